This is an optimization exercise on Yosys and OpenROAD, whose aim is small area, a short achievable clock period and few clock cycles per item, not a production implementation.
At most, simulation tests tie the RTL to the original design; equivalence was not proved.
Runs are listed by start time; runs that overlapped did not see each other's results, and the first one shown may already differ from the original design.
Not every run is shown, and edits may drop behaviour that the tests do not exercise.
No functional check of the RTL was part of runs 5 to 9.
No activity file was given, so power comes from the tool's default toggle rates.

**flow/config.mk**
```make
export PLATFORM = sky130hd
export DESIGN_NAME = sha1_core
export DESIGN_NICKNAME = sha1_core
export VERILOG_FILES = /design/flow/design.v
export SDC_FILE = /design/flow/constraint.sdc
export NUM_CORES = 4
export LEC_CHECK = 0
export CAP_MARGIN = 20
export CORE_MARGIN = 2
export CORE_UTILIZATION = 40
export SLEW_MARGIN = 20
```
**flow/constraint.sdc**
```tcl
create_clock -name core_clock -period 10.0 [get_ports {clk}]
set_input_delay 2.0000 -clock core_clock [delete_from_list [all_inputs] [get_ports {clk}]]
set_output_delay 2.0000 -clock core_clock [all_outputs]
set_load 0.01 [all_outputs]
```
**flow/design.v**
```verilog
module sha1_core (
    input  wire         clk,
    input  wire         rst,       
    input  wire         start,     
    output wire         ready,
    input  wire [511:0] chunk,     
    input  wire [159:0] h_in,      
    output reg          done,      
    output wire [159:0] h_out      
);
    localparam [31:0] K0 = 32'h5A827999;
    localparam [31:0] K1 = 32'h6ED9EBA1;
    localparam [31:0] K2 = 32'h8F1BBCDC;
    localparam [31:0] K3 = 32'hCA62C1D6;
    reg         busy;
    reg         finish;
    reg [6:0]   round;
    reg [31:0]  w [0:15];           
    reg [31:0]  a, b, c, d, e;      
    reg [31:0]  h0, h1, h2, h3, h4;
    assign ready = !busy;
    assign h_out = {h0, h1, h2, h3, h4};
    reg [31:0] f, k;
    always @(*) begin
        if (round < 7'd20) begin
            f = (b & c) | (~b & d);
            k = K0;
        end else if (round < 7'd40) begin
            f = b ^ c ^ d;
            k = K1;
        end else if (round < 7'd60) begin
            f = (b & c) | (b & d) | (c & d);
            k = K2;
        end else begin
            f = b ^ c ^ d;
            k = K3;
        end
    end
    wire [31:0] t_new  = {a[26:0], a[31:27]} + f + e + k + w[0];
    wire [31:0] w_mix  = w[13] ^ w[8] ^ w[2] ^ w[0];
    wire [31:0] w_next = {w_mix[30:0], w_mix[31]};
    integer i;
    always @(posedge clk) begin
        if (rst) begin
            busy   <= 1'b0;
            finish <= 1'b0;
            done   <= 1'b0;
            round  <= 7'd0;
        end else begin
            done <= 1'b0;
            if (start && ready) begin
                busy  <= 1'b1;
                round <= 7'd0;
                h0 <= h_in[159:128];
                h1 <= h_in[127:96];
                h2 <= h_in[95:64];
                h3 <= h_in[63:32];
                h4 <= h_in[31:0];
                a  <= h_in[159:128];
                b  <= h_in[127:96];
                c  <= h_in[95:64];
                d  <= h_in[63:32];
                e  <= h_in[31:0];
                for (i = 0; i < 16; i = i + 1)
                    w[i] <= chunk[511 - 32*i -: 32];
            end else if (busy && !finish) begin
                e <= d;
                d <= c;
                c <= {b[1:0], b[31:2]};
                b <= a;
                a <= t_new;
                for (i = 0; i < 15; i = i + 1)
                    w[i] <= w[i+1];
                w[15] <= w_next;
                round <= round + 7'd1;
                if (round == 7'd79)
                    finish <= 1'b1;
            end else if (finish) begin
                h0 <= h0 + a;
                h1 <= h1 + b;
                h2 <= h2 + c;
                h3 <= h3 + d;
                h4 <= h4 + e;
                finish <= 1'b0;
                busy   <= 1'b0;
                done   <= 1'b1;
            end
        end
    end
endmodule
```
**flow/run.sh**
```bash
#!/bin/bash
# synth_recipe.tcl (not shown) runs the flow's synth.tcl, then flattens the netlist and writes it again
# the make line also repeats each setting of config.mk as NAME=value (left out here)
make -C /OpenROAD-flow-scripts/flow DESIGN_CONFIG=/design/flow/config.mk WORK_HOME=/design/flow/orfs CLKGATE_MAP_FILE= SYNTH_SCRIPT=/design/flow/synth_recipe.tcl finish
```
==> summary.txt, run 1 <==
outcome complete, no violations; Worst Max-Slew Pin Slew ~1.1 ns; DP Worst Slack between 3 and 4 ns; TritonCTS Buffers 97; crit start category register; Synth Instances 4902; Buffers on Ports ~840; worst-skew pair later-pin latency 0.70 ns; worst vdd ir around 220 uV; CP arrival 7.39 ns; PnR worst setup slack 3.007 ns; Mean Syn Cell Area roughly 9.8 um^2; largest net degree at the start of global routing 200; Row Count approximately 130; Mapped Nets slightly below 6000; commonest non-fill, non-tap cell in the layout nand2_1; first-pass GRT wire length 251500 um; initial antenna violation count 81; fin area roughly 0.06 mm^2; CTS Sinks approximately 840; DR vias just under 40000; Reg with most FFs w; residual DRC count 0; crit path from round[4]; CTS Root Cell clkbuf_16; unrepaired setup endpoints after global routing false; CTS resizes 0; final count of hold timing violations 0; Iter 0 DRT Violations 3338; shortest period the worst path allows 6.993 ns; Required @ worst endpoint between 10 and 15 ns; HPWL after DPL about 140000 um; via/cell ratio just over 5; Leak approximately 25 nW; CTS tree built; Final setup violation count 0; Post-DRT Antenna Nets 0; die area 0.1230 mm^2; Die Ht about 350 um; Post-DP Area 0.05809 mm^2; Final period util 0.6993; max reg flops roughly 500; sequential share of the synthesized area 0.5239; H-Tree Depth 3; Worst Setup End Kind register; Async SR Flop Fraction 0; flops & latches, synth 842; hold buffers post-CTS 0; GP Congestion 0.9183; Pwr Density 238.5 mW/mm^2; post-synth cell types 83; HP Class register to register; post-CTS setup buffers 0; WL final ~180000 um; I/O pin count ~840; Worst slew margin 0.2964; drt pass-1 iters 6; vias in the first global route 38111; Max Slew Vio Count 0; skew final approximately 0.026 ns; WS Path Type register to register; Synth warnings 2; max frequency ~0.14 GHz; max cap viols 0; Netlist Area Pre-Place 0.04807 mm^2; commonest cells after routing, fill and taps aside 1943 x nand2_1, 836 x clkdlybuf4s50_1, 832 x edfxtp_1; NumNets Final 6672; CTS max path bufs 3; area delta synth->final 27.43%; grt ovf 0; clk slew on worst S/H paths ~0.060 ns; Initial Util 0.4023; Core ar. 0.1195 mm^2; Global Route Usage Sum 0.2812; Die Wd around 350 um; dominant synthesized flop cell edfxtp_1; Worst Path Max Fanout 20; Hold Crit Start w[1][29]; layout cell share with drive strength beyond 1 0.03423; Avg WL per Cell 23.86 um; worst reg2reg startpoint round[4]; EDFF count, synth about 830
## Yosys cell counts (all sizes together) (32+ instances only)
library cell | instances | area [um^2]
inv | 249 | 934.6
nand2 | 1944 | 7297
xnor2 | 181 | 1585
fa | 125 | 2502
a21o | 72 | 541.8
o21a | 36 | 270.3
xor2 | 85 | 744.5
o21ai | 296 | 1481
nor3 | 32 | 160.2
edfxtp | 832 | 24980
mux2i | 34 | 340.3
a21oi | 150 | 754.5
clkbuf | 179 | 671.9
ha | 194 | 2427
nor2 | 108 | 405.4
## layout make-up
type | instances | area (um^2)
timing repair buffer | 865 | 8673
multi-input combinational | 3622 | 21280
sequential | 842 | 25180
fill | 11125 | 58230
tap | 1612 | 2017
clock inverter | 55 | 545.5
clock buffer | 122 | 2542
inverter | 250 | 938.4
antenna | 32 | 80.08
## final timing paths
| kind | endpoint | slack (ns) | cells past startpoint |
|---|---|---|---|
| min reg2reg | w[0][29] | 0.51 | 2 |
| min | w[0][29] | 0.51 | 2 |
| max | a[29] | 3.01 | 22 |
| max reg2reg | a[29] | 3.01 | 22 |
## metal layers
| layer | vias to the layer above | share of wire | GRT usage |
|---|---|---|---|
| li1 | 18264 | - | - |
| met4 | 76 | 0.039 | 0.1090 |
| met5 | - | 0.0027 | 0 |
| met1 | 18347 | 0.39 | 0.3454 |
| met3 | 320 | 0.079 | 0.06479 |
| met2 | 1432 | 0.49 | 0.4791 |
## power breakdown
group          total, mW  leakage, nW  internal [mW]  switching (mW)
Sequential          4.87         7.96           4.53           0.342
Clock               3.56         1.49           1.99            1.57
Combinational       6.18         16.0           2.67            3.50
## cells by family after synthesis
kind of cell | Yosys count | share of synthesized area
AND/OR/NAND/NOR | 2245 | 0.1852
XOR/XNOR | 266 | 0.04846
buffers and inverters | 438 | 0.03438
multiplexers | 36 | 0.007548
AO/OA/AOI/OAI | 756 | 0.09802
adder cells (fa/ha/maj) | 319 | 0.1025
flip-flops | 842 | 0.5239
## critical path, cell delays in order (launching register included)
cell and delay [ns]:
dfxtp_1 0.46, a41oi_1 0.33, nand2_1 0.15, buf_4 0.28, clkinv_1 0.72, a221oi_1 0.61
fa_1 0.52, fa_1 0.55, fa_1 0.42, inv_1 0.07, ha_1 0.21, inv_1 0.08
fa_1 0.46, nor2b_1 0.19, o31a_1 0.19, o221a_2 0.24, o21ai_1 0.12, a21oi_1 0.38
o2111ai_1 0.23, nand4b_1 0.14, a21oi_1 0.08, xor2_1 0.13, o21ai_0 0.08
## per-stage QoR
step / utilization / total power [mW] / cells / TNS [ns] / hold WS, ns
CTS: 0.5120 / 14.66 / 7368 / 0 / 0.5068
finish: 0.5127 / 14.61 / 7400 / 0 / 0.5062
floorplan: - / 9.256 / 4902 / -2681.97 / 0.4905
detailed placement: 0.4861 / 11.07 / 7191 / 0 / 0.4974
global route: 0.5125 / 15.57 / 7390 / 0 / 0.5242
global placement: 0.4861 / 11.03 / 7191 / 0 / 0.4942
Testbench counts, summed over its fixed seeds: cycles 62,984, items 768.
==> run 2: changes to the inputs <==
==> flow/design.v (replaced) <==
module sha1_core (
    input  wire         clk,
    input  wire         rst,       
    input  wire         start,     
    output wire         ready,
    input  wire [511:0] chunk,     
    input  wire [159:0] h_in,      
    output reg          done,      
    output wire [159:0] h_out      
);
    localparam [31:0] K0 = 32'h5A827999;
    localparam [31:0] K1 = 32'h6ED9EBA1;
    localparam [31:0] K2 = 32'h8F1BBCDC;
    localparam [31:0] K3 = 32'hCA62C1D6;
    reg         busy;
    reg [6:0]   cnt;                
    reg [31:0]  w [0:15];           
    reg [31:0]  a, b, c, d;         
    reg [31:0]  p;                  
    reg [31:0]  r [0:4];            
    reg         prep;               
    reg         is_ch, is_maj;      
    reg [31:0]  k;                  
    reg         fin_rot, fin_b, fin_w;
    wire load = start && !busy && !rst;
    assign ready = !busy;
    wire [31:0] fb = a;
    wire [31:0] fc = {b[1:0], b[31:2]};
    wire [31:0] fd = c;
    wire [31:0] f_ch  = (fb & fc) | (~fb & fd);
    wire [31:0] f_par = fb ^ fc ^ fd;
    wire [31:0] f_maj = (fb & fc) | (fb & fd) | (fc & fd);
    wire [31:0] f = is_ch ? f_ch : is_maj ? f_maj : f_par;
    wire [31:0] s1 = d ^ w[0] ^ k;
    wire [31:0] c1 = (d & w[0]) | (d & k) | (w[0] & k);
    wire [31:0] c1s = {c1[30:0], 1'b0};
    wire [31:0] s2 = s1 ^ c1s ^ f;
    wire [31:0] c2 = (s1 & c1s) | (s1 & f) | (c1s & f);
    wire [31:0] p_next = s2 + {c2[30:0], 1'b0};
    wire [31:0] t_new  = {a[26:0], a[31:27]} + p;
    wire [31:0] w_mix  = w[13] ^ w[8] ^ w[2] ^ w[0];
    wire [31:0] w_next = {w_mix[30:0], w_mix[31]};
    wire [31:0] fin_op = ({32{fin_rot}} & {a[1:0], a[31:2]}) |
                         ({32{fin_b}}   & a) |
                         ({32{fin_w}}   & w[13]);
    wire [31:0] fin_sum = r[0] + fin_op;
    assign h_out = {a, r[4], r[3], r[2], r[1]};
    wire [6:0] cnt_n = busy ? cnt + 7'd1 : 7'd0;
    integer i;
    always @(posedge clk) begin
        if (rst) begin
            busy <= 1'b0;
            done <= 1'b0;
        end else begin
            done <= 1'b0;
            if (load) begin
                busy <= 1'b1;
            end else if (busy && cnt == 7'd80) begin
                busy <= 1'b0;
                done <= 1'b1;
            end
        end
        cnt     <= cnt_n;
        prep    <= (cnt_n == 7'd0);
        is_ch   <= (cnt_n < 7'd20);
        is_maj  <= (cnt_n >= 7'd40) && (cnt_n < 7'd60);
        k       <= (cnt_n < 7'd20) ? K0 : (cnt_n < 7'd40) ? K1 :
                   (cnt_n < 7'd60) ? K2 : K3;
        fin_rot <= (cnt_n >= 7'd77) && (cnt_n <= 7'd79);
        fin_b   <= (cnt_n == 7'd80);
        fin_w   <= (cnt_n == 7'd66);
        p <= p_next;
        if (!busy) begin
            a <= h_in[127:96];                         
            b <= {h_in[93:64], h_in[95:94]};           
            c <= h_in[63:32];                          
            d <= h_in[31:0];                           
            for (i = 0; i < 16; i = i + 1)
                w[i] <= chunk[511 - 32*i -: 32];
            r[0] <= h_in[127:96];                      
            r[1] <= h_in[159:128];                     
            r[2] <= h_in[31:0];                        
            r[3] <= h_in[63:32];                       
            r[4] <= h_in[95:64];                       
        end else begin
            a <= prep ? r[1] : t_new;
            b <= a;
            c <= {b[1:0], b[31:2]};
            d <= c;
            for (i = 0; i < 15; i = i + 1)
                w[i] <= w[i+1];
            w[15] <= w_next;
            if (fin_w)
                w[12] <= fin_sum;                      
            for (i = 0; i < 4; i = i + 1)
                r[i] <= r[i+1];
            r[4] <= fin_sum;
        end
    end
endmodule
==> summary.txt, run 2 <==
TritonCTS Buffers 94 (-3.1%); skew final 0.03365 ns (+0.007345 ns); Internal Power 7.581 mW (-18%); Iter 0 DRT Violations 1979 (-41%); grt ovf 0 (unchanged); Row Count 111 (-13%); Post-DP Area 0.04622 mm^2 (-20%); Hold EP r[2][4]; sw frac 0.3183 (-0.05225); GP Congestion 0.9357 (+1.9%); worst vdd ir 144.6 uV (-34%); DP Worst Slack 5.465 ns (+2.433 ns); final count of hold timing violations 0 (unchanged); most frequent cell after synthesis dfxtp_1; shortest period the worst path allows 4.518 ns (-2.475 ns); Global Route Usage Sum 0.2748 (-0.006447); Leak 20.78 nW (-18%); met2 WL 62510 um (-27%); Final setup violation count 0 (unchanged); post-CTS setup buffers 0 (unchanged); r2r endpoint p[27]; Synth Instances 3497 (-29%); cell with the most instances on the worst path fa_1; cell taking the most area after synthesis dfxtp_1; Die Wd 307.3 um (-12%); CTS Root Cell clkbuf_16; CTS Sinks 860 (+2.1%); Buffers on Ports 836 (unchanged); Max Slew Vio Count 0 (unchanged); slowest CP cell dfxtp_1; drt pass-1 iters 8 (+2); Mapped Nets 4388 (-26%); Hold Crit Start r[3][4]; CTS max path bufs 3 (unchanged); HPWL after DPL 105700 um (-23%); unrepaired setup endpoints after global routing false; max reg flops 512 (unchanged); PnR worst setup slack 5.482 ns (+2.475 ns); Pwr Density 224.7 mW/mm^2 (-5.8%); Mean Syn Cell Area 10.52 um^2 (+7.3%); CTS resizes 0 (unchanged); Post-DRT Antenna Nets 0 (unchanged); worst-skew pair later-pin latency 0.68 ns (-0.02 ns); Sw Pwr 3.539 mW (-35%); Initial Util 0.4027 (about the same); Reg2Reg Setup Slack 5.48 ns (+2.47 ns); WS Path Type register to register; CP arrival 5.12 ns (-2.27 ns); post-synth cell types 67 (-19%); Setup TNS 0 ns (unchanged); clk slew on worst S/H paths 0.06 ns (about the same); Clk network pwr share 0.326 (+0.082); HP Class register to register; Worst Max-Slew Pin Slew 1.041 ns (-0.01425 ns); Worst slew margin 0.3059 (+0.009498); Worst Setup End Kind register; I/O pin count 837 (unchanged); sequential share of the synthesized area 0.4678 (-0.05603); Async SR Flop Fraction 0 (unchanged); Core ar. 0.09139 mm^2 (-24%); Top Family by Delay on Critical Path adder cells; DR vias 28039 (-27%); # fillers 8243 (-26%); biggest regs w (512), r (160); hold buffers post-CTS 0 (unchanged); critical-path cell list fa_1 -> mux2_2 -> o21ai_0 -> fa_1 -> inv_1 -> ha_1 -> inv_1 -> fa_1 -> nor2b_1 -> o31a_1 -> o31ai_1 -> a21o_1 -> a211oi_1 -> nor2_1 -> o21ai_0 -> xor2_1; flops & latches, synth 860 (+2.1%); met3 routed WL 9184 um (-34%); Crit path buffers/inverters 2 (-2); Yosys top cell area share 0.4678 (-0.05187); fin area 0.04948 mm^2 (-19%); vias in the first global route 28084 (-26%); Comb pwr share 0.290 (-0.133); first-pass GRT wire length 189900 um (-25%); area delta synth->final 34.46%; commonest cells in the netlist 860 x dfxtp_1, 562 x mux2_2, 442 x nand2_1, 218 x a21oi_1, 205 x inv_1; wl on met1 57990 um (-16%); layout cell share with drive strength beyond 1 0.1709 (+0.1367); EDFF count, synth 0 (-100%); H-Tree Depth 3 (unchanged); Required @ worst endpoint 10.60 ns (+0.20 ns); initial antenna violation count 34 (-58%); Highest Signal Layer met5; Synth warnings 3 (+1); outcome complete, no violations; Reg with most FFs w; ranking of synthesized cells by area dfxtp_1 47%, mux2_2 17%, fa_1 5.0%; max frequency 0.2213 GHz (+55%); worst reg2reg startpoint a[1]; Avg WL per Cell 23.93 um (+0.30%); WL final 133000 um (-25%); Netlist Area Pre-Place 0.03680 mm^2 (-23%); commonest non-fill, non-tap cell in the layout dfxtp_1; Die Ht 307.3 um (-12%); CP peak stage delay 0.54 ns (-0.18 ns); die area 0.09444 mm^2 (-23%); Final period util 0.4518 (-0.2475); CTS tree built; max cap viols 0 (unchanged); via/cell ratio 5.046 (-2.9%); crit start category register; sequential share of power 0.384 (+0.051); worst hold stages 2 (unchanged); dominant synthesized flop cell dfxtp_1; NumNets Final 5175 (-22%); R2R depth 16 (-27%); commonest cells after routing, fill and taps aside 855 x dfxtp_1, 836 x clkdlybuf4s50_1, 562 x mux2_2; Worst Path Max Fanout 8 (-60%); largest net degree at the start of global routing 188 (-6.0%); residual DRC count 0 (unchanged)
## run 2: cell count changes after synthesis, sizes merged, moves of 28 or more
cell / previous run / this run
a222oi: 0 / 32
inv: 249 / 205
clkbuf: 179 / 145
xnor2: 181 / 153
ha: 194 / 124
edfxtp: 832 / 0
a21oi: 150 / 220
o21ai: 296 / 85
dfxtp: 10 / 860
fa: 125 / 92
nand2: 1944 / 442
xor2: 85 / 26
mux2: 2 / 562
nor2: 108 / 142
## run 2: logic make-up (layout without fill, tap and decap cells)
| logic type | count (synthesis) | after routing | synth area share |
|---|---|---|---|
| xor gates and xnor gates | 179 | 179 | 0.04260 |
| DFF | 860 | 860 | 0.4678 |
| adders and majority gates | 216 | 216 | 0.09221 |
| AOI/OAI and AO/OA | 519 | 519 | 0.08962 |
| other | 0 | 12 | 0 |
| and+or+nand+nor | 750 | 750 | 0.08650 |
| buffers and inverters | 368 | 1230 | 0.03757 |
| muxes | 605 | 605 | 0.1837 |
## run 2: worst register-to-register path, delay by kind of cell (launching register included)
family	cells	cell delay [ns]
AND/OR/NAND/NOR	2	0.33
adder cells (fa/ha/maj)	4	1.56
buffers and inverters	2	0.14
XOR/XNOR	1	0.18
AO/OA/AOI/OAI	6	1.44
multiplexers	1	0.26
flip-flops	1	0.54
## run 2: metal layers
metal,up-vias,GRT usage
met2,887,0.4557
met5,-,0
li1,13545,-
met3,178,0.06338
met1,13395,0.3573
met4,34,0.07760
## run 2: layout make-up
type / count / area [um^2] / area share
Inverter: 206 / 775.7 / 0.01568
Timing Repair Buffer: 853 / 8533 / 0.1724
Multi-Input combinational cell: 2269 / 18200 / 0.3678
Tap cell: 1186 / 1484 / 0.02999
Clock inverter: 34 / 506.7 / 0.01024
Sequential cell: 860 / 17230 / 0.3482
Antenna cell: 12 / 30.03 / 0.0006069
Clock buffer: 137 / 2724 / 0.05505
## run 2: how the worst max path moves through the flow
stage                       from    end  slack [ns]  cells after the start
after floorplan           is_maj  p[31]        5.99                     17
after global placement      a[1]  p[31]        5.51                     16
after detailed placement    a[1]  p[27]        5.46                     16
after CTS                   a[1]  p[27]        5.45                     16
after global routing        a[1]  p[27]        5.14                     16
final                       a[1]  p[27]        5.48                     16
## run 2: per-stage QoR
step | cells | hold WS [ns] | utilization | total power [mW]
floorplan | 3497 | 0.4329 | - | 6.252
global placement | 5374 | 0.4305 | 0.5058 | 7.512
detailed placement | 5374 | 0.4369 | 0.5058 | 7.514
CTS | 5545 | 0.4444 | 0.5411 | 11.17
global route | 5555 | 0.4628 | 0.5414 | 11.70
finish | 5557 | 0.4427 | 0.5415 | 11.12
## run 2: power by group through the flow
stage	Sequential (mW)	Clock, mW	Combinational, mW
4_1_cts	4.26	3.70	3.21
6_report	4.27	3.63	3.22
2_1_floorplan	4.18	0	2.07
3_5_place_dp	4.33	0	3.18
5_1_grt	4.30	3.84	3.55
3_3_place_gp	4.33	0	3.18
Testbench counts for the RTL of run 2, summed over its fixed seeds: cycles 62,984, items 768.
==> run 3: changes to the inputs <==
==> flow/flow/run.sh (new file) <==
#!/bin/bash
# Standard ORFS layout, with the port buffers made from the smallest buffer cell.
export BUFFER_PORTS_ARGS="-buffer_cell sky130_fd_sc_hd__buf_1"
bash standard.sh > standard.log 2>&1
==> flow/standard.sh (new file) <==
#!/bin/bash
# synth_recipe.tcl (not shown) runs the flow's synth.tcl, then flattens the netlist and writes it again
# the make line also repeats each setting of config.mk as NAME=value (left out here)
make -C /OpenROAD-flow-scripts/flow DESIGN_CONFIG=/design/flow/config.mk WORK_HOME=/design/flow/orfs CLKGATE_MAP_FILE= SYNTH_SCRIPT=/design/flow/synth_recipe.tcl "${@:-finish}"
--- a/flow/config.mk
+++ b/flow/config.mk
@@ -7,5 +7,5 @@
 export LEC_CHECK = 0
 export CAP_MARGIN = 20
 export CORE_MARGIN = 2
-export CORE_UTILIZATION = 40
+export CORE_UTILIZATION = 60
 export SLEW_MARGIN = 20
removed: flow/run.sh
==> summary.txt, run 3 <==
outcome complete, no violations; Reg2Reg Setup Slack 5.43 ns (-0.05 ns); residual DRC count 0 (unchanged); WL final 127600 um (-4.1%); Leak 18.36 nW (-12%); layout cell share with drive strength beyond 1 0.1703 (-0.0006051); Row Count 90 (-19%); Top Family by Delay on Critical Path compound AO/OA/AOI/OAI gates; Mean Syn Cell Area 10.52 um^2 (unchanged); Final setup violation count 0 (unchanged); post-synth cell types 67 (unchanged); Max Slew Vio Count 0 (unchanged); R2R depth 14 (-2); Iter 0 DRT Violations 3207 (+62%); Setup TNS 0 ns (unchanged); crit start category register; HPWL after DPL 101400 um (-4.1%); TritonCTS Buffers 86 (-8.5%); ranking of synthesized cells by area dfxtp_1 47%, mux2_2 17%, fa_1 5.0%; Final period util 0.4569 (+0.005067); Worst slew margin 0.2700 (-0.03593); mux cell area share after synthesis 0.1837 (unchanged); fin area 0.04352 mm^2 (-12%); Yosys top cell area share 0.4678 (unchanged); sequential share of the synthesized area 0.4678 (unchanged); Die Wd 251.7 um (-18%); Compound-Gate Fraction of Synth Area 0.08962 (unchanged); grt ovf 0 (unchanged); HP Class register to register; Die Ht 251.7 um (-18%); power after layout 10.59 mW (-4.8%); area delta synth->final 18.26%; post-CTS setup buffers 0 (unchanged); CTS resizes 0 (unchanged); Post-DRT Antenna Nets 0 (unchanged); Global Route Usage Sum 0.3927 (+0.1179); Mapped Nets 4388 (unchanged); commonest cells after routing, fill and taps aside 855 x dfxtp_1, 836 x buf_1, 562 x mux2_2; unrepaired setup endpoints after global routing false; worst reg2reg startpoint a[3]; flops & latches, synth 860 (unchanged); Worst Setup End Kind register; CP arrival 5.13 ns (about the same); Netlist Area Pre-Place 0.03680 mm^2 (unchanged); Pwr Density 243.3 mW/mm^2 (+8.3%); NumNets Final 5170 (-0.097%); slowest CP cell dfxtp_1; hold buffers post-CTS 0 (unchanged); post-synthesis simple-gate area fraction 0.08650 (unchanged); commonest cells in the netlist 860 x dfxtp_1, 562 x mux2_2, 442 x nand2_1, 218 x a21oi_1, 205 x inv_1; drt pass-1 iters 8 (unchanged); DR vias 29056 (+3.6%); largest net degree at the start of global routing 183 (-2.7%); CTS Root Cell clkbuf_16; H-Tree Depth 3 (unchanged); final count of hold timing violations 0 (unchanged); CTS max path bufs 3 (unchanged); CTS tree built; most frequent cell after synthesis dfxtp_1; I/O pin count 837 (unchanged); CP peak stage delay 0.63 ns (+0.09 ns); Adder-Cell Fraction of Synth Area 0.09221 (unchanged); Buffers on Ports 836 (unchanged); EDFF count, synth 0 (unchanged); xor and xnor area share after synthesis 0.04260 (unchanged); cell taking the most area after synthesis dfxtp_1; DP Worst Slack 5.471 ns (+0.006900 ns); cell with the most instances on the worst path fa_1; first-pass GRT wire length 182000 um (-4.2%); final core occ 0.7197 (+0.1782); die area 0.06333 mm^2 (-33%); initial antenna violation count 43 (+26%); via/cell ratio 5.628 (+12%); worst-skew pair later-pin latency 0.67 ns (about the same); max cap viols 0 (unchanged); Worst Path Max Fanout 7 (-1); PnR worst setup slack 5.431 ns (-0.05067 ns); WS Path Type register to register; max reg flops 512 (unchanged); max frequency 0.2189 GHz (-1.1%); Required @ worst endpoint 10.56 ns (-0.04 ns); Reg with most FFs w; biggest regs w (512), r (160); commonest non-fill, non-tap cell in the layout dfxtp_1; Synth Instances 3497 (unchanged); Crit path buffers/inverters 1 (-1); skew final 0.03855 ns (+0.004892 ns); worst hold stages 2 (unchanged); Post-DP Area 0.04048 mm^2 (-12%); Hold Crit Start r[4][16]; Initial Util 0.6086 (+0.2059); clk slew on worst S/H paths 0.07 ns (about the same); # fillers 4726 (-43%); shortest period the worst path allows 4.569 ns (+0.05067 ns); worst vdd ir 177.6 uV (+23%); largest family of logic cells by synthesized area multiplexers; Synth warnings 3 (unchanged); GP Congestion 0.9847 (+5.2%); vias in the first global route 27669 (-1.5%); Core ar. 0.06047 mm^2 (-34%); Async SR Flop Fraction 0 (unchanged); Hold EP r[3][16]; critical-path cell list fa_1 -> mux2_2 -> o21ai_0 -> fa_1 -> inv_1 -> ha_1 -> nor2b_1 -> o31a_1 -> o31ai_1 -> a21o_1 -> a211oi_1 -> a2111o_1 -> a21oi_1 -> xnor2_1; r2r endpoint p[29]; dominant synthesized flop cell dfxtp_1; CTS Sinks 860 (unchanged); Worst Max-Slew Pin Slew 1.095 ns (+0.05390 ns); Avg WL per Cell 24.71 um (+3.3%)
[run 3: cell counts after synthesis]
No cell type changed its count.
[run 3: power breakdown]
part	internal, mW	total [mW]	switching, mW	leakage [nW]
combinational	1.29	2.99	1.71	9.67
sequential	3.89	4.27	0.387	7.25
clock	1.89	3.32	1.43	1.44
[run 3: cells by family after synthesis]
logic type,count (synthesis)
AO/OA/AOI/OAI,519
adder cells (fa/ha/maj),216
buffers and inverters,368
XOR/XNOR,179
flip-flops,860
multiplexers,605
AND/OR/NAND/NOR,750
[run 3: cell type report]
| cell class | count | area [um^2] | area share |
|---|---|---|---|
| sequential | 860 | 17230 | 0.3959 |
| tap | 782 | 978.4 | 0.02248 |
| multi-input combinational | 2269 | 18200 | 0.4182 |
| clock buffer | 126 | 2534 | 0.05822 |
| clock inverter | 34 | 426.7 | 0.009804 |
| timing repair buffer | 856 | 3301 | 0.07584 |
| inverter | 206 | 775.7 | 0.01783 |
| antenna | 30 | 75.07 | 0.001725 |
[run 3: tightest hold or removal path: cells and delay by family (launching register included)]
family	cells	cell delay, ns
AND/OR/NAND/NOR	2	0.10
flip-flops	1	0.31
[run 3: worst max-delay path by stage]
stage / start / to / slack, ns / cells past startpoint
final: a[3] / p[29] / 5.43 / 14
after global routing: a[1] / p[31] / 5.14 / 16
after CTS: a[1] / p[31] / 5.44 / 16
after detailed placement: a[1] / p[31] / 5.47 / 16
after global placement: a[1] / p[31] / 5.56 / 16
after floorplan: is_maj / p[31] / 5.99 / 17
[run 3: per-layer routing]
layer | track usage | routed length (um) | up-vias
met5 | 0 | 173 | -
met4 | 0.1554 | 4920 | 16
met3 | 0.09161 | 12460 | 235
met2 | 0.6125 | 57550 | 1404
met1 | 0.5287 | 52470 | 13866
li1 | - | - | 13535
[run 3: per-stage QoR]
stage               cells  hold WS, ns
finish               5163       0.4397
global route         5157       0.4604
CTS                  5133       0.4419
detailed placement   4973       0.4385
global placement     4973       0.4341
floorplan            3497       0.4329
==> run 4: changes to the inputs <==
==> flow/run.sh (new file) <==
#!/bin/bash
# synth_recipe.tcl (not shown) runs the flow's synth.tcl, then flattens the netlist and writes it again
# the make line also repeats each setting of config.mk as NAME=value (left out here)
make -C /OpenROAD-flow-scripts/flow DESIGN_CONFIG=/design/flow/config.mk WORK_HOME=/design/flow/orfs CLKGATE_MAP_FILE= SYNTH_SCRIPT=/design/flow/synth_recipe.tcl finish
--- a/flow/config.mk
+++ b/flow/config.mk
@@ -7,5 +7,6 @@
 export LEC_CHECK = 0
 export CAP_MARGIN = 20
 export CORE_MARGIN = 2
-export CORE_UTILIZATION = 60
+export CORE_UTILIZATION = 40
+export SETUP_SLACK_MARGIN = 5
 export SLEW_MARGIN = 20
removed: flow/flow/run.sh
removed: flow/standard.sh
==> summary.txt, run 4 <==
Async SR Flop Fraction 0 (unchanged); area delta synth->final 34.46%; I/O pin count 837 (unchanged); unrepaired setup endpoints after global routing false; Synth Instances 3497 (unchanged); Compound-Gate Fraction of Synth Area 0.08962 (unchanged); EDFF count, synth 0 (unchanged); Mapped Nets 4388 (unchanged); met3 GRT Util 0.06338 (-0.02823); worst vdd ir 144.6 uV (-19%); cell with the most instances on the worst path fa_1; TritonCTS Buffers 94 (+9.3%); residual DRC count 0 (unchanged); Core ar. 0.09139 mm^2 (+51%); WS Path Type register to register; drt pass-1 iters 8 (unchanged); max reg flops 512 (unchanged); worst-skew pair later-pin latency 0.68 ns (about the same); commonest cells after routing, fill and taps aside 855 x dfxtp_1, 836 x clkdlybuf4s50_1, 562 x mux2_2; largest family of logic cells by synthesized area multiplexers; CTS max path bufs 3 (unchanged); post-synthesis simple-gate area fraction 0.08650 (unchanged); skew final 0.03365 ns (-0.004892 ns); Max Slew Vio Count 0 (unchanged); Global Route Usage Sum 0.2748 (-0.1179); Row Count 111 (+23%); cell taking the most area after synthesis dfxtp_1; slowest CP cell dfxtp_1; Adder-Cell Fraction of Synth Area 0.09221 (unchanged); # fillers 8243 (+74%); Worst Max-Slew Pin Slew 1.041 ns (-0.05390 ns); DP Worst Slack 5.465 ns (-0.006900 ns); Netlist Area Pre-Place 0.03680 mm^2 (unchanged); Reg with most FFs w; CP arrival 5.12 ns (about the same); Setup TNS 0 ns (unchanged); max cap viols 0 (unchanged); HP Class register to register; CTS resizes 0 (unchanged); PnR worst setup slack 5.482 ns (+0.05067 ns); footprint of the multi-input gates 0.01820 mm^2 (unchanged); Worst Path Max Fanout 8 (+1); CTS Sinks 860 (unchanged); commonest cells in the netlist 860 x dfxtp_1, 562 x mux2_2, 442 x nand2_1, 218 x a21oi_1, 205 x inv_1; CTS Root Cell clkbuf_16; Die Wd 307.3 um (+22%); CTS tree built; Yosys top cell area share 0.4678 (unchanged); final count of hold timing violations 0 (unchanged); Leak 20.78 nW (+13%); global-route met1 utilization 0.3573 (-0.1713); Final period util 0.4518 (-0.005067); Top Family by Delay on Critical Path adder cells; Mean Syn Cell Area 10.52 um^2 (unchanged); layout cell share with drive strength beyond 1 0.1709 (+0.0006051); die area 0.09444 mm^2 (+49%); dominant synthesized flop cell dfxtp_1; hold buffers post-CTS 0 (unchanged); Die Ht 307.3 um (+22%); mux cell area share after synthesis 0.1837 (unchanged); shortest period the worst path allows 4.518 ns (-0.05067 ns); Required @ worst endpoint 10.60 ns (+0.04 ns); GRT Max-Usage Layer met2; WL final 133000 um (+4.2%); Crit path buffers/inverters 2 (+1); ranking of synthesized cells by area dfxtp_1 47%, mux2_2 17%, fa_1 5.0%; vias in the first global route 28084 (+1.5%); Buffers on Ports 836 (unchanged); outcome complete, no violations; post-synth cell types 67 (unchanged); via/cell ratio 5.046 (-10%); grt ovf 0 (unchanged); Post-DRT Antenna Nets 0 (unchanged); clk slew on worst S/H paths 0.06 ns (about the same); M2 GR Usage 0.4557 (-0.1569); critical-path cell list fa_1 -> mux2_2 -> o21ai_0 -> fa_1 -> inv_1 -> ha_1 -> inv_1 -> fa_1 -> nor2b_1 -> o31a_1 -> o31ai_1 -> a21o_1 -> a211oi_1 -> nor2_1 -> o21ai_0 -> xor2_1; crit start category register; NumNets Final 5175 (+0.097%); post-CTS setup buffers 0 (unchanged); Initial Util 0.4027 (-0.2059); Worst Setup End Kind register; HPWL after DPL 105700 um (+4.3%); FF/Latch Area 0.01723 mm^2 (unchanged); flops & latches, synth 860 (unchanged); GP Congestion 0.9357 (-5.0%); DR vias 28039 (-3.5%); Final setup violation count 0 (unchanged); Avg WL per Cell 23.93 um (-3.2%); xor and xnor area share after synthesis 0.04260 (unchanged); CP peak stage delay 0.54 ns (-0.09 ns); initial antenna violation count 34 (-21%); Synth warnings 3 (unchanged); first-pass GRT wire length 189900 um (+4.4%); most frequent cell after synthesis dfxtp_1; Worst slew margin 0.3059 (+0.03593); largest net degree at the start of global routing 188 (+2.7%); Iter 0 DRT Violations 1979 (-38%); sequential share of the synthesized area 0.4678 (unchanged); commonest non-fill, non-tap cell in the layout dfxtp_1; max frequency 0.2213 GHz (+1.1%); H-Tree Depth 3 (unchanged); Pwr Density 224.7 mW/mm^2 (-7.6%); biggest regs w (512), r (160)
==> run 4: path summary, 6_finish.rpt <==
| check | from | endpoint | slack [ns] | cells past startpoint |
|---|---|---|---|---|
| max | a[1] | p[27] | 5.48 | 16 |
| min | r[3][4] | r[2][4] | 0.44 | 2 |
| max reg2reg | a[1] | p[27] | 5.48 | 16 |
| min reg2reg | r[3][4] | r[2][4] | 0.44 | 2 |
==> run 4: kinds of logic after synthesis <==
| logic type | Yosys count |
|---|---|
| compound gates | 519 |
| xor+xnor | 179 |
| fa+ha+maj | 216 |
| buf+inv | 368 |
| flops | 860 |
| mux | 605 |
| simple gates | 750 |
==> run 4: metal layers <==
metal | part of all wire | vias up
li1 | - | 13545
met1 | 0.44 | 13395
met2 | 0.47 | 887
met3 | 0.069 | 178
met4 | 0.023 | 34
met5 | 0.0017 | -
==> run 4: cell type report <==
cell class / instances / area share
multi-input combinational: 2269 / 0.3678
sequential: 860 / 0.3482
timing repair buffer: 853 / 0.1724
clock buffer: 137 / 0.05505
tap: 1186 / 0.02999
inverter: 206 / 0.01568
clock inverter: 34 / 0.01024
antenna: 12 / 0.0006069
==> run 4: stage by stage <==
step | instance area (um^2) | instances | util | hold slack [ns] | power, mW
CTS | 49450 | 5545 | 0.5411 | 0.4444 | 11.17
floorplan | 36800 | 3497 | - | 0.4329 | 6.252
global route | 49480 | 5555 | 0.5414 | 0.4628 | 11.70
finish | 49480 | 5557 | 0.5415 | 0.4427 | 11.12
detailed placement | 46220 | 5374 | 0.5058 | 0.4369 | 7.514
global placement | 46220 | 5374 | 0.5058 | 0.4305 | 7.512
==> run 4: where the power goes <==
part	total, mW	switching [mW]	leakage [nW]	internal (mW)
registers	4.27	0.379	7.25	3.89
logic	3.22	1.67	11.9	1.56
clock network	3.63	1.49	1.59	2.14
total	11.1	3.54	20.8	7.58
==> run 4: tightest hold or removal path, cell delays in order (launching register included) <==
cell     delay, ns
dfxtp_1       0.30
nand2_1       0.06
nand2_1       0.04
==> run 5: changes to the inputs <==
==> flow/design.v (replaced) <==
module sha1_core (
    input  wire         clk,
    input  wire         rst,       
    input  wire         start,     
    output wire         ready,
    input  wire [511:0] chunk,     
    input  wire [159:0] h_in,      
    output reg          done,      
    output wire [159:0] h_out      
);
    localparam [31:0] K0 = 32'h5A827999;
    localparam [31:0] K1 = 32'h6ED9EBA1;
    localparam [31:0] K2 = 32'h8F1BBCDC;
    localparam [31:0] K3 = 32'hCA62C1D6;
    reg         busy;
    reg [6:0]   cnt;                
    reg [31:0]  w [0:15];           
    reg [31:0]  a, b, c;            
    reg [31:0]  p;                  
    reg [31:0]  q;                  
    reg [31:0]  r [0:4];            
    reg         prep;               
    reg         is_ch, is_maj;      
    reg [31:0]  k;                  
    reg         fin_rot, fin_b, fin_w;
    wire load = start && !busy && !rst;
    assign ready = !busy;
    wire [31:0] fb = a;
    wire [31:0] fc = {b[1:0], b[31:2]};
    wire [31:0] fd = c;
    wire [31:0] f_ch  = (fb & fc) | (~fb & fd);
    wire [31:0] f_par = fb ^ fc ^ fd;
    wire [31:0] f_maj = (fb & fc) | (fb & fd) | (fc & fd);
    wire [31:0] f = is_ch ? f_ch : is_maj ? f_maj : f_par;
    wire [31:0] q_next = c + k + w[0];
    wire [31:0] p_next = f + q;
    wire [31:0] t_new  = {a[26:0], a[31:27]} + p;
    wire [31:0] w_mix  = w[13] ^ w[8] ^ w[2] ^ w[0];
    wire [31:0] w_next = {w_mix[30:0], w_mix[31]};
    wire [31:0] fin_op = ({32{fin_rot}} & {a[1:0], a[31:2]}) |
                         ({32{fin_b}}   & a) |
                         ({32{fin_w}}   & w[12]);
    wire [31:0] fin_sum = r[0] + fin_op;
    assign h_out = {a, r[4], r[3], r[2], r[1]};
    wire [6:0] cnt_n = busy ? cnt + 7'd1 : 7'd0;
    integer i;
    always @(posedge clk) begin
        if (rst) begin
            busy <= 1'b0;
            done <= 1'b0;
        end else begin
            done <= 1'b0;
            if (load) begin
                busy <= 1'b1;
            end else if (busy && cnt == 7'd81) begin
                busy <= 1'b0;
                done <= 1'b1;
            end
        end
        cnt     <= cnt_n;
        prep    <= (cnt_n <= 7'd1);
        is_ch   <= (cnt_n <= 7'd20);
        is_maj  <= (cnt_n >= 7'd41) && (cnt_n <= 7'd60);
        k       <= (cnt_n < 7'd20) ? K0 : (cnt_n < 7'd40) ? K1 :
                   (cnt_n < 7'd60) ? K2 : K3;
        fin_rot <= (cnt_n >= 7'd78) && (cnt_n <= 7'd80);
        fin_b   <= (cnt_n == 7'd81);
        fin_w   <= (cnt_n == 7'd67);
        q <= q_next;
        p <= p_next;
        if (!busy) begin
            a <= {h_in[93:64], h_in[95:94]};           
            b <= {h_in[61:32], h_in[63:62]};           
            c <= h_in[31:0];                           
            for (i = 0; i < 16; i = i + 1)
                w[i] <= chunk[511 - 32*i -: 32];
            r[0] <= h_in[95:64];                       
            r[1] <= h_in[127:96];                      
            r[2] <= h_in[159:128];                     
            r[3] <= h_in[31:0];                        
            r[4] <= h_in[63:32];                       
        end else begin
            a <= prep ? r[1] : t_new;                  
            b <= a;
            c <= {b[1:0], b[31:2]};
            for (i = 0; i < 15; i = i + 1)
                w[i] <= w[i+1];
            w[15] <= w_next;
            if (fin_w)
                w[11] <= fin_sum;                      
            for (i = 0; i < 4; i = i + 1)
                r[i] <= r[i+1];
            r[4] <= fin_sum;
        end
    end
endmodule
--- a/flow/config.mk
+++ b/flow/config.mk
@@ -8,5 +8,4 @@
 export CAP_MARGIN = 20
 export CORE_MARGIN = 2
 export CORE_UTILIZATION = 40
-export SETUP_SLACK_MARGIN = 5
 export SLEW_MARGIN = 20
==> summary.txt, run 5 <==
outcome complete, no violations; HP Class register to register; crit start category register; Setup TNS 0 ns (unchanged); commonest non-fill, non-tap cell in the layout dfxtp_1; FF/Latch Area 0.01723 mm^2 (unchanged); Worst Setup End Kind primary output; WS Path Type register to primary output; Worst Path Max Fanout 68 (+60); worst vdd ir 158.1 uV (+9.3%); dominant synthesized flop cell dfxtp_1; via/cell ratio 5.037 (-0.16%); CTS resizes 0 (unchanged); Post-DP Area 0.04669 mm^2 (+1.0%); most frequent cell after synthesis dfxtp_1; Netlist Area Pre-Place 0.03721 mm^2 (+1.1%); Die Wd 309.0 um (+0.54%); Yosys top cell area share 0.4627 (-0.005113); GP Congestion 0.9138 (-2.3%); I/O pin count 837 (unchanged); CTS tree built; HPWL after DPL 107200 um (+1.4%); max frequency 0.2239 GHz (+1.2%); Row Count 111 (unchanged); # placed instances 5393 (+0.35%); sequential share of the synthesized area 0.4627 (-0.005113); Hold EP r[3][11]; biggest regs w (512), r (160); fin area 0.05007 mm^2 (+1.2%); worst-skew pair later-pin latency 0.71 ns (+0.03 ns); post-synth cell types 78 (+16%); commonest cells after routing, fill and taps aside 855 x dfxtp_1, 836 x clkdlybuf4s50_1, 574 x mux2_2; commonest cells in the netlist 860 x dfxtp_1, 574 x mux2_2, 281 x nand2_1, 263 x a21oi_1, 175 x xnor2_1; Reg2Reg Setup Slack 5.85 ns (+0.37 ns); vias in the first global route 28266 (+0.65%); drt pass-1 iters 7 (-1); Post-DRT Antenna Nets 0 (unchanged); DR vias 28114 (+0.27%); post-CTS setup buffers 0 (unchanged); CTS max path bufs 3 (unchanged); NumNets Final 5151 (-0.46%); max cap viols 0 (unchanged); Leak 20.71 nW (-0.34%); Initial Util 0.4047 (+0.001990); CP arrival 2.47 ns (-2.65 ns); Reg with most FFs w; r2r endpoint r[4][30]; Synth Instances 3458 (-1.1%); worst hold stages 2 (unchanged); TritonCTS Buffers 96 (+2.1%); residual DRC count 0 (unchanged); Avg WL per Cell 24.04 um (+0.47%); Async SR Flop Fraction 0 (unchanged); grt ovf 0 (unchanged); initial antenna violation count 32 (-5.9%); flops & latches, synth 860 (unchanged); Synth warnings 3 (unchanged); cell taking the most area after synthesis dfxtp_1; R2R depth 15 (-1); largest net degree at the start of global routing 217 (+15%); Mapped Nets 4361 (-0.62%); final core occ 0.5446 (+0.003138); # fillers 8347 (+1.3%); hold buffers post-CTS 0 (unchanged); unrepaired setup endpoints after global routing false; H-Tree Depth 3 (unchanged); power after layout 11.15 mW (+0.24%); Pwr Density 222.6 mW/mm^2 (-0.94%); CTS Sinks 860 (unchanged); Global Route Usage Sum 0.2738 (-0.0009656); final count of hold timing violations 0 (unchanged); Mean Syn Cell Area 10.76 um^2 (+2.2%); Buffers on Ports 836 (unchanged); final non-filler cell total 5581 (+0.43%); Worst Max-Slew Pin Slew 1.175 ns (+0.1343 ns); EDFF count, synth 0 (unchanged); Max Slew Vio Count 0 (unchanged); first-pass GRT wire length 190200 um (+0.15%); worst reg2reg startpoint fin_b; footprint of the multi-input gates 0.01885 mm^2 (+3.6%); skew final 0.03429 ns (+0.0006315 ns); Required @ worst endpoint 8.00 ns (-2.60 ns); layout cell share with drive strength beyond 1 0.1775 (+0.006579); Core ar. 0.09194 mm^2 (+0.61%); WL final 134200 um (+0.90%); Final setup violation count 0 (unchanged); Die Ht 309.0 um (+0.54%); Iter 0 DRT Violations 2279 (+15%); die area 0.09547 mm^2 (+1.1%); shortest period the worst path allows 4.467 ns (-0.05148 ns); ranking of synthesized cells by area dfxtp_1 46%, mux2_2 17%, ha_1 5.5%; area delta synth->final 34.58% (about the same); Hold Crit Start r[4][11]; Worst slew margin 0.2164 (-0.08952); clk slew on worst S/H paths 0.06 ns (about the same); max reg flops 512 (unchanged); CTS Root Cell clkbuf_16; Final period util 0.4467 (-0.005148)
## run 5: cell types whose count changed after synthesis, moves of 17 or more
cell,change
ha_1,+41
a21oi_1,+45
fa_1,-29
inv_1,-61
nor2b_1,+17
xnor2_1,+22
a21o_1,+28
a211oi_1,+20
nand2_1,-161
## run 5: cells by family after synthesis
kind of cell,Yosys count,synth area share
AO/OA/AOI/OAI,619,0.1087
AND/OR/NAND/NOR,626,0.07526
multiplexers,609,0.1831
buffers and inverters,303,0.03070
adder cells (fa/ha/maj),228,0.08938
flip-flops,860,0.4627
XOR/XNOR,213,0.05014
## run 5: final cells by class
class | count | area share
diodes | 11 | 0.0005497
clock buffers | 144 | 0.05717
clock inverters | 33 | 0.009895
inverters | 145 | 0.01087
multi-input cells | 2295 | 0.3764
flip-flops and latches | 860 | 0.3441
well taps | 1243 | 0.03106
repair buffers | 850 | 0.1700
## run 5: through the flow
stage          hold slack [ns]  worst slack [ns]
6_report                0.4480             5.533
5_1_grt                 0.4556             5.396
4_1_cts                 0.4479             5.434
3_5_place_dp            0.4388             5.831
3_3_place_gp            0.4366             5.885
2_1_floorplan           0.4324             6.472
## run 5: worst max path at each step
stage          startpoint  endpoint
2_1_floorplan       fin_w  r[4][30]
3_3_place_gp         a[0]     p[27]
6_report             busy     ready
3_5_place_dp         a[0]     p[27]
4_1_cts              busy     ready
5_1_grt              busy     ready
## run 5: power by group
| part | total (mW) | switching [mW] | internal [mW] |
|---|---|---|---|
| Sequential | 4.34 | 0.411 | 3.93 |
| Combinational | 3.11 | 1.58 | 1.53 |
| Clock | 3.69 | 1.52 | 2.18 |
| Total | 11.1 | 3.51 | 7.64 |
## run 5: worst max-delay path: stages, from the launching register on
cell,delay [ns]
dfxtp_4,0.93
inv_2,0.24
clkdlybuf4s50_1,0.59
## run 5: per-layer routing
metal,vias to the layer above,GRT usage,wire [um]
met5,-,0,183
met3,169,0.06481,8914
met2,860,0.4491,62670
met4,32,0.06333,2401
met1,13364,0.3643,60010
li1,13689,-,-
==> run 6: changes to the inputs <==
--- a/flow/design.v
+++ b/flow/design.v
@@ -13,6 +13,7 @@
     localparam [31:0] K2 = 32'h8F1BBCDC;
     localparam [31:0] K3 = 32'hCA62C1D6;
     reg         busy;
+    reg         rdy;                
     reg [6:0]   cnt;                
     reg [31:0]  w [0:15];           
     reg [31:0]  a, b, c;            
@@ -24,7 +25,7 @@
     reg [31:0]  k;                  
     reg         fin_rot, fin_b, fin_w;
     wire load = start && !busy && !rst;
-    assign ready = !busy;
+    assign ready = rdy;
     wire [31:0] fb = a;
     wire [31:0] fc = {b[1:0], b[31:2]};
     wire [31:0] fd = c;
@@ -47,13 +48,16 @@
     always @(posedge clk) begin
         if (rst) begin
             busy <= 1'b0;
+            rdy  <= 1'b1;
             done <= 1'b0;
         end else begin
             done <= 1'b0;
             if (load) begin
                 busy <= 1'b1;
+                rdy  <= 1'b0;
             end else if (busy && cnt == 7'd81) begin
                 busy <= 1'b0;
+                rdy  <= 1'b1;
                 done <= 1'b1;
             end
         end
==> flow/flow/run.sh (new file) <==
#!/bin/bash
# Standard ORFS layout with two changes: the port buffers use the smallest
# buffer cell, and timing repair aims for a tighter setup slack than the
# clock period alone asks for.
export BUFFER_PORTS_ARGS="-buffer_cell sky130_fd_sc_hd__buf_1"
export SETUP_SLACK_MARGIN=6.0
bash standard.sh > standard.log 2>&1
==> flow/standard.sh (new file) <==
#!/bin/bash
# synth_recipe.tcl (not shown) runs the flow's synth.tcl, then flattens the netlist and writes it again
# the make line also repeats each setting of config.mk as NAME=value (left out here)
make -C /OpenROAD-flow-scripts/flow DESIGN_CONFIG=/design/flow/config.mk WORK_HOME=/design/flow/orfs CLKGATE_MAP_FILE= SYNTH_SCRIPT=/design/flow/synth_recipe.tcl "${@:-finish}"
removed: flow/run.sh
==> summary.txt, run 6 <==
Netlist Area Pre-Place 0.03771 mm^2 (+1.3%); Buffers on Ports 836 (unchanged); layout cell share with drive strength beyond 1 0.1794 (+0.001880); largest family of logic cells by synthesized area multiplexers; commonest non-fill, non-tap cell in the layout dfxtp_1; Final period util 0.3911 (-0.05552); Fin Hold WS 0.4411 ns (-0.006834 ns); Initial Util 0.4040 (-0.0006596); final count of hold timing violations 0 (unchanged); Worst Path Max Fanout 8 (-88%); Synth warnings 3 (unchanged); Row Count 112 (+0.90%); vias in the first global route 28882 (+2.2%); ranking of synthesized cells by area dfxtp_1 46%, mux2_2 17%, ha_1 5.5%; final core occ 0.4853 (-0.05929); Die Wd 311.0 um (+0.66%); most frequent cell after synthesis dfxtp_1; Yosys top cell area share 0.4571 (-0.005611); commonest cells after routing, fill and taps aside 850 x dfxtp_1, 836 x buf_1, 576 x mux2_2; Core ar. 0.09333 mm^2 (+1.5%); I/O pin count 837 (unchanged); Global Route Usage Sum 0.2641 (-0.009736); xor and xnor area share after synthesis 0.04971 (-0.0004332); Setup TNS 0 ns (unchanged); DP Worst Slack 5.869 ns (+0.03836 ns); CTS Sinks 861 (+0.12%); slowest CP cell dfxtp_1; shortest period the worst path allows 3.911 ns (-0.5552 ns); Mapped Nets 4437 (+1.7%); Worst Setup End Kind register; NumNets Final 5207 (+1.1%); Avg WL per Cell 23.36 um (-2.8%); skew final 0.02717 ns (-0.007120 ns); max cap viols 0 (unchanged); commonest cells in the netlist 861 x dfxtp_1, 576 x mux2_2, 286 x nand2_1, 264 x a21oi_1, 170 x xnor2_1; hold buffers post-CTS 0 (unchanged); via/cell ratio 5.110 (+1.4%); grt ovf 0 (unchanged); post-synth cell types 77 (-1.3%); clk slew on worst S/H paths 0.06 ns (about the same); sequential share of the synthesized area 0.4571 (-0.005611); DR vias 28853 (+2.6%); Mean Syn Cell Area 10.67 um^2 (-0.83%); area delta synth->final 20.12%; CTS Root Cell clkbuf_16; worst-skew pair later-pin latency 0.69 ns (-0.02 ns); cell with the most instances on the worst path a21o_1; HPWL after DPL 105000 um (-2.0%); EDFF count, synth 0 (unchanged); Clk network pwr share 0.337 (+0.006); dominant synthesized flop cell dfxtp_1; max frequency 0.2557 GHz (+14%); CP arrival 4.47 ns (+2.00 ns); initial antenna violation count 24 (-25%); WL final 131900 um (-1.7%); CTS tree built; Final setup violation count 0 (unchanged); sw frac 0.3240 (+0.009430); Internal Power 7.395 mW (-3.2%); Comb pwr share 0.266 (-0.013); unrepaired setup endpoints after global routing true; Worst slew margin 0.2291 (+0.01273); WS Path Type register to register; max reg flops 512 (unchanged); Adder-Cell Fraction of Synth Area 0.08820 (-0.001186); Leak 18.62 nW (-10%); HP Class register to register; Post-DRT Antenna Nets 0 (unchanged); flops & latches, synth 861 (+0.12%); drt pass-1 iters 6 (-1); Die Ht 311.0 um (+0.66%); post-synthesis simple-gate area fraction 0.07927 (+0.004012); die area 0.09674 mm^2 (+1.3%); CTS max path bufs 3 (unchanged); mux cell area share after synthesis 0.1816 (-0.001568); first-pass GRT wire length 189800 um (-0.18%); Sw Pwr 3.544 mW (+1.1%); H-Tree Depth 3 (unchanged); Required @ worst endpoint 10.56 ns (+2.56 ns); worst vdd ir 170.4 uV (+7.7%); Worst Max-Slew Pin Slew 1.156 ns (-0.01909 ns); Crit path buffers/inverters 0 (-2); largest net degree at the start of global routing 199 (-8.3%); Compound-Gate Fraction of Synth Area 0.1135 (+0.004862); Synth Instances 3534 (+2.2%); Iter 0 DRT Violations 1949 (-14%); critical-path cell list fa_1 -> nor2b_1 -> a211oi_1 -> a21oi_1 -> ha_1 -> a21oi_1 -> o21ai_1 -> a21o_1 -> a21o_1 -> a21o_1 -> a311o_1 -> a2111oi_2; biggest regs w (512), r (160); TritonCTS Buffers 95 (-1.0%); residual DRC count 0 (unchanged); crit start category register; outcome complete, no violations; PnR worst setup slack 6.089 ns (+0.5552 ns); Max Slew Vio Count 0 (unchanged); Pwr Density 241.5 mW/mm^2 (+8.5%); Reg with most FFs w; cell taking the most area after synthesis dfxtp_1; CP peak stage delay 0.66 ns (-0.27 ns); Async SR Flop Fraction 0 (unchanged); sequential share of power 0.397 (+0.008); GP Congestion 0.9177 (+0.43%); Top Family by Delay on Critical Path compound AO/OA/AOI/OAI gates
-- run 6: cell count changes after synthesis, moves of 7 or more --
| cell | change |
|---|---|
| o21bai_1 | -13 |
| nor2b_1 | +7 |
| buf_1 | +11 |
| nand3_1 | +17 |
| a211oi_1 | +8 |
| nand4_1 | +9 |
| a31oi_1 | +11 |
| a21o_1 | +15 |
| inv_1 | -21 |
| nor3_1 | -9 |
-- run 6: layout make-up --
class                           count  area [um^2]
Multi-Input combinational cell   2370        19360
Antenna cell                       10        25.02
Fill cell                        8892        48030
Clock inverter                     38        549.3
Clock buffer                      137         2765
Inverter                          123        461.7
Timing Repair Buffer              853         3316
Tap cell                         1254         1569
Sequential cell                   861        17250
-- run 6: per-stage QoR --
| stage | area [um^2] | cells | power (mW) |
|---|---|---|---|
| 2_1_floorplan | 37710 | 3534 | 6.312 |
| 3_3_place_gp | 41880 | 5461 | 7.245 |
| 3_5_place_dp | 41880 | 5461 | 7.257 |
| 4_1_cts | 45220 | 5636 | 10.96 |
| 5_1_grt | 45290 | 5646 | 11.50 |
| 6_report | 45290 | 5646 | 10.94 |
-- run 6: metal layers --
layer / global-route usage / vias up / share of wire
li1: - / 13938 / -
met1: 0.3542 / 13824 / 0.45
met2: 0.4319 / 909 / 0.46
met3: 0.05192 / 172 / 0.062
met4: 0.07290 / 10 / 0.025
met5: 0 / - / 0.00045
-- run 6: power by group through the flow --
stage	sequential [mW]	combinational, mW	clock (mW)
2_1_floorplan	4.22	2.09	0
3_3_place_gp	4.41	2.84	0
3_5_place_dp	4.41	2.85	0
4_1_cts	4.34	2.88	3.75
5_1_grt	4.38	3.22	3.89
6_report	4.34	2.91	3.68
-- run 6: worst paths after layout --
path | slack, ns | cells after the start | endpoint | start
setup reg to reg | 6.09 | 12 | p[31] | a[26]
setup / recovery | 6.09 | 12 | p[31] | a[26]
hold / removal | 0.44 | 1 | w[2][30] | w[3][30]
hold reg to reg | 0.44 | 1 | w[2][30] | w[3][30]
-- run 6: logic make-up after synthesis --
| group | Yosys count |
|---|---|
| compound gates | 656 |
| xor+xnor | 214 |
| flops | 861 |
| buf+inv | 303 |
| mux | 612 |
| simple gates | 660 |
| fa+ha+maj | 228 |
-- run 6: what timing repair did --
action,in CTS,in global routing
setup endpoints to repair,118,119
setup buffers,0,0
gates resized for setup,7,13
gates cloned,0,0
pin swaps,0,0
==> run 7: changes to the inputs <==
==> flow/flow/run.sh (replaced) <==
#!/bin/bash
# Standard ORFS layout with two changes: the port buffers use the smallest
# buffer cell, and timing repair aims for a tighter setup slack than the
# clock period alone asks for.
export BUFFER_PORTS_ARGS="-buffer_cell sky130_fd_sc_hd__buf_1"
export SETUP_SLACK_MARGIN=6.5
bash standard.sh > standard.log 2>&1
==> summary.txt, run 7 <==
area delta synth->final 22.25%; Post-DP Area 0.04190 mm^2 (about the same); commonest cells in the netlist 861 x dfxtp_1, 576 x mux2_2, 286 x nand2_1, 264 x a21oi_1, 170 x xnor2_1; worst vdd ir 152.2 uV (-11%); Synth warnings 3 (unchanged); slowest CP cell dfxtp_2; Leak 18.87 nW (+1.3%); skew final 0.04194 ns (+0.01478 ns); max reg flops 512 (unchanged); initial antenna violation count 27 (+13%); unrepaired setup endpoints after global routing true; final non-filler cell total 5683 (+0.66%); worst hold stages 1 (unchanged); Highest Signal Layer met5; Required @ worst endpoint 10.54 ns (-0.02 ns); max frequency 0.2859 GHz (+12%); EDFF count, synth 0 (unchanged); CTS Root Cell clkbuf_16; critical-path cell list fa_1 -> nor2b_1 -> a211oi_1 -> a21oi_1 -> ha_1 -> nand4_1 -> nor2_1 -> inv_1 -> a311oi_2 -> a211oi_1 -> o31ai_1 -> a21oi_1 -> xnor2_1; Worst Path Max Fanout 7 (-1); Buffers on Ports 836 (unchanged); Fin Hold WS 0.4349 ns (-0.006269 ns); post-synth cell types 77 (unchanged); largest net degree at the start of global routing 93 (-53%); Netlist Area Pre-Place 0.03771 mm^2 (unchanged); cell taking the most area after synthesis dfxtp_1; met3 routed WL 8806 um (+7.6%); fin area 0.04610 mm^2 (+1.8%); final core occ 0.4939 (+0.008607); Top Family by Delay on Critical Path compound AO/OA/AOI/OAI gates; PnR worst setup slack 6.502 ns (+0.4139 ns); Final setup violation count 0 (unchanged); Final period util 0.3498 (-0.04139); Yosys top cell area share 0.4571 (unchanged); ranking of synthesized cells by area dfxtp_1 46%, mux2_2 17%, ha_1 5.5%; NumNets Final 5244 (+0.71%); Global Route Usage Sum 0.2655 (+0.001431); Die Ht 311.0 um (unchanged); HPWL after DPL 105300 um (+0.26%); Pwr Density 241.1 mW/mm^2 (-0.18%); r2r endpoint p[29]; worst reg2reg startpoint a[15]; drt pass-1 iters 8 (+2); Setup TNS 0 ns (unchanged); Post-DRT Antenna Nets 0 (unchanged); vias in the first global route 29016 (+0.46%); Row Count 112 (unchanged); CP arrival 4.04 ns (-0.43 ns); WL final 133000 um (+0.86%); outcome complete, no violations; die area 0.09674 mm^2 (unchanged); CTS max path bufs 3 (unchanged); biggest regs w (512), r (160); final count of hold timing violations 0 (unchanged); shortest period the worst path allows 3.498 ns (-0.4139 ns); Mapped Nets 4437 (unchanged); met2 WL 61490 um (+0.26%); Avg WL per Cell 23.41 um (+0.20%); max cap viols 0 (unchanged); Crit path buffers/inverters 1 (+1); most frequent cell after synthesis dfxtp_1; GP Congestion 0.9170 (about the same); via/cell ratio 5.115 (about the same); Worst Max-Slew Pin Slew 1.106 ns (-0.05027 ns); DR vias 29067 (+0.74%); CTS Sinks 861 (unchanged); R2R depth 13 (+1); I/O pin count 837 (unchanged); Reg2Reg Setup Slack 6.50 ns (+0.41 ns); Die Wd 311.0 um (unchanged); Hold Crit Start w[3][12]; Worst Setup End Kind register; # placed instances 5467 (+0.11%); DP Worst Slack 5.787 ns (-0.08182 ns); hold buffers post-CTS 0 (unchanged); Core ar. 0.09333 mm^2 (unchanged); Mean Syn Cell Area 10.67 um^2 (unchanged); flops & latches, synth 861 (unchanged); Worst slew margin 0.2626 (+0.03352); H-Tree Depth 3 (unchanged); crit start category register; power after layout 11.11 mW (+1.6%); Async SR Flop Fraction 0 (unchanged); first-pass GRT wire length 190300 um (+0.26%); CP peak stage delay 0.50 ns (-0.16 ns); Synth Instances 3534 (unchanged); clk slew on worst S/H paths 0.06 ns (about the same); layout cell share with drive strength beyond 1 0.2053 (+0.02589); commonest non-fill, non-tap cell in the layout buf_1; Iter 0 DRT Violations 2023 (+3.8%); Hold EP w[2][12]; worst-skew pair later-pin latency 0.69 ns (about the same); commonest cells after routing, fill and taps aside 833 x buf_1, 808 x dfxtp_1, 576 x mux2_2; grt ovf 0 (unchanged); wl on met1 59040 um (about the same); residual DRC count 0 (unchanged); Initial Util 0.4040 (unchanged); sequential share of the synthesized area 0.4571 (unchanged); HP Class register to register; Reg with most FFs w; WS Path Type register to register; dominant synthesized flop cell dfxtp_1; Max Slew Vio Count 0 (unchanged); CTS tree built; TritonCTS Buffers 94 (-1.1%)
[run 7: cell count changes in the layout (fill, tap and decap cells not counted), moves of 9 or more]
cell,change
dfxtp_2,+27
dfxtp_4,+15
ha_2,+9
ha_1,-12
dfxtp_1,-42
buf_4,+34
[run 7: area by class of cell]
class	count	area, um^2
inverters	123	461.7
repair buffers	891	3651
diodes	15	37.54
clock buffers	134	2743
clock inverters	35	601.8
flip-flops and latches	861	17340
multi-input cells	2370	19690
fillers	8856	47230
well taps	1254	1569
[run 7: cells by family after synthesis]
family                     after synthesis  synth area share
muxes                                  612            0.1816
AOI/OAI and AO/OA                      656            0.1135
DFF                                    861            0.4571
adders and majority gates              228           0.08820
buffers and inverters                  303           0.03063
and+or+nand+nor                        660           0.07927
xor gates and xnor gates               214           0.04971
[run 7: where the power goes]
part	internal (mW)	leakage (nW)	total (mW)	switching, mW
clock	2.19	1.62	3.70	1.52
sequential	3.94	7.26	4.34	0.397
combinational	1.36	9.98	3.07	1.71
total	7.49	18.9	11.1	3.62
[run 7: worst max-delay path by stage]
stage                from   endpoint  slack, ns  cells past startpoint
floorplan           fin_w  w[11][28]       6.51                     16
global placement    fin_w  w[11][28]       5.85                     14
detailed placement   a[0]      p[26]       5.79                     15
CTS                 c[17]      p[29]       6.42                     13
global route        c[20]      p[29]       6.27                     13
finish              a[15]      p[29]       6.50                     13
[run 7: worst register-to-register path: cells and delay by family (launching register included)]
| kind | cells | cell delay, ns |
|---|---|---|
| AOI/OAI and AO/OA | 6 | 1.16 |
| buffers and inverters | 1 | 0.10 |
| xor gates and xnor gates | 1 | 0.14 |
| and+or+nand+nor | 3 | 0.56 |
| DFF | 1 | 0.50 |
| adders and majority gates | 2 | 0.94 |
[run 7: what timing repair did]
action / CTS / global route
gates cloned: 1 / 0
endpoints found under the setup margin: 215 / 84
pin swaps: 14 / 20
setup buffers: 19 / 12
gates resized for setup: 93 / 56
[run 7: routing by layer]
| layer | vias up | track usage |
|---|---|---|
| li1 | 14027 | - |
| met1 | 13917 | 0.3531 |
| met2 | 943 | 0.4313 |
| met3 | 170 | 0.05265 |
| met4 | 10 | 0.08751 |
| met5 | - | 0 |
==> run 8: changes to the inputs <==
--- a/flow/config.mk
+++ b/flow/config.mk
@@ -8,4 +8,5 @@
 export CAP_MARGIN = 20
 export CORE_MARGIN = 2
 export CORE_UTILIZATION = 40
+export CTS_BUF_LIST = sky130_fd_sc_hd__clkbuf_4 sky130_fd_sc_hd__clkbuf_8
 export SLEW_MARGIN = 20
==> summary.txt, run 8 <==
outcome complete, no violations; CTS tree built; NumNets Final 5322 (+1.5%); Setup TNS 0 ns (unchanged); Core ar. 0.09333 mm^2 (unchanged); Hold EP w[2][26]; WL final 135100 um (+1.5%); Initial Util 0.4040 (unchanged); CP arrival 4.26 ns (+0.22 ns); final count of hold timing violations 0 (unchanged); CTS Sinks 861 (unchanged); area delta synth->final 22.42%; Hold Crit Start w[3][26]; crit start category register; Synth warnings 3 (unchanged); # fillers 8961 (+1.2%); HP Class register to register; GRT Max-Usage Layer met2; Worst slew margin 0.2844 (+0.02183); flops & latches, synth 861 (unchanged); residual DRC count 0 (unchanged); HPWL after DPL 105300 um (unchanged); Mapped Nets 4437 (unchanged); max frequency 0.2815 GHz (-1.6%); Leak 19.12 nW (+1.4%); commonest cells in the netlist 861 x dfxtp_1, 576 x mux2_2, 286 x nand2_1, 264 x a21oi_1, 170 x xnor2_1; WS Path Type register to register; Worst Setup End Kind register; Final period util 0.3553 (+0.005517); Final setup violation count 0 (unchanged); Buffers on Ports 836 (unchanged); crit path from a[0]; power after layout 10.87 mW (-2.2%); worst-skew pair later-pin latency 0.84 ns (+0.15 ns); Global Route Usage Sum 0.2700 (+0.004503); R2R depth 16 (+3); worst vdd ir 163.0 uV (+7.1%); Reg with most FFs w; max reg flops 512 (unchanged); GP Congestion 0.9170 (unchanged); sequential share of the synthesized area 0.4571 (unchanged); ranking of synthesized cells by area dfxtp_1 46%, mux2_2 17%, ha_1 5.5%; first-pass GRT wire length 193100 um (+1.4%); Required @ worst endpoint 10.70 ns (+0.16 ns); Avg WL per Cell 23.29 um (-0.52%); Iter 0 DRT Violations 2202 (+8.8%); I/O pin count 837 (unchanged); via/cell ratio 5.113 (about the same); commonest cells after routing, fill and taps aside 803 x buf_1, 788 x dfxtp_1, 576 x mux2_2; most frequent cell after synthesis dfxtp_1; M2 GR Usage 0.4447 (+0.01334); Netlist Area Pre-Place 0.03771 mm^2 (unchanged); Die Wd 311.0 um (unchanged); Pwr Density 235.4 mW/mm^2 (-2.3%); worst hold stages 1 (unchanged); layout cell share with drive strength beyond 1 0.2402 (+0.03492); Mean Syn Cell Area 10.67 um^2 (unchanged); Max Slew Vio Count 0 (unchanged); largest net degree at the start of global routing 93 (unchanged); drt pass-1 iters 6 (-2); vias in the first global route 29717 (+2.4%); met3 GRT Util 0.05945 (+0.006798); EDFF count, synth 0 (unchanged); global-route met1 utilization 0.3534 (about the same); Worst Max-Slew Pin Slew 1.073 ns (-0.03275 ns); Die Ht 311.0 um (unchanged); commonest non-fill, non-tap cell in the layout buf_1; CTS max path bufs 3 (unchanged); Row Count 112 (unchanged); Yosys top cell area share 0.4571 (unchanged); CTS Root Cell clkbuf_8; Async SR Flop Fraction 0 (unchanged); Worst Path Max Fanout 4 (-3); DR vias 29662 (+2.0%); max cap viols 0 (unchanged); initial antenna violation count 29 (+7.4%); die area 0.09674 mm^2 (unchanged); TritonCTS Buffers 150 (+60%); cell taking the most area after synthesis dfxtp_1; r2r endpoint p[30]; shortest period the worst path allows 3.553 ns (+0.05517 ns); skew final 0.04348 ns (+0.001543 ns); worst reg2reg startpoint a[0]; unrepaired setup endpoints after global routing true; post-synth cell types 77 (unchanged); Post-DRT Antenna Nets 0 (unchanged); grt ovf 0 (unchanged); clk slew on worst S/H paths 0.06 ns (about the same); dominant synthesized flop cell dfxtp_1; biggest regs w (512), r (160); Reg2Reg Setup Slack 6.45 ns (-0.06 ns); H-Tree Depth 4 (+1); Synth Instances 3534 (unchanged)
## run 8: critical path: stages, from the launching register on
cell	delay, ns
dfxtp_4	0.39
fa_1	0.48
nor2b_1	0.13
a211oi_1	0.05
a21oi_1	0.18
ha_2	0.21
inv_2	0.04
fa_2	0.33
nor2b_1	0.15
o31a_1	0.19
o21ai_2	0.09
o21ai_4	0.20
a221oi_4	0.09
buf_6	0.14
o41ai_4	0.43
a31oi_1	0.15
xnor2_1	0.15
## run 8: report_power, final
part	switching [mW]	leakage [nW]	internal [mW]	total, mW
registers	0.384	7.27	3.94	4.33
clock network	1.50	1.67	1.90	3.39
logic	1.74	10.2	1.40	3.15
## run 8: worst max path at each step
stage	end	slack (ns)	depth (start not counted)
finish	p[30]	6.45	16
CTS	p[26]	6.40	16
detailed placement	p[26]	5.79	15
global placement	w[11][28]	5.85	14
global route	p[31]	6.28	14
floorplan	w[11][28]	6.51	16
## run 8: layer usage
layer / part of all wire / routed length [um] / up-vias
met4: 0.025 / 3348 / 10
met2: 0.47 / 63490 / 1034
met1: 0.44 / 59270 / 14226
met3: 0.066 / 8918 / 198
li1: - / - / 14194
met5: 0.00047 / 64 / -
## run 8: cells by family after synthesis
group | after synthesis | share of synthesized area
flip-flops | 861 | 0.4571
AND/OR/NAND/NOR | 660 | 0.07927
AO/OA/AOI/OAI | 656 | 0.1135
multiplexers | 612 | 0.1816
buffers and inverters | 303 | 0.03063
adder cells (fa/ha/maj) | 228 | 0.08820
XOR/XNOR | 214 | 0.04971
## run 8: final cells by class
type | count | area, um^2 | share of cell area
multi-input cells | 2370 | 19640 | 0.4254
flip-flops and latches | 861 | 17410 | 0.3772
repair buffers | 913 | 3896 | 0.08440
clock buffers | 239 | 2902 | 0.06286
well taps | 1254 | 1569 | 0.03399
inverters | 123 | 461.7 | 0.01000
clock inverters | 24 | 242.7 | 0.005258
diodes | 17 | 42.54 | 0.0009216
## run 8: stage by stage
stage                     cell area (um^2)  worst slack (ns)  instances  utilization  hold WS, ns
final                                46160             6.447       5801       0.4946       0.4366
after global routing                 46150             6.282       5797       0.4945       0.4394
after CTS                            45730             6.400       5763       0.4900       0.4274
after detailed placement             41900             5.787       5467       0.4490       0.4384
after global placement               41900             5.849       5467       0.4490       0.4362
after floorplan                      37710             6.506       3534            -       0.4324
## run 8: what timing repair did
item / CTS / global route
setup buffers: 32 / 21
resized for setup: 171 / 53
hold buffers: 0 / 0
pin swaps: 13 / 30
setup endpoints to repair: 237 / 91
gates cloned: 1 / 0
==> run 9: changes to the inputs <==
==> flow/flow/run.sh (replaced) <==
#!/bin/bash
# Standard ORFS layout with two changes: the port buffers use the smallest
# buffer cell, and timing repair aims for a tighter setup slack than the
# clock period alone asks for.
export BUFFER_PORTS_ARGS="-buffer_cell sky130_fd_sc_hd__buf_1"
export SETUP_SLACK_MARGIN=7.0
bash standard.sh > standard.log 2>&1
--- a/flow/config.mk
+++ b/flow/config.mk
@@ -8,5 +8,4 @@
 export CAP_MARGIN = 20
 export CORE_MARGIN = 2
 export CORE_UTILIZATION = 40
-export CTS_BUF_LIST = sky130_fd_sc_hd__clkbuf_4 sky130_fd_sc_hd__clkbuf_8
 export SLEW_MARGIN = 20
==> summary.txt, run 9 <==
outcome complete, no violations; Mapped Nets 4437 (unchanged); HP Class register to register; # fillers 8542 (-4.7%); sequential share of power 0.370 (-0.028); Pwr Density 232.3 mW/mm^2 (-1.3%); WL final 140400 um (+3.9%); post-synth cell types 77 (unchanged); Yosys top cell area share 0.4571 (unchanged); biggest regs w (512), r (160); worst-skew pair later-pin latency 0.68 ns (-0.16 ns); Avg WL per Cell 23.95 um (+2.9%); NumNets Final 5412 (+1.7%); GRT Max-Usage Layer met2; residual DRC count 0 (unchanged); Worst Max-Slew Pin Slew 1.125 ns (+0.05177 ns); I/O pin count 837 (unchanged); Async SR Flop Fraction 0 (unchanged); CTS tree built; Hold Crit Start w[6][0]; H-Tree Depth 3 (-1); sequential share of the synthesized area 0.4571 (unchanged); r2r endpoint p[30]; Max Slew Vio Count 0 (unchanged); Final period util 0.3486 (-0.006643); commonest non-fill, non-tap cell in the layout buf_1; Worst Setup End Kind register; R2R depth 16 (unchanged); FF/Latch Area 0.01766 mm^2 (+1.4%); Die Wd 311.0 um (unchanged); Netlist Area Pre-Place 0.03771 mm^2 (unchanged); cell taking the most area after synthesis dfxtp_1; Worst slew margin 0.2445 (-0.03991); layout cell share with drive strength beyond 1 0.3316 (+0.09141); worst vdd ir 153.8 uV (-5.6%); DR vias 30128 (+1.6%); sw frac 0.3266 (-0.006878); Clk network pwr share 0.320 (+0.008); crit start category register; Synth Instances 3534 (unchanged); grt ovf 0 (unchanged); CTS max path bufs 3 (unchanged); Row Count 112 (unchanged); via/cell ratio 5.141 (+0.55%); drt pass-1 iters 6 (unchanged); commonest cells after routing, fill and taps aside 674 x buf_1, 660 x dfxtp_1, 568 x mux2_2; Iter 0 DRT Violations 2293 (+4.1%); hold buffers post-CTS 0 (unchanged); shortest period the worst path allows 3.486 ns (-0.06643 ns); area delta synth->final 33.48%; WS Path Type register to register; final core occ 0.5393 (+0.04468); Global Route Usage Sum 0.2785 (+0.008499); initial antenna violation count 27 (-6.9%); worst hold stages 1 (unchanged); Post-DP Area 0.04207 mm^2 (+0.39%); CP arrival 4.04 ns (-0.22 ns); Setup TNS 0 ns (unchanged); footprint of the multi-input gates 0.02082 mm^2 (+6.0%); TritonCTS Buffers 96 (-36%); largest net degree at the start of global routing 208 (+120%); vias in the first global route 30391 (+2.3%); unrepaired setup endpoints after global routing true; Final setup violation count 0 (unchanged); Buffers on Ports 836 (unchanged); Reg2Reg Setup Slack 6.51 ns (+0.07 ns); GP Congestion 0.9388 (+2.4%); clk slew on worst S/H paths 0.06 ns (about the same); HPWL after DPL 106100 um (+0.80%); Post-DRT Antenna Nets 0 (unchanged); skew final 0.02453 ns (-0.01896 ns); met3 GRT Util 0.05372 (-0.005732); power after layout 11.69 mW (+7.6%); global-route met1 utilization 0.3695 (+0.01611); Reg with most FFs w; final count of hold timing violations 0 (unchanged); max reg flops 512 (unchanged); crit path from a[0]; die area 0.09674 mm^2 (unchanged); flops & latches, synth 861 (unchanged); CTS Sinks 861 (unchanged); Sw Pwr 3.819 mW (+5.4%); most frequent cell after synthesis dfxtp_1; worst reg2reg startpoint a[0]; Comb pwr share 0.310 (+0.020); Initial Util 0.4040 (unchanged); first-pass GRT wire length 200100 um (+3.7%); M2 GR Usage 0.4607 (+0.01608); Mean Syn Cell Area 10.67 um^2 (unchanged); Hold EP w[5][0]; Internal Power 7.875 mW (+8.7%); Die Ht 311.0 um (unchanged); max frequency 0.2868 GHz (+1.9%); Core ar. 0.09333 mm^2 (unchanged); dominant synthesized flop cell dfxtp_1; Worst Path Max Fanout 4 (unchanged); max cap viols 0 (unchanged); EDFF count, synth 0 (unchanged); commonest cells in the netlist 861 x dfxtp_1, 576 x mux2_2, 286 x nand2_1, 264 x a21oi_1, 170 x xnor2_1; Required @ worst endpoint 10.56 ns (-0.14 ns); CTS Root Cell clkbuf_16; Leak 20.83 nW (+8.9%); fin area 0.05033 mm^2 (+9.0%); Synth warnings 3 (unchanged); ranking of synthesized cells by area dfxtp_1 46%, mux2_2 17%, ha_1 5.5%
## run 9: worst max path at each step
stage	cells past startpoint	to
detailed placement	14	r[4][26]
global placement	11	a[28]
floorplan	15	p[30]
global route	16	p[30]
finish	16	p[30]
CTS	13	p[30]
## run 9: kinds of logic after synthesis
kind of cell / after synthesis / share of synthesized area
adder cells (fa/ha/maj): 228 / 0.08820
multiplexers: 612 / 0.1816
AO/OA/AOI/OAI: 656 / 0.1135
AND/OR/NAND/NOR: 660 / 0.07927
buffers and inverters: 303 / 0.03063
XOR/XNOR: 214 / 0.04971
flip-flops: 861 / 0.4571
## run 9: cell type report
class,instances,share of cell area
diodes,22,0.001094
clock buffers,138,0.05566
clock inverters,35,0.01114
inverters,123,0.009173
multi-input cells,2370,0.4137
flip-flops and latches,861,0.3508
well taps,1254,0.03117
repair buffers,1057,0.1272
## run 9: critical path, cell delays in order (launching register included)
cell,delay [ns]
dfxtp_4,0.39
fa_1,0.51
nor2b_4,0.15
a211oi_2,0.04
a21oi_1,0.14
ha_2,0.21
inv_2,0.04
fa_2,0.38
nor2b_4,0.13
o31a_1,0.17
o21ai_2,0.09
o21ai_4,0.21
a221oi_4,0.09
buf_6,0.15
o41ai_4,0.35
a31oi_1,0.17
xnor2_1,0.15
## run 9: power by group through the flow
stage | Clock [mW] | Sequential, mW | Combinational (mW)
3_3_place_gp | 0 | 4.40 | 2.91
5_1_grt | 3.94 | 4.36 | 3.93
6_report | 3.74 | 4.33 | 3.62
2_1_floorplan | 0 | 4.22 | 2.13
4_1_cts | 3.79 | 4.31 | 3.42
3_5_place_dp | 0 | 4.41 | 2.91
## run 9: what timing repair did
action / 4_1_cts / 5_1_grt
setup buffers: 150 / 48
resized for setup: 755 / 148
setup endpoints to repair: 538 / 351
cloned: 3 / 2
pin swaps: 90 / 93
## run 9: per-layer routing
metal | part of all wire | wire [um] | vias to the layer above
li1 | - | - | 14359
met1 | 0.44 | 61810 | 14551
met2 | 0.47 | 65980 | 1017
met3 | 0.062 | 8759 | 191
met4 | 0.027 | 3758 | 10
met5 | 0.00043 | 61 | -
## run 9: stage by stage
stage,hold WS [ns],worst slack (ns),cells
after floorplan,0.4329,6.885,3534
after global placement,0.4344,6.065,5462
after detailed placement,0.4382,6.181,5462
after CTS,0.4447,6.579,5788
after global routing,0.4558,6.363,5852
final,0.4501,6.514,5860
==> run 10: changes to the inputs <==
--- a/flow/design.v
+++ b/flow/design.v
@@ -14,6 +14,7 @@
     localparam [31:0] K3 = 32'hCA62C1D6;
     reg         busy;
     reg         rdy;                
+    reg         sh, ld;             
     reg [6:0]   cnt;                
     reg [31:0]  w [0:15];           
     reg [31:0]  a, b, c;            
@@ -43,6 +44,25 @@
                          ({32{fin_w}}   & w[12]);
     wire [31:0] fin_sum = r[0] + fin_op;
     assign h_out = {a, r[4], r[3], r[2], r[1]};
+    reg [31:0] w_sh [0:15];
+    reg [31:0] r_sh [0:4];
+    reg [31:0] h_ring [0:4];
+    integer j;
+    always @(*) begin
+        for (j = 0; j < 15; j = j + 1)
+            w_sh[j] = w[j+1];
+        w_sh[15] = w_next;
+        if (fin_w)
+            w_sh[11] = fin_sum;                          
+        for (j = 0; j < 4; j = j + 1)
+            r_sh[j] = r[j+1];
+        r_sh[4] = fin_sum;
+        h_ring[0] = h_in[95:64];                         
+        h_ring[1] = h_in[127:96];                        
+        h_ring[2] = h_in[159:128];                       
+        h_ring[3] = h_in[31:0];                          
+        h_ring[4] = h_in[63:32];                         
+    end
     wire [6:0] cnt_n = busy ? cnt + 7'd1 : 7'd0;
     integer i;
     always @(posedge clk) begin
@@ -61,6 +81,8 @@
                 done <= 1'b1;
             end
         end
+        sh <= !rst && (load || (busy && !fin_b));
+        ld <= rst || (!load && (!busy || fin_b));
         cnt     <= cnt_n;
         prep    <= (cnt_n <= 7'd1);
         is_ch   <= (cnt_n <= 7'd20);
@@ -72,29 +94,15 @@
         fin_w   <= (cnt_n == 7'd67);
         q <= q_next;
         p <= p_next;
-        if (!busy) begin
-            a <= {h_in[93:64], h_in[95:94]};           
-            b <= {h_in[61:32], h_in[63:62]};           
-            c <= h_in[31:0];                           
-            for (i = 0; i < 16; i = i + 1)
-                w[i] <= chunk[511 - 32*i -: 32];
-            r[0] <= h_in[95:64];                       
-            r[1] <= h_in[127:96];                      
-            r[2] <= h_in[159:128];                     
-            r[3] <= h_in[31:0];                        
-            r[4] <= h_in[63:32];                       
-        end else begin
-            a <= prep ? r[1] : t_new;                  
-            b <= a;
-            c <= {b[1:0], b[31:2]};
-            for (i = 0; i < 15; i = i + 1)
-                w[i] <= w[i+1];
-            w[15] <= w_next;
-            if (fin_w)
-                w[11] <= fin_sum;                      
-            for (i = 0; i < 4; i = i + 1)
-                r[i] <= r[i+1];
-            r[4] <= fin_sum;
-        end
+        a <= ({32{ld}} & {h_in[93:64], h_in[95:94]}) |      
+             ({32{sh}} & (prep ? r[1] : t_new));         
+        b <= ({32{ld}} & {h_in[61:32], h_in[63:62]}) |      
+             ({32{sh}} & a);
+        c <= ({32{ld}} & h_in[31:0]) |                      
+             ({32{sh}} & {b[1:0], b[31:2]});
+        for (i = 0; i < 16; i = i + 1)
+            w[i] <= ({32{ld}} & chunk[511 - 32*i -: 32]) | ({32{sh}} & w_sh[i]);
+        for (i = 0; i < 5; i = i + 1)
+            r[i] <= ({32{ld}} & h_ring[i]) | ({32{sh}} & r_sh[i]);
     end
 endmodule
==> flow/flow/run.sh (replaced) <==
#!/bin/bash
# Standard ORFS layout with two changes: the port buffers use the smallest
# buffer cell, and timing repair aims for a tighter setup slack than the
# clock period alone asks for.
export BUFFER_PORTS_ARGS="-buffer_cell sky130_fd_sc_hd__buf_1"
export SETUP_SLACK_MARGIN=6.5
bash standard.sh > standard.log 2>&1
==> summary.txt, run 10 <==
Netlist Area Pre-Place 0.03602 mm^2 (-4.5%); flops & latches, synth 863 (+0.23%); commonest cells after routing, fill and taps aside 835 x buf_1, 801 x dfxtp_1, 621 x a22o_1; Post-DRT Antenna Nets 0 (unchanged); Clk network pwr share 0.340 (+0.020); worst-skew pair later-pin latency 0.68 ns (about the same); DR vias 30397 (+0.89%); Required @ worst endpoint 10.56 ns (about the same); Worst slew margin 0.2598 (+0.01532); TritonCTS Buffers 94 (-2.1%); shortest period the worst path allows 3.611 ns (+0.1246 ns); Die Ht 304.1 um (-2.2%); layout cell share with drive strength beyond 1 0.08918 (-0.2424); Final setup violation count 0 (unchanged); Final period util 0.3611 (+0.01246); final non-filler cell total 5497 (-6.2%); FF/Latch Area 0.01742 mm^2 (-1.3%); GP Congestion 0.9523 (+1.4%); max cap viols 0 (unchanged); H-Tree Depth 3 (unchanged); Yosys top cell area share 0.4796 (+0.02252); # placed instances 5268 (-3.6%); grt ovf 0 (unchanged); Async SR Flop Fraction 0 (unchanged); Synth Instances 3447 (-2.5%); largest net degree at the start of global routing 165 (-21%); Avg WL per Cell 25.61 um (+6.9%); Die Wd 304.1 um (-2.2%); Global Route Usage Sum 0.2927 (+0.01415); Synth warnings 6 (+3); final core occ 0.4962 (-0.04313); unrepaired setup endpoints after global routing true; final count of hold timing violations 0 (unchanged); HPWL after DPL 108700 um (+2.4%); most frequent cell after synthesis dfxtp_1; skew final 0.01740 ns (-0.007122 ns); residual DRC count 0 (unchanged); commonest non-fill, non-tap cell in the layout buf_1; ranking of synthesized cells by area dfxtp_1 48%, a22o_1 15%, ha_1 5.8%; first-pass GRT wire length 199000 um (-0.59%); # fillers 8445 (-1.1%); Comb pwr share 0.264 (-0.046); footprint of the multi-input gates 0.01791 mm^2 (-14%); Worst Setup End Kind register; CTS tree built; drt pass-1 iters 6 (unchanged); sw frac 0.3193 (-0.007319); Leak 18.68 nW (-10%); die area 0.09247 mm^2 (-4.4%); area delta synth->final 23.42%; WS Path Type register to register; outcome complete, no violations; Initial Util 0.4020 (-0.002000); Row Count 110 (-1.8%); NumNets Final 5136 (-5.1%); Core ar. 0.08960 mm^2 (-4.0%); CTS max path bufs 3 (unchanged); Iter 0 DRT Violations 2605 (+14%); WL final 140800 um (+0.29%); CTS Root Cell clkbuf_16; initial antenna violation count 43 (+59%); Setup TNS 0 ns (unchanged); vias in the first global route 29112 (-4.2%); Mean Syn Cell Area 10.45 um^2 (-2.1%); Mapped Nets 4353 (-1.9%); HP Class register to register; via/cell ratio 5.530 (+7.6%); CP arrival 4.17 ns (+0.13 ns); post-synth cell types 75 (-2.6%); Reg with most FFs w; I/O pin count 837 (unchanged); Sw Pwr 3.529 mW (-7.6%); Pwr Density 248.6 mW/mm^2 (+7.0%); sequential share of power 0.396 (+0.026); Worst Path Max Fanout 3 (-1); cell taking the most area after synthesis dfxtp_1; Internal Power 7.524 mW (-4.5%); crit start category register; worst vdd ir 162.7 uV (+5.8%); max reg flops 512 (unchanged); max frequency 0.2769 GHz (-3.5%); Max Slew Vio Count 0 (unchanged); commonest cells in the netlist 863 x dfxtp_1, 621 x a22o_1, 229 x nand2_1, 196 x clkbuf_1, 175 x xnor2_1; biggest regs w (512), r (160); sequential share of the synthesized area 0.4796 (+0.02252); Fin Hold WS 0.4281 ns (-0.02207 ns); Buffers on Ports 836 (unchanged); Worst Max-Slew Pin Slew 1.110 ns (-0.01489 ns); clk slew on worst S/H paths 0.06 ns (about the same); CTS Sinks 863 (+0.23%); EDFF count, synth 0 (unchanged); dominant synthesized flop cell dfxtp_1
==> run 10: critical path, stage by stage (launching register included) <==
cell	delay (ns)
dfxtp_2	0.33
fa_1	0.48
nor2b_4	0.14
a211oi_2	0.15
a21oi_1	0.07
ha_2	0.24
inv_2	0.06
fa_2	0.23
nor2b_4	0.05
o31a_1	0.27
o2111a_1	0.29
o31a_1	0.30
a21oi_4	0.22
o22ai_4	0.11
a311oi_2	0.33
nand3b_1	0.16
nand3_1	0.07
==> run 10: cell families (layout without fill, tap and decap cells) <==
| group | after synthesis | after routing | share of synthesized area |
|---|---|---|---|
| AO/OA/AOI/OAI | 1266 | 1266 | 0.2678 |
| XOR/XNOR | 211 | 211 | 0.05130 |
| adder cells (fa/ha/maj) | 232 | 232 | 0.09365 |
| buffers and inverters | 348 | 1207 | 0.03630 |
| flip-flops | 863 | 863 | 0.4796 |
| multiplexers | 24 | 24 | 0.006704 |
| other | 0 | 15 | 0 |
| AND/OR/NAND/NOR | 503 | 503 | 0.06464 |
==> run 10: repair_timing <==
action,CTS,global route
pin swaps,29,48
setup endpoints to repair,94,57
hold buffers,0,0
endpoints found under the hold margin,0,0
gates resized for setup,121,79
setup buffers,20,20
cloned,1,1
==> run 10: path summary, 6_finish.rpt <==
| kind | from | endpoint | slack [ns] | cells after the start |
|---|---|---|---|---|
| setup / recovery | b[2] | p[28] | 6.39 | 16 |
| hold / removal | w[3][22] | w[2][22] | 0.43 | 1 |
| setup reg to reg | b[2] | p[28] | 6.39 | 16 |
| hold reg to reg | w[3][22] | w[2][22] | 0.43 | 1 |
==> run 10: layout make-up <==
cell class	instances	area share
inverter	132	0.01120
sequential	863	0.3919
antenna	15	0.0008444
timing repair buffer	903	0.08469
multi-input combinational	2236	0.4029
tap	1176	0.03310
clock buffer	129	0.06060
clock inverter	43	0.01475
==> run 10: per-stage QoR <==
step / power [mW] / worst slack, ns / cell area [um^2]
finish: 11.05 / 6.389 / 44460
global route: 11.57 / 6.218 / 44450
CTS: 10.99 / 6.400 / 43890
detailed placement: 7.124 / 5.875 / 40030
global placement: 7.103 / 5.848 / 40030
floorplan: 6.208 / 6.498 / 36030
==> run 10: power by group through the flow <==
stage	registers [mW]	logic (mW)	clock network (mW)
after CTS	4.37	2.80	3.82
final	4.38	2.92	3.76
after global routing	4.42	3.19	3.96
after global placement	4.44	2.67	0
after detailed placement	4.44	2.68	0
after floorplan	4.24	1.97	0
==> run 10: per-layer routing <==
metal | part of all wire | vias up | GRT usage
met5 | 0.0014 | - | 0
met4 | 0.028 | 30 | 0.08111
met3 | 0.086 | 233 | 0.07250
met2 | 0.45 | 1248 | 0.4685
met1 | 0.43 | 14627 | 0.3920
li1 | - | 14259 | -
Testbench counts for the RTL of run 10, summed over its fixed seeds: cycles 63,752, items 768.
==> run 11: changes to the inputs <==
--- a/flow/config.mk
+++ b/flow/config.mk
@@ -8,4 +8,6 @@
 export CAP_MARGIN = 20
 export CORE_MARGIN = 2
 export CORE_UTILIZATION = 40
+export CTS_CLUSTER_DIAMETER = 100
+export CTS_CLUSTER_SIZE = 20
 export SLEW_MARGIN = 20
==> summary.txt, run 11 <==
crit start category register; cell with the most instances on the worst path o31a_1; GP Congestion 0.9523 (unchanged); first-pass GRT wire length 197000 um (-0.99%); Avg WL per Cell 25.92 um (+1.2%); commonest cells in the netlist 863 x dfxtp_1, 621 x a22o_1, 229 x nand2_1, 196 x clkbuf_1, 175 x xnor2_1; area delta synth->final 18.82%; CTS tree built; CP peak stage delay 0.48 ns (about the same); vias in the first global route 28644 (-1.6%); Yosys top cell area share 0.4796 (unchanged); max frequency 0.2719 GHz (-1.8%); layout cell share with drive strength beyond 1 0.07650 (-0.01268); worst vdd ir 139.4 uV (-14%); TritonCTS Buffers 51 (-46%); Reg2Reg Setup Slack 6.32 ns (-0.07 ns); Max Slew Vio Count 0 (unchanged); Worst Setup End Kind register; CTS Sinks 863 (unchanged); commonest non-fill, non-tap cell in the layout buf_1; NumNets Final 5103 (-0.64%); Iter 0 DRT Violations 2613 (+0.31%); Global Route Usage Sum 0.2887 (-0.003912); slowest CP cell fa_1; flops & latches, synth 863 (unchanged); Netlist Area Pre-Place 0.03602 mm^2 (unchanged); most frequent cell after synthesis dfxtp_1; hold buffers post-CTS 0 (unchanged); Reg with most FFs w; Top Family by Delay on Critical Path compound AO/OA/AOI/OAI gates; via/cell ratio 5.531 (about the same); Worst Max-Slew Pin Slew 1.091 ns (-0.01922 ns); critical-path cell list fa_1 -> nor2b_4 -> a211oi_2 -> a21oi_1 -> ha_2 -> inv_2 -> fa_2 -> nor2b_2 -> o31a_1 -> o2111a_1 -> o31a_1 -> a21oi_4 -> o22ai_4 -> a311oi_2 -> nand3b_1 -> nand3_1; Pwr Density 223.9 mW/mm^2 (-9.9%); Final period util 0.3678 (+0.006694); grt ovf 0 (unchanged); Core ar. 0.08960 mm^2 (unchanged); Buffers on Ports 836 (unchanged); Required @ worst endpoint 10.52 ns (-0.04 ns); Die Ht 304.1 um (unchanged); Mapped Nets 4353 (unchanged); I/O pin count 837 (unchanged); EDFF count, synth 0 (unchanged); H-Tree Depth 2 (-1); max reg flops 512 (unchanged); shortest period the worst path allows 3.678 ns (+0.06694 ns); outcome complete, no violations; Synth Instances 3447 (unchanged); Synth warnings 6 (unchanged); # placed instances 5268 (unchanged); die area 0.09247 mm^2 (unchanged); residual DRC count 0 (unchanged); Initial Util 0.4020 (unchanged); drt pass-1 iters 7 (+1); Die Wd 304.1 um (unchanged); DR vias 29891 (-1.7%); final count of hold timing violations 0 (unchanged); final non-filler cell total 5404 (-1.7%); worst-skew pair later-pin latency 0.65 ns (-0.03 ns); WL final 140100 um (-0.49%); ranking of synthesized cells by area dfxtp_1 48%, a22o_1 15%, ha_1 5.8%; CTS Root Cell clkbuf_16; Crit path buffers/inverters 1 (unchanged); Fin Hold WS 0.4269 ns (-0.001184 ns); largest net degree at the start of global routing 165 (unchanged); CP arrival 4.20 ns (+0.03 ns); cell taking the most area after synthesis dfxtp_1; HPWL after DPL 108700 um (unchanged); skew final 0.03157 ns (+0.01416 ns); Final setup violation count 0 (unchanged); WS Path Type register to register; CTS max path bufs 3 (unchanged); # fillers 8602 (+1.9%); Mean Syn Cell Area 10.45 um^2 (unchanged); Worst slew margin 0.2727 (+0.01281); Worst Path Max Fanout 3 (unchanged); Row Count 110 (unchanged); commonest cells after routing, fill and taps aside 835 x buf_1, 791 x dfxtp_1, 621 x a22o_1; dominant synthesized flop cell dfxtp_1; Setup TNS 0 ns (unchanged); max cap viols 0 (unchanged); clk slew on worst S/H paths 0.09 ns (+0.03 ns); HP Class register to register; unrepaired setup endpoints after global routing true; biggest regs w (512), r (160); initial antenna violation count 42 (-2.3%); Post-DRT Antenna Nets 0 (unchanged); Leak 17.80 nW (-4.7%); sequential share of the synthesized area 0.4796 (unchanged); Async SR Flop Fraction 0 (unchanged); post-synth cell types 75 (unchanged)
==> run 11: cell counts after synthesis <==
Identical to the previous run, type by type.
==> run 11: final timing paths <==
check        cells past startpoint      from        to
max                             16      b[2]     p[28]
min                              1  w[9][30]  w[8][30]
max reg2reg                     16      b[2]     p[28]
min reg2reg                      1  w[9][30]  w[8][30]
==> run 11: layout make-up <==
type,count,area [um^2],area share
well taps,1176,1471,0.03438
diodes,19,47.55,0.001111
flip-flops and latches,863,17450,0.4078
clock buffers,55,1301,0.03040
clock inverters,10,177.7,0.004151
inverters,132,498.0,0.01164
repair buffers,913,3837,0.08966
multi-input cells,2236,18010,0.4208
==> run 11: metal layers <==
metal  vias to the layer above  share of wire  GRT usage
met1                     14472           0.44     0.3918
met4                        28          0.025    0.07625
li1                      14109              -          -
met2                      1091           0.46     0.4658
met5                         -         0.0014          0
met3                       191          0.078    0.06101
==> run 11: logic make-up (layout without fill, tap and decap cells) <==
kind of cell | Yosys count | after routing | share of synthesized area
DFF | 863 | 863 | 0.4796
AOI/OAI and AO/OA | 1266 | 1266 | 0.2678
and+or+nand+nor | 503 | 503 | 0.06464
xor gates and xnor gates | 211 | 211 | 0.05130
muxes | 24 | 24 | 0.006704
buffers and inverters | 348 | 1110 | 0.03630
adders and majority gates | 232 | 232 | 0.09365
other | 0 | 19 | 0
==> run 11: per-stage QoR <==
step | instance area [um^2] | power, mW | util | setup WS, ns
after floorplan | 36030 | 6.208 | - | 6.498
after global placement | 40030 | 7.103 | 0.4468 | 5.848
after detailed placement | 40030 | 7.124 | 0.4468 | 5.875
after CTS | 42050 | 9.458 | 0.4693 | 6.328
after global routing | 42790 | 10.07 | 0.4776 | 6.171
final | 42800 | 9.583 | 0.4777 | 6.322
==> run 11: timing repair <==
| item | CTS | global route |
|---|---|---|
| cloned | 1 | 1 |
| setup buffers | 21 | 29 |
| setup endpoints to repair | 82 | 70 |
| resized for setup | 127 | 117 |
| endpoints found under the hold margin | 0 | 0 |
| pin swaps | 35 | 75 |
==> run 11: report_power, final <==
| part | total, mW | leakage [nW] | switching [mW] | internal [mW] |
|---|---|---|---|---|
| clock | 2.23 | 0.722 | 1.21 | 1.02 |
| sequential | 4.38 | 7.28 | 0.434 | 3.94 |
| combinational | 2.98 | 9.80 | 1.62 | 1.36 |
| total | 9.58 | 17.8 | 3.27 | 6.31 |
==> run 12: changes to the inputs <==
--- a/flow/design.v
+++ b/flow/design.v
@@ -30,10 +30,9 @@
     wire [31:0] fb = a;
     wire [31:0] fc = {b[1:0], b[31:2]};
     wire [31:0] fd = c;
-    wire [31:0] f_ch  = (fb & fc) | (~fb & fd);
-    wire [31:0] f_par = fb ^ fc ^ fd;
-    wire [31:0] f_maj = (fb & fc) | (fb & fd) | (fc & fd);
-    wire [31:0] f = is_ch ? f_ch : is_maj ? f_maj : f_par;
+    wire [31:0] f1 = is_ch ? fc : is_maj ? (fc | fd) : ~(fc ^ fd);
+    wire [31:0] f0 = is_ch ? fd : is_maj ? (fc & fd) :  (fc ^ fd);
+    wire [31:0] f  = (fb & f1) | (~fb & f0);
     wire [31:0] q_next = c + k + w[0];
     wire [31:0] p_next = f + q;
     wire [31:0] t_new  = {a[26:0], a[31:27]} + p;
==> summary.txt, run 12 <==
outcome complete, no violations; final non-filler cell total 5480 (+1.4%); H-Tree Depth 2 (unchanged); biggest regs w (512), r (160); final count of hold timing violations 0 (unchanged); M2 GR Usage 0.4671 (+0.001259); Mean Syn Cell Area 10.18 um^2 (-2.6%); most frequent cell after synthesis dfxtp_1; r2r endpoint r[4][23]; post-synth cell types 78 (+4.0%); CP arrival 4.03 ns (-0.17 ns); EDFF count, synth 0 (unchanged); ranking of synthesized cells by area dfxtp_1 47%, a22o_1 14%, ha_1 6.8%; CTS Sinks 863 (unchanged); Global Route Usage Sum 0.2875 (-0.001238); WL final 141300 um (+0.90%); Avg WL per Cell 25.79 um (-0.50%); Leak 18.11 nW (+1.7%); unrepaired setup endpoints after global routing true; Synth warnings 6 (unchanged); Top Family by Delay on Critical Path compound AO/OA/AOI/OAI gates; crit start category register; # fillers 8720 (+1.4%); NumNets Final 5181 (+1.5%); Worst slew margin 0.1064 (-0.1663); Die Wd 306.3 um (+0.71%); Pwr Density 222.5 mW/mm^2 (-0.65%); Initial Util 0.4048 (+0.002728); CTS max path bufs 3 (unchanged); die area 0.09379 mm^2 (+1.4%); hold buffers post-CTS 0 (unchanged); Setup TNS 0 ns (unchanged); skew final 0.04405 ns (+0.01249 ns); PnR worst setup slack 6.471 ns (+0.1490 ns); sequential share of the synthesized area 0.4728 (-0.006864); max cap viols 0 (unchanged); Iter 0 DRT Violations 2622 (+0.34%); Netlist Area Pre-Place 0.03654 mm^2 (+1.5%); critical-path cell list buf_12 -> buf_2 -> a222oi_1 -> inv_1 -> ha_4 -> a21o_1 -> a221oi_4 -> buf_6 -> nor4_4 -> o21ai_2 -> nand2_2 -> a221o_2 -> buf_6 -> a31oi_4 -> xor2_1 -> o21ai_1; met3 GRT Util 0.06076 (-0.0002481); largest net degree at the start of global routing 233 (+41%); Crit path buffers/inverters 5 (+4); via/cell ratio 5.561 (+0.53%); first-pass GRT wire length 198700 um (+0.87%); Required @ worst endpoint 10.50 ns (-0.02 ns); Reg with most FFs w; grt ovf 0 (unchanged); HPWL after DPL 109800 um (+1.0%); Worst Setup End Kind register; Die Ht 306.3 um (+0.71%); Post-DP Area 0.04041 mm^2 (+0.93%); Hold Crit Start w[4][7]; area delta synth->final 17.21%; Async SR Flop Fraction 0 (unchanged); flops & latches, synth 863 (unchanged); commonest cells in the netlist 863 x dfxtp_1, 599 x a22o_1, 279 x nand2_1, 221 x clkbuf_1, 201 x xnor2_1; GRT Max-Usage Layer met2; clk slew on worst S/H paths 0.09 ns (about the same); Final period util 0.3529 (-0.01491); Hold EP w[3][7]; Final setup violation count 0 (unchanged); layout cell share with drive strength beyond 1 0.06444 (-0.01206); Synth Instances 3589 (+4.1%); initial antenna violation count 40 (-4.8%); slowest CP cell a221o_2; fin area 0.04283 mm^2 (about the same); cell taking the most area after synthesis dfxtp_1; cell with the most instances on the worst path buf_6; CTS Root Cell clkbuf_16; CP peak stage delay 0.45 ns (-0.03 ns); worst hold stages 1 (unchanged); worst vdd ir 133.6 uV (-4.2%); TritonCTS Buffers 51 (unchanged); vias in the first global route 29353 (+2.5%); DR vias 30473 (+1.9%); # placed instances 5364 (+1.8%); Worst Path Max Fanout 6 (+3); commonest non-fill, non-tap cell in the layout buf_1; HP Class register to register; DP Worst Slack 6.028 ns (+0.1533 ns); R2R depth 16 (unchanged); Buffers on Ports 836 (unchanged); I/O pin count 837 (unchanged); Mapped Nets 4495 (+3.3%); Yosys top cell area share 0.4728 (-0.006864); worst-skew pair later-pin latency 0.67 ns (+0.02 ns); final core occ 0.4744 (-0.003253); shortest period the worst path allows 3.529 ns (-0.1490 ns); GP Congestion 0.9453 (-0.74%); Row Count 110 (unchanged); Worst Max-Slew Pin Slew 1.340 ns (+0.2494 ns); max frequency 0.2834 GHz (+4.2%); residual DRC count 0 (unchanged); WS Path Type register to register; commonest cells after routing, fill and taps aside 836 x buf_1, 803 x dfxtp_1, 599 x a22o_1; Post-DRT Antenna Nets 0 (unchanged); worst reg2reg startpoint fin_rot; drt pass-1 iters 9 (+2); Reg2Reg Setup Slack 6.47 ns (+0.15 ns); global-route met1 utilization 0.3845 (-0.007326); Max Slew Vio Count 0 (unchanged); max reg flops 512 (unchanged); dominant synthesized flop cell dfxtp_1; CTS tree built; Core ar. 0.09029 mm^2 (+0.77%)
## run 12: changes by cell type after synthesis, moves of 23 or more
cell	before	now
nand2_1	229	279
mux2i_1	23	71
inv_1	131	164
nor2b_1	50	17
fa_1	63	31
ha_1	168	200
xnor2_1	175	201
clkbuf_1	196	221
nor2_1	84	107
## run 12: power breakdown
group	switching, mW	internal, mW
logic	1.62	1.31
clock network	1.22	0.975
registers	0.454	3.94
## run 12: timing repair
item                                    CTS  global route
endpoints found under the setup margin   74            45
pin swaps                                25            42
setup buffers                            13            20
resized for setup                        97            82
cloned                                    1             0
## run 12: logic make-up (layout without fill, tap and decap cells)
logic type                 after synthesis  in the layout  synth area share
DFF                                    863            863            0.4728
other                                    0             21                 0
xor gates and xnor gates               251            251           0.06016
AOI/OAI and AO/OA                     1218           1218            0.2541
and+or+nand+nor                        532            532           0.06368
adders and majority gates              231            231           0.08546
buffers and inverters                  420           1114           0.04314
muxes                                   74             74           0.02068
## run 12: through the flow
step / total power, mW / hold WS, ns
final: 9.529 / 0.4234
after global placement: 7.186 / 0.4180
after CTS: 9.452 / 0.4256
after detailed placement: 7.202 / 0.4208
after floorplan: 6.267 / 0.4159
after global routing: 10.01 / 0.4447
## run 12: metal layers
metal | share of wire | up-vias
met1 | 0.43 | 14699
met5 | 0.0016 | -
met3 | 0.079 | 209
met2 | 0.46 | 1179
met4 | 0.028 | 32
li1 | - | 14354
## run 12: worst max-delay path by stage
| stage | startpoint | end | slack [ns] | cells past startpoint |
|---|---|---|---|---|
| 3_5_place_dp | c[0] | p[30] | 6.03 | 18 |
| 5_1_grt | fin_rot | r[4][31] | 6.33 | 14 |
| 6_report | fin_rot | r[4][23] | 6.47 | 16 |
| 2_1_floorplan | fin_w | r[4][23] | 6.52 | 15 |
| 4_1_cts | fin_rot | w[11][16] | 6.46 | 15 |
| 3_3_place_gp | fin_rot | r[4][27] | 6.01 | 13 |
## run 12: cell type report
cell class                      count  area [um^2]  area share
Inverter                          165        621.8     0.01452
Antenna cell                       21        52.55    0.001227
Tap cell                         1176         1471     0.03435
Timing Repair Buffer              888         3657     0.08538
Clock inverter                      8        146.4    0.003418
Sequential cell                   863        17390      0.4059
Clock buffer                       53         1305     0.03047
Multi-Input combinational cell   2306        18190      0.4247
Testbench counts for the RTL of run 12, summed over its fixed seeds: cycles 63,752, items 768.
==> run 13: changes to the inputs <==
==> flow/flow/run.sh (replaced) <==
#!/bin/bash
# Standard ORFS layout with two changes: the port buffers use the smallest
# buffer cell, and timing repair aims for a tighter setup slack than the
# clock period alone asks for.
export BUFFER_PORTS_ARGS="-buffer_cell sky130_fd_sc_hd__buf_1"
export SETUP_SLACK_MARGIN=6.7
bash standard.sh > standard.log 2>&1
--- a/flow/config.mk
+++ b/flow/config.mk
@@ -9,5 +9,5 @@
 export CORE_MARGIN = 2
 export CORE_UTILIZATION = 40
 export CTS_CLUSTER_DIAMETER = 100
-export CTS_CLUSTER_SIZE = 20
+export CTS_CLUSTER_SIZE = 25
 export SLEW_MARGIN = 20
==> summary.txt, run 13 <==
outcome complete, no violations; Buffers on Ports 836 (unchanged); Worst Max-Slew Pin Slew 1.181 ns (-0.1599 ns); via/cell ratio 5.571 (+0.18%); Fin Hold WS 0.4371 ns (+0.01369 ns); H-Tree Depth 2 (unchanged); Avg WL per Cell 26.06 um (+1.1%); WL final 144800 um (+2.4%); Worst Setup End Kind register; commonest cells in the netlist 863 x dfxtp_1, 599 x a22o_1, 279 x nand2_1, 221 x clkbuf_1, 201 x xnor2_1; post-synth cell types 78 (unchanged); flops & latches, synth 863 (unchanged); Setup crit end r[4][31]; dominant synthesized flop cell dfxtp_1; CTS tree built; Initial Util 0.4048 (unchanged); Pwr Density 221.0 mW/mm^2 (-0.67%); residual DRC count 0 (unchanged); Reg with most FFs w; crit path from fin_rot; Row Count 110 (unchanged); HPWL after DPL 110900 um (+1.0%); cell taking the most area after synthesis dfxtp_1; Core ar. 0.09029 mm^2 (unchanged); footprint of the multi-input gates 0.01861 mm^2 (+2.3%); Worst Path Max Fanout 12 (+6); Crit path buffers/inverters 2 (-3); CP peak stage delay 0.48 ns (+0.03 ns); most frequent cell after synthesis dfxtp_1; critical-path cell list buf_12 -> a222oi_1 -> inv_1 -> ha_1 -> a21o_1 -> a221oi_4 -> nor4_4 -> o21ai_2 -> nand2_2 -> a221o_2 -> a211oi_4 -> xor2_1 -> o21ai_1; Final setup violation count 0 (unchanged); first-pass GRT wire length 202100 um (+1.7%); biggest regs w (512), r (160); Setup TNS 0 ns (unchanged); Die Ht 306.3 um (unchanged); slowest CP cell a221o_2; # fillers 8565 (-1.8%); PnR worst setup slack 6.616 ns (+0.1445 ns); GP Congestion 0.9481 (+0.30%); Die Wd 306.3 um (unchanged); Leak 18.56 nW (+2.5%); Top Family by Delay on Critical Path compound AO/OA/AOI/OAI gates; Max Slew Vio Count 0 (unchanged); worst reg2reg startpoint fin_rot; I/O pin count 837 (unchanged); final count of hold timing violations 0 (unchanged); Synth Instances 3589 (unchanged); die area 0.09379 mm^2 (unchanged); CTS max path bufs 3 (unchanged); DP Worst Slack 5.887 ns (-0.1408 ns); commonest cells after routing, fill and taps aside 824 x buf_1, 761 x dfxtp_1, 599 x a22o_1; CP Depth 13 (-3); HP Class register to register; WS Path Type register to register; unrepaired setup endpoints after global routing true; largest net degree at the start of global routing 227 (-2.6%); r2r endpoint r[4][31]; clk slew on worst S/H paths 0.10 ns (about the same); Mapped Nets 4495 (unchanged); Iter 0 DRT Violations 2707 (+3.2%); initial antenna violation count 46 (+15%); TritonCTS Buffers 45 (-12%); final core occ 0.4874 (+0.01297); crit start category register; vias in the first global route 29325 (-0.095%); shortest period the worst path allows 3.384 ns (-0.1445 ns); DR vias 30945 (+1.5%); Final period util 0.3384 (-0.01445); Global Route Usage Sum 0.2935 (+0.006011); CTS Sinks 863 (unchanged); Reg2Reg Setup Slack 6.62 ns (+0.14 ns); final non-filler cell total 5555 (+1.4%); commonest non-fill, non-tap cell in the layout buf_1; Mean Syn Cell Area 10.18 um^2 (unchanged); CP arrival 3.90 ns (-0.13 ns); worst vdd ir 151.0 uV (+13%); FF/Latch Area 0.01752 mm^2 (+0.79%); drt pass-1 iters 7 (-2); sequential share of the synthesized area 0.4728 (unchanged); Post-DRT Antenna Nets 0 (unchanged); NumNets Final 5246 (+1.3%); area delta synth->final 20.42%; ranking of synthesized cells by area dfxtp_1 47%, a22o_1 14%, ha_1 6.8%; grt ovf 0 (unchanged); Required @ worst endpoint 10.52 ns (+0.02 ns); Synth warnings 6 (unchanged); EDFF count, synth 0 (unchanged); max cap viols 0 (unchanged); max frequency 0.2955 GHz (+4.3%); layout cell share with drive strength beyond 1 0.1053 (+0.04088); Netlist Area Pre-Place 0.03654 mm^2 (unchanged); worst-skew pair later-pin latency 0.64 ns (-0.03 ns); R2R depth 13 (-3); max reg flops 512 (unchanged); Yosys top cell area share 0.4728 (unchanged); skew final 0.02707 ns (-0.01698 ns); Async SR Flop Fraction 0 (unchanged); # placed instances 5365 (+0.019%); Worst slew margin 0.2130 (+0.1066); CTS Root Cell clkbuf_16
[run 13: logic make-up (layout without fill, tap and decap cells)]
kind of cell               after synthesis  count (layout)  synth area share
AOI/OAI and AO/OA                     1218            1218            0.2541
xor gates and xnor gates               251             251           0.06016
adders and majority gates              231             231           0.08546
buffers and inverters                  420            1189           0.04314
muxes                                   74              74           0.02068
DFF                                    863             863            0.4728
and+or+nand+nor                        532             532           0.06368
other                                    0              21                 0
[run 13: through the flow]
step	cell area [um^2]	power (mW)
6_report	44000	9.723
5_1_grt	43990	10.20
4_1_cts	43020	9.535
3_5_place_dp	40400	7.210
3_3_place_gp	40400	7.193
2_1_floorplan	36550	6.267
[run 13: per-layer routing]
layer | up-vias | track usage | wire length (um)
li1 | 14470 | - | -
met1 | 14969 | 0.3962 | 62590
met2 | 1241 | 0.4692 | 65510
met3 | 229 | 0.06491 | 12100
met4 | 36 | 0.08664 | 4353
met5 | - | 0 | 231
[run 13: timing repair]
action | CTS | global route
pin swaps | 34 | 90
resized for setup | 198 | 148
gates cloned | 3 | 0
setup endpoints to repair | 122 | 62
hold buffers | 0 | 0
setup buffers | 65 | 36
[run 13: area by class of cell]
| cell class | count | share of cell area |
|---|---|---|
| timing repair buffer | 959 | 0.09835 |
| antenna | 21 | 0.001194 |
| tap | 1176 | 0.03344 |
| multi-input combinational | 2306 | 0.4229 |
| clock buffer | 48 | 0.02630 |
| inverter | 165 | 0.01425 |
| clock inverter | 17 | 0.005345 |
| sequential | 863 | 0.3982 |
[run 13: power by group]
part / total (mW) / leakage, nW / internal [mW] / switching (mW)
Clock: 2.15 / 0.678 / 0.918 / 1.23
Combinational: 3.23 / 10.6 / 1.45 / 1.79
Sequential: 4.34 / 7.29 / 3.95 / 0.390
[run 13: worst reg2reg max path, delay by kind of cell (launching register included)]
| family | cells | cell delay, ns |
|---|---|---|
| AO/OA/AOI/OAI | 7 | 2.06 |
| adder cells (fa/ha/maj) | 1 | 0.28 |
| flip-flops | 1 | 0.36 |
| XOR/XNOR | 1 | 0.17 |
| buffers and inverters | 2 | 0.24 |
| AND/OR/NAND/NOR | 2 | 0.17 |
[run 13: worst min path at each step]
stage	from	endpoint	cells past startpoint
2_1_floorplan	w[1][0]	w[0][0]	1
3_3_place_gp	w[9][26]	w[8][26]	1
3_5_place_dp	w[5][31]	w[4][31]	1
4_1_cts	w[14][28]	w[13][28]	1
5_1_grt	w[6][24]	w[5][24]	1
6_report	w[4][24]	w[3][24]	1
==> run 14: changes to the inputs <==
--- a/flow/design.v
+++ b/flow/design.v
@@ -24,7 +24,7 @@
     reg         prep;               
     reg         is_ch, is_maj;      
     reg [31:0]  k;                  
-    reg         fin_rot, fin_b, fin_w;
+    reg         fin_rot, fin_b, fin_w, fin_w2;
     wire load = start && !busy && !rst;
     assign ready = rdy;
     wire [31:0] fb = a;
@@ -51,8 +51,8 @@
         for (j = 0; j < 15; j = j + 1)
             w_sh[j] = w[j+1];
         w_sh[15] = w_next;
-        if (fin_w)
-            w_sh[11] = fin_sum;                          
+        if (fin_w2)
+            w_sh[10] = r[4];                             
         for (j = 0; j < 4; j = j + 1)
             r_sh[j] = r[j+1];
         r_sh[4] = fin_sum;
@@ -91,6 +91,7 @@
         fin_rot <= (cnt_n >= 7'd78) && (cnt_n <= 7'd80);
         fin_b   <= (cnt_n == 7'd81);
         fin_w   <= (cnt_n == 7'd67);
+        fin_w2  <= (cnt_n == 7'd68);
         q <= q_next;
         p <= p_next;
         a <= ({32{ld}} & {h_in[93:64], h_in[95:94]}) |      
==> summary.txt, run 14 <==
DP Worst Slack 5.832 ns (-0.05535 ns); power after layout 9.685 mW (-0.40%); HPWL after DPL 112000 um (+0.93%); commonest cells in the netlist 864 x dfxtp_1, 568 x a22o_1, 315 x nand2_1, 233 x clkbuf_1, 202 x o21ai_0; cell taking the most area after synthesis dfxtp_1; Synth warnings 6 (unchanged); Row Count 111 (+0.91%); layout cell share with drive strength beyond 1 0.1072 (+0.001875); commonest cells after routing, fill and taps aside 814 x buf_1, 738 x dfxtp_1, 568 x a22o_1; first-pass GRT wire length 202800 um (+0.36%); max frequency 0.3007 GHz (+1.8%); Worst slew margin 0.2788 (+0.06587); max reg flops 512 (unchanged); final count of hold timing violations 0 (unchanged); Synth Instances 3691 (+2.8%); die area 0.09490 mm^2 (+1.2%); dominant synthesized flop cell dfxtp_1; CTS Root Cell clkbuf_16; largest net degree at the start of global routing 227 (unchanged); area delta synth->final 19.53%; grt ovf 0 (unchanged); Die Wd 308.1 um (+0.59%); Internal Power 6.241 mW (-1.1%); Final period util 0.3326 (-0.005845); final non-filler cell total 5663 (+1.9%); fin area 0.04420 mm^2 (+0.45%); Fin Hold WS 0.4203 ns (-0.01681 ns); residual DRC count 0 (unchanged); EDFF count, synth 0 (unchanged); Post-DRT Antenna Nets 0 (unchanged); Comb pwr share 0.332 (about the same); TritonCTS Buffers 44 (-2.2%); Required @ worst endpoint 10.57 ns (+0.05 ns); max cap viols 0 (unchanged); Sw Pwr 3.444 mW (+0.95%); Async SR Flop Fraction 0 (unchanged); WS Path Type register to register; CP arrival 3.89 ns (about the same); WL final 145200 um (+0.25%); Mapped Nets 4597 (+2.3%); outcome complete, no violations; R2R depth 13 (unchanged); Avg WL per Cell 25.63 um (-1.7%); Adder-Cell Fraction of Synth Area 0.08445 (-0.001012); Worst Setup End Kind register; xor and xnor area share after synthesis 0.05779 (-0.002370); Initial Util 0.4035 (-0.001300); sequential share of power 0.451 (+0.005); drt pass-1 iters 9 (+2); slowest CP cell a2111oi_4; Netlist Area Pre-Place 0.03698 mm^2 (+1.2%); Global Route Usage Sum 0.2913 (-0.002192); Post-DP Area 0.04083 mm^2 (+1.0%); ranking of synthesized cells by area dfxtp_1 47%, a22o_1 13%, ha_1 6.8%; critical-path cell list buf_12 -> a222oi_1 -> inv_1 -> ha_1 -> a21o_1 -> a21o_1 -> a2111oi_4 -> o31a_1 -> o21a_1 -> buf_4 -> o21ai_0 -> xnor2_1 -> a22o_1; largest family of logic cells by synthesized area compound AO/OA/AOI/OAI gates; Setup TNS 0 ns (unchanged); via/cell ratio 5.501 (-1.2%); Leak 18.85 nW (+1.6%); CTS Sinks 864 (+0.12%); worst vdd ir 138.1 uV (-8.6%); NumNets Final 5348 (+1.9%); flops & latches, synth 864 (+0.12%); vias in the first global route 29748 (+1.4%); PnR worst setup slack 6.674 ns (+0.05845 ns); final core occ 0.4822 (-0.005148); cell with the most instances on the worst path a21o_1; sequential share of the synthesized area 0.4677 (-0.005057); clk slew on worst S/H paths 0.11 ns (about the same); mux cell area share after synthesis 0.02311 (+0.002428); post-synthesis simple-gate area fraction 0.06902 (+0.005336); Pwr Density 219.1 mW/mm^2 (-0.84%); post-synth cell types 86 (+10%); Worst Max-Slew Pin Slew 1.082 ns (-0.09880 ns); Buffers on Ports 836 (unchanged); HP Class register to register; worst-skew pair later-pin latency 0.66 ns (+0.02 ns); most frequent cell after synthesis dfxtp_1; CP peak stage delay 0.48 ns (about the same); I/O pin count 837 (unchanged); Final setup violation count 0 (unchanged); hold buffers post-CTS 0 (unchanged); Iter 0 DRT Violations 3058 (+13%); Worst Path Max Fanout 12 (unchanged); # placed instances 5472 (+2.0%); commonest non-fill, non-tap cell in the layout buf_1; initial antenna violation count 37 (-20%); biggest regs w (512), r (160); CTS tree built; Reg with most FFs w; Mean Syn Cell Area 10.02 um^2 (-1.6%); Clk network pwr share 0.217 (-0.004); Core ar. 0.09166 mm^2 (+1.5%); Compound-Gate Fraction of Synth Area 0.2533 (-0.0008438); Yosys top cell area share 0.4677 (-0.005057); DR vias 31154 (+0.68%); H-Tree Depth 2 (unchanged); Die Ht 308.1 um (+0.59%); skew final 0.04359 ns (+0.01651 ns); shortest period the worst path allows 3.326 ns (-0.05845 ns); CTS max path bufs 3 (unchanged); GP Congestion 0.9280 (-2.1%); unrepaired setup endpoints after global routing true; worst hold stages 1 (unchanged); Max Slew Vio Count 0 (unchanged); sw frac 0.3556 (+0.004739); crit start category register
[run 14: cell types whose count changed after synthesis, moves of 11 or more]
cell	delta
a22o_1	-31
a21o_1	+27
nand2_1	+36
o21ai_0	+50
inv_1	+13
a21oi_1	+16
clkbuf_1	+12
mux2i_1	+11
[run 14: critical path, delay by kind of cell, from the launching register on]
kind	cells	cell delay, ns
AOI/OAI and AO/OA	8	2.00
buffers and inverters	3	0.43
DFF	1	0.36
adders and majority gates	1	0.31
xor gates and xnor gates	1	0.14
[run 14: cell families after synthesis]
group | after synthesis
adders and majority gates | 231
DFF | 864
muxes | 84
AOI/OAI and AO/OA | 1250
buffers and inverters | 439
xor gates and xnor gates | 244
and+or+nand+nor | 579
[run 14: timing repair]
action	CTS	global route
resized for setup	239	133
setup buffers	75	34
endpoints found under the setup margin	275	117
cloned	1	0
pin swaps	47	94
[run 14: cell type report]
class                   count  area (um^2)
fillers                  8868        47460
flip-flops and latches    864        17630
diodes                     18        45.04
clock inverters            15        175.2
inverters                 178        673.1
well taps                1186         1484
clock buffers              48         1137
multi-input cells        2388        18690
repair buffers            966         4369
[run 14: final timing paths]
kind / startpoint / end / slack [ns]
worst max-delay path: fin_rot / r[4][15] / 6.67
worst min-delay path: w[15][31] / w[14][31] / 0.42
worst max register to register: fin_rot / r[4][15] / 6.67
worst min register to register: w[15][31] / w[14][31] / 0.42
[run 14: metal layers]
layer | GRT usage | part of all wire
met1 | 0.3994 | 0.44
met2 | 0.4609 | 0.45
met3 | 0.05552 | 0.080
met4 | 0.09325 | 0.033
met5 | 0 | 0.00066
[run 14: power groups by stage]
stage          Sequential [mW]  Combinational (mW)  Clock, mW
6_report                  4.36                3.22       2.11
5_1_grt                   4.40                3.51       2.26
4_1_cts                   4.35                3.03       2.15
3_5_place_dp              4.48                2.80          0
3_3_place_gp              4.48                2.80          0
2_1_floorplan             4.22                2.10          0
Testbench counts for the RTL of run 14, summed over its fixed seeds: cycles 63,752, items 768.
==> run 15: changes to the inputs <==
--- a/flow/config.mk
+++ b/flow/config.mk
@@ -10,4 +10,5 @@
 export CORE_UTILIZATION = 40
 export CTS_CLUSTER_DIAMETER = 100
 export CTS_CLUSTER_SIZE = 25
+export PLACE_DENSITY = 0.7
 export SLEW_MARGIN = 20
==> summary.txt, run 15 <==
shortest period the worst path allows 3.398 ns (+0.07235 ns); Avg WL per Cell 25.68 um (+0.17%); GP Congestion 0.9532 (+2.7%); Worst Setup End Kind register; M2 GR Usage 0.4661 (+0.005185); clk slew on worst S/H paths 0.11 ns (about the same); Mapped Nets 4597 (unchanged); Fin Hold WS 0.4322 ns (+0.01198 ns); GRT Max-Usage Layer met2; residual DRC count 0 (unchanged); Worst Max-Slew Pin Slew 1.065 ns (-0.01658 ns); layout cell share with drive strength beyond 1 0.1091 (+0.001896); I/O pin count 837 (unchanged); Die Wd 308.1 um (unchanged); grt ovf 0 (unchanged); CTS Root Cell clkbuf_16; CTS tree built; hold buffers post-CTS 0 (unchanged); Synth Instances 3691 (unchanged); commonest cells in the netlist 864 x dfxtp_1, 568 x a22o_1, 315 x nand2_1, 233 x clkbuf_1, 202 x o21ai_0; commonest cells after routing, fill and taps aside 808 x buf_1, 739 x dfxtp_1, 568 x a22o_1; Max Slew Vio Count 0 (unchanged); commonest non-fill, non-tap cell in the layout buf_1; Synth warnings 6 (unchanged); Worst slew margin 0.2899 (+0.01105); Final setup violation count 0 (unchanged); met3 GRT Util 0.05662 (+0.001099); first-pass GRT wire length 201400 um (-0.69%); Reg with most FFs w; dominant synthesized flop cell dfxtp_1; initial antenna violation count 46 (+24%); WS Path Type register to register; largest net degree at the start of global routing 221 (-2.6%); Sw Pwr 3.476 mW (+0.91%); biggest regs w (512), r (160); WL final 145600 um (+0.28%); crit start category register; Setup TNS 0 ns (unchanged); Core ar. 0.09166 mm^2 (unchanged); final core occ 0.4840 (+0.001734); Post-DP Area 0.04085 mm^2 (about the same); max cap viols 0 (unchanged); outcome complete, no violations; max reg flops 512 (unchanged); Buffers on Ports 836 (unchanged); Final period util 0.3398 (+0.007235); vias in the first global route 29801 (+0.18%); CTS Sinks 864 (unchanged); final count of hold timing violations 0 (unchanged); cell taking the most area after synthesis dfxtp_1; HPWL after DPL 112300 um (+0.34%); unrepaired setup endpoints after global routing true; Comb pwr share 0.332 (about the same); H-Tree Depth 2 (unchanged); Worst Path Max Fanout 3 (-9); Clk network pwr share 0.220 (+0.003); Async SR Flop Fraction 0 (unchanged); die area 0.09490 mm^2 (unchanged); CP arrival 3.95 ns (+0.06 ns); post-synth cell types 86 (unchanged); ranking of synthesized cells by area dfxtp_1 47%, a22o_1 13%, ha_1 6.8%; CTS max path bufs 3 (unchanged); global-route met1 utilization 0.3864 (-0.01299); Internal Power 6.306 mW (+1.1%); worst vdd ir 159.5 uV (+16%); Global Route Usage Sum 0.2895 (-0.001786); EDFF count, synth 0 (unchanged); Netlist Area Pre-Place 0.03698 mm^2 (unchanged); Required @ worst endpoint 10.55 ns (-0.02 ns); sequential share of power 0.448 (-0.003); most frequent cell after synthesis dfxtp_1; via/cell ratio 5.593 (+1.7%); HP Class register to register; sequential share of the synthesized area 0.4677 (unchanged); TritonCTS Buffers 45 (+2.3%); Initial Util 0.4035 (unchanged); DR vias 31708 (+1.8%); Leak 18.97 nW (+0.61%); area delta synth->final 19.96%; fin area 0.04436 mm^2 (+0.36%); Post-DRT Antenna Nets 0 (unchanged); flops & latches, synth 864 (unchanged); NumNets Final 5352 (+0.075%); Mean Syn Cell Area 10.02 um^2 (unchanged); sw frac 0.3553 (about the same); DP Worst Slack 6.139 ns (+0.3073 ns); max frequency 0.2943 GHz (-2.1%); Pwr Density 220.5 mW/mm^2 (+0.64%); PnR worst setup slack 6.602 ns (-0.07235 ns); Die Ht 308.1 um (unchanged); Iter 0 DRT Violations 3337 (+9.1%); drt pass-1 iters 9 (unchanged); skew final 0.02587 ns (-0.01772 ns); Yosys top cell area share 0.4677 (unchanged); Row Count 111 (unchanged); worst-skew pair later-pin latency 0.66 ns (about the same)
## run 15: cell counts after synthesis
No cell type changed its count.
## run 15: final timing paths
check / startpoint / end / slack (ns) / cells after the start
setup reg to reg: c[0] / p[28] / 6.60 / 21
hold reg to reg: w[4][12] / w[3][12] / 0.43 / 1
setup / recovery: c[0] / p[28] / 6.60 / 21
hold / removal: w[4][12] / w[3][12] / 0.43 / 1
## run 15: power groups by stage
stage | Sequential (mW) | Combinational, mW | Clock [mW]
after global routing | 4.41 | 3.52 | 2.30
after CTS | 4.36 | 3.00 | 2.19
final | 4.38 | 3.25 | 2.15
after global placement | 4.48 | 2.80 | 0
after detailed placement | 4.48 | 2.81 | 0
after floorplan | 4.22 | 2.10 | 0
## run 15: area by class of cell
class | instances | area [um^2]
multi-input combinational | 2388 | 18710
antenna | 19 | 47.55
clock inverter | 17 | 234.0
timing repair buffer | 969 | 4425
tap | 1186 | 1484
clock buffer | 48 | 1169
sequential | 864 | 17620
fill | 8689 | 47300
inverter | 178 | 673.1
## run 15: per-layer routing
metal  part of all wire  wire length, um
met5            0.00087              126
met4              0.034             5015
met3              0.081            11770
met2               0.46            67000
met1               0.42            61640
## run 15: cells by family after synthesis
family | after synthesis | synth area share
AOI/OAI and AO/OA | 1250 | 0.2533
xor gates and xnor gates | 244 | 0.05779
adders and majority gates | 231 | 0.08445
buffers and inverters | 439 | 0.04466
DFF | 864 | 0.4677
muxes | 84 | 0.02311
and+or+nand+nor | 579 | 0.06902
## run 15: critical path: stages (launching register included)
cell	delay, ns
dfxtp_2	0.37
buf_4	0.11
buf_4	0.10
ha_1	0.13
inv_1	0.03
mux2i_1	0.12
a211oi_1	0.09
a21oi_1	0.17
ha_2	0.21
inv_2	0.04
fa_2	0.40
nor2b_2	0.13
o21ai_2	0.08
a21boi_2	0.18
o2111a_1	0.27
o211ai_1	0.09
buf_4	0.17
a21oi_4	0.17
buf_4	0.14
buf_6	0.10
a21oi_1	0.07
xnor2_1	0.14
## run 15: repair_timing
item / CTS / global route
cloned: 0 / 2
endpoints found under the hold margin: 0 / 0
pin swaps: 30 / 110
endpoints found under the setup margin: 124 / 62
resized for setup: 215 / 171
setup buffers: 66 / 45
## run 15: through the flow
stage	instances	power, mW
after global placement	5472	7.275
after detailed placement	5472	7.298
final	5669	9.782
after global routing	5666	10.23
after floorplan	3691	6.320
after CTS	5603	9.552
==> run 16: changes to the inputs <==
==> flow/flow/run.sh (replaced) <==
#!/bin/bash
# Standard ORFS layout with two changes: the port buffers use the smallest
# buffer cell, and timing repair aims for a tighter setup slack than the
# clock period alone asks for.
export BUFFER_PORTS_ARGS="-buffer_cell sky130_fd_sc_hd__buf_1"
export SETUP_SLACK_MARGIN=6.0
bash standard.sh > standard.log 2>&1
--- a/flow/config.mk
+++ b/flow/config.mk
@@ -5,10 +5,10 @@
 export SDC_FILE = /design/flow/constraint.sdc
 export NUM_CORES = 4
 export LEC_CHECK = 0
+export ABC_AREA = 1
 export CAP_MARGIN = 20
 export CORE_MARGIN = 2
 export CORE_UTILIZATION = 40
 export CTS_CLUSTER_DIAMETER = 100
 export CTS_CLUSTER_SIZE = 25
-export PLACE_DENSITY = 0.7
 export SLEW_MARGIN = 20
==> summary.txt, run 16 <==
outcome complete, no violations; WS Path Type register to register; CTS tree built; H-Tree Depth 2 (unchanged); Row Count 114 (+2.7%); final non-filler cell total 6608 (+17%); grt ovf 0 (unchanged); CTS max path bufs 3 (unchanged); worst vdd ir 151.4 uV (-5.1%); DR vias 36353 (+15%); NumNets Final 6194 (+16%); Mapped Nets 5507 (+20%); CTS Sinks 864 (unchanged); Final setup violation count 0 (unchanged); residual DRC count 0 (unchanged); HP Class register to register; sequential share of power 0.439 (-0.009); area delta synth->final 14.15%; post-synth cell types 49 (-43%); Yosys top cell area share 0.4460 (-0.02168); crit start category register; Comb pwr share 0.361 (+0.029); # placed instances 6519 (+19%); power after layout 10.65 mW (+8.9%); Worst slew margin 0.2732 (-0.01672); HPWL after DPL 147500 um (+31%); max cap viols 0 (unchanged); vias in the first global route 33439 (+12%); ranking of synthesized cells by area dfxtp_1 45%, a22o_1 12%, nand2_1 9.1%; CP arrival 4.34 ns (+0.39 ns); initial antenna violation count 57 (+24%); TritonCTS Buffers 43 (-4.4%); footprint of the multi-input gates 0.01859 mm^2 (-0.64%); commonest cells in the netlist 945 x nand2_1, 864 x dfxtp_1, 532 x inv_1, 512 x a22o_1, 278 x a21oi_1; Post-DRT Antenna Nets 0 (unchanged); Global Route Usage Sum 0.3458 (+0.05630); die area 0.09946 mm^2 (+4.8%); Worst Path Max Fanout 72 (+69); most frequent cell after synthesis nand2_1; Internal Power 6.298 mW (-0.14%); commonest non-fill, non-tap cell in the layout nand2_1; EDFF count, synth 0 (unchanged); layout cell share with drive strength beyond 1 0.02809 (-0.08100); final count of hold timing violations 0 (unchanged); GP Congestion 1.039 (+9.0%); shortest period the worst path allows 3.786 ns (+0.3879 ns); flops & latches, synth 864 (unchanged); Die Wd 315.4 um (+2.4%); clk slew on worst S/H paths 0.10 ns (about the same); Die Ht 315.4 um (+2.4%); sequential share of the synthesized area 0.4460 (-0.02168); max reg flops 512 (unchanged); dominant synthesized flop cell dfxtp_1; Synth Instances 4601 (+25%); max frequency 0.2641 GHz (-10%); largest net degree at the start of global routing 226 (+2.3%); WL final 180500 um (+24%); Setup TNS 0 ns (unchanged); Sw Pwr 4.357 mW (+25%); Initial Util 0.4022 (-0.001268); Mean Syn Cell Area 8.429 um^2 (-16%); unrepaired setup endpoints after global routing false; Synth warnings 6 (unchanged); Async SR Flop Fraction 0 (unchanged); first-pass GRT wire length 244200 um (+21%); CTS Root Cell clkbuf_16; Pwr Density 240.7 mW/mm^2 (+9.1%); worst reg2reg startpoint is_ch; worst-skew pair later-pin latency 0.68 ns (+0.02 ns); Netlist Area Pre-Place 0.03878 mm^2 (+4.9%); post-CTS setup buffers 0 (-100%); sw frac 0.4089 (+0.05360); Avg WL per Cell 27.32 um (+6.4%); Required @ worst endpoint 10.55 ns (about the same); drt pass-1 iters 6 (-3); Clk network pwr share 0.200 (-0.020); via/cell ratio 5.501 (-1.6%); Max Slew Vio Count 0 (unchanged); Leak 19.96 nW (+5.2%); commonest cells after routing, fill and taps aside 945 x nand2_1, 858 x dfxtp_1, 836 x buf_1; Worst Setup End Kind register; crit path from is_ch; Worst Max-Slew Pin Slew 1.080 ns (+0.01512 ns); skew final 0.04288 ns (+0.01701 ns); # fillers 9795 (+13%); Iter 0 DRT Violations 3950 (+18%); Final period util 0.3786 (+0.03879); biggest regs w (512), r (160); I/O pin count 837 (unchanged); FF/Latch Area 0.01731 mm^2 (-1.8%); Reg with most FFs w; Hold Crit Start w[1][25]; Buffers on Ports 836 (unchanged); Core ar. 0.09642 mm^2 (+5.2%); cell taking the most area after synthesis dfxtp_1
==> run 16: changes by cell type after synthesis, moves of 70 or more <==
cell / previous run / this run
nand2_1: 315 / 945
a21o_1: 88 / 5
a21oi_1: 174 / 278
inv_1: 177 / 532
xnor2_1: 196 / 17
clkbuf_1: 233 / 151
mux2i_1: 82 / 0
nand3_1: 29 / 130
nor2_1: 111 / 181
o22ai_1: 3 / 102
==> run 16: repair_timing <==
action / CTS / global route
setup endpoints to repair: 0 / 7
hold buffers: 0 / 0
resized for setup: 0 / 1
==> run 16: area by class of cell <==
class / instances / share of cell area
tap: 1276 / 0.03606
inverter: 538 / 0.04587
antenna: 28 / 0.001583
timing repair buffer: 856 / 0.07513
clock buffer: 46 / 0.02504
multi-input combinational: 2985 / 0.4199
clock inverter: 15 / 0.005342
sequential: 864 / 0.3911
==> run 16: logic make-up after synthesis <==
family | after synthesis | synth area share
buffers and inverters | 752 | 0.07463
and+or+nand+nor | 1364 | 0.1438
DFF | 864 | 0.4460
adders and majority gates | 231 | 0.08053
AOI/OAI and AO/OA | 1263 | 0.2264
xor gates and xnor gates | 127 | 0.02868
==> run 16: final timing paths <==
path / to / slack, ns / depth (start not counted)
worst max-delay path: p[31] / 6.21 / 12
worst min-delay path: w[0][25] / 0.45 / 1
worst max register to register: p[31] / 6.21 / 12
worst min register to register: w[0][25] / 0.45 / 1
==> run 16: layer usage <==
layer	vias up	track usage	wire, um
met5	-	0.01184	361
met4	32	0.1576	8458
met3	322	0.07471	16020
met2	1709	0.5632	84310
met1	17337	0.4376	71380
li1	16953	-	-
==> run 16: worst max-delay path: stages, from the launching register on <==
cell,delay (ns)
dfxtp_2,0.83
buf_4,0.68
a21oi_1,0.17
o21ai_0,0.39
inv_1,0.09
ha_1,0.34
a21oi_1,0.17
a21boi_0,0.36
o21ai_0,0.18
a21oi_1,0.21
nand2_1,0.07
nand2_1,0.06
nand2_1,0.05
==> run 16: power groups by stage <==
stage / clock network [mW] / registers, mW / logic [mW]
6_report: 2.13 / 4.68 / 3.85
5_1_grt: 2.25 / 4.69 / 4.22
4_1_cts: 2.14 / 4.65 / 3.77
3_5_place_dp: 0 / 4.72 / 3.75
3_3_place_gp: 0 / 4.73 / 3.73
2_1_floorplan: 0 / 4.39 / 2.53
==> run 16: metrics by stage <==
stage | worst slack, ns | instance area (um^2) | util | hold slack [ns]
detailed placement | 6.226 | 42850 | 0.4444 | 0.4230
global placement | 6.323 | 42850 | 0.4444 | 0.4214
finish | 6.214 | 44270 | 0.4591 | 0.4451
global route | 6.010 | 44260 | 0.4590 | 0.4565
CTS | 6.212 | 44190 | 0.4583 | 0.4437
floorplan | 7.417 | 38780 | - | 0.4127
==> run 17: changes to the inputs <==
==> flow/flow/run.sh (replaced) <==
#!/bin/bash
# Standard ORFS layout with two changes: the port buffers use the smallest
# buffer cell, and timing repair aims for a tighter setup slack than the
# clock period alone asks for.
export BUFFER_PORTS_ARGS="-buffer_cell sky130_fd_sc_hd__buf_1"
export SETUP_SLACK_MARGIN=6.7
bash standard.sh > standard.log 2>&1
==> summary.txt, run 17 <==
outcome complete, no violations; EDFF count, synth 0 (unchanged); Internal Power 6.346 mW (+0.77%); commonest non-fill, non-tap cell in the layout nand2_1; xor and xnor area share after synthesis 0.02868 (unchanged); grt ovf 0 (unchanged); skew final 0.04219 ns (-0.0006968 ns); final non-filler cell total 6649 (+0.62%); sequential share of the synthesized area 0.4460 (unchanged); unrepaired setup endpoints after global routing true; H-Tree Depth 2 (unchanged); drt pass-1 iters 6 (unchanged); area delta synth->final 15.69%; Setup TNS 0 ns (unchanged); CTS Sinks 864 (unchanged); NumNets Final 6226 (+0.52%); Netlist Area Pre-Place 0.03878 mm^2 (unchanged); die area 0.09946 mm^2 (unchanged); max cap viols 0 (unchanged); cell taking the most area after synthesis dfxtp_1; HP Class register to register; Synth warnings 6 (unchanged); sw frac 0.4093 (about the same); Row Count 114 (unchanged); Reg with most FFs w; sequential share of power 0.432 (-0.007); most frequent cell after synthesis nand2_1; WS Path Type register to primary output; biggest regs w (512), r (160); slowest CP cell dfxtp_2; largest family of logic cells by synthesized area compound AO/OA/AOI/OAI gates; final count of hold timing violations 0 (unchanged); max frequency 0.3038 GHz (+15%); WL final 183700 um (+1.8%); Iter 0 DRT Violations 4286 (+8.5%); DR vias 36698 (+0.95%); CTS tree built; Initial Util 0.4022 (unchanged); Final period util 0.3292 (-0.04940); Worst Max-Slew Pin Slew 1.083 ns (+0.003147 ns); Core ar. 0.09642 mm^2 (unchanged); Clk network pwr share 0.198 (-0.002); Global Route Usage Sum 0.3509 (+0.005087); Adder-Cell Fraction of Synth Area 0.08053 (unchanged); crit start category register; mux cell area share after synthesis 0 (unchanged); Post-DP Area 0.04285 mm^2 (unchanged); ranking of synthesized cells by area dfxtp_1 45%, a22o_1 12%, nand2_1 9.1%; Worst Path Max Fanout 2 (-97%); shortest period the worst path allows 3.292 ns (-0.4940 ns); first-pass GRT wire length 247200 um (+1.2%); post-synthesis simple-gate area fraction 0.1438 (unchanged); flops & latches, synth 864 (unchanged); clk slew on worst S/H paths 0.10 ns (about the same); Compound-Gate Fraction of Synth Area 0.2264 (unchanged); vias in the first global route 33669 (+0.69%); Comb pwr share 0.371 (+0.010); Mean Syn Cell Area 8.429 um^2 (unchanged); max reg flops 512 (unchanged); CTS max path bufs 3 (unchanged); layout cell share with drive strength beyond 1 0.04741 (+0.01932); Max Slew Vio Count 0 (unchanged); hold buffers post-CTS 0 (unchanged); TritonCTS Buffers 43 (unchanged); Die Wd 315.4 um (unchanged); worst-skew pair later-pin latency 0.68 ns (about the same); largest net degree at the start of global routing 210 (-7.1%); Top Family by Delay on Critical Path flip-flops; Mapped Nets 5507 (unchanged); Post-DRT Antenna Nets 0 (unchanged); commonest cells in the netlist 945 x nand2_1, 864 x dfxtp_1, 532 x inv_1, 512 x a22o_1, 278 x a21oi_1; CP arrival 1.29 ns (-3.05 ns); commonest cells after routing, fill and taps aside 944 x nand2_1, 822 x buf_1, 807 x dfxtp_1; dominant synthesized flop cell dfxtp_1; Worst Setup End Kind primary output; Synth Instances 4601 (unchanged); fin area 0.04487 mm^2 (+1.3%); GP Congestion 1.039 (unchanged); worst vdd ir 151.6 uV (about the same); Required @ worst endpoint 8.00 ns (-2.55 ns); Sw Pwr 4.397 mW (+0.93%); CP peak stage delay 0.43 ns (-0.40 ns); residual DRC count 0 (unchanged); initial antenna violation count 64 (+12%); Worst slew margin 0.2711 (-0.002117); Pwr Density 239.5 mW/mm^2 (-0.51%); CTS Root Cell clkbuf_16; Final setup violation count 0 (unchanged); via/cell ratio 5.519 (+0.33%); Async SR Flop Fraction 0 (unchanged); Yosys top cell area share 0.4460 (unchanged); Crit path buffers/inverters 1 (-1); Buffers on Ports 836 (unchanged); critical-path cell list buf_1; post-synth cell types 49 (unchanged); HPWL after DPL 147500 um (unchanged); Die Ht 315.4 um (unchanged); I/O pin count 837 (unchanged); # placed instances 6519 (unchanged); Avg WL per Cell 27.63 um (+1.1%); Leak 20.23 nW (+1.4%)
==> run 17: final timing paths <==
path,from,end,slack [ns],cells after the start
worst max-delay path,r[4][14],h_out[110],6.71,1
worst min-delay path,w[5][7],w[4][7],0.44,1
worst max register to register,c[29],p[30],6.84,16
worst min register to register,w[5][7],w[4][7],0.44,1
==> run 17: timing repair <==
item                                    4_1_cts  5_1_grt
endpoints found under the setup margin      279      195
gates cloned                                  1        2
gates resized for setup                      94       43
setup buffers                                24        5
==> run 17: kinds of logic after synthesis <==
kind of cell             after synthesis
buffers and inverters                752
XOR/XNOR                             127
AO/OA/AOI/OAI                       1263
adder cells (fa/ha/maj)              231
flip-flops                           864
AND/OR/NAND/NOR                     1364
==> run 17: layer usage <==
layer	wire length (um)	part of all wire	GRT usage
met4	9755	0.053	0.1836
met5	204	0.0011	0
met1	71880	0.39	0.4382
met3	16720	0.091	0.08258
met2	85140	0.46	0.5637
==> run 17: power groups by stage <==
stage / sequential (mW) / combinational, mW / clock (mW)
final: 4.64 / 3.98 / 2.12
after global routing: 4.65 / 4.35 / 2.26
after CTS: 4.61 / 3.87 / 2.14
after detailed placement: 4.72 / 3.75 / 0
after global placement: 4.73 / 3.73 / 0
after floorplan: 4.39 / 2.53 / 0
==> run 17: cell type report <==
class                   count  area, um^2
flip-flops and latches    864       17460
well taps                1276        1597
fillers                  9751       51560
clock buffers              46        1109
clock inverters            15       236.5
repair buffers            888        3717
inverters                 538        2029
diodes                     37       92.59
multi-input cells        2985       18620
==> run 17: stage by stage <==
| step | setup WS (ns) | power (mW) | hold WS, ns | utilization |
|---|---|---|---|---|
| after global placement | 6.323 | 8.458 | 0.4214 | 0.4444 |
| after CTS | 6.642 | 10.62 | 0.4437 | 0.4624 |
| after floorplan | 7.417 | 6.926 | 0.4127 | - |
| after detailed placement | 6.226 | 8.477 | 0.4230 | 0.4444 |
| final | 6.708 | 10.74 | 0.4441 | 0.4653 |
| after global routing | 6.674 | 11.26 | 0.4565 | 0.4650 |
==> run 18: changes to the inputs <==
--- a/flow/design.v
+++ b/flow/design.v
@@ -30,9 +30,10 @@
     wire [31:0] fb = a;
     wire [31:0] fc = {b[1:0], b[31:2]};
     wire [31:0] fd = c;
-    wire [31:0] f1 = is_ch ? fc : is_maj ? (fc | fd) : ~(fc ^ fd);
-    wire [31:0] f0 = is_ch ? fd : is_maj ? (fc & fd) :  (fc ^ fd);
-    wire [31:0] f  = (fb & f1) | (~fb & f0);
+    wire [31:0] f_ch  = (fb & fc) | (~fb & fd);
+    wire [31:0] f_par = fb ^ fc ^ fd;
+    wire [31:0] f_maj = (fb & fc) | (fb & fd) | (fc & fd);
+    wire [31:0] f = is_ch ? f_ch : is_maj ? f_maj : f_par;
     wire [31:0] q_next = c + k + w[0];
     wire [31:0] p_next = f + q;
     wire [31:0] t_new  = {a[26:0], a[31:27]} + p;
==> summary.txt, run 18 <==
max reg flops 512 (unchanged); via/cell ratio 5.458 (-1.1%); max frequency 0.3028 GHz (-0.30%); final count of hold timing violations 0 (unchanged); grt ovf 0 (unchanged); DR vias 35152 (-4.2%); Reg2Reg Setup Slack 6.83 ns (about the same); first-pass GRT wire length 244100 um (-1.2%); Yosys top cell area share 0.4543 (+0.008282); Mean Syn Cell Area 8.663 um^2 (+2.8%); area delta synth->final 15.57%; Buffers on Ports 836 (unchanged); crit path from r[3][6]; residual DRC count 0 (unchanged); CTS Sinks 864 (unchanged); r2r endpoint p[30]; Die Wd 312.5 um (-0.90%); CP Depth 1 (unchanged); dominant synthesized flop cell dfxtp_1; commonest cells after routing, fill and taps aside 902 x nand2_1, 820 x buf_1, 804 x dfxtp_1; most frequent cell after synthesis nand2_1; Core ar. 0.09473 mm^2 (-1.8%); CP arrival 1.30 ns (about the same); post-synth cell types 44 (-10%); Iter 0 DRT Violations 4164 (-2.8%); CTS tree built; slowest CP cell dfxtp_1; CTS Root Cell clkbuf_16; hold buffers post-CTS 0 (unchanged); NumNets Final 6036 (-3.1%); shortest period the worst path allows 3.302 ns (+0.01005 ns); H-Tree Depth 2 (unchanged); WS Path Type register to primary output; die area 0.09767 mm^2 (-1.8%); Initial Util 0.4019 (about the same); Crit path buffers/inverters 1 (unchanged); Top Family by Delay on Critical Path flip-flops; ranking of synthesized cells by area dfxtp_1 45%, a22o_1 12%, nand2_1 8.9%; worst hold stages 1 (unchanged); Final period util 0.3302 (+0.001005); Final setup violation count 0 (unchanged); Synth warnings 6 (unchanged); commonest cells in the netlist 903 x nand2_1, 864 x dfxtp_1, 512 x a22o_1, 431 x inv_1, 255 x o21ai_0; Pwr Density 238.6 mW/mm^2 (-0.34%); worst reg2reg startpoint a[26]; Post-DRT Antenna Nets 0 (unchanged); Die Ht 312.5 um (-0.90%); Worst Max-Slew Pin Slew 1.026 ns (-0.05738 ns); HPWL after DPL 145200 um (-1.5%); Fin Hold WS 0.4320 ns (-0.01212 ns); Leak 19.59 nW (-3.2%); final core occ 0.4645 (-0.0008190); biggest regs w (512), r (160); worst-skew pair later-pin latency 0.69 ns (about the same); Row Count 113 (-0.88%); Async SR Flop Fraction 0 (unchanged); initial antenna violation count 86 (+34%); Worst Setup End Kind primary output; Reg with most FFs w; critical-path cell list buf_4; CTS max path bufs 3 (unchanged); largest net degree at the start of global routing 198 (-5.7%); Netlist Area Pre-Place 0.03807 mm^2 (-1.8%); Mapped Nets 5303 (-3.7%); EDFF count, synth 0 (unchanged); Setup TNS 0 ns (unchanged); Worst Path Max Fanout 2 (unchanged); unrepaired setup endpoints after global routing true; Worst slew margin 0.3160 (+0.04491); R2R depth 12 (-4); Synth Instances 4395 (-4.5%); GP Congestion 1.033 (-0.64%); crit start category register; skew final 0.06129 ns (+0.01911 ns); Max Slew Vio Count 0 (unchanged); commonest non-fill, non-tap cell in the layout nand2_1; Global Route Usage Sum 0.3513 (+0.0004151); TritonCTS Buffers 43 (unchanged); HP Class register to register; Avg WL per Cell 27.76 um (+0.49%); I/O pin count 837 (unchanged); vias in the first global route 32974 (-2.1%); CP peak stage delay 0.44 ns (about the same); outcome complete, no violations; sequential share of the synthesized area 0.4543 (+0.008282); worst vdd ir 147.5 uV (-2.7%); drt pass-1 iters 6 (unchanged); flops & latches, synth 864 (unchanged); Required @ worst endpoint 8.00 ns (about the same); max cap viols 0 (unchanged); clk slew on worst S/H paths 0.10 ns (about the same); Setup crit end h_out[70]; WL final 178800 um (-2.7%); layout cell share with drive strength beyond 1 0.04844 (+0.001030); cell taking the most area after synthesis dfxtp_1
==> run 18: area by class of cell <==
cell class | instances | area, um^2
fillers | 9755 | 50730
inverters | 443 | 1669
flip-flops and latches | 864 | 17460
clock buffers | 46 | 1097
diodes | 36 | 90.09
repair buffers | 888 | 3633
multi-input cells | 2888 | 18310
well taps | 1265 | 1583
clock inverters | 11 | 152.6
==> run 18: metrics by stage <==
step / setup slack [ns] / total power, mW / area (um^2) / cells
floorplan: 7.383 / 6.836 / 38070 / 4395
global placement: 6.015 / 8.351 / 42160 / 6316
detailed placement: 6.013 / 8.350 / 42160 / 6316
CTS: 6.700 / 10.41 / 43800 / 6402
global route: 6.636 / 11.05 / 43980 / 6435
finish: 6.698 / 10.50 / 44000 / 6441
==> run 18: how the worst min path moves through the flow <==
stage | from | end | slack (ns)
after floorplan | w[11][0] | w[10][0] | 0.41
after detailed placement | w[5][27] | w[4][27] | 0.42
final | w[5][0] | w[4][0] | 0.43
after global placement | w[14][15] | w[13][15] | 0.42
after CTS | w[6][5] | w[5][5] | 0.43
after global routing | w[7][0] | w[6][0] | 0.45
==> run 18: routing by layer <==
metal  GRT usage  vias up  share of wire
li1            -    16416              -
met1      0.4373    16725           0.40
met2      0.5701     1595           0.47
met3     0.08885      358          0.088
met4      0.1651       58          0.047
met5           0        -         0.0021
==> run 18: logic make-up (layout without fill, tap and decap cells) <==
group / after synthesis / count (layout) / share of synthesized area
AO/OA/AOI/OAI: 1174 / 1174 / 0.2170
XOR/XNOR: 129 / 129 / 0.02968
adder cells (fa/ha/maj): 233 / 233 / 0.08899
buffers and inverters: 643 / 1388 / 0.06530
flip-flops: 864 / 864 / 0.4543
other: 0 / 36 / 0
AND/OR/NAND/NOR: 1352 / 1352 / 0.1447
==> run 18: power by group <==
part           total (mW)  internal, mW  switching (mW)
combinational        3.83          1.33            2.50
clock                2.05         0.820            1.23
sequential           4.62          4.07           0.552
==> run 18: timing repair <==
action | 4_1_cts | 5_1_grt
hold endpoints to repair | 0 | 0
setup buffers | 29 | 3
resized for setup | 96 | 33
pin swaps | 0 | 1
setup endpoints to repair | 262 | 226
Testbench counts for the RTL of run 18, summed over its fixed seeds: cycles 63,752, items 768.
==> run 19: changes to the inputs <==
==> flow/flow/run.sh (replaced) <==
#!/bin/bash
# Standard ORFS layout with two changes: the port buffers use the smallest
# buffer cell, and timing repair aims for a tighter setup slack than the
# clock period alone asks for.
export BUFFER_PORTS_ARGS="-buffer_cell sky130_fd_sc_hd__buf_1"
export SETUP_SLACK_MARGIN=6.4
bash standard.sh > standard.log 2>&1
==> summary.txt, run 19 <==
initial antenna violation count 78 (-9.3%); Top Family by Delay on Critical Path flip-flops; grt ovf 0 (unchanged); area delta synth->final 14.39%; Core ar. 0.09473 mm^2 (unchanged); # fillers 9806 (+0.52%); Worst Setup End Kind primary output; commonest cells in the netlist 903 x nand2_1, 864 x dfxtp_1, 512 x a22o_1, 431 x inv_1, 255 x o21ai_0; final non-filler cell total 6408 (-0.51%); Die Wd 312.5 um (unchanged); residual DRC count 0 (unchanged); Worst slew margin 0.3101 (-0.005841); Iter 0 DRT Violations 4070 (-2.3%); worst vdd ir 149.0 uV (+1.0%); Max Slew Vio Count 0 (unchanged); first-pass GRT wire length 242000 um (-0.87%); Synth Instances 4395 (unchanged); cell taking the most area after synthesis dfxtp_1; unrepaired setup endpoints after global routing false; HP Class register to register; Final setup violation count 0 (unchanged); WL final 176800 um (-1.1%); shortest period the worst path allows 3.624 ns (+0.3221 ns); Comb pwr share 0.354 (-0.010); Async SR Flop Fraction 0 (unchanged); Yosys top cell area share 0.4543 (unchanged); commonest cells after routing, fill and taps aside 903 x nand2_1, 840 x dfxtp_1, 836 x buf_1; vias in the first global route 32728 (-0.75%); final core occ 0.4598 (-0.004715); dominant synthesized flop cell dfxtp_1; CTS Sinks 864 (unchanged); skew final 0.05347 ns (-0.007824 ns); max cap viols 0 (unchanged); crit start category register; max frequency 0.2759 GHz (-8.9%); TritonCTS Buffers 43 (unchanged); sequential share of power 0.450 (+0.010); Mean Syn Cell Area 8.663 um^2 (unchanged); GP Congestion 1.033 (unchanged); Netlist Area Pre-Place 0.03807 mm^2 (unchanged); worst-skew pair later-pin latency 0.68 ns (about the same); Internal Power 6.173 mW (-0.76%); Reg with most FFs w; largest net degree at the start of global routing 198 (unchanged); CTS tree built; HPWL after DPL 145200 um (unchanged); Die Ht 312.5 um (unchanged); Clk network pwr share 0.196 (about the same); H-Tree Depth 2 (unchanged); Final period util 0.3624 (+0.03221); Leak 19.37 nW (-1.1%); CTS Root Cell clkbuf_16; layout cell share with drive strength beyond 1 0.03190 (-0.01655); Sw Pwr 4.251 mW (-0.66%); outcome complete, no violations; flops & latches, synth 864 (unchanged); I/O pin count 837 (unchanged); max reg flops 512 (unchanged); biggest regs w (512), r (160); Synth warnings 6 (unchanged); Worst Path Max Fanout 6 (+4); Global Route Usage Sum 0.3479 (-0.003463); Initial Util 0.4019 (unchanged); commonest non-fill, non-tap cell in the layout nand2_1; EDFF count, synth 0 (unchanged); critical-path cell list buf_1; Mapped Nets 5303 (unchanged); NumNets Final 6006 (-0.50%); most frequent cell after synthesis nand2_1; Row Count 113 (unchanged); sequential share of the synthesized area 0.4543 (unchanged); ranking of synthesized cells by area dfxtp_1 45%, a22o_1 12%, nand2_1 8.9%; Post-DRT Antenna Nets 0 (unchanged); # placed instances 6316 (unchanged); drt pass-1 iters 7 (+1); CP peak stage delay 0.74 ns (+0.30 ns); post-synth cell types 44 (unchanged); die area 0.09767 mm^2 (unchanged); Required @ worst endpoint 8.00 ns (about the same); slowest CP cell dfxtp_1; final count of hold timing violations 0 (unchanged); DR vias 34873 (-0.79%); CP arrival 1.62 ns (+0.32 ns); Crit path buffers/inverters 1 (unchanged); via/cell ratio 5.442 (-0.28%); hold buffers post-CTS 0 (unchanged); Pwr Density 239.4 mW/mm^2 (+0.30%); WS Path Type register to primary output; Avg WL per Cell 27.59 um (-0.62%); Worst Max-Slew Pin Slew 1.035 ns (+0.008762 ns); Setup TNS 0 ns (unchanged); CTS max path bufs 3 (unchanged); clk slew on worst S/H paths 0.10 ns (about the same); Buffers on Ports 836 (unchanged); sw frac 0.4078 (about the same)
## run 19: cell count changes in the layout (fill, tap and decap cells not counted), sizes merged
| cell | previous run | this run |
|---|---|---|
| diode | 36 | 33 |
| buf | 880 | 858 |
| clkbuf | 54 | 46 |
## run 19: power by group through the flow
stage / combinational (mW) / sequential [mW] / clock (mW)
after floorplan: 2.42 / 4.42 / 0
final: 3.69 / 4.69 / 2.05
after global routing: 4.08 / 4.71 / 2.18
after global placement: 3.61 / 4.74 / 0
after CTS: 3.64 / 4.66 / 2.06
after detailed placement: 3.62 / 4.73 / 0
## run 19: layout make-up
cell class | instances | area (um^2) | share of cell area
diodes | 33 | 82.58 | 0.001896
repair buffers | 858 | 3343 | 0.07676
multi-input cells | 2888 | 18290 | 0.4200
well taps | 1265 | 1583 | 0.03634
clock inverters | 11 | 152.6 | 0.003505
clock buffers | 46 | 1097 | 0.02519
inverters | 443 | 1669 | 0.03832
flip-flops and latches | 864 | 17330 | 0.3979
## run 19: stage by stage
step                total power, mW  worst slack [ns]  area [um^2]  hold slack (ns)
detailed placement            8.350             6.013        42160           0.4230
CTS                           10.36             6.296        43430           0.4325
floorplan                     6.836             7.383        38070           0.4127
global placement              8.351             6.015        42160           0.4206
global route                  10.97             6.409        43540           0.4527
finish                        10.42             6.376        43550           0.4350
## run 19: cells by family (layout without fill, tap and decap cells)
logic type | count (synthesis) | in the layout | synth area share
xor gates and xnor gates | 129 | 129 | 0.02968
buffers and inverters | 643 | 1358 | 0.06530
DFF | 864 | 864 | 0.4543
AOI/OAI and AO/OA | 1174 | 1174 | 0.2170
other | 0 | 33 | 0
and+or+nand+nor | 1352 | 1352 | 0.1447
adders and majority gates | 233 | 233 | 0.08899
## run 19: path summary, 6_finish.rpt
check | slack, ns | depth (start not counted) | to | start
worst max-delay path | 6.38 | 1 | h_out[159] | a[31]
worst min-delay path | 0.44 | 1 | w[4][0] | w[5][0]
worst max register to register | 6.65 | 4 | w[15][20] | sh
worst min register to register | 0.44 | 1 | w[4][0] | w[5][0]
## run 19: metal layers
metal  track usage  share of wire  up-vias  wire length, um
met4        0.1521          0.047       50             8351
met1        0.4359           0.39    16546            69740
met2        0.5698           0.47     1591            82490
met5             0         0.0018        -              322
li1              -              -    16344                -
met3       0.08334          0.090      342            15890
## run 19: what timing repair did
| action | in CTS | in global routing |
|---|---|---|
| endpoints found under the setup margin | 210 | 213 |
| setup buffers | 0 | 2 |
| pin swaps | 0 | 0 |
| gates resized for setup | 16 | 10 |
| cloned | 0 | 0 |
==> run 20: changes to the inputs <==
==> flow/flow/run.sh (replaced) <==
#!/bin/bash
# Standard ORFS layout with two changes: the port buffers use the smallest
# buffer cell, and timing repair aims for a tighter setup slack than the
# clock period alone asks for.
export BUFFER_PORTS_ARGS="-buffer_cell sky130_fd_sc_hd__buf_1"
export SETUP_SLACK_MARGIN=6.7
bash standard.sh > standard.log 2>&1
--- a/flow/config.mk
+++ b/flow/config.mk
@@ -10,5 +10,5 @@
 export CORE_MARGIN = 2
 export CORE_UTILIZATION = 40
 export CTS_CLUSTER_DIAMETER = 100
-export CTS_CLUSTER_SIZE = 25
+export CTS_CLUSTER_SIZE = 20
 export SLEW_MARGIN = 20
==> summary.txt, run 20 <==
outcome complete, no violations; shortest period the worst path allows 3.291 ns (-0.3334 ns); Row Count 113 (unchanged); final count of hold timing violations 0 (unchanged); Required @ worst endpoint 8.00 ns (about the same); I/O pin count 837 (unchanged); WL final 179100 um (+1.3%); M2 GR Usage 0.5715 (+0.001713); die area 0.09767 mm^2 (unchanged); FF/Latch Area 0.01744 mm^2 (+0.65%); power after layout 10.64 mW (+2.1%); sequential share of the synthesized area 0.4543 (unchanged); DR vias 35268 (+1.1%); commonest cells in the netlist 903 x nand2_1, 864 x dfxtp_1, 512 x a22o_1, 431 x inv_1, 255 x o21ai_0; largest net degree at the start of global routing 198 (unchanged); NumNets Final 6038 (+0.53%); Worst Path Max Fanout 2 (-4); Post-DP Area 0.04216 mm^2 (unchanged); HPWL after DPL 145200 um (unchanged); Iter 0 DRT Violations 4263 (+4.7%); WS Path Type register to primary output; Reg with most FFs w; met3 GRT Util 0.08388 (+0.0005309); area delta synth->final 15.82%; grt ovf 0 (unchanged); CTS tree built; ranking of synthesized cells by area dfxtp_1 45%, a22o_1 12%, nand2_1 8.9%; biggest regs w (512), r (160); CTS Root Cell clkbuf_16; clk slew on worst S/H paths 0.09 ns (about the same); Initial Util 0.4019 (unchanged); Pwr Density 241.3 mW/mm^2 (+0.79%); GRT Max-Usage Layer met2; Leak 19.62 nW (+1.3%); worst vdd ir 136.0 uV (-8.7%); dominant synthesized flop cell dfxtp_1; Die Ht 312.5 um (unchanged); Fin Hold WS 0.4282 ns (-0.006767 ns); CTS max path bufs 3 (unchanged); unrepaired setup endpoints after global routing true; drt pass-1 iters 9 (+2); Buffers on Ports 836 (unchanged); hold buffers post-CTS 0 (unchanged); GP Congestion 1.033 (unchanged); max cap viols 0 (unchanged); Crit path buffers/inverters 1 (unchanged); Worst Setup End Kind primary output; cell taking the most area after synthesis dfxtp_1; max frequency 0.3039 GHz (+10%); footprint of the multi-input gates 0.01830 mm^2 (about the same); TritonCTS Buffers 51 (+19%); Global Route Usage Sum 0.3513 (+0.003426); global-route met1 utilization 0.4403 (+0.004449); Mapped Nets 5303 (unchanged); Netlist Area Pre-Place 0.03807 mm^2 (unchanged); commonest cells after routing, fill and taps aside 903 x nand2_1, 828 x buf_1, 814 x dfxtp_1; Async SR Flop Fraction 0 (unchanged); Yosys top cell area share 0.4543 (unchanged); Worst Max-Slew Pin Slew 1.134 ns (+0.09905 ns); EDFF count, synth 0 (unchanged); via/cell ratio 5.472 (+0.55%); post-synth cell types 44 (unchanged); HP Class register to register; # fillers 9716 (-0.92%); CTS Sinks 864 (unchanged); Post-DRT Antenna Nets 0 (unchanged); critical-path cell list buf_1; Synth Instances 4395 (unchanged); slowest CP cell dfxtp_1; skew final 0.02127 ns (-0.03220 ns); initial antenna violation count 83 (+6.4%); Core ar. 0.09473 mm^2 (unchanged); CP peak stage delay 0.45 ns (-0.29 ns); Max Slew Vio Count 0 (unchanged); first-pass GRT wire length 244300 um (+0.93%); Mean Syn Cell Area 8.663 um^2 (unchanged); Final period util 0.3291 (-0.03334); Synth warnings 6 (unchanged); vias in the first global route 32962 (+0.71%); H-Tree Depth 2 (unchanged); max reg flops 512 (unchanged); Top Family by Delay on Critical Path flip-flops; Setup TNS 0 ns (unchanged); commonest non-fill, non-tap cell in the layout nand2_1; worst-skew pair later-pin latency 0.66 ns (-0.02 ns); residual DRC count 0 (unchanged); Final setup violation count 0 (unchanged); Worst slew margin 0.2441 (-0.06603); Avg WL per Cell 27.79 um (+0.71%); crit start category register; fin area 0.04410 mm^2 (+1.2%); CP arrival 1.29 ns (-0.33 ns); most frequent cell after synthesis nand2_1; flops & latches, synth 864 (unchanged); layout cell share with drive strength beyond 1 0.04474 (+0.01284); Die Wd 312.5 um (unchanged)
==> run 20: cell counts after synthesis <==
No cell type changed its count.
==> run 20: logic make-up after synthesis <==
kind of cell,after synthesis,share of synthesized area
buf+inv,643,0.06530
xor+xnor,129,0.02968
simple gates,1352,0.1447
flops,864,0.4543
fa+ha+maj,233,0.08899
compound gates,1174,0.2170
==> run 20: where the power goes <==
part | internal [mW] | total (mW) | switching (mW)
logic | 1.32 | 3.80 | 2.48
registers | 4.07 | 4.64 | 0.572
clock network | 0.960 | 2.19 | 1.23
==> run 20: repair_timing <==
item                       in CTS  in global routing
setup buffers                  23                  3
setup endpoints to repair     254                213
pin swaps                       0                  0
cloned                          0                  0
resized for setup              87                 14
==> run 20: per-layer routing <==
layer  part of all wire  wire, um
met1               0.39     70660
met2               0.47     83520
met3              0.089     15940
met4              0.048      8617
met5             0.0020       352
==> run 20: final timing paths <==
| path | start | end | slack, ns | cells after the start |
|---|---|---|---|---|
| min | w[1][13] | w[0][13] | 0.43 | 1 |
| max reg2reg | a[7] | p[26] | 6.85 | 13 |
| max | r[4][11] | h_out[107] | 6.71 | 1 |
| min reg2reg | w[1][13] | w[0][13] | 0.43 | 1 |
==> run 20: layout make-up <==
cell class | count | area share
multi-input cells | 2888 | 0.4150
clock inverters | 11 | 0.003518
diodes | 39 | 0.002213
clock buffers | 53 | 0.02911
flip-flops and latches | 864 | 0.3956
repair buffers | 882 | 0.08086
well taps | 1265 | 0.03589
inverters | 443 | 0.03785
==> run 20: per-stage QoR <==
stage                     cells  worst slack, ns    util
final                      6445            6.709  0.4655
after global routing       6432            6.634  0.4652
after CTS                  6403            6.702  0.4638
after detailed placement   6316            6.013  0.4451
after global placement     6316            6.015  0.4450
after floorplan            4395            7.383       -
==> run 21: changes to the inputs <==
==> flow/flow/run.sh (replaced) <==
#!/bin/bash
# Standard ORFS layout with two changes: the port buffers use the smallest
# buffer cell, and timing repair aims for a tighter setup slack than the
# clock period alone asks for.
export BUFFER_PORTS_ARGS="-buffer_cell sky130_fd_sc_hd__buf_1"
export SETUP_SLACK_MARGIN=6.9
bash standard.sh > standard.log 2>&1
--- a/flow/config.mk
+++ b/flow/config.mk
@@ -10,5 +10,5 @@
 export CORE_MARGIN = 2
 export CORE_UTILIZATION = 40
 export CTS_CLUSTER_DIAMETER = 100
-export CTS_CLUSTER_SIZE = 20
+export CTS_CLUSTER_SIZE = 25
 export SLEW_MARGIN = 20
==> summary.txt, run 21 <==
outcome complete, no violations; Required @ worst endpoint 8.00 ns (about the same); Final period util 0.3249 (-0.004213); CP peak stage delay 0.44 ns (about the same); grt ovf 0 (unchanged); dominant synthesized flop cell dfxtp_1; via/cell ratio 5.475 (about the same); vias in the first global route 33420 (+1.4%); clk slew on worst S/H paths 0.11 ns (+0.02 ns); Worst Path Max Fanout 2 (unchanged); Post-DRT Antenna Nets 0 (unchanged); Initial Util 0.4019 (unchanged); Mapped Nets 5303 (unchanged); sequential share of the synthesized area 0.4543 (unchanged); commonest non-fill, non-tap cell in the layout nand2_1; worst-skew pair later-pin latency 0.68 ns (+0.02 ns); post-synth cell types 44 (unchanged); Async SR Flop Fraction 0 (unchanged); Worst slew margin 0.3385 (+0.09444); worst vdd ir 147.5 uV (+8.5%); Mean Syn Cell Area 8.663 um^2 (unchanged); PnR worst setup slack 6.751 ns (+0.04213 ns); fin area 0.04621 mm^2 (+4.8%); r2r endpoint p[30]; Final setup violation count 0 (unchanged); Iter 0 DRT Violations 4007 (-6.0%); Post-DP Area 0.04216 mm^2 (unchanged); worst reg2reg startpoint c[28]; CTS Sinks 864 (unchanged); I/O pin count 837 (unchanged); drt pass-1 iters 6 (-3); Row Count 113 (unchanged); DP Worst Slack 6.013 ns (unchanged); Reg with most FFs w; Synth warnings 6 (unchanged); shortest period the worst path allows 3.249 ns (-0.04213 ns); unrepaired setup endpoints after global routing true; max reg flops 512 (unchanged); Die Ht 312.5 um (unchanged); commonest cells after routing, fill and taps aside 898 x nand2_1, 685 x dfxtp_1, 674 x buf_1; Setup TNS 0 ns (unchanged); GP Congestion 1.033 (unchanged); cell taking the most area after synthesis dfxtp_1; HPWL after DPL 145200 um (unchanged); Core ar. 0.09473 mm^2 (unchanged); Reg2Reg Setup Slack 6.87 ns (+0.02 ns); slowest CP cell dfxtp_4; Top Family by Delay on Critical Path flip-flops; Max Slew Vio Count 0 (unchanged); WS Path Type register to primary output; NumNets Final 6112 (+1.2%); HP Class register to register; H-Tree Depth 2 (unchanged); final count of hold timing violations 0 (unchanged); CTS tree built; TritonCTS Buffers 43 (-16%); worst hold stages 1 (unchanged); Worst Max-Slew Pin Slew 0.9922 ns (-0.1417 ns); Hold Crit Start w[5][0]; R2R depth 11 (-2); critical-path cell list buf_6; flops & latches, synth 864 (unchanged); residual DRC count 0 (unchanged); most frequent cell after synthesis nand2_1; crit start category register; CTS max path bufs 3 (unchanged); CTS Root Cell clkbuf_16; Avg WL per Cell 27.64 um (-0.52%); commonest cells in the netlist 903 x nand2_1, 864 x dfxtp_1, 512 x a22o_1, 431 x inv_1, 255 x o21ai_0; Worst Setup End Kind primary output; largest net degree at the start of global routing 198 (unchanged); Die Wd 312.5 um (unchanged); DR vias 35689 (+1.2%); Crit path buffers/inverters 1 (unchanged); EDFF count, synth 0 (unchanged); area delta synth->final 21.36%; CP arrival 1.25 ns (-0.04 ns); Pwr Density 234.7 mW/mm^2 (-2.7%); Yosys top cell area share 0.4543 (unchanged); WL final 180200 um (+0.61%); Netlist Area Pre-Place 0.03807 mm^2 (unchanged); max frequency 0.3078 GHz (+1.3%); skew final 0.05748 ns (+0.03621 ns); biggest regs w (512), r (160); layout cell share with drive strength beyond 1 0.1225 (+0.07777); ranking of synthesized cells by area dfxtp_1 45%, a22o_1 12%, nand2_1 8.9%; max cap viols 0 (unchanged); Leak 20.76 nW (+5.8%); Global Route Usage Sum 0.3550 (+0.003692); die area 0.09767 mm^2 (unchanged); first-pass GRT wire length 246800 um (+1.1%); Hold EP w[4][0]; Synth Instances 4395 (unchanged); initial antenna violation count 80 (-3.6%); Buffers on Ports 836 (unchanged)
run 21: kinds of logic (layout without fill, tap and decap cells):
logic type	after synthesis	count (layout)	synth area share
and+or+nand+nor	1352	1352	0.1447
xor gates and xnor gates	129	129	0.02968
DFF	864	864	0.4543
buffers and inverters	643	1464	0.06530
adders and majority gates	233	233	0.08899
AOI/OAI and AO/OA	1174	1174	0.2170
other	0	37	0
run 21: routing by layer:
| metal | vias up | global-route usage | part of all wire |
|---|---|---|---|
| met4 | 58 | 0.1711 | 0.049 |
| met1 | 17006 | 0.4391 | 0.39 |
| met5 | - | 0 | 0.0021 |
| li1 | 16572 | - | - |
| met3 | 383 | 0.08985 | 0.089 |
| met2 | 1670 | 0.5773 | 0.47 |
run 21: timing repair:
item                       CTS  global route
setup buffers               86            22
hold endpoints to repair     0             0
setup endpoints to repair  384           306
hold buffers                 0             0
resized for setup          565            88
pin swaps                    0            11
run 21: area by class of cell:
type / instances / area (um^2)
antenna: 37 / 92.59
clock buffer: 46 / 1097
clock inverter: 11 / 152.6
fill: 9476 / 48520
inverter: 443 / 1669
multi-input combinational: 2888 / 18540
sequential: 864 / 17670
tap: 1265 / 1583
timing repair buffer: 964 / 5406
run 21: how the worst max path moves through the flow:
stage | cells past startpoint | startpoint | slack, ns | to
after detailed placement | 4 | sh | 6.01 | w[15][10]
after CTS | 1 | a[3] | 6.75 | h_out[131]
after floorplan | 14 | a[0] | 7.38 | p[22]
after global placement | 4 | sh | 6.01 | w[15][10]
final | 1 | a[4] | 6.75 | h_out[132]
after global routing | 1 | a[6] | 6.73 | h_out[134]
run 21: metrics by stage:
| step | power (mW) | cells | hold slack [ns] | util |
|---|---|---|---|---|
| after floorplan | 6.836 | 4395 | 0.4127 | - |
| after global placement | 8.351 | 6316 | 0.4206 | 0.4450 |
| after detailed placement | 8.350 | 6316 | 0.4230 | 0.4451 |
| after CTS | 10.64 | 6459 | 0.4325 | 0.4821 |
| after global routing | 11.40 | 6512 | 0.4521 | 0.4876 |
| final | 10.84 | 6518 | 0.4401 | 0.4878 |
run 21: report_power, final:
| part | switching [mW] | internal (mW) | leakage (nW) |
|---|---|---|---|
| combinational | 2.58 | 1.57 | 12.8 |
| clock | 1.23 | 0.820 | 0.609 |
| sequential | 0.558 | 4.09 | 7.31 |
| total | 4.37 | 6.48 | 20.8 |
==> run 22: changes to the inputs <==
==> flow/flow/run.sh (replaced) <==
#!/bin/bash
# Standard ORFS layout with two changes: the port buffers use the smallest
# buffer cell, and timing repair aims for a tighter setup slack than the
# clock period alone asks for.
export BUFFER_PORTS_ARGS="-buffer_cell sky130_fd_sc_hd__buf_1"
export SETUP_SLACK_MARGIN=6.7
bash standard.sh > standard.log 2>&1
--- a/flow/config.mk
+++ b/flow/config.mk
@@ -12,3 +12,4 @@
 export CTS_CLUSTER_DIAMETER = 100
 export CTS_CLUSTER_SIZE = 25
 export SLEW_MARGIN = 20
+export TNS_END_PERCENT = 50
==> summary.txt, run 22 <==
Worst Max-Slew Pin Slew 1.021 ns (+0.02913 ns); crit path from a[30]; worst-skew pair later-pin latency 0.68 ns (about the same); max cap viols 0 (unchanged); Worst slew margin 0.3191 (-0.01942); Yosys top cell area share 0.4543 (unchanged); worst vdd ir 149.1 uV (+1.1%); area delta synth->final 15.53%; Global Route Usage Sum 0.3479 (-0.007075); power after layout 10.49 mW (-3.3%); CP arrival 1.39 ns (+0.14 ns); NumNets Final 6038 (-1.2%); commonest cells in the netlist 903 x nand2_1, 864 x dfxtp_1, 512 x a22o_1, 431 x inv_1, 255 x o21ai_0; largest net degree at the start of global routing 198 (unchanged); post-synth cell types 44 (unchanged); worst reg2reg startpoint is_maj; dominant synthesized flop cell dfxtp_1; ranking of synthesized cells by area dfxtp_1 45%, a22o_1 12%, nand2_1 8.9%; Synth Instances 4395 (unchanged); # fillers 9770 (+3.1%); WS Path Type register to primary output; Crit path buffers/inverters 1 (unchanged); Required @ worst endpoint 8.00 ns (about the same); biggest regs w (512), r (160); CTS max path bufs 3 (unchanged); die area 0.09767 mm^2 (unchanged); Final period util 0.3391 (+0.01424); via/cell ratio 5.436 (-0.71%); Async SR Flop Fraction 0 (unchanged); CTS Root Cell clkbuf_16; Pwr Density 238.4 mW/mm^2 (+1.6%); initial antenna violation count 79 (-1.3%); first-pass GRT wire length 242100 um (-1.9%); critical-path cell list buf_1; skew final 0.05291 ns (-0.004567 ns); grt ovf 0 (unchanged); max frequency 0.2949 GHz (-4.2%); layout cell share with drive strength beyond 1 0.04337 (-0.07914); max reg flops 512 (unchanged); Mapped Nets 5303 (unchanged); residual DRC count 0 (unchanged); Post-DRT Antenna Nets 0 (unchanged); cell taking the most area after synthesis dfxtp_1; Setup TNS 0 ns (unchanged); unrepaired setup endpoints after global routing true; drt pass-1 iters 6 (unchanged); TritonCTS Buffers 43 (unchanged); fin area 0.04398 mm^2 (-4.8%); Reg with most FFs w; outcome complete, no violations; EDFF count, synth 0 (unchanged); Synth warnings 6 (unchanged); Top Family by Delay on Critical Path flip-flops; hold buffers post-CTS 0 (unchanged); Final setup violation count 0 (unchanged); Worst Setup End Kind primary output; Max Slew Vio Count 0 (unchanged); HP Class register to register; Netlist Area Pre-Place 0.03807 mm^2 (unchanged); HPWL after DPL 145200 um (unchanged); final count of hold timing violations 0 (unchanged); I/O pin count 837 (unchanged); Hold Crit Start w[5][0]; Post-DP Area 0.04216 mm^2 (unchanged); Leak 19.58 nW (-5.7%); slowest CP cell dfxtp_2; GP Congestion 1.033 (unchanged); Die Ht 312.5 um (unchanged); commonest non-fill, non-tap cell in the layout nand2_1; Die Wd 312.5 um (unchanged); CP peak stage delay 0.51 ns (+0.07 ns); DR vias 35049 (-1.8%); sequential share of the synthesized area 0.4543 (unchanged); Buffers on Ports 836 (unchanged); Mean Syn Cell Area 8.663 um^2 (unchanged); WL final 177500 um (-1.5%); vias in the first global route 32765 (-2.0%); clk slew on worst S/H paths 0.11 ns (about the same); commonest cells after routing, fill and taps aside 903 x nand2_1, 828 x buf_1, 821 x dfxtp_1; DP Worst Slack 6.013 ns (unchanged); Worst Path Max Fanout 6 (+4); H-Tree Depth 2 (unchanged); Core ar. 0.09473 mm^2 (unchanged); Iter 0 DRT Violations 4062 (+1.4%); most frequent cell after synthesis nand2_1; Fin Hold WS 0.4346 ns (-0.005501 ns); flops & latches, synth 864 (unchanged); PnR worst setup slack 6.609 ns (-0.1424 ns); crit start category register; CTS Sinks 864 (unchanged); Initial Util 0.4019 (unchanged); shortest period the worst path allows 3.391 ns (+0.1424 ns); CTS tree built; Avg WL per Cell 27.53 um (-0.40%); Row Count 113 (unchanged)
==> run 22: kinds of logic after synthesis <==
logic type      after synthesis  share of synthesized area
flops                       864                     0.4543
simple gates               1352                     0.1447
buf+inv                     643                    0.06530
fa+ha+maj                   233                    0.08899
xor+xnor                    129                    0.02968
compound gates             1174                     0.2170
==> run 22: routing by layer <==
metal	vias up	GRT usage	share of wire
met3	325	0.09084	0.090
met2	1615	0.5676	0.47
met4	50	0.1582	0.045
met1	16640	0.4307	0.39
li1	16419	-	-
met5	-	0	0.0018
==> run 22: final cells by class <==
| class | instances | area (um^2) | area share |
|---|---|---|---|
| Multi-Input combinational cell | 2888 | 18310 | 0.4162 |
| Inverter | 443 | 1669 | 0.03795 |
| Clock buffer | 46 | 1097 | 0.02495 |
| Sequential cell | 864 | 17430 | 0.3962 |
| Clock inverter | 11 | 152.6 | 0.003470 |
| Antenna cell | 40 | 100.1 | 0.002276 |
| Tap cell | 1265 | 1583 | 0.03598 |
| Timing Repair Buffer | 890 | 3652 | 0.08303 |
==> run 22: power breakdown <==
| part | total, mW | switching (mW) | internal, mW |
|---|---|---|---|
| Combinational | 3.78 | 2.46 | 1.33 |
| Clock | 2.05 | 1.23 | 0.820 |
| Sequential | 4.66 | 0.587 | 4.07 |
| Total | 10.5 | 4.27 | 6.22 |
==> run 22: metrics by stage <==
step                cells    util
finish               6447  0.4643
global route         6436  0.4640
CTS                  6373  0.4589
detailed placement   6316  0.4451
global placement     6316  0.4450
floorplan            4395       -
==> run 22: worst paths after layout <==
| path | endpoint | slack, ns | cells after the start |
|---|---|---|---|
| setup / recovery | h_out[158] | 6.61 | 1 |
| hold / removal | w[4][0] | 0.43 | 1 |
| setup reg to reg | p[30] | 6.84 | 14 |
| hold reg to reg | w[4][0] | 0.43 | 1 |
==> run 22: timing repair <==
item	4_1_cts	5_1_grt
setup buffers	0	34
setup endpoints to repair	262	277
gates resized for setup	38	59
==> run 23: changes to the inputs <==
--- a/flow/config.mk
+++ b/flow/config.mk
@@ -8,8 +8,7 @@
 export ABC_AREA = 1
 export CAP_MARGIN = 20
 export CORE_MARGIN = 2
-export CORE_UTILIZATION = 40
+export CORE_UTILIZATION = 45
 export CTS_CLUSTER_DIAMETER = 100
 export CTS_CLUSTER_SIZE = 25
 export SLEW_MARGIN = 20
-export TNS_END_PERCENT = 50
==> summary.txt, run 23 <==
Global Route Usage Sum 0.4107 (+0.06280); Core ar. 0.08369 mm^2 (-12%); first-pass GRT wire length 249500 um (+3.0%); EDFF count, synth 0 (unchanged); drt pass-1 iters 6 (unchanged); commonest cells after routing, fill and taps aside 902 x nand2_1, 816 x buf_1, 803 x dfxtp_1; CP arrival 3.94 ns (+2.55 ns); sequential share of the synthesized area 0.4543 (unchanged); Die Wd 294.9 um (-5.6%); grt ovf 0 (unchanged); commonest non-fill, non-tap cell in the layout nand2_1; Reg2Reg Setup Slack 6.64 ns (-0.20 ns); skew final 0.06643 ns (+0.01352 ns); I/O pin count 837 (unchanged); Leak 19.61 nW (+0.18%); crit start category register; Buffers on Ports 836 (unchanged); shortest period the worst path allows 3.360 ns (-0.03076 ns); worst vdd ir 163.1 uV (+9.4%); Final setup violation count 0 (unchanged); Row Count 106 (-6.2%); Worst Setup End Kind register; flops & latches, synth 864 (unchanged); vias in the first global route 33559 (+2.4%); H-Tree Depth 2 (unchanged); Pwr Density 243.7 mW/mm^2 (+2.2%); worst-skew pair later-pin latency 0.68 ns (about the same); Worst Max-Slew Pin Slew 1.118 ns (+0.09636 ns); HP Class register to register; Netlist Area Pre-Place 0.03807 mm^2 (unchanged); Final period util 0.3360 (-0.003076); outcome complete, no violations; dominant synthesized flop cell dfxtp_1; residual DRC count 0 (unchanged); cell taking the most area after synthesis dfxtp_1; Setup TNS 0 ns (unchanged); Initial Util 0.4549 (+0.05302); clk slew on worst S/H paths 0.11 ns (about the same); CTS Sinks 864 (unchanged); DR vias 35527 (+1.4%); NumNets Final 6038 (unchanged); max frequency 0.2976 GHz (+0.92%); CTS tree built; unrepaired setup endpoints after global routing true; max cap viols 0 (unchanged); HPWL after DPL 152100 um (+4.8%); most frequent cell after synthesis nand2_1; Reg with most FFs w; Worst Path Max Fanout 218 (+212); Max Slew Vio Count 0 (unchanged); Die Ht 294.9 um (-5.6%); Mapped Nets 5303 (unchanged); fin area 0.04381 mm^2 (-0.40%); final count of hold timing violations 0 (unchanged); CTS Root Cell clkbuf_16; post-synth cell types 44 (unchanged); initial antenna violation count 38 (-52%); max reg flops 512 (unchanged); Synth Instances 4395 (unchanged); Async SR Flop Fraction 0 (unchanged); WL final 185200 um (+4.4%); die area 0.08695 mm^2 (-11%); Post-DP Area 0.04201 mm^2 (-0.37%); via/cell ratio 5.651 (+3.9%); TritonCTS Buffers 43 (unchanged); Mean Syn Cell Area 8.663 um^2 (unchanged); GP Congestion 1.040 (+0.71%); area delta synth->final 15.07%; biggest regs w (512), r (160); Yosys top cell area share 0.4543 (unchanged); CTS max path bufs 3 (unchanged); Avg WL per Cell 29.47 um (+7.0%); ranking of synthesized cells by area dfxtp_1 45%, a22o_1 12%, nand2_1 8.9%; Synth warnings 6 (unchanged); Worst slew margin 0.2470 (-0.07211); layout cell share with drive strength beyond 1 0.04903 (+0.005659); Required @ worst endpoint 10.58 ns (+2.58 ns); WS Path Type register to register; Post-DRT Antenna Nets 0 (unchanged); largest net degree at the start of global routing 219 (+11%); Iter 0 DRT Violations 3493 (-14%); commonest cells in the netlist 903 x nand2_1, 864 x dfxtp_1, 512 x a22o_1, 431 x inv_1, 255 x o21ai_0; power after layout 10.68 mW (+1.8%)
## run 23: per-layer routing
metal / wire, um / GRT usage
met2: 86250 / 0.6737
met1: 70870 / 0.4953
met3: 17330 / 0.1064
met4: 10650 / 0.2117
met5: 140 / 0
## run 23: power by group
group / switching [mW] / internal, mW / total (mW) / leakage (nW)
logic: 2.62 / 1.34 / 3.95 / 11.7
registers: 0.574 / 4.07 / 4.65 / 7.29
clock network: 1.23 / 0.844 / 2.08 / 0.617
total: 4.43 / 6.25 / 10.7 / 19.6
## run 23: critical path: stages, from the launching register on
cell	delay [ns]
dfxtp_4	0.76
buf_12	0.52
buf_16	0.61
buf_6	0.62
a22o_1	0.23
## run 23: cell families after synthesis
family / after synthesis / synth area share
buf+inv: 643 / 0.06530
compound gates: 1174 / 0.2170
xor+xnor: 129 / 0.02968
simple gates: 1352 / 0.1447
fa+ha+maj: 233 / 0.08899
flops: 864 / 0.4543
## run 23: cell type report
cell class                      count  area, um^2
Antenna cell                       13       32.53
Clock buffer                       46        1097
Clock inverter                      9       173.9
Fill cell                        8212       39880
Inverter                          443        1672
Multi-Input combinational cell   2888       18300
Sequential cell                   864       17470
Tap cell                         1134        1419
Timing Repair Buffer              889        3637
Timing Repair inverter              1       7.507
## run 23: final timing paths
kind,endpoint,cells after the start,from
setup / recovery,w[8][18],4,sh
hold reg to reg,w[10][0],2,w[11][0]
setup reg to reg,w[8][18],4,sh
hold / removal,w[10][0],2,w[11][0]
## run 23: through the flow
stage | worst slack [ns] | hold slack [ns] | util | instances
5_1_grt | 6.584 | 0.4514 | 0.5233 | 6280
3_3_place_gp | 6.099 | 0.4202 | 0.5019 | 6185
3_5_place_dp | 5.985 | 0.4230 | 0.5019 | 6185
6_report | 6.640 | 0.4307 | 0.5235 | 6287
2_1_floorplan | 7.383 | 0.4127 | - | 4395
4_1_cts | 6.700 | 0.4408 | 0.5220 | 6269
## run 23: timing repair
action	CTS	global route
cloned	1	0
gates resized for setup	113	22
pin swaps	0	0
setup buffers	28	5
hold buffers	0	0
endpoints found under the setup margin	195	192

-- re-timing with driven ports --
No port has a modelled driver above. Below, the same layouts with a new extraction and two added sets of constraints. Step 1 (the two cells are an assumption about what drives the block):
set clk [get_ports {clk}]
set_driving_cell -lib_cell sky130_fd_sc_hd__clkbuf_16 $clk
set_driving_cell -lib_cell sky130_fd_sc_hd__buf_2 [delete_from_list [all_inputs] $clk]
Step 2 times the ports against the registers' clock, not the clock port: input delays grow and output delays shrink by t, the midpoint of the rising clock arrivals with the driver on. a / b / c = no drivers / after step 1 / after step 2; a / b = the first two.
| run | shift t [ns] | setup slack, ns | hold slack, ns |
|---|---|---|---|
| run 1 | 0.774 | 3.007 / 3.007 / 3.007 | 0.506 / 0.506 / 0.506 |
| run 2 | 0.734 | 5.482 / 5.482 / 5.482 | 0.443 / 0.443 / 0.443 |
| run 3 | 0.706 | 5.431 / 5.431 / 5.431 | 0.440 / 0.440 / 0.440 |
| run 4 | 0.734 | 5.482 / 5.482 / 5.482 | 0.443 / 0.443 / 0.443 |
| run 5 | 0.760 | 5.533 / 5.463 / 5.854 | 0.448 / 0.448 / 0.448 |
| run 6 | 0.746 | 6.089 / 6.089 / 6.089 | 0.441 / 0.441 / 0.441 |
| run 7 | 0.744 | 6.502 / 6.502 / 6.502 | 0.435 / 0.435 / 0.435 |
| run 8 | 0.891 | 6.447 / 6.441 / 6.447 | 0.437 / 0.437 / 0.437 |
| run 9 | 0.742 | 6.514 / 6.514 / 6.514 | 0.450 / 0.450 / 0.450 |
| run 10 | 0.739 | 6.389 / 6.389 / 6.389 | 0.428 / 0.428 / 0.428 |
| run 11 | 0.706 | 6.322 / 6.322 / 6.322 | 0.427 / 0.427 / 0.427 |
| run 12 | 0.728 | 6.471 / 6.471 / 6.471 | 0.423 / 0.423 / 0.423 |
| run 13 | 0.703 | 6.616 / 6.616 / 6.616 | 0.437 / 0.437 / 0.437 |
| run 14 | 0.714 | 6.674 / 6.649 / 6.674 | 0.420 / 0.420 / 0.420 |
| run 15 | 0.718 | 6.602 / 6.602 / 6.602 | 0.432 / 0.432 / 0.432 |
| run 16 | 0.738 | 6.214 / 6.182 / 6.214 | 0.445 / 0.445 / 0.445 |
| run 17 | 0.736 | 6.708 / 6.629 / 6.838 | 0.444 / 0.444 / 0.444 |
| run 18 | 0.734 | 6.698 / 6.622 / 6.832 | 0.432 / 0.432 / 0.432 |
| run 19 | 0.732 | 6.376 / 6.298 / 6.654 | 0.435 / 0.435 / 0.435 |
| run 20 | 0.732 | 6.709 / 6.630 / 6.847 | 0.428 / 0.428 / 0.428 |
| run 21 | 0.730 | 6.751 / 6.676 / 6.870 | 0.440 / 0.440 / 0.440 |
| run 22 | 0.729 | 6.609 / 6.532 / 6.840 | 0.435 / 0.435 / 0.435 |
| run 23 | 0.719 | 6.640 / 6.626 / 6.640 | 0.431 / 0.431 / 0.431 |
After both steps every run listed still meets setup and hold.
